From an optimization exercise on the open Yosys and OpenROAD flow, aimed at small area, a short achievable clock period and few clock cycles; shortcuts taken in it are not production practice. Function was checked by simulation only, so behaviour that the tests miss may differ from the original. The runs stand in the order in which they began. Some may have run side by side, so a run need not build on the results above it, and the first need not be the original design. Some runs may be left out. An edit can pass the tests and still lose a function that they never use.

==> design.v <==
module gc_anim (
    input  wire        clk,
    input  wire        rst,          
    input  wire        bus_req,
    input  wire        bus_we,
    input  wire [7:0]  bus_addr,
    input  wire [31:0] bus_wdata,
    output reg         bus_ack,
    output reg         bus_err,
    output reg  [31:0] bus_rdata,
    output reg         rnd_req,
    output reg  [7:0]  rnd_lo,
    output reg  [7:0]  rnd_hi,
    input  wire        rnd_ack,
    input  wire [7:0]  rnd_data,
    output reg         px_valid,
    output reg         px_latch,
    output reg  [23:0] px_color,
    input  wire        px_ready
);
    localparam P            = 16;
    localparam NB           = 3;
    localparam LAVA_ON_MAX  = 24;
    localparam LAVA_OFF_MAX = 12;
    localparam CYLON_EDGE_N = 32;
    localparam IW           = 5;     
    localparam PW           = 4;     
    localparam [PW-1:0] PMAX = 4'd15;    
    localparam [2:0] K_SOLID = 3'd0, K_PULSE = 3'd1, K_CYLON = 3'd2,
                     K_ALT   = 3'd3, K_FLICK = 3'd4, K_LAVA  = 3'd5;
    localparam [3:0] E_OK = 4'd0, E_UNSUP = 4'd1, E_ILLEGAL = 4'd2,
                     E_BADKIND = 4'd3, E_BADCOLOR = 4'd4;
    localparam [1:0] F_SOLID = 2'd0, F_CYLON = 2'd1, F_ALT = 2'd2, F_LAVA = 2'd3;
    function [6:0] mix_ch(input [6:0] x, input [6:0] y, input [6:0] n);
        reg [13:0] t;
        reg [13:0] q;
        begin
            t = {7'd0, x} * {7'd0, 7'd127 - n} + {7'd0, y} * {7'd0, n};
            q = t / 14'd127;
            mix_ch = q[6:0];
        end
    endfunction
    function [23:0] mix(input [23:0] a, input [23:0] b, input [6:0] n);
        mix = {1'b0, mix_ch(a[22:16], b[22:16], n),
               1'b0, mix_ch(a[14:8],  b[14:8],  n),
               1'b0, mix_ch(a[6:0],   b[6:0],   n)};
    endfunction
    function [6:0] morph_ch(input [6:0] x, input [6:0] y);
        morph_ch = (x < y) ? x + 7'd1 : (x > y) ? x - 7'd1 : x;
    endfunction
    function [23:0] morph(input [23:0] base, input [23:0] target);
        morph = {1'b0, morph_ch(base[22:16], target[22:16]),
                 1'b0, morph_ch(base[14:8],  target[14:8]),
                 1'b0, morph_ch(base[6:0],   target[6:0])};
    endfunction
    function valid_col(input [23:0] c);
        valid_col = (c[23] == 1'b0 && c[15] == 1'b0 && c[7] == 1'b0) ||
                    c == 24'h808080 || c == 24'h818181;
    endfunction
    reg [2:0]  cfg_kind;
    reg [23:0] cfg_a, cfg_b;
    reg [31:0] cfg_speed;
    reg [2:0]  act_kind;
    reg [23:0] act_a, act_b;
    reg [31:0] act_speed;
    reg [31:0] now_r, next_due, last_delay;
    reg [23:0] opa, opb, res;
    reg [3:0]  st_err;
    reg        st_ran, st_init;
    reg [23:0] col_l, col_r;         
    reg [6:0]  pc;                   
    reg        pup;                  
    reg        cdir;                 
    reg [PW-1:0] cpos;               
    reg        aphase;               
    reg [31:0] fw;                   
    reg        fst;                  
    reg [23:0] lbg;                  
    reg [23:0] buf_q [0:P-1];        
    reg        b_act [0:NB-1];
    reg [7:0]  b_cd  [0:NB-1];
    reg [PW-1:0] b_pos [0:NB-1];
    reg [PW-1:0] b_r   [0:NB-1];
    reg [23:0] b_col [0:NB-1];
    localparam [5:0]
        S_IDLE   = 6'd0,  S_EXP    = 6'd1,  S_EXPD   = 6'd2,  S_DRAW   = 6'd3,
        S_EMIT   = 6'd4,  S_FIN    = 6'd5,  S_EXPC   = 6'd6,  S_ADV    = 6'd7,
        S_SOL1   = 6'd8,
        S_PUL1   = 6'd9,  S_PUL2   = 6'd10, S_PUL3   = 6'd11, S_PUL4   = 6'd12,
        S_PUL5   = 6'd13, S_PUL6   = 6'd14,
        S_CYL1   = 6'd15, S_CYL2   = 6'd16, S_CYL3   = 6'd17, S_CYL4   = 6'd18,
        S_CYL5   = 6'd19, S_CYL6   = 6'd20,
        S_ALT1   = 6'd21, S_ALT2   = 6'd22, S_ALT3   = 6'd23,
        S_FLK1   = 6'd24, S_FLK2   = 6'd25, S_FLK3   = 6'd26, S_FLK4   = 6'd27,
        S_FLK5   = 6'd28, S_FLK6   = 6'd29, S_FLKD   = 6'd30,
        S_LAV1   = 6'd31, S_LAV2   = 6'd32, S_LAV3   = 6'd33, S_LAVB   = 6'd34,
        S_SP1    = 6'd35, S_SP2    = 6'd36, S_SP3    = 6'd37, S_SP4    = 6'd38,
        S_DS1    = 6'd39, S_LAVN   = 6'd40, S_LAVM   = 6'd41, S_LAVD   = 6'd42;
    reg [5:0]  state;
    reg [5:0]  exp_ret, drw_ret, emit_ret;
    reg [23:0] exp_src;
    reg [23:0] xc;                   
    reg        exp_prim;
    reg [1:0]  exp_cnt;
    reg [7:0]  drw_lo, drw_hi, drw_val;
    reg [1:0]  frm_mode;
    reg [23:0] frm_col;
    reg [IW-1:0] idx;
    reg        tick_init;
    reg [31:0] delay;
    reg [1:0]  bj;                   
    reg [PW-1:0] li;                 
    integer k, m;
    wire [23:0] cyl_edge = mix(24'h000000, col_l, CYLON_EDGE_N[6:0]);
    reg  [23:0] pix;
    always @(*) begin
        pix = frm_col;
        case (frm_mode)
            F_SOLID: pix = frm_col;
            F_CYLON: begin
                if (idx[PW-1:0] == cpos && idx < P)
                    pix = col_l;
                else if ((idx < P) && ({1'b0, idx[PW-1:0]} == {1'b0, cpos} + 1'b1 ||
                                       {1'b0, idx[PW-1:0]} + 1'b1 == {1'b0, cpos}))
                    pix = cyl_edge;
                else
                    pix = col_r;
            end
            F_ALT:   pix = ((idx[0] == 1'b0) != (aphase == 1'b1)) ? col_l : col_r;
            F_LAVA:  pix = buf_q[idx[PW-1:0]];
        endcase
    end
    always @(*) begin
        rnd_req  = (state == S_DRAW) || (state == S_EXPD);
        rnd_lo   = (state == S_DRAW) ? drw_lo : 8'd0;
        rnd_hi   = (state == S_DRAW) ? drw_hi : (exp_prim ? 8'd1 : 8'd127);
        px_valid = (state == S_EMIT);
        px_latch = (state == S_EMIT) && (idx == P);
        px_color = (state == S_EMIT && idx != P) ? pix : 24'h000000;
    end
    function covered(input [PW-1:0] i, input [PW-1:0] bp, input [PW-1:0] r);
        reg [PW:0] d;
        begin
            d = (i >= bp) ? ({1'b0, i} - {1'b0, bp}) : ({1'b0, i} + P - {1'b0, bp});
            covered = (d <= {1'b0, r}) || ((P - d) <= {1'b0, r});
        end
    endfunction
    reg [23:0] lava_px;
    always @(*) begin
        lava_px = morph(buf_q[li], lbg);
        for (k = 0; k < NB; k = k + 1)
            if (b_act[k] && covered(li, b_pos[k], b_r[k]))
                lava_px = morph(lava_px, b_col[k]);
    end
    wire [3:0]  cmd_op  = bus_wdata[3:0];
    wire [6:0]  cmd_n   = bus_wdata[10:4];
    wire        cmd_ill = cmd_op[3] || (bus_wdata[31:11] != 21'd0) ||
                          (cmd_n != 7'd0 && cmd_op != 4'h3 && cmd_op != 4'h4);
    wire        addr_bad = (bus_addr[1:0] != 2'b00) || (bus_addr > 8'h44);
    reg [31:0] rd_val;
    always @(*) begin
        case (bus_addr)
            8'h00: rd_val = 32'd0;
            8'h04: rd_val = {26'd0, st_init, st_ran, st_err};
            8'h08: rd_val = {29'd0, cfg_kind};
            8'h0C: rd_val = {8'd0, cfg_a};
            8'h10: rd_val = {8'd0, cfg_b};
            8'h14: rd_val = cfg_speed;
            8'h18: rd_val = {29'd0, act_kind};
            8'h1C: rd_val = {8'd0, act_a};
            8'h20: rd_val = {8'd0, act_b};
            8'h24: rd_val = act_speed;
            8'h28: rd_val = now_r;
            8'h2C: rd_val = next_due;
            8'h30: rd_val = last_delay;
            8'h34: rd_val = {8'd0, opa};
            8'h38: rd_val = {8'd0, opb};
            8'h3C: rd_val = {8'd0, res};
            8'h40: rd_val = P;
            8'h44: rd_val = NB;
            default: rd_val = 32'd0;
        endcase
    end
    wire        tk_init = (next_due == 32'd0);
    wire [31:0] tk_due  = tk_init ? now_r : next_due;
    wire [31:0] cyl_base = act_speed / (2 * P);
    wire        cyl_bounce = cdir ? (cpos == 0) : (cpos == PMAX);
    wire        fl_lo = (fw == 32'd0) && (drw_val == 8'd0);
    wire        fl_hi = !fl_lo && (fw == act_speed) && (drw_val == 8'd2);
    wire [31:0] fl_w  = (drw_val == 8'd0) ? fw - 1 : (drw_val == 8'd2) ? fw + 1 : fw;
    always @(posedge clk) begin
        if (rst) begin
            state      <= S_IDLE;
            bus_ack    <= 1'b0;
            bus_err    <= 1'b0;
            bus_rdata  <= 32'd0;
            cfg_kind   <= 3'd0;
            cfg_a      <= 24'd0;
            cfg_b      <= 24'd0;
            cfg_speed  <= 32'd0;
            act_kind   <= 3'd0;
            act_a      <= 24'd0;
            act_b      <= 24'd0;
            act_speed  <= 32'd0;
            now_r      <= 32'd0;
            next_due   <= 32'd0;
            last_delay <= 32'd0;
            opa        <= 24'd0;
            opb        <= 24'd0;
            res        <= 24'd0;
            st_err     <= 4'd0;
            st_ran     <= 1'b0;
            st_init    <= 1'b0;
            exp_prim   <= 1'b0;
        end else begin
            bus_ack <= 1'b0;
            case (state)
            S_IDLE: if (bus_req && !bus_ack) begin
                bus_rdata <= 32'd0;
                bus_err   <= 1'b0;
                if (addr_bad) begin
                    bus_err <= 1'b1;
                    bus_ack <= 1'b1;
                end else if (!bus_we) begin
                    bus_rdata <= rd_val;
                    bus_ack   <= 1'b1;
                end else begin
                    case (bus_addr)
                    8'h08: begin cfg_kind  <= bus_wdata[2:0];  bus_ack <= 1'b1; end
                    8'h0C: begin cfg_a     <= bus_wdata[23:0]; bus_ack <= 1'b1; end
                    8'h10: begin cfg_b     <= bus_wdata[23:0]; bus_ack <= 1'b1; end
                    8'h14: begin cfg_speed <= bus_wdata;       bus_ack <= 1'b1; end
                    8'h28: begin now_r     <= bus_wdata;       bus_ack <= 1'b1; end
                    8'h34: begin opa       <= bus_wdata[23:0]; bus_ack <= 1'b1; end
                    8'h38: begin opb       <= bus_wdata[23:0]; bus_ack <= 1'b1; end
                    8'h00: begin
                        if (cmd_ill) begin
                            st_err  <= E_ILLEGAL;
                            bus_ack <= 1'b1;
                        end else begin
                            case (cmd_op[2:0])
                            3'd0: begin st_err <= E_OK; bus_ack <= 1'b1; end
                            3'd1: begin
                                if (cfg_kind > K_LAVA)
                                    st_err <= E_BADKIND;
                                else if (!valid_col(cfg_a) || !valid_col(cfg_b))
                                    st_err <= E_BADCOLOR;
                                else begin
                                    st_err    <= E_OK;
                                    act_kind  <= cfg_kind;
                                    act_a     <= cfg_a;
                                    act_b     <= cfg_b;
                                    act_speed <= cfg_speed;
                                    next_due  <= 32'd0;
                                end
                                bus_ack <= 1'b1;
                            end
                            3'd2: begin
                                if (now_r < tk_due) begin
                                    st_err  <= E_OK;
                                    st_ran  <= 1'b0;
                                    st_init <= 1'b0;
                                    bus_ack <= 1'b1;
                                end else begin
                                    next_due  <= tk_due;
                                    tick_init <= tk_init;
                                    state     <= S_ADV;
                                end
                            end
                            3'd3: begin
                                res <= mix(opa, opb, cmd_n);
                                st_err <= E_OK; bus_ack <= 1'b1;
                            end
                            3'd4: begin
                                res <= mix(24'h000000, opa, cmd_n);
                                st_err <= E_OK; bus_ack <= 1'b1;
                            end
                            3'd5: begin
                                res <= morph(opa, opb);
                                st_err <= E_OK; bus_ack <= 1'b1;
                            end
                            3'd6: begin
                                exp_src <= opa;
                                exp_ret <= S_EXPC;
                                state   <= S_EXP;
                            end
                            3'd7: begin st_err <= E_UNSUP; bus_ack <= 1'b1; end
                            endcase
                        end
                    end
                    default: begin    
                        bus_err <= 1'b1;
                        bus_ack <= 1'b1;
                    end
                    endcase
                end
            end
            S_EXP: begin
                exp_cnt <= 2'd0;
                if (exp_src == 24'h808080) begin
                    exp_prim <= 1'b0;
                    state    <= S_EXPD;
                end else if (exp_src == 24'h818181) begin
                    exp_prim <= 1'b1;
                    state    <= S_EXPD;
                end else begin
                    xc    <= exp_src;
                    state <= exp_ret;
                end
            end
            S_EXPD: if (rnd_ack) begin
                xc      <= {xc[15:0], exp_prim ? (rnd_data[0] ? 8'h7F : 8'h00) : {1'b0, rnd_data[6:0]}};
                exp_cnt <= exp_cnt + 2'd1;
                if (exp_cnt == 2'd2)
                    state <= exp_ret;
            end
            S_DRAW: if (rnd_ack) begin
                drw_val <= rnd_data;
                state   <= drw_ret;
            end
            S_EMIT: if (px_ready) begin
                if (idx == P)
                    state <= emit_ret;
                else
                    idx <= idx + 1'b1;
            end
            S_EXPC: begin
                res     <= xc;
                st_err  <= E_OK;
                bus_ack <= 1'b1;
                state   <= S_IDLE;
            end
            S_FIN: begin
                next_due   <= next_due + delay;
                last_delay <= delay;
                st_ran     <= 1'b1;
                st_init    <= tick_init;
                st_err     <= E_OK;
                bus_ack    <= 1'b1;
                state      <= S_IDLE;
            end
            S_ADV: begin
                idx <= 0;
                case (act_kind)
                K_SOLID: begin
                    exp_src <= act_a; exp_ret <= S_SOL1; state <= S_EXP;
                end
                K_PULSE: begin
                    if (tick_init) begin
                        exp_src <= act_a; exp_ret <= S_PUL1; state <= S_EXP;
                    end else
                        state <= S_PUL3;
                end
                K_CYLON: begin
                    if (tick_init) begin
                        cdir <= 1'b0; cpos <= 0;
                        exp_src <= act_a; exp_ret <= S_CYL1; state <= S_EXP;
                    end else
                        state <= S_CYL3;
                end
                K_ALT: begin
                    if (tick_init) aphase <= 1'b0;
                    exp_src <= act_a; exp_ret <= S_ALT1; state <= S_EXP;
                end
                K_FLICK: begin
                    if (tick_init) begin
                        exp_src <= act_a; exp_ret <= S_FLK1; state <= S_EXP;
                    end else begin
                        drw_lo <= 8'd0; drw_hi <= 8'd2; drw_ret <= S_FLK3; state <= S_DRAW;
                    end
                end
                default: begin    
                    if (tick_init) begin
                        exp_src <= act_b; exp_ret <= S_LAV1; state <= S_EXP;
                    end else begin
                        bj <= 2'd0; state <= S_LAVB;
                    end
                end
                endcase
            end
            S_SOL1: begin
                frm_col <= xc; frm_mode <= F_SOLID; delay <= act_speed;
                emit_ret <= S_FIN; state <= S_EMIT;
            end
            S_PUL1: begin
                col_l <= xc; exp_src <= act_b; exp_ret <= S_PUL2; state <= S_EXP;
            end
            S_PUL2: begin
                col_r <= xc; pc <= 7'd0; pup <= 1'b1; state <= S_PUL3;
            end
            S_PUL3: begin
                frm_col <= mix(col_l, col_r, pc); frm_mode <= F_SOLID;
                emit_ret <= S_PUL4; state <= S_EMIT;
            end
            S_PUL4: begin
                delay <= act_speed / 127;
                if (pup) begin
                    pc <= pc + 7'd1;
                    if (pc == 7'd126) begin
                        pup <= 1'b0; exp_src <= act_a; exp_ret <= S_PUL5; state <= S_EXP;
                    end else
                        state <= S_FIN;
                end else begin
                    pc <= pc - 7'd1;
                    if (pc == 7'd1) begin
                        pup <= 1'b1; exp_src <= act_b; exp_ret <= S_PUL6; state <= S_EXP;
                    end else
                        state <= S_FIN;
                end
            end
            S_PUL5: begin col_l <= xc; state <= S_FIN; end
            S_PUL6: begin col_r <= xc; state <= S_FIN; end
            S_CYL1: begin
                col_l <= xc; exp_src <= act_b; exp_ret <= S_CYL2; state <= S_EXP;
            end
            S_CYL2: begin col_r <= xc; state <= S_CYL3; end
            S_CYL3: begin
                frm_mode <= F_CYLON; emit_ret <= S_CYL4; state <= S_EMIT;
            end
            S_CYL4: begin
                if (cyl_bounce) begin
                    cdir  <= !cdir;
                    delay <= cyl_base * 3;
                    if (cdir) begin
                        if (cpos != PMAX) cpos <= cpos + 1'b1;
                    end else begin
                        if (cpos != 0) cpos <= cpos - 1'b1;
                    end
                    exp_src <= act_a; exp_ret <= S_CYL5; state <= S_EXP;
                end else begin
                    delay <= cyl_base;
                    cpos  <= cdir ? cpos - 1'b1 : cpos + 1'b1;
                    state <= S_FIN;
                end
            end
            S_CYL5: begin
                col_l <= xc; exp_src <= act_b; exp_ret <= S_CYL6; state <= S_EXP;
            end
            S_CYL6: begin col_r <= xc; state <= S_FIN; end
            S_ALT1: begin
                col_l <= xc; exp_src <= act_b; exp_ret <= S_ALT2; state <= S_EXP;
            end
            S_ALT2: begin
                col_r <= xc; frm_mode <= F_ALT; emit_ret <= S_ALT3; state <= S_EMIT;
            end
            S_ALT3: begin
                aphase <= !aphase; delay <= act_speed; state <= S_FIN;
            end
            S_FLK1: begin
                col_l <= xc; exp_src <= act_b; exp_ret <= S_FLK2; state <= S_EXP;
            end
            S_FLK2: begin
                col_r <= xc; fw <= act_speed >> 1; fst <= 1'b0;
                frm_col <= xc; frm_mode <= F_SOLID; emit_ret <= S_FLKD; state <= S_EMIT;
            end
            S_FLK3: begin
                if (fl_lo) begin
                    fw <= 32'd0; exp_src <= act_a; exp_ret <= S_FLK4; state <= S_EXP;
                end else if (fl_hi) begin
                    fw <= act_speed; exp_src <= act_b; exp_ret <= S_FLK5; state <= S_EXP;
                end else begin
                    fw <= fl_w; state <= S_FLK6;
                end
            end
            S_FLK4: begin col_l <= xc; state <= S_FLK6; end
            S_FLK5: begin col_r <= xc; state <= S_FLK6; end
            S_FLK6: begin
                if ((fw > (act_speed >> 1)) != fst) begin
                    fst <= !fst;
                    frm_col <= fst ? col_r : col_l;
                    frm_mode <= F_SOLID; emit_ret <= S_FLKD; state <= S_EMIT;
                end else
                    state <= S_FLKD;
            end
            S_FLKD: begin delay <= 32'd10; state <= S_FIN; end
            S_LAV1: begin
                lbg <= xc;
                for (m = 0; m < P; m = m + 1) buf_q[m] <= 24'h000000;
                bj <= 2'd0; state <= S_LAV2;
            end
            S_LAV2: begin
                b_act[bj] <= 1'b0;
                drw_lo <= 8'd1; drw_hi <= LAVA_OFF_MAX; drw_ret <= S_LAV3; state <= S_DRAW;
            end
            S_LAV3: begin
                b_cd[bj] <= drw_val;
                if (bj == NB - 1) begin
                    bj <= 2'd0; state <= S_LAVB;
                end else begin
                    bj <= bj + 2'd1; state <= S_LAV2;
                end
            end
            S_LAVB: begin
                b_cd[bj] <= b_cd[bj] - 8'd1;
                if (b_cd[bj] == 8'd1) begin
                    if (!b_act[bj]) begin
                        drw_lo <= 8'd0; drw_hi <= P - 1; drw_ret <= S_SP1; state <= S_DRAW;
                    end else begin
                        b_act[bj] <= 1'b0;
                        drw_lo <= 8'd1; drw_hi <= LAVA_OFF_MAX; drw_ret <= S_DS1; state <= S_DRAW;
                    end
                end else
                    state <= S_LAVN;
            end
            S_SP1: begin
                b_pos[bj] <= drw_val[PW-1:0];
                drw_lo <= 8'd0; drw_hi <= P - 1; drw_ret <= S_SP2; state <= S_DRAW;
            end
            S_SP2: begin
                b_r[bj] <= drw_val[PW-1:0];
                drw_lo <= 8'd1; drw_hi <= LAVA_ON_MAX; drw_ret <= S_SP3; state <= S_DRAW;
            end
            S_SP3: begin
                b_cd[bj] <= drw_val;
                exp_src <= act_a; exp_ret <= S_SP4; state <= S_EXP;
            end
            S_SP4: begin
                b_col[bj] <= xc; b_act[bj] <= 1'b1; state <= S_LAVN;
            end
            S_DS1: begin
                b_cd[bj] <= drw_val; state <= S_LAVN;
            end
            S_LAVN: begin
                if (bj == NB - 1) begin
                    li <= 0; state <= S_LAVM;
                end else begin
                    bj <= bj + 2'd1; state <= S_LAVB;
                end
            end
            S_LAVM: begin
                buf_q[li] <= lava_px;
                li <= li + 1'b1;
                if (li == PMAX) begin
                    frm_mode <= F_LAVA; emit_ret <= S_LAVD; state <= S_EMIT;
                end
            end
            S_LAVD: begin delay <= 32'd10; state <= S_FIN; end
            default: state <= S_IDLE;
            endcase
        end
    end
endmodule
==> run.sh <==
#!/bin/bash
# synth_recipe.tcl (not shown) runs the flow's synth.tcl, then flattens the netlist and writes it again
# the make line also repeats each setting of config.mk as NAME=value (left out here)
make -C /OpenROAD-flow-scripts/flow DESIGN_CONFIG=/design/flow/config.mk WORK_HOME=/design/flow/orfs CLKGATE_MAP_FILE= SYNTH_SCRIPT=/design/flow/synth_recipe.tcl finish
==> config.mk <==
export PLATFORM = sky130hd
export DESIGN_NAME = gc_anim
export DESIGN_NICKNAME = gc_anim
export VERILOG_FILES = /design/flow/design.v
export SDC_FILE = /design/flow/constraint.sdc
export NUM_CORES = 4
export LEC_CHECK = 0
export CAP_MARGIN = 20
export CORE_MARGIN = 2
export CORE_UTILIZATION = 40
export PLACE_DENSITY = 0.6
export SLEW_MARGIN = 20
==> constraint.sdc <==
create_clock -name core_clock -period 40.0 [get_ports {clk}]
set_input_delay 8.0000 -clock core_clock [delete_from_list [all_inputs] [get_ports {clk}]]
set_output_delay 8.0000 -clock core_clock [all_outputs]
set_load 0.01 [all_outputs]
==> impl_metrics.py, run 1 <==
metrics = {
    "status": {
        "status": "no timing/DRC/antenna violations",
    },
    "sta": {
        "rsz0062_at_grt": "no",
        "drv_slew": 0,
        "worst_pin_slew_ns": 1.19,
        "fmax_mhz": 36.3,
        "fin_skew_ns": 0.0770,
        "post-route-period-util": 0.689,
        "max_slew_margin": 0.203,
        "period_minus_slack_ns": 27.55,
        "fin_tns_setup_ns": 0,
        "hold_violations": 0,
        "setup_viol": 0,
    },
    "floorplanning": {
        "initial_core_util": 0.402,
        "dieWidth_um": 520,
        "core_um2": 265000,
        "die_h_um": 520,
        "ios": 131,
        "die_area_um2": 270000,
        "rows": 189,
    },
    "worst_hold_path": {
        "min_from": "last_delay[4]$_SDFFE_PP0P_",
        "hold_class": "register to register",
    },
    "run": {
        "maxCapViolations": 0,
    },
    "global_route": {
        "gr-total-overflow": 0,
        "grt_usage": 0.257,
        "gr-usage-met1": 0.325,
        "grt_pass1_vias": 90900,
        "gr-usage-met3": 0.0442,
        "grt_pass1_wl_mm": 545,
        "grt_antenna_before_repair": 18,
        "grt_most_used_layer": "met2",
        "grtUsageMet2": 0.432,
        "grt_max_degree": 101,
    },
    "critical_path": {
        "arrival_ns": 28.02,
        "crit_path_start_kind": "register",
        "end_kind": "register",
        "crit_path_start": "act_speed[22]$_SDFFE_PP0P_",
        "rr_startpoint": "act_speed[22]$_SDFFE_PP0P_",
        "max_stage_delay_ns": 0.96,
        "worstSetupPathType": "register to register",
        "cp_max_fo": 27,
        "cpMaxStageDelayCell": "a2111oi_2",
        "critPathRequiredTime_ns": 40.47,
        "path_common_cell": "nand3_1",
    },
    "route": {
        "vias": 91400,
        "viasPerCell": 5.95,
        "route.detailed.drc": 0,
        "drt-initial-drc-count": 9081,
        "wl_per_cell_um": 23.3,
        "firstDrtPassIters": 8,
        "drt.antenna.violating_nets": 0,
        "routed_wl_mm": 357,
    },
    "synth": {
        "synth_edf_count": 717,
        "post-synth-top-count-cell": "nand2_1",
        "synth.top_cells.by_count": "1334 x nand2_1, 1052 x inv_1, 1033 x nor2_1, 915 x a21oi_1, 835 x ha_1",
        "syn_area_um2": 106000,
        "synth_seq_area_share": 0.276,
        "synth_area_leader_cell": "edfxtp_1",
        "yosysUniqueCellTypes": 147,
        "yosysWarnings": 1,
        "synthCells": 12000,
        "syn_avg_cell_area_um2": 8.88,
        "async_flop_share": 0,
        "synth.area.top_cells": "edfxtp_1 20%, ha_1 9.8%, fa_1 9.1%",
        "yosys.area.top_type_share": 0.202,
        "synth_flop_cell": "edfxtp_1",
        "ys_ff_latch": 1107,
    },
    "clock_network": {
        "cts-root-buf": "clkbuf_16",
        "numClockSinks": 1107,
        "cts_setup_buffers": 0,
        "hold_buffers": 0,
        "postCtsResizedCells": 0,
        "htree_levels": 3,
        "clkTransAtPathRegs_ns": 0.07,
        "clk_path_buf_depth": 3,
        "cts_tree": "built",
        "insertion_delay_ns": 0.76,
        "cts_buffers": 108,
    },
    "cells_and_area": {
        "syn_to_final_growth_pct": 7.83,
        "finalNetCount": 13100,
        "drive_gt1_frac": 0.0753,
        "fill_cells": 25800,
    },
    "placed_design": {
        "port_buffers": 122,
        "dp_hpwl_mm": 259,
        "gp_congestion": 0.941,
    },
}
metal layers:
metal | up-vias | part of all wire | wire length [µm]
met1 | 45100 | 0.40 | 143000
met4 | 14 | 0.048 | 17100
met2 | 3873 | 0.47 | 169000
met5 | - | 0.00025 | 90
met3 | 816 | 0.080 | 28600
li1 | 41600 | - | -
path summary, 6_finish.rpt:
| kind | end | slack, ns | depth (start not counted) |
|---|---|---|---|
| max | delay[0]$_DFFE_PP_ | 12.45 | 73 |
| max reg2reg | delay[0]$_DFFE_PP_ | 12.45 | 73 |
| min reg2reg | last_delay[4]$_SDFFE_PP0P_ | 0.46 | 2 |
| min | last_delay[4]$_SDFFE_PP0P_ | 0.46 | 2 |
cells in the final DEF, fill, tap and decap left out, types with 188 or more instances in the layout:
| master | synthesis | routed |
|---|---|---|
| nand2b_1 | 212 | 211 |
| nor3_1 | 195 | 189 |
| inv_1 | 1052 | 1052 |
| o21ai_0 | 318 | 318 |
| xor2_1 | 204 | 204 |
| fa_1 | 486 | 486 |
| xnor2_1 | 476 | 474 |
| dfxtp_1 | 390 | 383 |
| mux4_2 | 211 | 211 |
| a21oi_1 | 915 | 914 |
| nand3_1 | 200 | 188 |
| edfxtp_1 | 717 | 717 |
| nor2b_1 | 254 | 253 |
| nor2_1 | 1033 | 1017 |
| nand2_1 | 1334 | 1316 |
| ha_1 | 835 | 835 |
| and2_1 | 312 | 311 |
critical path: cells and delay by family (launching register included):
kind | cells | cell delay [ns]
AOI/OAI and AO/OA | 40 | 15.04
and+or+nand+nor | 26 | 8.42
xor gates and xnor gates | 3 | 1.46
muxes | 2 | 1.08
DFF | 1 | 0.67
adders and majority gates | 1 | 0.28
buffers and inverters | 1 | 0.27
kinds of logic after synthesis:
kind of cell	count (synthesis)	synth area share
compound gates	2468	0.154
simple gates	4211	0.193
other cells	1	0.0000353
flops	1107	0.276
fa+ha+maj	1343	0.192
xor+xnor	688	0.0572
mux	424	0.0654
buf+inv	1730	0.0624
sequential cells by signal, summed over array words and instances (netlist names), 32 cells and up, named ones only:
| name | count |
|---|---|
| cfg_speed | 32 |
| next_due | 32 |
| fw | 32 |
| b_col | 63 |
| now_r | 32 |
| last_delay | 32 |
| bus_rdata | 32 |
| delay | 32 |
| act_speed | 32 |
| buf_q | 336 |
cell type report:
cell class	instances	area, µm²	area share
sequential	1107	29400	0.256
clock inverter	59	648	0.00565
inverter	1055	3960	0.0345
tap	3533	4420	0.0385
multi-input combinational	9148	70700	0.617
timing repair buffer	303	2570	0.0224
antenna	1	2.50	0.0000218
clock buffer	140	3000	0.0261
stage by stage:
stage / std cells / hold WS, ns / cell area [µm²] / utilization / setup WS, ns
after detailed placement: 15100 / 0.449 / 111000 / 0.419 / 12.97
after global routing: 15300 / 0.471 / 115000 / 0.433 / 10.43
final: 15300 / 0.456 / 115000 / 0.433 / 12.45
after CTS: 15300 / 0.458 / 115000 / 0.433 / 12.91
after global placement: 15100 / 0.442 / 111000 / 0.419 / 13.59
after floorplan: 12000 / 0.432 / 106000 / - / 17.96
Testbench counts, summed over its fixed seeds: cycles 120,396.
Power of run 1 is not shown: the default activity estimate is doubtful for this run.
==> inputs of run 2 (changes only) <==
==> design.v (replaced) <==
module gc_anim (
    input  wire        clk,
    input  wire        rst,          
    input  wire        bus_req,
    input  wire        bus_we,
    input  wire [7:0]  bus_addr,
    input  wire [31:0] bus_wdata,
    output reg         bus_ack,
    output reg         bus_err,
    output reg  [31:0] bus_rdata,
    output reg         rnd_req,
    output wire [7:0]  rnd_lo,
    output wire [7:0]  rnd_hi,
    input  wire        rnd_ack,
    input  wire [7:0]  rnd_data,
    output reg         px_valid,
    output reg         px_latch,
    output wire [23:0] px_color,
    input  wire        px_ready
);
    localparam [2:0] K_SOLID = 3'd0, K_PULSE = 3'd1, K_CYLON = 3'd2,
                     K_ALT   = 3'd3, K_FLICK = 3'd4, K_LAVA  = 3'd5;
    localparam [2:0] E_OK = 3'd0, E_UNSUP = 3'd1, E_ILLEGAL = 3'd2,
                     E_BADKIND = 3'd3, E_BADCOLOR = 3'd4;
    localparam [1:0] F_SOLID = 2'd0, F_CYLON = 2'd1, F_ALT = 2'd2, F_LAVA = 2'd3;
    localparam [2:0] X_COLL = 3'd0, X_COLR = 3'd1, X_LBG = 3'd2, X_BCOL = 3'd3, X_RES = 3'd4;
    function [20:0] c21(input [23:0] c);
        c21 = {c[22:16], c[14:8], c[6:0]};
    endfunction
    function [6:0] mix_ch(input [6:0] x, input [6:0] y, input [6:0] n);
        reg [13:0] t;
        reg [7:0]  s;
        integer i;
        begin
            t = 14'd0;
            for (i = 0; i < 7; i = i + 1)
                t = t + ({7'd0, (n[i] ? y : x)} << i);
            s = {1'b0, t[13:7]} + {1'b0, t[6:0]};
            mix_ch = t[13:7] + ((s >= 8'd127) ? 7'd1 : 7'd0);
        end
    endfunction
    function [6:0] morph_ch(input [6:0] x, input [6:0] y);
        morph_ch = (x < y) ? x + 7'd1 : (x > y) ? x - 7'd1 : x;
    endfunction
    function [20:0] morph21(input [20:0] b, input [20:0] t);
        morph21 = {morph_ch(b[20:14], t[20:14]), morph_ch(b[13:7], t[13:7]),
                   morph_ch(b[6:0], t[6:0])};
    endfunction
    function [6:0] edge_ch(input [6:0] c);
        edge_ch = {2'b00, c[6:2]} + ((c == 7'd127) ? 7'd1 : 7'd0);
    endfunction
    function valid_col(input [23:0] c);
        valid_col = (c[23] == 1'b0 && c[15] == 1'b0 && c[7] == 1'b0) ||
                    c == 24'h808080 || c == 24'h818181;
    endfunction
    function covered(input [3:0] i, input [3:0] bp, input [3:0] r);
        reg [3:0] d;
        begin
            d = i - bp;
            covered = ({1'b0, d} <= {1'b0, r}) || ((5'd16 - {1'b0, d}) <= {1'b0, r});
        end
    endfunction
    reg [2:0]  cfg_kind;
    reg [23:0] cfg_a, cfg_b;
    reg [31:0] cfg_speed;
    reg [2:0]  act_kind;
    reg [23:0] act_a, act_b;
    reg [31:0] act_speed;
    reg [31:0] now_r, next_due, last_delay;
    reg [23:0] opa, opb, res;
    reg [2:0]  st_err;
    reg        st_ran, st_init;
    reg [20:0] col_l, col_r;
    reg [6:0]  pc;
    reg        pup;
    reg        cdir;
    reg [3:0]  cpos;
    reg        aphase;           
    reg [31:0] fw;
    reg        fst;
    reg        fv0, fv2;         
    reg [20:0] lbg;
    reg [20:0] lbuf [0:15];      
    reg [2:0]  b_act;
    reg [4:0]  b_cd  [0:2];
    reg [3:0]  b_pos [0:2];
    reg [3:0]  b_r   [0:2];
    reg [20:0] b_col [0:2];
    localparam [4:0]
        S_IDLE = 5'd0,  S_FIN  = 5'd1,  S_X    = 5'd2,  S_XB   = 5'd3,
        S_WF   = 5'd4,  S_MX   = 5'd5,  S_MXA  = 5'd6,  S_EXA  = 5'd7,
        S_SOL  = 5'd8,  S_PF   = 5'd9,  S_PM   = 5'd10, S_CF   = 5'd11,
        S_CW   = 5'd12, S_AF   = 5'd13, S_FF   = 5'd14, S_FD   = 5'd15,
        S_F3   = 5'd16, S_F6   = 5'd17, S_LI0  = 5'd18, S_LI   = 5'd19,
        S_LB   = 5'd20, S_LH   = 5'd21, S_SP   = 5'd22, S_DS   = 5'd23;
    reg [4:0]  st;
    reg [4:0]  xret, xret2;
    reg [2:0]  xdst;
    reg        xprim;
    reg [1:0]  xcnt;
    reg        tick_init;
    reg [1:0]  lk;               
    reg [2:0]  lhit;             
    reg [1:0]  scnt;             
    reg        lo_r;             
    reg [6:0]  hi_r;             
    reg [20:0] pxc;
    reg [3:0]  idx;              
    reg [1:0]  fmode;
    reg [1:0]  mst;              
    reg        mpulse, mdim;
    reg [6:0]  mixn;
    reg [6:0]  drem;
    reg [3:0]  dcnt;
    reg        dbusy;
    assign rnd_lo   = {7'd0, lo_r};
    assign rnd_hi   = {1'b0, hi_r};
    assign px_color = {1'b0, pxc[20:14], 1'b0, pxc[13:7], 1'b0, pxc[6:0]};
    wire [3:0]  nidx = idx + 4'd1;
    wire [20:0] cyl_edge = {edge_ch(col_l[20:14]), edge_ch(col_l[13:7]), edge_ch(col_l[6:0])};
    wire [20:0] cyl_pix = (nidx == cpos) ? col_l :
                          ((cpos != 4'd15 && nidx == cpos + 4'd1) ||
                           (nidx != 4'd15 && nidx + 4'd1 == cpos)) ? cyl_edge : col_r;
    wire [20:0] alt_pix = ((nidx[0] == 1'b0) == aphase) ? col_l : col_r;
    reg [20:0] lava_px;
    integer k;
    always @(*) begin
        lava_px = morph21(tick_init ? 21'd0 : lbuf[0], lbg);
        for (k = 0; k < 3; k = k + 1)
            if (b_act[k] && covered(nidx, b_pos[k], b_r[k]))
                lava_px = morph21(lava_px, b_col[k]);
    end
    wire [20:0] mx_x = mpulse ? col_l : mdim ? 21'd0 : c21(opa);
    wire [20:0] mx_y = mpulse ? col_r : mdim ? c21(opa) : c21(opb);
    wire [6:0]  mx_n = mpulse ? pc : mixn;
    wire [6:0]  mx_xc = (mst == 2'd0) ? mx_x[20:14] : (mst == 2'd1) ? mx_x[13:7] : mx_x[6:0];
    wire [6:0]  mx_yc = (mst == 2'd0) ? mx_y[20:14] : (mst == 2'd1) ? mx_y[13:7] : mx_y[6:0];
    wire [6:0]  mx_q  = mix_ch(mx_xc, mx_yc, mx_n);
    wire [7:0] dv_r1 = {drem, last_delay[31]};
    wire       dv_q1 = dv_r1 >= 8'd127;
    wire [6:0] dv_s1 = dv_q1 ? dv_r1 - 8'd127 : dv_r1[6:0];
    wire [7:0] dv_r2 = {dv_s1, last_delay[30]};
    wire       dv_q2 = dv_r2 >= 8'd127;
    wire [6:0] dv_s2 = dv_q2 ? dv_r2 - 8'd127 : dv_r2[6:0];
    wire [3:0]  cmd_op  = bus_wdata[3:0];
    wire [6:0]  cmd_n   = bus_wdata[10:4];
    wire        cmd_ill = cmd_op[3] || (bus_wdata[31:11] != 21'd0) ||
                          (cmd_n != 7'd0 && cmd_op != 4'h3 && cmd_op != 4'h4);
    wire        addr_bad = (bus_addr[1:0] != 2'b00) || (bus_addr > 8'h44);
    reg [31:0] rd_val;
    always @(*) begin
        case (bus_addr[6:2])
            5'h01: rd_val = {26'd0, st_init, st_ran, 1'b0, st_err};
            5'h02: rd_val = {29'd0, cfg_kind};
            5'h03: rd_val = {8'd0, cfg_a};
            5'h04: rd_val = {8'd0, cfg_b};
            5'h05: rd_val = cfg_speed;
            5'h06: rd_val = {29'd0, act_kind};
            5'h07: rd_val = {8'd0, act_a};
            5'h08: rd_val = {8'd0, act_b};
            5'h09: rd_val = act_speed;
            5'h0A: rd_val = now_r;
            5'h0B: rd_val = next_due;
            5'h0C: rd_val = last_delay;
            5'h0D: rd_val = {8'd0, opa};
            5'h0E: rd_val = {8'd0, opb};
            5'h0F: rd_val = {8'd0, res};
            5'h10: rd_val = 32'd16;
            5'h11: rd_val = 32'd3;
            default: rd_val = 32'd0;
        endcase
    end
    wire        req_new = bus_req && !bus_ack && st == S_IDLE;
    wire        tk_init = (next_due == 32'd0);
    wire [31:0] tk_due  = tk_init ? now_r : next_due;
    wire        tk_run  = !(now_r < tk_due);
    wire        a_sent = act_a[23];
    wire        b_sent = act_b[23];
    wire [20:0] a21 = c21(act_a);
    wire [20:0] b21 = c21(act_b);
    wire        p15_done = px_latch || !px_valid || (idx == 4'd15 && px_ready);
    wire        frm_done = !px_valid || (px_latch && px_ready);
    wire [31:0] cyl_base = {5'd0, act_speed[31:5]};
    wire        cyl_bounce = cdir ? (cpos == 4'd0) : (cpos == 4'd15);
    wire        fl_lo = (fw == 32'd0) && fv0;
    wire        fl_hi = !fl_lo && (fw == act_speed) && fv2;
    wire [31:0] fl_w  = fv0 ? fw - 32'd1 : fv2 ? fw + 32'd1 : fw;
    wire [2:0]  lb_hit = {b_cd[2] == 5'd1, b_cd[1] == 5'd1, b_cd[0] == 5'd1};
    wire [1:0]  lh_k   = lhit[0] ? 2'd0 : lhit[1] ? 2'd1 : 2'd2;
    wire [6:0]  x_ch   = xprim ? {7{rnd_data[0]}} : rnd_data[6:0];
    integer m;
    always @(posedge clk) begin
        if (rst) begin
            st         <= S_IDLE;
            bus_ack    <= 1'b0;
            rnd_req    <= 1'b0;
            px_valid   <= 1'b0;
            px_latch   <= 1'b0;
            idx        <= 4'd15;
            mst        <= 2'd0;
            dbusy      <= 1'b0;
            cfg_kind   <= 3'd0;
            cfg_a      <= 24'd0;
            cfg_b      <= 24'd0;
            cfg_speed  <= 32'd0;
            act_kind   <= 3'd0;
            act_a      <= 24'd0;
            act_b      <= 24'd0;
            act_speed  <= 32'd0;
            now_r      <= 32'd0;
            next_due   <= 32'd0;
            last_delay <= 32'd0;
            opa        <= 24'd0;
            opb        <= 24'd0;
            res        <= 24'd0;
            st_err     <= 3'd0;
            st_ran     <= 1'b0;
            st_init    <= 1'b0;
        end else begin
            bus_ack <= 1'b0;
            if (rnd_req && rnd_ack)
                rnd_req <= 1'b0;
            if (px_valid && px_ready) begin
                if (px_latch)
                    px_valid <= 1'b0;
                else if (idx == 4'd15)
                    px_latch <= 1'b1;
                else begin
                    idx <= nidx;
                    case (fmode)
                    F_CYLON: pxc <= cyl_pix;
                    F_ALT:   pxc <= alt_pix;
                    F_LAVA: begin
                        pxc <= lava_px;
                        for (m = 0; m < 15; m = m + 1) lbuf[m] <= lbuf[m + 1];
                        lbuf[15] <= lava_px;
                    end
                    default: ;
                    endcase
                end
            end
            if (mst != 2'd0) begin
                mst <= (mst == 2'd2) ? 2'd0 : 2'd2;
                if (mpulse) begin
                    if (mst == 2'd1) pxc[13:7] <= mx_q; else pxc[6:0] <= mx_q;
                end else begin
                    if (mst == 2'd1) res[14:8] <= mx_q; else res[6:0] <= mx_q;
                end
            end
            if (dbusy) begin
                last_delay <= {last_delay[29:0], dv_q1, dv_q2};
                drem       <= dv_s2;
                dcnt       <= dcnt + 4'd1;
                if (dcnt == 4'd15) dbusy <= 1'b0;
            end
            case (st)
            S_IDLE: if (bus_req && !bus_ack) begin
                bus_err   <= 1'b0;
                bus_rdata <= 32'd0;
                if (addr_bad) begin
                    bus_err <= 1'b1;
                    bus_ack <= 1'b1;
                end else if (!bus_we) begin
                    bus_rdata <= rd_val;
                    bus_ack   <= 1'b1;
                end else begin
                    case (bus_addr[6:2])
                    5'h02: begin cfg_kind  <= bus_wdata[2:0];  bus_ack <= 1'b1; end
                    5'h03: begin cfg_a     <= bus_wdata[23:0]; bus_ack <= 1'b1; end
                    5'h04: begin cfg_b     <= bus_wdata[23:0]; bus_ack <= 1'b1; end
                    5'h05: begin cfg_speed <= bus_wdata;       bus_ack <= 1'b1; end
                    5'h0A: begin now_r     <= bus_wdata;       bus_ack <= 1'b1; end
                    5'h0D: begin opa       <= bus_wdata[23:0]; bus_ack <= 1'b1; end
                    5'h0E: begin opb       <= bus_wdata[23:0]; bus_ack <= 1'b1; end
                    5'h00: begin
                        if (cmd_ill) begin
                            st_err  <= E_ILLEGAL;
                            bus_ack <= 1'b1;
                        end else begin
                            case (cmd_op[2:0])
                            3'd0: begin st_err <= E_OK; bus_ack <= 1'b1; end
                            3'd1: begin
                                if (cfg_kind > K_LAVA)
                                    st_err <= E_BADKIND;
                                else if (!valid_col(cfg_a) || !valid_col(cfg_b))
                                    st_err <= E_BADCOLOR;
                                else begin
                                    st_err    <= E_OK;
                                    act_kind  <= cfg_kind;
                                    act_a     <= cfg_a;
                                    act_b     <= cfg_b;
                                    act_speed <= cfg_speed;
                                    next_due  <= 32'd0;
                                end
                                bus_ack <= 1'b1;
                            end
                            3'd2: begin
                                if (!tk_run) begin
                                    st_err  <= E_OK;
                                    st_ran  <= 1'b0;
                                    st_init <= 1'b0;
                                    bus_ack <= 1'b1;
                                end else begin
                                    next_due  <= tk_due;
                                    tick_init <= tk_init;
                                    case (act_kind)
                                    K_SOLID: begin
                                        last_delay <= act_speed;
                                        col_l <= a21;
                                        if (a_sent) begin
                                            xdst <= X_COLL; xprim <= act_a[16]; xcnt <= 2'd0;
                                            xret <= S_SOL; st <= S_X;
                                            rnd_req <= 1'b1; lo_r <= 1'b0; hi_r <= act_a[16] ? 7'd1 : 7'd127;
                                        end else begin
                                            px_valid <= 1'b1; px_latch <= 1'b0; idx <= 4'd0;
                                            fmode <= F_SOLID; pxc <= a21;
                                            st <= S_WF;
                                        end
                                    end
                                    K_PULSE: begin
                                        last_delay <= act_speed; drem <= 7'd0; dcnt <= 4'd0; dbusy <= 1'b1;
                                        mpulse <= 1'b1;
                                        if (tk_init) begin
                                            pc <= 7'd1; pup <= 1'b1;
                                            col_l <= a21; col_r <= b21;
                                            if (a_sent) begin
                                                xdst <= X_COLL; xprim <= act_a[16]; xcnt <= 2'd0;
                                                xret <= S_XB; xret2 <= S_PF; st <= S_X;
                                                rnd_req <= 1'b1; lo_r <= 1'b0; hi_r <= act_a[16] ? 7'd1 : 7'd127;
                                            end else if (b_sent) begin
                                                xdst <= X_COLR; xprim <= act_b[16]; xcnt <= 2'd0;
                                                xret <= S_PF; st <= S_X;
                                                rnd_req <= 1'b1; lo_r <= 1'b0; hi_r <= act_b[16] ? 7'd1 : 7'd127;
                                            end else begin
                                                px_valid <= 1'b1; px_latch <= 1'b0; idx <= 4'd0;
                                                fmode <= F_SOLID; pxc <= a21;
                                                st <= S_PM;
                                            end
                                        end else begin
                                            px_valid <= 1'b1; px_latch <= 1'b0; idx <= 4'd0;
                                            fmode <= F_SOLID;
                                            st <= S_PM;
                                            if (pup) begin
                                                pc <= pc + 7'd1;
                                                if (pc == 7'd126) begin
                                                    pup <= 1'b0;
                                                    col_l <= a21;
                                                    if (a_sent) begin
                                                        xdst <= X_COLL; xprim <= act_a[16]; xcnt <= 2'd0;
                                                        xret <= S_PM; st <= S_X;
                                                        rnd_req <= 1'b1; lo_r <= 1'b0; hi_r <= act_a[16] ? 7'd1 : 7'd127;
                                                    end
                                                end
                                            end else begin
                                                pc <= pc - 7'd1;
                                                if (pc == 7'd1) begin
                                                    pup <= 1'b1;
                                                    col_r <= b21;
                                                    if (b_sent) begin
                                                        xdst <= X_COLR; xprim <= act_b[16]; xcnt <= 2'd0;
                                                        xret <= S_PM; st <= S_X;
                                                        rnd_req <= 1'b1; lo_r <= 1'b0; hi_r <= act_b[16] ? 7'd1 : 7'd127;
                                                    end
                                                end
                                            end
                                        end
                                    end
                                    K_CYLON: begin
                                        last_delay <= cyl_base;
                                        if (tk_init) begin
                                            cdir <= 1'b0; cpos <= 4'd0;
                                            col_l <= a21; col_r <= b21;
                                            if (a_sent) begin
                                                xdst <= X_COLL; xprim <= act_a[16]; xcnt <= 2'd0;
                                                xret <= S_XB; xret2 <= S_CF; st <= S_X;
                                                rnd_req <= 1'b1; lo_r <= 1'b0; hi_r <= act_a[16] ? 7'd1 : 7'd127;
                                            end else if (b_sent) begin
                                                xdst <= X_COLR; xprim <= act_b[16]; xcnt <= 2'd0;
                                                xret <= S_CF; st <= S_X;
                                                rnd_req <= 1'b1; lo_r <= 1'b0; hi_r <= act_b[16] ? 7'd1 : 7'd127;
                                            end else begin
                                                px_valid <= 1'b1; px_latch <= 1'b0; idx <= 4'd0;
                                                fmode <= F_CYLON; pxc <= a21;
                                                st <= S_CW;
                                            end
                                        end else begin
                                            px_valid <= 1'b1; px_latch <= 1'b0; idx <= 4'd0;
                                            fmode <= F_CYLON; pxc <= cyl_pix;
                                            st <= S_CW;
                                        end
                                    end
                                    K_ALT: begin
                                        last_delay <= act_speed;
                                        aphase <= tk_init ? 1'b1 : !aphase;
                                        col_l <= a21; col_r <= b21;
                                        if (a_sent) begin
                                            xdst <= X_COLL; xprim <= act_a[16]; xcnt <= 2'd0;
                                            xret <= S_XB; xret2 <= S_AF; st <= S_X;
                                            rnd_req <= 1'b1; lo_r <= 1'b0; hi_r <= act_a[16] ? 7'd1 : 7'd127;
                                        end else if (b_sent) begin
                                            xdst <= X_COLR; xprim <= act_b[16]; xcnt <= 2'd0;
                                            xret <= S_AF; st <= S_X;
                                            rnd_req <= 1'b1; lo_r <= 1'b0; hi_r <= act_b[16] ? 7'd1 : 7'd127;
                                        end else begin
                                            px_valid <= 1'b1; px_latch <= 1'b0; idx <= 4'd0;
                                            fmode <= F_ALT; pxc <= (tk_init || !aphase) ? a21 : b21;
                                            st <= S_WF;
                                        end
                                    end
                                    K_FLICK: begin
                                        last_delay <= 32'd10;
                                        if (tk_init) begin
                                            fw <= {1'b0, act_speed[31:1]}; fst <= 1'b0;
                                            col_l <= a21; col_r <= b21;
                                            if (a_sent) begin
                                                xdst <= X_COLL; xprim <= act_a[16]; xcnt <= 2'd0;
                                                xret <= S_XB; xret2 <= S_FF; st <= S_X;
                                                rnd_req <= 1'b1; lo_r <= 1'b0; hi_r <= act_a[16] ? 7'd1 : 7'd127;
                                            end else if (b_sent) begin
                                                xdst <= X_COLR; xprim <= act_b[16]; xcnt <= 2'd0;
                                                xret <= S_FF; st <= S_X;
                                                rnd_req <= 1'b1; lo_r <= 1'b0; hi_r <= act_b[16] ? 7'd1 : 7'd127;
                                            end else begin
                                                px_valid <= 1'b1; px_latch <= 1'b0; idx <= 4'd0;
                                                fmode <= F_SOLID; pxc <= b21;
                                                st <= S_WF;
                                            end
                                        end else begin
                                            rnd_req <= 1'b1; lo_r <= 1'b0; hi_r <= 7'd2;
                                            st <= S_FD;
                                        end
                                    end
                                    default: begin   
                                        last_delay <= 32'd10;
                                        if (tk_init) begin
                                            b_act <= 3'b000;
                                            lbg <= b21;
                                            if (b_sent) begin
                                                xdst <= X_LBG; xprim <= act_b[16]; xcnt <= 2'd0;
                                                xret <= S_LI0; st <= S_X;
                                                rnd_req <= 1'b1; lo_r <= 1'b0; hi_r <= act_b[16] ? 7'd1 : 7'd127;
                                            end else begin
                                                lk <= 2'd0;
                                                rnd_req <= 1'b1; lo_r <= 1'b1; hi_r <= 7'd12;
                                                st <= S_LI;
                                            end
                                        end else begin
                                            lhit <= lb_hit;
                                            for (m = 0; m < 3; m = m + 1) b_cd[m] <= b_cd[m] - 5'd1;
                                            st <= S_LH;
                                        end
                                    end
                                    endcase
                                end
                            end
                            3'd3, 3'd4: begin
                                mixn   <= cmd_n;
                                mpulse <= 1'b0;
                                mdim   <= cmd_op[2];
                                st_err <= E_OK;
                                st     <= S_MX;
                            end
                            3'd5: begin
                                res <= {1'b0, morph_ch(opa[22:16], opb[22:16]),
                                        1'b0, morph_ch(opa[14:8],  opb[14:8]),
                                        1'b0, morph_ch(opa[6:0],   opb[6:0])};
                                st_err <= E_OK; bus_ack <= 1'b1;
                            end
                            3'd6: begin
                                st_err <= E_OK;
                                if (opa == 24'h808080 || opa == 24'h818181) begin
                                    xdst <= X_RES; xprim <= opa[16]; xcnt <= 2'd0;
                                    xret <= S_EXA; st <= S_X;
                                    rnd_req <= 1'b1; lo_r <= 1'b0; hi_r <= opa[16] ? 7'd1 : 7'd127;
                                end else begin
                                    res <= opa;
                                    bus_ack <= 1'b1;
                                end
                            end
                            default: begin st_err <= E_UNSUP; bus_ack <= 1'b1; end
                            endcase
                        end
                    end
                    default: begin    
                        bus_err <= 1'b1;
                        bus_ack <= 1'b1;
                    end
                    endcase
                end
            end
            S_X: if (rnd_ack) begin
                case (xdst)
                X_COLL: col_l <= {col_l[13:0], x_ch};
                X_COLR: col_r <= {col_r[13:0], x_ch};
                X_LBG:  lbg   <= {lbg[13:0], x_ch};
                X_BCOL: b_col[lk] <= {b_col[lk][13:0], x_ch};
                default: res  <= {res[15:0], 1'b0, x_ch};
                endcase
                xcnt <= xcnt + 2'd1;
                if (xcnt == 2'd2)
                    st <= xret;
                else
                    rnd_req <= 1'b1;
            end
            S_XB: begin
                if (b_sent) begin
                    xdst <= X_COLR; xprim <= act_b[16]; xcnt <= 2'd0;
                    rnd_req <= 1'b1; lo_r <= 1'b0; hi_r <= act_b[16] ? 7'd1 : 7'd127;
                    xret <= xret2; st <= S_X;
                end else
                    st <= xret2;
            end
            S_SOL: begin
                px_valid <= 1'b1; px_latch <= 1'b0; idx <= 4'd0;
                fmode <= F_SOLID; pxc <= col_l;
                st <= S_WF;
            end
            S_PF: begin
                px_valid <= 1'b1; px_latch <= 1'b0; idx <= 4'd0;
                fmode <= F_SOLID; pxc <= col_l;
                st <= S_PM;
            end
            S_CF: begin
                px_valid <= 1'b1; px_latch <= 1'b0; idx <= 4'd0;
                fmode <= F_CYLON; pxc <= cyl_pix;
                st <= S_CW;
            end
            S_AF: begin
                px_valid <= 1'b1; px_latch <= 1'b0; idx <= 4'd0;
                fmode <= F_ALT; pxc <= alt_pix;
                st <= S_WF;
            end
            S_FF: begin
                px_valid <= 1'b1; px_latch <= 1'b0; idx <= 4'd0;
                fmode <= F_SOLID; pxc <= col_r;
                st <= S_WF;
            end
            S_PM: if (p15_done) begin
                pxc[20:14] <= mx_q;
                mst <= 2'd1;
                st  <= S_WF;
            end
            S_CW: if (p15_done) begin
                if (cyl_bounce) begin
                    cdir <= !cdir;
                    last_delay <= {act_speed[31:5], 1'b0} + cyl_base;
                    if (cdir) cpos <= cpos + 4'd1;
                    else      cpos <= cpos - 4'd1;
                    col_l <= a21; col_r <= b21;
                    if (a_sent) begin
                        xdst <= X_COLL; xprim <= act_a[16]; xcnt <= 2'd0;
                        xret <= b_sent ? S_XB : S_WF; xret2 <= S_WF; st <= S_X;
                        rnd_req <= 1'b1; lo_r <= 1'b0; hi_r <= act_a[16] ? 7'd1 : 7'd127;
                    end else if (b_sent) begin
                        xdst <= X_COLR; xprim <= act_b[16]; xcnt <= 2'd0;
                        xret <= S_WF; st <= S_X;
                        rnd_req <= 1'b1; lo_r <= 1'b0; hi_r <= act_b[16] ? 7'd1 : 7'd127;
                    end else
                        st <= S_WF;
                end else begin
                    cpos <= cdir ? cpos - 4'd1 : cpos + 4'd1;
                    st <= S_WF;
                end
            end
            S_FD: if (rnd_ack) begin
                fv0 <= (rnd_data == 8'd0);
                fv2 <= (rnd_data == 8'd2);
                st  <= S_F3;
            end
            S_F3: begin
                st <= S_F6;
                if (fl_lo) begin
                    fw <= 32'd0;
                    col_l <= a21;
                    if (a_sent) begin
                        xdst <= X_COLL; xprim <= act_a[16]; xcnt <= 2'd0;
                        xret <= S_F6; st <= S_X;
                        rnd_req <= 1'b1; lo_r <= 1'b0; hi_r <= act_a[16] ? 7'd1 : 7'd127;
                    end
                end else if (fl_hi) begin
                    fw <= act_speed;
                    col_r <= b21;
                    if (b_sent) begin
                        xdst <= X_COLR; xprim <= act_b[16]; xcnt <= 2'd0;
                        xret <= S_F6; st <= S_X;
                        rnd_req <= 1'b1; lo_r <= 1'b0; hi_r <= act_b[16] ? 7'd1 : 7'd127;
                    end
                end else
                    fw <= fl_w;
            end
            S_F6: begin
                if ((fw > {1'b0, act_speed[31:1]}) != fst) begin
                    fst <= !fst;
                    px_valid <= 1'b1; px_latch <= 1'b0; idx <= 4'd0;
                    fmode <= F_SOLID; pxc <= fst ? col_r : col_l;
                    st <= S_WF;
                end else begin
                    bus_ack <= 1'b1;
                    st <= S_FIN;
                end
            end
            S_LI0: begin
                lk <= 2'd0;
                rnd_req <= 1'b1; lo_r <= 1'b1; hi_r <= 7'd12;
                st <= S_LI;
            end
            S_LI: if (rnd_ack) begin
                b_cd[lk] <= rnd_data[4:0];
                lk <= lk + 2'd1;
                if (lk == 2'd2)
                    st <= S_LB;
                else
                    rnd_req <= 1'b1;
            end
            S_LB: begin
                lhit <= lb_hit;
                for (m = 0; m < 3; m = m + 1) b_cd[m] <= b_cd[m] - 5'd1;
                st <= S_LH;
            end
            S_LH: begin
                if (lhit == 3'b000) begin
                    px_valid <= 1'b1; px_latch <= 1'b0; idx <= 4'd0;
                    fmode <= F_LAVA; pxc <= lava_px;
                    for (m = 0; m < 15; m = m + 1) lbuf[m] <= lbuf[m + 1];
                    lbuf[15] <= lava_px;
                    st <= S_WF;
                end else begin
                    lk <= lh_k;
                    lhit[lh_k] <= 1'b0;
                    rnd_req <= 1'b1;
                    if (!b_act[lh_k]) begin
                        b_act[lh_k] <= 1'b1;
                        lo_r <= 1'b0; hi_r <= 7'd15;
                        scnt <= 2'd0;
                        st <= S_SP;
                    end else begin
                        b_act[lh_k] <= 1'b0;
                        lo_r <= 1'b1; hi_r <= 7'd12;
                        st <= S_DS;
                    end
                end
            end
            S_DS: if (rnd_ack) begin
                b_cd[lk] <= rnd_data[4:0];
                st <= S_LH;
            end
            S_SP: if (rnd_ack) begin
                scnt <= scnt + 2'd1;
                case (scnt)
                2'd0: begin
                    b_pos[lk] <= rnd_data[3:0];
                    rnd_req <= 1'b1; lo_r <= 1'b0; hi_r <= 7'd15;
                end
                2'd1: begin
                    b_r[lk] <= rnd_data[3:0];
                    rnd_req <= 1'b1; lo_r <= 1'b1; hi_r <= 7'd24;
                end
                default: begin
                    b_cd[lk] <= rnd_data[4:0];
                    b_col[lk] <= a21;
                    if (a_sent) begin
                        xdst <= X_BCOL; xprim <= act_a[16]; xcnt <= 2'd0;
                        xret <= S_LH; st <= S_X;
                        rnd_req <= 1'b1; lo_r <= 1'b0; hi_r <= act_a[16] ? 7'd1 : 7'd127;
                    end else
                        st <= S_LH;
                end
                endcase
            end
            S_MX: begin
                res[23:16] <= {1'b0, mx_q};
                res[15]    <= 1'b0;
                res[7]     <= 1'b0;
                mst <= 2'd1;
                st  <= S_MXA;
            end
            S_MXA: begin
                bus_ack <= 1'b1;         
                st <= S_IDLE;
            end
            S_EXA: begin
                bus_ack <= 1'b1;
                st <= S_IDLE;
            end
            S_WF: if (frm_done && !(dbusy && dcnt != 4'd15)) begin
                bus_ack <= 1'b1;
                st <= S_FIN;
            end
            S_FIN: begin
                next_due   <= next_due + last_delay;
                st_ran     <= 1'b1;
                st_init    <= tick_init;
                st_err     <= E_OK;
                st         <= S_IDLE;
            end
            default: st <= S_IDLE;
            endcase
        end
    end
endmodule
==> run 2 against run 1 <==
  * Clock skew down 0.048 ns
  * Setup slack better by 14 ns
  * Wire length down 22%
  * Clock-buffer cell count up 4
  * Flip-flop and latch count down 76
  * Global-route usage up 5.3 points
  * Critical path type is now primary input to register
  * Die area down 35%
  * Cell count down 31%
==> impl_metrics.py, run 2 <==
metrics = {
    "synth": {
        "synth_edf_count": 674,
        "post-synth-top-count-cell": "nand2_1",
        "synth_area_leader_cell": "edfxtp_1",
        "yosysWarnings": 2,
        "async_flop_share": 0,
        "synthCells": 8213,
        "yosysUniqueCellTypes": 111,
        "syn_area_um2": 68800,
        "synth_flop_cell": "edfxtp_1",
        "yosys.area.top_type_share": 0.294,
        "synth.area.top_cells": "edfxtp_1 29%, nand2_1 11%, dfxtp_1 10%",
        "ys_ff_latch": 1031,
        "synth_seq_area_share": 0.398,
        "synth.top_cells.by_count": "1956 x nand2_1, 726 x a21oi_1, 674 x edfxtp_1, 542 x nor2_1, 464 x clkbuf_1",
        "syn_avg_cell_area_um2": 8.38,
    },
    "cells_and_area": {
        "reg_top3": "lbuf (336), b_col (77)",
        "seq_area_um2": 27400,
        "final_cell_mix": "1952 x nand2_1, 725 x a21oi_1, 674 x edfxtp_1, 529 x nor2_1, 395 x o21ai_0",
        "syn_to_final_growth_pct": 11.1,
        "regMostFlops": "lbuf",
        "finalNetCount": 8582,
        "fill_cells": 16900,
        "drive_gt1_frac": 0.0690,
        "instances_no_fill": 10500,
        "multi_input_area_um2": 38400,
        "largest_reg_flops": 336,
        "final_common_cell": "nand2_1",
    },
    "route": {
        "wl_per_cell_um": 26.5,
        "route.detailed.drc": 0,
        "vias": 64700,
        "routed_wl_mm": 280,
        "firstDrtPassIters": 9,
        "drt-initial-drc-count": 8812,
        "viasPerCell": 6.14,
        "drt.antenna.violating_nets": 0,
    },
    "critical_path": {
        "r2r_cells": 38,
        "critPathRequiredTime_ns": 40.51,
        "cp_max_fo": 24,
        "arrival_ns": 13.73,
        "end_kind": "register",
        "crit_path_start_kind": "primary input",
        "worstSetupPathType": "primary input to register",
    },
    "floorplanning": {
        "core_um2": 171000,
        "die_area_um2": 175000,
        "die_h_um": 419,
        "dieWidth_um": 419,
        "rows": 152,
        "initial_core_util": 0.402,
        "ios": 131,
    },
    "clock_network": {
        "cts_buffers": 116,
        "htree_levels": 3,
        "hold_buffers": 0,
        "numClockSinks": 1031,
        "insertion_delay_ns": 0.80,
        "cts-root-buf": "clkbuf_16",
        "cts_tree": "built",
        "cts_setup_buffers": 0,
        "clkTransAtPathRegs_ns": 0.06,
        "clk_path_buf_depth": 3,
        "postCtsResizedCells": 0,
    },
    "worst_hold_path": {
        "min_path_cells": 2,
        "hold_class": "register to register",
    },
    "sta": {
        "rsz0062_at_grt": "no",
        "post-route-period-util": 0.331,
        "hold_violations": 0,
        "period_minus_slack_ns": 13.22,
        "fin_skew_ns": 0.0294,
        "fin_tns_setup_ns": 0,
        "max_slew_margin": 0.204,
        "drv_slew": 0,
        "worst_pin_slew_ns": 1.19,
        "fmax_mhz": 75.6,
        "hold_ws_ns": 0.461,
        "setup_viol": 0,
    },
    "placed_design": {
        "dp_hpwl_mm": 200,
        "gp_congestion": 1.04,
        "post-place-cells": 10300,
        "port_buffers": 119,
    },
    "global_route": {
        "gr-usage-met1": 0.385,
        "grt_antenna_before_repair": 25,
        "grt_pass1_vias": 60700,
        "grt_usage": 0.310,
        "grt_most_used_layer": "met2",
        "grt_max_degree": 104,
        "grtUsageMet2": 0.471,
        "gr-total-overflow": 0,
        "grt_pass1_wl_mm": 407,
        "gr-usage-met3": 0.0722,
    },
    "status": {
        "status": "no timing/DRC/antenna violations",
    },
    "run": {
        "maxCapViolations": 0,
    },
}
run 2: cell types whose count changed after synthesis, moves of 276 or more:
cell,previous run,this run
nor2_1,1033,542
xnor2_1,476,148
inv_1,1052,343
nand2_1,1334,1956
and2_1,312,36
fa_1,486,34
ha_1,835,376
run 2: layout make-up:
| class | instances | area share |
|---|---|---|
| sequential | 1031 | 0.358 |
| antenna | 10 | 0.000327 |
| clock buffer | 144 | 0.0413 |
| multi-input combinational | 6319 | 0.502 |
| clock inverter | 76 | 0.00910 |
| timing repair buffer | 303 | 0.0339 |
| inverter | 347 | 0.0171 |
| tap | 2310 | 0.0378 |
run 2: final timing paths:
| kind | startpoint | slack, ns | to |
|---|---|---|---|
| hold reg to reg | act_speed[15]$_SDFFE_PP0P_ | 0.46 | act_speed[15]$_SDFFE_PP0P_ |
| setup reg to reg | tick_init$_DFFE_PP_ | 28.54 | pxc[13]$_DFFE_PN_ |
| hold / removal | act_speed[15]$_SDFFE_PP0P_ | 0.46 | act_speed[15]$_SDFFE_PP0P_ |
| setup / recovery | bus_wdata[3] | 26.78 | pxc[2]$_DFFE_PN_ |
run 2: through the flow:
stage                     setup slack, ns  utilization  cell area [µm²]
after floorplan                     20.26            -            68900
after global placement              26.38        0.423            72500
after detailed placement            26.23        0.423            72500
after CTS                           27.01        0.446            76400
after global routing                26.75        0.446            76400
final                               26.78        0.446            76400
run 2: layer usage:
layer,share of wire,vias to the layer above
met5,0.00039,-
met4,0.085,16
met3,0.096,980
met2,0.43,3502
met1,0.39,31000
li1,-,29300
run 2: kinds of logic after synthesis:
logic type / share of synthesized area
AND/OR/NAND/NOR: 0.212
AO/OA/AOI/OAI: 0.192
flip-flops: 0.398
buffers and inverters: 0.0486
adder cells (fa/ha/maj): 0.0784
XOR/XNOR: 0.0350
multiplexers: 0.0362
other: 0.0000545
run 2: worst max-delay path, stage by stage:
cell and delay [ns]:
clkdlybuf4s50_1 0.64, nor4_1 0.69, nand4_1 0.16, or4_1 0.63, a21oi_1 0.63, nand4_1 0.50, nor3_2 0.28, buf_4 0.35
nand3_1 0.22, a21oi_1 0.95, a22oi_1 0.20, or3_1 0.45
Testbench counts for the RTL of run 2, summed over its fixed seeds: cycles 87,501.
Power of run 2 is not shown: the default activity estimate is doubtful for this run.
==> inputs of run 3 (changes only) <==
==> design.v (replaced) <==
module gc_anim (
    input  wire        clk,
    input  wire        rst,          
    input  wire        bus_req,
    input  wire        bus_we,
    input  wire [7:0]  bus_addr,
    input  wire [31:0] bus_wdata,
    output reg         bus_ack,
    output reg         bus_err,
    output reg  [31:0] bus_rdata,
    output reg         rnd_req,
    output wire [7:0]  rnd_lo,
    output wire [7:0]  rnd_hi,
    input  wire        rnd_ack,
    input  wire [7:0]  rnd_data,
    output reg         px_valid,
    output reg         px_latch,
    output wire [23:0] px_color,
    input  wire        px_ready
);
    localparam [2:0] K_SOLID = 3'd0, K_PULSE = 3'd1, K_CYLON = 3'd2,
                     K_ALT   = 3'd3, K_FLICK = 3'd4, K_LAVA  = 3'd5;
    localparam [2:0] E_OK = 3'd0, E_UNSUP = 3'd1, E_ILLEGAL = 3'd2,
                     E_BADKIND = 3'd3, E_BADCOLOR = 3'd4;
    localparam [1:0] F_SOLID = 2'd0, F_CYLON = 2'd1, F_ALT = 2'd2, F_LAVA = 2'd3;
    localparam [2:0] X_COLL = 3'd0, X_COLR = 3'd1, X_LBG = 3'd2, X_BCOL = 3'd3, X_RES = 3'd4;
    localparam [2:0] P_HOLD = 3'd0, P_A = 3'd1, P_B = 3'd2, P_COLL = 3'd3,
                     P_COLR = 3'd4, P_CYL = 3'd5, P_ALT = 3'd6, P_LAVA = 3'd7;
    function [20:0] c21(input [23:0] c);
        c21 = {c[22:16], c[14:8], c[6:0]};
    endfunction
    function [6:0] mix_ch(input [6:0] x, input [6:0] y, input [6:0] n);
        reg [13:0] t;
        reg [14:0] u;
        integer i;
        begin
            t = 14'd0;
            for (i = 0; i < 7; i = i + 1)
                t = t + ({7'd0, (n[i] ? y : x)} << i);
            u = {1'b0, t} + {8'd0, t[13:7]} + 15'd1;
            mix_ch = u[13:7];
        end
    endfunction
    function [6:0] morph_ch(input [6:0] x, input [6:0] y);
        morph_ch = (x < y) ? x + 7'd1 : (x > y) ? x - 7'd1 : x;
    endfunction
    function [20:0] morph21(input [20:0] b, input [20:0] t);
        morph21 = {morph_ch(b[20:14], t[20:14]), morph_ch(b[13:7], t[13:7]),
                   morph_ch(b[6:0], t[6:0])};
    endfunction
    function [6:0] edge_ch(input [6:0] c);
        edge_ch = {2'b00, c[6:2]} + ((c == 7'd127) ? 7'd1 : 7'd0);
    endfunction
    function valid_col(input [23:0] c);
        valid_col = (c[23] == 1'b0 && c[15] == 1'b0 && c[7] == 1'b0) ||
                    c == 24'h808080 || c == 24'h818181;
    endfunction
    function covered(input [3:0] i, input [3:0] bp, input [3:0] r);
        reg [3:0] d;
        begin
            d = i - bp;
            covered = ({1'b0, d} <= {1'b0, r}) || ((5'd16 - {1'b0, d}) <= {1'b0, r});
        end
    endfunction
    reg [2:0]  cfg_kind;
    reg [23:0] cfg_a, cfg_b;
    reg [31:0] cfg_speed;
    reg [2:0]  act_kind;
    reg [23:0] act_a, act_b;
    reg [31:0] act_speed;
    reg [31:0] now_r, next_due, last_delay;
    reg [23:0] opa, opb, res;
    reg [2:0]  st_err;
    reg        st_ran, st_init;
    reg [20:0] col_l, col_r;
    reg [6:0]  pc;
    reg        pup;
    reg        cdir;
    reg [3:0]  cpos;
    reg        aphase;           
    reg [31:0] fw;
    reg        fst;
    reg        fv0, fv2;         
    reg [20:0] lbg;
    reg [335:0] ring;            
    reg [2:0]  b_act;
    reg [4:0]  b_cd0, b_cd1, b_cd2;
    reg [3:0]  b_pos0, b_pos1, b_pos2;
    reg [3:0]  b_r0, b_r1, b_r2;
    reg [20:0] b_col0, b_col1, b_col2;
    localparam [4:0]
        S_IDLE = 5'd0,  S_FIN  = 5'd1,  S_X    = 5'd2,  S_XB   = 5'd3,
        S_WF   = 5'd4,  S_MX   = 5'd5,  S_MXA  = 5'd6,  S_EXA  = 5'd7,
        S_SOL  = 5'd8,  S_PF   = 5'd9,  S_PM   = 5'd10, S_CF   = 5'd11,
        S_CW   = 5'd12, S_AF   = 5'd13, S_FF   = 5'd14, S_FD   = 5'd15,
        S_F3   = 5'd16, S_F6   = 5'd17, S_LI0  = 5'd18, S_LI   = 5'd19,
        S_LB   = 5'd20, S_LH   = 5'd21, S_SP   = 5'd22, S_DS   = 5'd23,
        S_CMD  = 5'd24, S_T2   = 5'd25;
    reg [4:0]  st;
    reg [4:0]  xret, xret2;
    reg [2:0]  xdst;
    reg        xprim;
    reg [1:0]  xcnt;
    reg        tick_init;
    reg [1:0]  lk;               
    reg [2:0]  lhit;             
    reg [1:0]  scnt;             
    reg        lo_r;             
    reg [6:0]  hi_r;             
    reg [20:0] pxc;
    reg [3:0]  idx;              
    reg [1:0]  fmode;
    reg        m_g, m_b;         
    reg        mpulse;
    reg [6:0]  drem;
    reg [3:0]  dcnt;
    reg        dbusy;
    assign rnd_lo   = {7'd0, lo_r};
    assign rnd_hi   = {1'b0, hi_r};
    assign px_color = {1'b0, pxc[20:14], 1'b0, pxc[13:7], 1'b0, pxc[6:0]};
    wire [3:0]  nidx = idx + 4'd1;
    wire [20:0] cyl_edge = {edge_ch(col_l[20:14]), edge_ch(col_l[13:7]), edge_ch(col_l[6:0])};
    wire [20:0] cyl_pix = (nidx == cpos) ? col_l :
                          ((cpos != 4'd15 && nidx == cpos + 4'd1) ||
                           (nidx != 4'd15 && nidx + 4'd1 == cpos)) ? cyl_edge : col_r;
    wire [20:0] alt_pix = ((nidx[0] == 1'b0) == aphase) ? col_l : col_r;
    reg  [20:0] lp;
    reg         lv_fresh;        
    wire        lv_go   = st == S_LH && lh_cur == 3'b000 && lv_fresh;
    wire        lv_r1   = px_valid || lv_go;
    wire [3:0]  lv_i1   = lv_r1 ? nidx + 4'd1 : nidx;
    wire [20:0] lv_in   = tick_init ? 21'd0 : lv_r1 ? ring[41:21] : ring[20:0];
    wire [20:0] lv0 = morph21(lv_in, lbg);
    wire [20:0] lv1 = (b_act[0] && covered(lv_i1, b_pos0, b_r0)) ? morph21(lv0, b_col0) : lv0;
    wire [20:0] lv2 = (b_act[1] && covered(nidx, b_pos1, b_r1)) ? morph21(lp, b_col1) : lp;
    wire [20:0] lava_px = (b_act[2] && covered(nidx, b_pos2, b_r2)) ? morph21(lv2, b_col2) : lv2;
    wire        mx_p = mpulse && st != S_CMD;
    wire        mdim = cq_op[2];
    wire [20:0] mx_x = mx_p ? col_l : mdim ? 21'd0 : c21(opa);
    wire [20:0] mx_y = mx_p ? col_r : mdim ? c21(opa) : c21(opb);
    wire [6:0]  mx_n = mx_p ? pc : cq_n;
    wire        m_r   = !m_g && !m_b;
    wire [6:0]  mx_xc = ({7{m_r}} & mx_x[20:14]) | ({7{m_g}} & mx_x[13:7]) | ({7{m_b}} & mx_x[6:0]);
    wire [6:0]  mx_yc = ({7{m_r}} & mx_y[20:14]) | ({7{m_g}} & mx_y[13:7]) | ({7{m_b}} & mx_y[6:0]);
    wire [6:0]  mx_q  = mix_ch(mx_xc, mx_yc, mx_n);
    wire [7:0] dv_r1 = {drem, last_delay[31]};
    wire       dv_q1 = dv_r1 >= 8'd127;
    wire [6:0] dv_s1 = dv_q1 ? dv_r1 - 8'd127 : dv_r1[6:0];
    wire [7:0] dv_r2 = {dv_s1, last_delay[30]};
    wire       dv_q2 = dv_r2 >= 8'd127;
    wire [6:0] dv_s2 = dv_q2 ? dv_r2 - 8'd127 : dv_r2[6:0];
    wire [4:0]  ra      = bus_addr[6:2];
    wire        addr_bad = (bus_addr[1:0] != 2'b00) || (bus_addr > 8'h44);
    wire        ra_wr   = (ra == 5'h00) || (ra == 5'h02) || (ra == 5'h03) || (ra == 5'h04) ||
                          (ra == 5'h05) || (ra == 5'h0A) || (ra == 5'h0D) || (ra == 5'h0E);
    reg [31:0] rd_val;
    always @(*) begin
        case (ra)
            5'h01: rd_val = {26'd0, st_init, st_ran, 1'b0, st_err};
            5'h02: rd_val = {29'd0, cfg_kind};
            5'h03: rd_val = {8'd0, cfg_a};
            5'h04: rd_val = {8'd0, cfg_b};
            5'h05: rd_val = cfg_speed;
            5'h06: rd_val = {29'd0, act_kind};
            5'h07: rd_val = {8'd0, act_a};
            5'h08: rd_val = {8'd0, act_b};
            5'h09: rd_val = act_speed;
            5'h0A: rd_val = now_r;
            5'h0B: rd_val = next_due;
            5'h0C: rd_val = last_delay;
            5'h0D: rd_val = {8'd0, opa};
            5'h0E: rd_val = {8'd0, opb};
            5'h0F: rd_val = {8'd0, res};
            5'h10: rd_val = 32'd16;
            5'h11: rd_val = 32'd3;
            default: rd_val = 32'd0;
        endcase
    end
    wire        req_new = bus_req && !bus_ack && st == S_IDLE;
    wire        wr      = req_new && bus_we && !addr_bad;
    wire        is_cmdw = req_new && bus_we && bus_addr == 8'h00;
    wire        is_tick = is_cmdw && bus_wdata == 32'd2;
    reg  [3:0]  cq_op;
    reg  [6:0]  cq_n;
    reg         cq_z;            
    always @(posedge clk)
        if (st == S_IDLE) begin
            cq_op <= bus_wdata[3:0];
            cq_n  <= bus_wdata[10:4];
            cq_z  <= bus_wdata[31:11] == 21'd0;
        end
    wire        c_ill   = cq_op[3] || !cq_z ||
                          (cq_n != 7'd0 && cq_op[2:0] != 3'd3 && cq_op[2:0] != 3'd4);
    wire        c_ok    = st == S_CMD && !c_ill;
    wire        kind_bad = cfg_kind > K_LAVA;
    wire        col_bad  = !valid_col(cfg_a) || !valid_col(cfg_b);
    wire        setpat_ok = c_ok && cq_op[2:0] == 3'd1 && !kind_bad && !col_bad;
    wire        tk_init = (next_due == 32'd0);
    wire        tk_run  = tk_init || !(now_r < next_due);
    wire        a_sent = act_a[23];
    wire        b_sent = act_b[23];
    wire        a_prim = act_a[16];
    wire        b_prim = act_b[16];
    wire [20:0] a21 = c21(act_a);
    wire [20:0] b21 = c21(act_b);
    wire        opa_sent = (opa == 24'h808080) || (opa == 24'h818181);
    wire        em_adv   = px_valid && px_ready && !px_latch && idx != 4'd15;
    wire        p15_done = px_latch || !px_valid || (idx == 4'd15 && px_ready);
    wire        frm_done = !px_valid || (px_latch && px_ready);
    wire [31:0] cyl_base = {5'd0, act_speed[31:5]};
    wire        cyl_bounce = cdir ? (cpos == 4'd0) : (cpos == 4'd15);
    wire        fl_lo = (fw == 32'd0) && fv0;
    wire        fl_hi = !fl_lo && (fw == act_speed) && fv2;
    wire [31:0] fl_w  = fw + {{31{fv0}}, fv0 | fv2};
    wire [31:0] fl_n  = fl_lo ? 32'd0 : fl_hi ? act_speed : fl_w;
    wire [2:0]  lb_hit = {b_cd2 == 5'd1, b_cd1 == 5'd1, b_cd0 == 5'd1};
    wire [2:0]  lh_cur = t2 ? lb_hit : lhit;
    wire [1:0]  lh_k   = lh_cur[0] ? 2'd0 : lh_cur[1] ? 2'd1 : 2'd2;
    wire        lh_act = b_act[lh_k];
    wire [6:0]  x_ch   = xprim ? {7{rnd_data[0]}} : rnd_data[6:0];
    wire        x_sh   = st == S_X && rnd_ack;
    reg [4:0]  st_n;
    reg        ack_n;
    reg        rq_set, rq_keep, rq_lo, rq_go1;
    reg [6:0]  rq_hi;
    reg        x_go;
    reg [2:0]  x_dst;
    reg        x_prim;
    reg [4:0]  x_ret, x_ret2;
    reg        f_start, f_go1;    
    reg [2:0]  f_sel;
    reg [1:0]  f_mode;
    reg        coll_ld, colr_ld, lbg_ld, bcol_ld;
    reg        pul_init, pul_step, cyl_init, cyl_step, alt_go;
    reg        flk_init, flk_upd, flk_flip;
    reg        lav_init, lav_pass, lk_zero, lk_inc, lk_set, spawn, desp, scnt_zero;
    reg        dl_speed, dl_base, dl_ten, dl_three, d_start;
    reg        fin, mix_cmd, mixr_p, mixr_r;
    reg        bk, alt_flip;
    reg        t2;               
    always @(*) begin
        st_n = st;      ack_n = 1'b0;
        rq_set = 1'b0;  rq_keep = 1'b0; rq_lo = 1'b0; rq_hi = 7'd0; rq_go1 = 1'b0;
        x_go = 1'b0;    x_dst = X_COLL; x_prim = 1'b0; x_ret = S_IDLE; x_ret2 = S_IDLE;
        f_start = 1'b0; f_go1 = 1'b0; f_sel = P_HOLD; f_mode = F_SOLID;
        coll_ld = 1'b0; colr_ld = 1'b0; lbg_ld = 1'b0; bcol_ld = 1'b0;
        pul_init = 1'b0; pul_step = 1'b0; cyl_init = 1'b0; cyl_step = 1'b0; alt_go = 1'b0;
        flk_init = 1'b0; flk_upd = 1'b0; flk_flip = 1'b0;
        lav_init = 1'b0; lav_pass = 1'b0; lk_zero = 1'b0; lk_inc = 1'b0; lk_set = 1'b0;
        spawn = 1'b0; desp = 1'b0; scnt_zero = 1'b0;
        dl_speed = 1'b0; dl_base = 1'b0; dl_ten = 1'b0; dl_three = 1'b0; d_start = 1'b0;
        fin = 1'b0; mix_cmd = 1'b0; mixr_p = 1'b0; mixr_r = 1'b0;
        bk = 1'b0; alt_flip = 1'b0;
        case (st)
        S_IDLE: if (req_new) begin
            if (!is_cmdw)
                ack_n = 1'b1;    
            else if (!is_tick)
                st_n = S_CMD;
            else if (!tk_run)
                ack_n = 1'b1;
            else if (tk_init)
                st_n = S_T2;
            else case (act_kind)
                K_SOLID: if (a_sent)
                    st_n = S_T2;
                else begin
                    f_go1 = 1'b1;      
                    st_n = S_WF; bk = 1'b1;
                end
                K_PULSE: begin
                    f_go1 = 1'b1;
                    st_n = S_PM; bk = 1'b1;
                end
                K_CYLON: begin
                    f_go1 = 1'b1;      
                    st_n = S_CW; bk = 1'b1;
                end
                K_ALT: if (a_sent || b_sent)
                    st_n = S_T2;
                else begin
                    alt_flip = 1'b1;
                    f_go1 = 1'b1; st_n = S_WF;
                    bk = 1'b1;
                end
                K_FLICK: begin
                    rq_go1 = 1'b1; st_n = S_FD; bk = 1'b1;    
                end
                default: begin   
                    st_n = S_LH; bk = 1'b1;
                end
            endcase
        end
        S_CMD: if (c_ill) begin
            ack_n = 1'b1; st_n = S_IDLE;
        end else case (cq_op[2:0])
            3'd3, 3'd4: begin
                mixr_r = 1'b1; st_n = S_MXA;
            end
            3'd6: if (opa_sent) begin
                x_go = 1'b1; x_dst = X_RES; x_prim = opa[16]; x_ret = S_EXA;
            end else begin
                ack_n = 1'b1; st_n = S_IDLE;
            end
            default: begin           
                ack_n = 1'b1; st_n = S_IDLE;
            end
        endcase
        S_T2: case (act_kind)
            K_SOLID: begin
                dl_speed = 1'b1;
                coll_ld  = 1'b1;
                st_n = S_WF;
                if (a_sent) begin
                    x_go = 1'b1; x_dst = X_COLL; x_prim = a_prim; x_ret = S_SOL;
                end else begin
                    f_start = 1'b1; f_sel = P_A; f_mode = F_SOLID;
                end
            end
            K_PULSE: begin
                d_start = 1'b1;
                st_n = S_PM;
                if (tick_init) begin
                    pul_init = 1'b1;
                    coll_ld = 1'b1; colr_ld = 1'b1;
                    if (a_sent) begin
                        x_go = 1'b1; x_dst = X_COLL; x_prim = a_prim; x_ret = S_XB; x_ret2 = S_PF;
                    end else if (b_sent) begin
                        x_go = 1'b1; x_dst = X_COLR; x_prim = b_prim; x_ret = S_PF;
                    end else begin
                        f_start = 1'b1; f_sel = P_A; f_mode = F_SOLID;
                    end
                end else begin
                    pul_step = 1'b1;
                    if (pup && pc == 7'd126) begin
                        coll_ld = 1'b1;
                        if (a_sent) begin
                            x_go = 1'b1; x_dst = X_COLL; x_prim = a_prim; x_ret = S_PM;
                        end
                    end else if (!pup && pc == 7'd1) begin
                        colr_ld = 1'b1;
                        if (b_sent) begin
                            x_go = 1'b1; x_dst = X_COLR; x_prim = b_prim; x_ret = S_PM;
                        end
                    end
                end
            end
            K_CYLON: begin
                dl_base = 1'b1;
                st_n = S_CW;
                if (tick_init) begin
                    cyl_init = 1'b1;
                    coll_ld = 1'b1; colr_ld = 1'b1;
                    if (a_sent) begin
                        x_go = 1'b1; x_dst = X_COLL; x_prim = a_prim; x_ret = S_XB; x_ret2 = S_CF;
                    end else if (b_sent) begin
                        x_go = 1'b1; x_dst = X_COLR; x_prim = b_prim; x_ret = S_CF;
                    end else begin
                        f_start = 1'b1; f_sel = P_A; f_mode = F_CYLON;
                    end
                end
            end
            K_ALT: begin
                dl_speed = 1'b1;
                alt_go   = 1'b1;
                coll_ld = 1'b1; colr_ld = 1'b1;
                if (a_sent) begin
                    x_go = 1'b1; x_dst = X_COLL; x_prim = a_prim; x_ret = S_XB; x_ret2 = S_AF;
                end else if (b_sent) begin
                    x_go = 1'b1; x_dst = X_COLR; x_prim = b_prim; x_ret = S_AF;
                end else begin
                    f_start = 1'b1; f_sel = (tick_init || !aphase) ? P_A : P_B;
                    f_mode = F_ALT; st_n = S_WF;
                end
            end
            K_FLICK: begin
                dl_ten = 1'b1;
                if (tick_init) begin
                    flk_init = 1'b1;
                    coll_ld = 1'b1; colr_ld = 1'b1;
                    st_n = S_WF;
                    if (a_sent) begin
                        x_go = 1'b1; x_dst = X_COLL; x_prim = a_prim; x_ret = S_XB; x_ret2 = S_FF;
                    end else if (b_sent) begin
                        x_go = 1'b1; x_dst = X_COLR; x_prim = b_prim; x_ret = S_FF;
                    end else begin
                        f_start = 1'b1; f_sel = P_B; f_mode = F_SOLID;
                    end
                end else begin
                    rq_set = 1'b1; rq_lo = 1'b0; rq_hi = 7'd2; st_n = S_FD;
                end
            end
            default: begin   
                dl_ten = 1'b1;
                if (tick_init) begin
                    lav_init = 1'b1;
                    lbg_ld   = 1'b1;
                    if (b_sent) begin
                        x_go = 1'b1; x_dst = X_LBG; x_prim = b_prim; x_ret = S_LI0;
                    end else begin
                        lk_zero = 1'b1;
                        rq_set = 1'b1; rq_lo = 1'b1; rq_hi = 7'd12; st_n = S_LI;
                    end
                end else begin
                    lav_pass = 1'b1; st_n = S_LH;
                end
            end
        endcase
        S_X: if (rnd_ack) begin
            if (xcnt == 2'd2) st_n = xret;
            else rq_keep = 1'b1;
        end
        S_XB: if (b_sent) begin
            x_go = 1'b1; x_dst = X_COLR; x_prim = b_prim; x_ret = xret2;
        end else
            st_n = xret2;
        S_SOL: begin f_start = 1'b1; f_sel = P_COLL; f_mode = F_SOLID; st_n = S_WF; end
        S_PF:  begin f_start = 1'b1; f_sel = P_COLL; f_mode = F_SOLID; st_n = S_PM; end
        S_CF:  begin f_start = 1'b1; f_sel = P_CYL;  f_mode = F_CYLON; st_n = S_CW; end
        S_AF:  begin f_start = 1'b1; f_sel = P_ALT;  f_mode = F_ALT;   st_n = S_WF; end
        S_FF:  begin f_start = 1'b1; f_sel = P_COLR; f_mode = F_SOLID; st_n = S_WF; end
        S_PM: if (p15_done) begin
            mixr_p = 1'b1; st_n = S_WF;
        end
        S_CW: if (p15_done) begin
            cyl_step = 1'b1;
            st_n = S_WF;
            if (cyl_bounce) begin
                dl_three = 1'b1;
                coll_ld = 1'b1; colr_ld = 1'b1;
                if (a_sent) begin
                    x_go = 1'b1; x_dst = X_COLL; x_prim = a_prim;
                    x_ret = b_sent ? S_XB : S_WF; x_ret2 = S_WF;
                end else if (b_sent) begin
                    x_go = 1'b1; x_dst = X_COLR; x_prim = b_prim; x_ret = S_WF;
                end
            end
        end
        S_FD: if (rnd_ack) st_n = S_F3;
        S_F3: begin
            flk_upd = 1'b1;
            st_n = S_F6;
            if (fl_lo) coll_ld = 1'b1;
            if (fl_hi) colr_ld = 1'b1;
            if (fl_lo && a_sent) begin
                x_go = 1'b1; x_dst = X_COLL; x_prim = a_prim; x_ret = S_F6;
            end else if (fl_hi && b_sent) begin
                x_go = 1'b1; x_dst = X_COLR; x_prim = b_prim; x_ret = S_F6;
            end
        end
        S_F6: if ((fw > {1'b0, act_speed[31:1]}) != fst) begin
            flk_flip = 1'b1;
            f_start = 1'b1; f_sel = fst ? P_COLR : P_COLL; f_mode = F_SOLID; st_n = S_WF;
        end else begin
            ack_n = 1'b1; st_n = S_FIN;
        end
        S_LI0: begin
            lk_zero = 1'b1;
            rq_set = 1'b1; rq_lo = 1'b1; rq_hi = 7'd12; st_n = S_LI;
        end
        S_LI: if (rnd_ack) begin
            lk_inc = 1'b1;
            if (lk == 2'd2) st_n = S_LB;
            else rq_keep = 1'b1;
        end
        S_LB: begin lav_pass = 1'b1; st_n = S_LH; end
        S_LH: if (lh_cur == 3'b000) begin
            if (lv_fresh) begin
                f_start = 1'b1; f_sel = P_LAVA; f_mode = F_LAVA; st_n = S_WF;
            end
        end else begin
            lk_set = 1'b1;
            if (!lh_act) begin
                spawn = 1'b1; scnt_zero = 1'b1;
                rq_set = 1'b1; rq_lo = 1'b0; rq_hi = 7'd15; st_n = S_SP;
            end else begin
                desp = 1'b1;
                rq_set = 1'b1; rq_lo = 1'b1; rq_hi = 7'd12; st_n = S_DS;
            end
        end
        S_DS: if (rnd_ack) st_n = S_LH;
        S_SP: if (rnd_ack) begin
            case (scnt)
            2'd0: begin rq_set = 1'b1; rq_lo = 1'b0; rq_hi = 7'd15; end
            2'd1: begin rq_set = 1'b1; rq_lo = 1'b1; rq_hi = 7'd24; end
            default: begin
                bcol_ld = 1'b1;
                st_n = S_LH;
                if (a_sent) begin
                    x_go = 1'b1; x_dst = X_BCOL; x_prim = a_prim; x_ret = S_LH;
                end
            end
            endcase
        end
        S_MXA: begin ack_n = 1'b1; st_n = S_IDLE; end    
        S_EXA: begin ack_n = 1'b1; st_n = S_IDLE; end
        S_WF: if (frm_done && !(dbusy && dcnt != 4'd15)) begin
            ack_n = 1'b1; st_n = S_FIN;
        end
        S_FIN: begin fin = 1'b1; st_n = S_IDLE; end
        default: st_n = S_IDLE;
        endcase
        if (t2) case (act_kind)
            K_SOLID, K_ALT: dl_speed = 1'b1;
            K_PULSE: begin
                d_start  = 1'b1;
                pul_step = 1'b1;
                if (pup && pc == 7'd126) begin
                    coll_ld = 1'b1;
                    if (a_sent) begin
                        x_go = 1'b1; x_dst = X_COLL; x_prim = a_prim; x_ret = S_PM;
                    end
                end else if (!pup && pc == 7'd1) begin
                    colr_ld = 1'b1;
                    if (b_sent) begin
                        x_go = 1'b1; x_dst = X_COLR; x_prim = b_prim; x_ret = S_PM;
                    end
                end
            end
            K_CYLON: dl_base = 1'b1;
            K_LAVA: begin dl_ten = 1'b1; lav_pass = 1'b1; end
            default: dl_ten = 1'b1;
        endcase
        if (x_go) begin
            st_n = S_X;
            rq_set = 1'b1; rq_lo = 1'b0; rq_hi = x_prim ? 7'd1 : 7'd127;
        end
    end
    wire tick_go = is_tick && tk_run;
    always @(posedge clk) begin
        if (rst) begin
            st      <= S_IDLE;
            bus_ack <= 1'b0;
            rnd_req <= 1'b0;
        end else begin
            st      <= st_n;
            bus_ack <= ack_n;
            rnd_req <= rq_set || rq_keep || rq_go1 || (rnd_req && !rnd_ack);
        end
    end
    always @(posedge clk) begin
        bus_err   <= addr_bad || (bus_we && !ra_wr);
        bus_rdata <= rd_val;
        if (rq_set) begin
            lo_r <= rq_lo;
            hi_r <= rq_hi;
        end else if (st == S_IDLE) begin
            lo_r <= 1'b0;        
            hi_r <= 7'd2;
        end
        if (x_go) begin
            xdst  <= x_dst;
            xprim <= x_prim;
            xret  <= x_ret;
            xret2 <= x_ret2;
        end
        xcnt <= x_go ? 2'd0 : x_sh ? xcnt + 2'd1 : xcnt;
        if (st == S_IDLE) tick_init <= tk_init;
        t2 <= !rst && bk;
    end
    always @(posedge clk) begin
        if (rst) begin
            cfg_kind  <= 3'd0;
            cfg_a     <= 24'd0;
            cfg_b     <= 24'd0;
            cfg_speed <= 32'd0;
            now_r     <= 32'd0;
            opa       <= 24'd0;
            opb       <= 24'd0;
        end else if (wr) begin
            if (ra == 5'h02) cfg_kind  <= bus_wdata[2:0];
            if (ra == 5'h03) cfg_a     <= bus_wdata[23:0];
            if (ra == 5'h04) cfg_b     <= bus_wdata[23:0];
            if (ra == 5'h05) cfg_speed <= bus_wdata;
            if (ra == 5'h0A) now_r     <= bus_wdata;
            if (ra == 5'h0D) opa       <= bus_wdata[23:0];
            if (ra == 5'h0E) opb       <= bus_wdata[23:0];
        end
    end
    always @(posedge clk) begin
        if (rst) begin
            act_kind  <= 3'd0;
            act_a     <= 24'd0;
            act_b     <= 24'd0;
            act_speed <= 32'd0;
        end else if (setpat_ok) begin
            act_kind  <= cfg_kind;
            act_a     <= cfg_a;
            act_b     <= cfg_b;
            act_speed <= cfg_speed;
        end
    end
    always @(posedge clk) begin
        if (rst)
            next_due <= 32'd0;
        else if (setpat_ok)
            next_due <= 32'd0;
        else if (st == S_T2 && tick_init)
            next_due <= now_r;
        else if (fin)
            next_due <= next_due + last_delay;
    end
    always @(posedge clk) begin
        if (rst) begin
            st_err  <= 3'd0;
            st_ran  <= 1'b0;
            st_init <= 1'b0;
        end else if (is_tick) begin
            st_err  <= E_OK;
            st_ran  <= tk_run;
            st_init <= tk_run && tk_init;
        end else if (st == S_CMD) begin
            if (c_ill)
                st_err <= E_ILLEGAL;
            else if (cq_op[2:0] == 3'd7)
                st_err <= E_UNSUP;
            else if (cq_op[2:0] == 3'd1 && kind_bad)
                st_err <= E_BADKIND;
            else if (cq_op[2:0] == 3'd1 && col_bad)
                st_err <= E_BADCOLOR;
            else
                st_err <= E_OK;
        end
    end
    always @(posedge clk) begin
        if (rst)
            res <= 24'd0;
        else if (c_ok && cq_op[2:0] == 3'd5)
            res <= {1'b0, morph_ch(opa[22:16], opb[22:16]),
                    1'b0, morph_ch(opa[14:8],  opb[14:8]),
                    1'b0, morph_ch(opa[6:0],   opb[6:0])};
        else if (c_ok && cq_op[2:0] == 3'd6)
            res <= opa;      
        else if (x_sh && xdst == X_RES)
            res <= {res[15:0], 1'b0, x_ch};
        else if (mixr_r)
            res <= {1'b0, mx_q, 1'b0, res[14:8], 1'b0, res[6:0]};
        else if (m_g && !mpulse)
            res[14:8] <= mx_q;
        else if (m_b && !mpulse)
            res[6:0] <= mx_q;
    end
    always @(posedge clk) begin
        if (rst)
            last_delay <= 32'd0;
        else if (dl_speed || d_start)
            last_delay <= act_speed;
        else if (dl_base)
            last_delay <= cyl_base;
        else if (dl_ten)
            last_delay <= 32'd10;
        else if (dl_three)
            last_delay <= {act_speed[31:5], 1'b0} + cyl_base;
        else if (dbusy)
            last_delay <= {last_delay[29:0], dv_q1, dv_q2};
    end
    always @(posedge clk) begin
        if (rst)
            dbusy <= 1'b0;
        else if (d_start)
            dbusy <= 1'b1;
        else if (dbusy && dcnt == 4'd15)
            dbusy <= 1'b0;
        if (d_start) begin
            drem <= 7'd0;
            dcnt <= 4'd0;
        end else if (dbusy) begin
            drem <= dv_s2;
            dcnt <= dcnt + 4'd1;
        end
    end
    always @(posedge clk) begin
        if (rst) begin
            m_g <= 1'b0;
            m_b <= 1'b0;
        end else begin
            m_g <= mixr_p || mixr_r;
            m_b <= m_g;
        end
        if (d_start)
            mpulse <= 1'b1;
        else if (st == S_CMD)
            mpulse <= 1'b0;
    end
    reg [20:0] idle_px;
    reg [1:0]  idle_mode;
    always @(*) begin
        idle_px   = pxc;
        idle_mode = F_SOLID;
        case (act_kind)
        K_SOLID: idle_px = a21;
        K_CYLON: begin idle_px = cyl_pix; idle_mode = F_CYLON; end
        K_ALT:   begin idle_px = aphase ? b21 : a21; idle_mode = F_ALT; end
        default: ;
        endcase
    end
    reg [2:0]  p_sel;
    reg [20:0] p_src;
    always @(*) begin
        if (f_start)
            p_sel = f_sel;
        else case (fmode)
            F_CYLON: p_sel = P_CYL;
            F_ALT:   p_sel = P_ALT;
            F_LAVA:  p_sel = P_LAVA;
            default: p_sel = P_HOLD;
        endcase
        case (p_sel)
            P_A:     p_src = a21;
            P_B:     p_src = b21;
            P_COLL:  p_src = col_l;
            P_COLR:  p_src = col_r;
            P_CYL:   p_src = cyl_pix;
            P_ALT:   p_src = alt_pix;
            P_LAVA:  p_src = lava_px;
            default: p_src = pxc;
        endcase
    end
    always @(posedge clk) begin
        if (rst) begin
            px_valid <= 1'b0;
            idx      <= 4'd15;
        end else begin
            if (f_start || f_go1)
                px_valid <= 1'b1;
            else if (px_valid && px_ready && px_latch)
                px_valid <= 1'b0;
            if (f_start || f_go1)
                idx <= 4'd0;
            else if (em_adv)
                idx <= nidx;
        end
        if (f_start || f_go1)
            px_latch <= 1'b0;
        else if (px_valid && px_ready && !px_latch && idx == 4'd15)
            px_latch <= 1'b1;
        if (st == S_IDLE)
            fmode <= idle_mode;
        else if (f_start)
            fmode <= f_mode;
        if (st == S_IDLE)
            pxc <= idle_px;
        else if (f_start || em_adv)
            pxc <= p_src;
        else if (mixr_p)
            pxc[20:14] <= mx_q;
        else if (m_g && mpulse)
            pxc[13:7] <= mx_q;
        else if (m_b && mpulse)
            pxc[6:0] <= mx_q;
    end
    wire ring_sh = (f_start && f_mode == F_LAVA) || (em_adv && fmode == F_LAVA);
    always @(posedge clk)
        if (ring_sh) ring <= {lava_px, ring[335:21]};
    wire lv_wr = lav_init || lbg_ld || spawn || desp || sp_wr || bcol_ld ||
                 (x_sh && (xdst == X_LBG || xdst == X_BCOL)) ||
                 (st == S_IDLE && tick_init != tk_init);
    always @(posedge clk) begin
        if (ring_sh || !lv_r1)
            lp <= lv1;
        lv_fresh <= !lv_wr;
    end
    wire alt_pre = st == S_IDLE && act_kind == K_ALT;
    always @(posedge clk) begin
        if (coll_ld || alt_pre)
            col_l <= a21;
        else if (x_sh && xdst == X_COLL)
            col_l <= {col_l[13:0], x_ch};
        if (colr_ld || alt_pre)
            col_r <= b21;
        else if (x_sh && xdst == X_COLR)
            col_r <= {col_r[13:0], x_ch};
        if (lbg_ld)
            lbg <= b21;
        else if (x_sh && xdst == X_LBG)
            lbg <= {lbg[13:0], x_ch};
    end
    always @(posedge clk) begin
        if (pul_init) begin
            pc  <= 7'd1;
            pup <= 1'b1;
        end else if (pul_step) begin
            if (pup) begin
                pc <= pc + 7'd1;
                if (pc == 7'd126) pup <= 1'b0;
            end else begin
                pc <= pc - 7'd1;
                if (pc == 7'd1) pup <= 1'b1;
            end
        end
    end
    always @(posedge clk) begin
        if (cyl_init) begin
            cdir <= 1'b0;
            cpos <= 4'd0;
        end else if (cyl_step) begin
            if (cyl_bounce) begin
                cdir <= !cdir;
                cpos <= cdir ? cpos + 4'd1 : cpos - 4'd1;
            end else
                cpos <= cdir ? cpos - 4'd1 : cpos + 4'd1;
        end
    end
    always @(posedge clk)
        if (alt_flip) aphase <= !aphase;
        else if (alt_go) aphase <= tick_init ? 1'b1 : !aphase;
    always @(posedge clk) begin
        if (flk_init)
            fw <= {1'b0, act_speed[31:1]};
        else if (flk_upd)
            fw <= fl_n;
        if (flk_init)
            fst <= 1'b0;
        else if (flk_flip)
            fst <= !fst;
        if (st == S_FD && rnd_ack) begin
            fv0 <= (rnd_data == 8'd0);
            fv2 <= (rnd_data == 8'd2);
        end
    end
    wire cd_wr = rnd_ack && (st == S_LI || st == S_DS || (st == S_SP && scnt == 2'd2));
    wire sp_wr = rnd_ack && st == S_SP;
    always @(posedge clk) begin
        if (lav_init)
            b_act <= 3'b000;
        else if (spawn)
            b_act[lh_k] <= 1'b1;
        else if (desp)
            b_act[lh_k] <= 1'b0;
        if (lav_pass || lk_set)
            lhit <= (lav_pass ? lb_hit : lhit) & ~(lk_set ? (3'b001 << lh_k) : 3'b000);
        if (lk_zero)
            lk <= 2'd0;
        else if (lk_inc)
            lk <= lk + 2'd1;
        else if (lk_set)
            lk <= lh_k;
        if (scnt_zero)
            scnt <= 2'd0;
        else if (sp_wr)
            scnt <= scnt + 2'd1;
        if (lav_pass)                   b_cd0 <= b_cd0 - 5'd1;
        else if (cd_wr && lk == 2'd0)   b_cd0 <= rnd_data[4:0];
        if (lav_pass)                   b_cd1 <= b_cd1 - 5'd1;
        else if (cd_wr && lk == 2'd1)   b_cd1 <= rnd_data[4:0];
        if (lav_pass)                   b_cd2 <= b_cd2 - 5'd1;
        else if (cd_wr && lk == 2'd2)   b_cd2 <= rnd_data[4:0];
        if (sp_wr && scnt == 2'd0 && lk == 2'd0) b_pos0 <= rnd_data[3:0];
        if (sp_wr && scnt == 2'd0 && lk == 2'd1) b_pos1 <= rnd_data[3:0];
        if (sp_wr && scnt == 2'd0 && lk == 2'd2) b_pos2 <= rnd_data[3:0];
        if (sp_wr && scnt == 2'd1 && lk == 2'd0) b_r0 <= rnd_data[3:0];
        if (sp_wr && scnt == 2'd1 && lk == 2'd1) b_r1 <= rnd_data[3:0];
        if (sp_wr && scnt == 2'd1 && lk == 2'd2) b_r2 <= rnd_data[3:0];
        if (bcol_ld && lk == 2'd0)                          b_col0 <= a21;
        else if (x_sh && xdst == X_BCOL && lk == 2'd0)      b_col0 <= {b_col0[13:0], x_ch};
        if (bcol_ld && lk == 2'd1)                          b_col1 <= a21;
        else if (x_sh && xdst == X_BCOL && lk == 2'd1)      b_col1 <= {b_col1[13:0], x_ch};
        if (bcol_ld && lk == 2'd2)                          b_col2 <= a21;
        else if (x_sh && xdst == X_BCOL && lk == 2'd2)      b_col2 <= {b_col2[13:0], x_ch};
    end
endmodule
==> run 3 against run 2 <==
  * Hold slack worse by 0.054 ns
  * Critical endpoint is now idx[2]$_SDFFE_PP1P_
  * Still clean on timing, DRC and antenna
  * Die area shrank 10%
  * Critical path type unchanged
  * Fmax grew 7.8%
  * First-iteration DRC count decreased by 24%
  * Synthesized area fell by 10%
  * Design area fell by 9.6%
  * Cell count fell by 16%
  * Clock skew rose by 0.017 ns
  * Synthesized cell count down 18%
==> impl_metrics.py, run 3 <==
metrics = {
    "worst_hold_path": {
        "min_from": "ring[84]$_DFFE_PP_",
        "hold_class": "register to register",
    },
    "floorplanning": {
        "die_h_um": 397,
        "core_um2": 154000,
        "dieWidth_um": 397,
        "rows": 144,
        "initial_core_util": 0.402,
        "die_area_um2": 158000,
        "ios": 131,
    },
    "clock_network": {
        "clk_path_buf_depth": 3,
        "cts_setup_buffers": 0,
        "postCtsResizedCells": 0,
        "cts_tree": "built",
        "hold_buffers": 0,
        "numClockSinks": 1041,
        "cts_buffers": 111,
        "insertion_delay_ns": 0.76,
        "clkTransAtPathRegs_ns": 0.06,
        "cts-root-buf": "clkbuf_16",
        "htree_levels": 3,
    },
    "sta": {
        "fin_skew_ns": 0.0464,
        "hold_violations": 0,
        "post-route-period-util": 0.307,
        "rsz0062_at_grt": "no",
        "worst_pin_slew_ns": 1.14,
        "period_minus_slack_ns": 12.27,
        "fin_tns_setup_ns": 0,
        "drv_slew": 0,
        "hold_ws_ns": 0.407,
        "fmax_mhz": 81.5,
        "setup_viol": 0,
        "max_slew_margin": 0.232,
    },
    "placed_design": {
        "port_buffers": 119,
        "gp_congestion": 0.998,
        "dp_hpwl_mm": 167,
        "dpl-instance-area_um2": 65100,
    },
    "critical_path": {
        "crit_path_start_kind": "primary input",
        "crit_path_start": "bus_wdata[24]",
        "end_kind": "register",
        "rr_startpoint": "st[1]$_SDFFE_PP0P_",
        "critPathRequiredTime_ns": 40.65,
        "worstSetupPathType": "primary input to register",
        "cp_max_fo": 6,
        "arrival_ns": 12.92,
    },
    "cells_and_area": {
        "finalNetCount": 7150,
        "design_area_um2": 69000,
        "final_common_cell": "nand2_1",
        "largest_reg_flops": 336,
        "syn_to_final_growth_pct": 11.8,
        "final_cell_mix": "919 x nand2_1, 707 x a21oi_1, 615 x edfxtp_1, 425 x dfxtp_1, 402 x nor2_1",
        "fill_cells": 14700,
        "regMostFlops": "ring",
        "drive_gt1_frac": 0.0758,
    },
    "synth": {
        "synth_edf_count": 615,
        "syn_area_um2": 61700,
        "syn_avg_cell_area_um2": 9.21,
        "synth.top_cells.by_count": "923 x nand2_1, 707 x a21oi_1, 615 x edfxtp_1, 426 x dfxtp_1, 409 x nor2_1",
        "synth_seq_area_share": 0.437,
        "synth.area.top_cells": "edfxtp_1 30%, dfxtp_1 14%, ha_1 7.9%",
        "async_flop_share": 0,
        "yosysWarnings": 1,
        "synth_flop_cell": "edfxtp_1",
        "yosysUniqueCellTypes": 106,
        "synth_area_leader_cell": "edfxtp_1",
        "synthCells": 6702,
        "post-synth-top-count-cell": "nand2_1",
        "ys_ff_latch": 1041,
        "yosys.area.top_type_share": 0.299,
    },
    "route": {
        "route.detailed.drc": 0,
        "drt.antenna.violating_nets": 0,
        "routed_wl_mm": 229,
        "wl_per_cell_um": 26.0,
        "vias": 54000,
        "firstDrtPassIters": 9,
        "viasPerCell": 6.13,
        "drt-initial-drc-count": 6710,
    },
    "global_route": {
        "grt_pass1_vias": 50500,
        "grt_max_degree": 105,
        "gr-total-overflow": 0,
        "grt_antenna_before_repair": 21,
        "grt_usage": 0.281,
        "grt_pass1_wl_mm": 333,
    },
    "run": {
        "maxCapViolations": 0,
    },
    "status": {
        "status": "no timing/DRC/antenna violations",
    },
}
run 3: changes by cell type after synthesis, sizes merged, moves of 64 or more:
| cell | change |
|---|---|
| nor2 | -131 |
| dfxtp | +69 |
| o21ai | -64 |
| clkbuf | -110 |
| nand2 | -1034 |
| mux2i | -82 |
run 3: worst paths after layout:
kind / cells after the start / slack [ns] / endpoint
worst max-delay path: 12 / 27.73 / idx[2]$_SDFFE_PP1P_
worst min-delay path: 0 / 0.41 / ring[63]$_DFFE_PP_
worst max register to register: 30 / 30.02 / pxc[4]$_DFFE_PP_
worst min register to register: 0 / 0.41 / ring[63]$_DFFE_PP_
run 3: cells by family after synthesis:
logic type,count (synthesis),synth area share
AO/OA/AOI/OAI,1898,0.196
adder cells (fa/ha/maj),424,0.0899
flip-flops,1041,0.437
multiplexers,153,0.0267
buffers and inverters,755,0.0476
AND/OR/NAND/NOR,2164,0.164
XOR/XNOR,266,0.0389
other,1,0.0000607
run 3: per-layer routing:
layer / share of wire / global-route usage / up-vias
met1: 0.40 / 0.356 / 25900
li1: - / - / 24500
met4: 0.073 / 0.174 / 24
met5: 0.00068 / 0 / -
met3: 0.088 / 0.0581 / 739
met2: 0.44 / 0.440 / 2806
run 3: layout make-up:
type                            instances  area (µm²)  share of cell area
Clock buffer                          134        2940              0.0425
Timing Repair Buffer                  269        2330              0.0337
Multi-Input combinational cell       4916       32000               0.464
Inverter                              333        1250              0.0181
Tap cell                             2044        2560              0.0370
Clock inverter                         77         930              0.0135
Sequential cell                      1041       27000               0.391
Antenna cell                            5        12.5            0.000181
run 3: metrics by stage:
stage,instances,worst slack (ns),util
after floorplan,6712,5.76,-
after global placement,8602,26.77,0.424
after detailed placement,8602,26.74,0.424
after CTS,8813,27.53,0.449
after global routing,8814,27.66,0.449
final,8819,27.73,0.449
run 3: critical path: stages:
cell and delay, ns:
clkdlybuf4s50_1 0.44, nor4_1 0.98, buf_4 0.24, nand4_1 0.13
nor4_2 0.63, nand4_1 0.43, or2_2 0.48, nor2_1 0.23
o21ai_1 0.27, o21ai_0 0.61, o32ai_1 0.16, a211o_1 0.31
Testbench counts for the RTL of run 3, summed over its fixed seeds: cycles 88,326.
Power of run 3 is not shown: the default activity estimate is doubtful for this run.
==> inputs of run 4 (changes only) <==
--- a/design.v
+++ b/design.v
@@ -24,8 +24,7 @@
                      E_BADKIND = 3'd3, E_BADCOLOR = 3'd4;
     localparam [1:0] F_SOLID = 2'd0, F_CYLON = 2'd1, F_ALT = 2'd2, F_LAVA = 2'd3;
     localparam [2:0] X_COLL = 3'd0, X_COLR = 3'd1, X_LBG = 3'd2, X_BCOL = 3'd3, X_RES = 3'd4;
-    localparam [2:0] P_HOLD = 3'd0, P_A = 3'd1, P_B = 3'd2, P_COLL = 3'd3,
-                     P_COLR = 3'd4, P_CYL = 3'd5, P_ALT = 3'd6, P_LAVA = 3'd7;
+    localparam [2:0] P_HOLD = 3'd0, P_COLL = 3'd3, P_COLR = 3'd4, P_CYL = 3'd5, P_ALT = 3'd6;
     function [20:0] c21(input [23:0] c);
         c21 = {c[22:16], c[14:8], c[6:0]};
     endfunction
@@ -81,13 +80,12 @@
     reg [31:0] fw;
     reg        fst;
     reg        fv0, fv2;         
-    reg [20:0] lbg;
     reg [335:0] ring;            
     reg [2:0]  b_act;
     reg [4:0]  b_cd0, b_cd1, b_cd2;
     reg [3:0]  b_pos0, b_pos1, b_pos2;
     reg [3:0]  b_r0, b_r1, b_r2;
-    reg [20:0] b_col0, b_col1, b_col2;
+    reg [20:0] b_col1, b_col2;       
     localparam [4:0]
         S_IDLE = 5'd0,  S_FIN  = 5'd1,  S_X    = 5'd2,  S_XB   = 5'd3,
         S_WF   = 5'd4,  S_MX   = 5'd5,  S_MXA  = 5'd6,  S_EXA  = 5'd7,
@@ -118,22 +116,27 @@
     assign rnd_lo   = {7'd0, lo_r};
     assign rnd_hi   = {1'b0, hi_r};
     assign px_color = {1'b0, pxc[20:14], 1'b0, pxc[13:7], 1'b0, pxc[6:0]};
-    wire [3:0]  nidx = idx + 4'd1;
+    wire [3:0]  nidx = (st == S_IDLE || f_start) ? 4'd0 : idx + 4'd1;
     wire [20:0] cyl_edge = {edge_ch(col_l[20:14]), edge_ch(col_l[13:7]), edge_ch(col_l[6:0])};
     wire [20:0] cyl_pix = (nidx == cpos) ? col_l :
                           ((cpos != 4'd15 && nidx == cpos + 4'd1) ||
                            (nidx != 4'd15 && nidx + 4'd1 == cpos)) ? cyl_edge : col_r;
-    wire [20:0] alt_pix = ((nidx[0] == 1'b0) == aphase) ? col_l : col_r;
+    wire [20:0] alt_pix = ((nidx[0] == 1'b0) != aphase) ? col_l : col_r;
     reg  [20:0] lp;
     reg         lv_fresh;        
     wire        lv_go   = st == S_LH && lh_cur == 3'b000 && lv_fresh;
-    wire        lv_r1   = px_valid || lv_go;
-    wire [3:0]  lv_i1   = lv_r1 ? nidx + 4'd1 : nidx;
-    wire [20:0] lv_in   = tick_init ? 21'd0 : lv_r1 ? ring[41:21] : ring[20:0];
-    wire [20:0] lv0 = morph21(lv_in, lbg);
-    wire [20:0] lv1 = (b_act[0] && covered(lv_i1, b_pos0, b_r0)) ? morph21(lv0, b_col0) : lv0;
-    wire [20:0] lv2 = (b_act[1] && covered(nidx, b_pos1, b_r1)) ? morph21(lp, b_col1) : lp;
-    wire [20:0] lava_px = (b_act[2] && covered(nidx, b_pos2, b_r2)) ? morph21(lv2, b_col2) : lv2;
+    reg         lav_on;          
+    reg  [3:0]  lph;             
+    reg  [4:0]  le;              
+    wire        lv_start = lv_go;
+    wire        rot     = lv_start || lav_on;
+    wire [3:0]  lv_i1   = rot ? lph + 4'd1 : lph;
+    wire [20:0] lv_in   = tick_init ? 21'd0 : rot ? ring[41:21] : ring[20:0];
+    wire [20:0] lv0 = morph21(lv_in, col_r);
+    wire [20:0] lv1 = (b_act[0] && covered(lv_i1, b_pos0, b_r0)) ? morph21(lv0, col_l) : lv0;
+    wire [20:0] lv2 = (b_act[1] && covered(lph, b_pos1, b_r1)) ? morph21(lp, b_col1) : lp;
+    wire [20:0] lava_px = (b_act[2] && covered(lph, b_pos2, b_r2)) ? morph21(lv2, b_col2) : lv2;
+    wire        lv_load = rot && lph == le[3:0] && !le[4] && (!px_valid || px_ready);
     wire        mx_p = mpulse && st != S_CMD;
     wire        mdim = cq_op[2];
     wire [20:0] mx_x = mx_p ? col_l : mdim ? 21'd0 : c21(opa);
@@ -178,8 +181,9 @@
     end
     wire        req_new = bus_req && !bus_ack && st == S_IDLE;
     wire        wr      = req_new && bus_we && !addr_bad;
-    wire        is_cmdw = req_new && bus_we && bus_addr == 8'h00;
-    wire        is_tick = is_cmdw && bus_wdata == 32'd2;
+    wire        is_cmdw, is_tick;
+    gc_anim_dec u_dec (.req(req_new), .we(bus_we), .addr(bus_addr), .wdata(bus_wdata),
+                       .is_cmdw(is_cmdw), .is_tick(is_tick));
     reg  [3:0]  cq_op;
     reg  [6:0]  cq_n;
     reg         cq_z;            
@@ -204,9 +208,12 @@
     wire [20:0] a21 = c21(act_a);
     wire [20:0] b21 = c21(act_b);
     wire        opa_sent = (opa == 24'h808080) || (opa == 24'h818181);
-    wire        em_adv   = px_valid && px_ready && !px_latch && idx != 4'd15;
+    reg         lfact;           
+    wire        em_more  = px_valid && px_ready && !px_latch && idx != 4'd15;
     wire        p15_done = px_latch || !px_valid || (idx == 4'd15 && px_ready);
-    wire        frm_done = !px_valid || (px_latch && px_ready);
+    wire        frm_done = (!px_valid && !lfact) || (px_valid && px_latch && px_ready);
+    wire        p15r     = px_latch || !px_valid;
+    wire        div_ok   = !(dbusy && dcnt != 4'd15);
     wire [31:0] cyl_base = {5'd0, act_speed[31:5]};
     wire        cyl_bounce = cdir ? (cpos == 4'd0) : (cpos == 4'd15);
     wire        fl_lo = (fw == 32'd0) && fv0;
@@ -219,11 +226,30 @@
     wire        lh_act = b_act[lh_k];
     wire [6:0]  x_ch   = xprim ? {7{rnd_data[0]}} : rnd_data[6:0];
     wire        x_sh   = st == S_X && rnd_ack;
+    reg [4:0]  tk_st;
+    reg        tk_fast, tk_bk, tk_rq;
+    always @(*) begin
+        tk_st = S_T2; tk_fast = 1'b0; tk_bk = 1'b0; tk_rq = 1'b0;
+        if (!tk_run)
+            tk_st = S_IDLE;
+        else if (!tk_init) case (act_kind)
+            K_SOLID: if (!a_sent) begin
+                tk_st = S_WF; tk_fast = 1'b1; tk_bk = 1'b1;
+            end
+            K_PULSE: begin tk_st = S_PM; tk_fast = 1'b1; tk_bk = 1'b1; end
+            K_CYLON: begin tk_st = S_CW; tk_fast = 1'b1; tk_bk = 1'b1; end
+            K_ALT: if (!a_sent && !b_sent) begin
+                tk_st = S_WF; tk_fast = 1'b1; tk_bk = 1'b1;
+            end
+            K_FLICK: begin tk_st = S_FD; tk_rq = 1'b1; tk_bk = 1'b1; end    
+            default: begin tk_st = S_LH; tk_bk = 1'b1; end                  
+        endcase
+    end
     reg [4:0]  st_n;
     reg        ack_n;
     reg        rq_set, rq_keep, rq_lo, rq_go1;
     reg [6:0]  rq_hi;
-    reg        x_go;
+    reg        x_go, x_pre;
     reg [2:0]  x_dst;
     reg        x_prim;
     reg [4:0]  x_ret, x_ret2;
@@ -236,12 +262,12 @@
     reg        lav_init, lav_pass, lk_zero, lk_inc, lk_set, spawn, desp, scnt_zero;
     reg        dl_speed, dl_base, dl_ten, dl_three, d_start;
     reg        fin, mix_cmd, mixr_p, mixr_r;
-    reg        bk, alt_flip;
+    reg        bk;
     reg        t2;               
     always @(*) begin
         st_n = st;      ack_n = 1'b0;
         rq_set = 1'b0;  rq_keep = 1'b0; rq_lo = 1'b0; rq_hi = 7'd0; rq_go1 = 1'b0;
-        x_go = 1'b0;    x_dst = X_COLL; x_prim = 1'b0; x_ret = S_IDLE; x_ret2 = S_IDLE;
+        x_go = 1'b0;    x_pre = 1'b0;   x_dst = X_COLL; x_prim = 1'b0; x_ret = S_IDLE; x_ret2 = S_IDLE;
         f_start = 1'b0; f_go1 = 1'b0; f_sel = P_HOLD; f_mode = F_SOLID;
         coll_ld = 1'b0; colr_ld = 1'b0; lbg_ld = 1'b0; bcol_ld = 1'b0;
         pul_init = 1'b0; pul_step = 1'b0; cyl_init = 1'b0; cyl_step = 1'b0; alt_go = 1'b0;
@@ -250,46 +276,14 @@
         spawn = 1'b0; desp = 1'b0; scnt_zero = 1'b0;
         dl_speed = 1'b0; dl_base = 1'b0; dl_ten = 1'b0; dl_three = 1'b0; d_start = 1'b0;
         fin = 1'b0; mix_cmd = 1'b0; mixr_p = 1'b0; mixr_r = 1'b0;
-        bk = 1'b0; alt_flip = 1'b0;
+        bk = 1'b0;
         case (st)
-        S_IDLE: if (req_new) begin
-            if (!is_cmdw)
-                ack_n = 1'b1;    
-            else if (!is_tick)
-                st_n = S_CMD;
-            else if (!tk_run)
-                ack_n = 1'b1;
-            else if (tk_init)
-                st_n = S_T2;
-            else case (act_kind)
-                K_SOLID: if (a_sent)
-                    st_n = S_T2;
-                else begin
-                    f_go1 = 1'b1;      
-                    st_n = S_WF; bk = 1'b1;
-                end
-                K_PULSE: begin
-                    f_go1 = 1'b1;
-                    st_n = S_PM; bk = 1'b1;
-                end
-                K_CYLON: begin
-                    f_go1 = 1'b1;      
-                    st_n = S_CW; bk = 1'b1;
-                end
-                K_ALT: if (a_sent || b_sent)
-                    st_n = S_T2;
-                else begin
-                    alt_flip = 1'b1;
-                    f_go1 = 1'b1; st_n = S_WF;
-                    bk = 1'b1;
-                end
-                K_FLICK: begin
-                    rq_go1 = 1'b1; st_n = S_FD; bk = 1'b1;    
-                end
-                default: begin   
-                    st_n = S_LH; bk = 1'b1;
-                end
-            endcase
+        S_IDLE: begin
+            st_n   = is_tick ? tk_st : is_cmdw ? S_CMD : S_IDLE;
+            ack_n  = req_new && (is_tick ? !tk_run : !is_cmdw);
+            f_go1  = is_tick && tk_fast;
+            bk     = is_tick && tk_bk;
+            rq_go1 = is_tick && tk_rq;
         end
         S_CMD: if (c_ill) begin
             ack_n = 1'b1; st_n = S_IDLE;
@@ -313,9 +307,8 @@
                 st_n = S_WF;
                 if (a_sent) begin
                     x_go = 1'b1; x_dst = X_COLL; x_prim = a_prim; x_ret = S_SOL;
-                end else begin
-                    f_start = 1'b1; f_sel = P_A; f_mode = F_SOLID;
-                end
+                end else
+                    st_n = S_SOL;
             end
             K_PULSE: begin
                 d_start = 1'b1;
@@ -327,9 +320,8 @@
                         x_go = 1'b1; x_dst = X_COLL; x_prim = a_prim; x_ret = S_XB; x_ret2 = S_PF;
                     end else if (b_sent) begin
                         x_go = 1'b1; x_dst = X_COLR; x_prim = b_prim; x_ret = S_PF;
-                    end else begin
-                        f_start = 1'b1; f_sel = P_A; f_mode = F_SOLID;
-                    end
+                    end else
+                        st_n = S_PF;
                 end else begin
                     pul_step = 1'b1;
                     if (pup && pc == 7'd126) begin
@@ -355,9 +347,8 @@
                         x_go = 1'b1; x_dst = X_COLL; x_prim = a_prim; x_ret = S_XB; x_ret2 = S_CF;
                     end else if (b_sent) begin
                         x_go = 1'b1; x_dst = X_COLR; x_prim = b_prim; x_ret = S_CF;
-                    end else begin
-                        f_start = 1'b1; f_sel = P_A; f_mode = F_CYLON;
-                    end
+                    end else
+                        st_n = S_CF;
                 end
             end
             K_ALT: begin
@@ -368,10 +359,8 @@
                     x_go = 1'b1; x_dst = X_COLL; x_prim = a_prim; x_ret = S_XB; x_ret2 = S_AF;
                 end else if (b_sent) begin
                     x_go = 1'b1; x_dst = X_COLR; x_prim = b_prim; x_ret = S_AF;
-                end else begin
-                    f_start = 1'b1; f_sel = (tick_init || !aphase) ? P_A : P_B;
-                    f_mode = F_ALT; st_n = S_WF;
-                end
+                end else
+                    st_n = S_AF;
             end
             K_FLICK: begin
                 dl_ten = 1'b1;
@@ -383,9 +372,8 @@
                         x_go = 1'b1; x_dst = X_COLL; x_prim = a_prim; x_ret = S_XB; x_ret2 = S_FF;
                     end else if (b_sent) begin
                         x_go = 1'b1; x_dst = X_COLR; x_prim = b_prim; x_ret = S_FF;
-                    end else begin
-                        f_start = 1'b1; f_sel = P_B; f_mode = F_SOLID;
-                    end
+                    end else
+                        st_n = S_FF;
                 end else begin
                     rq_set = 1'b1; rq_lo = 1'b0; rq_hi = 7'd2; st_n = S_FD;
                 end
@@ -419,12 +407,19 @@
         S_CF:  begin f_start = 1'b1; f_sel = P_CYL;  f_mode = F_CYLON; st_n = S_CW; end
         S_AF:  begin f_start = 1'b1; f_sel = P_ALT;  f_mode = F_ALT;   st_n = S_WF; end
         S_FF:  begin f_start = 1'b1; f_sel = P_COLR; f_mode = F_SOLID; st_n = S_WF; end
-        S_PM: if (p15_done) begin
-            mixr_p = 1'b1; st_n = S_WF;
+        S_PM: if (p15r) begin
+            mixr_p = 1'b1;
+            if (frm_done && div_ok) begin
+                ack_n = 1'b1; st_n = S_FIN;
+            end else
+                st_n = S_WF;
         end
-        S_CW: if (p15_done) begin
+        S_CW: if (p15r) begin
             cyl_step = 1'b1;
-            st_n = S_WF;
+            if (!cyl_bounce && frm_done) begin
+                ack_n = 1'b1; st_n = S_FIN;
+            end else
+                st_n = S_WF;
             if (cyl_bounce) begin
                 dl_three = 1'b1;
                 coll_ld = 1'b1; colr_ld = 1'b1;
@@ -466,7 +461,7 @@
         S_LB: begin lav_pass = 1'b1; st_n = S_LH; end
         S_LH: if (lh_cur == 3'b000) begin
             if (lv_fresh) begin
-                f_start = 1'b1; f_sel = P_LAVA; f_mode = F_LAVA; st_n = S_WF;
+                f_start = 1'b1; f_mode = F_LAVA; st_n = S_WF;
             end
         end else begin
             lk_set = 1'b1;
@@ -479,22 +474,23 @@
             end
         end
         S_DS: if (rnd_ack) st_n = S_LH;
-        S_SP: if (rnd_ack) begin
-            case (scnt)
-            2'd0: begin rq_set = 1'b1; rq_lo = 1'b0; rq_hi = 7'd15; end
-            2'd1: begin rq_set = 1'b1; rq_lo = 1'b1; rq_hi = 7'd24; end
-            default: begin
-                bcol_ld = 1'b1;
-                st_n = S_LH;
-                if (a_sent) begin
-                    x_go = 1'b1; x_dst = X_BCOL; x_prim = a_prim; x_ret = S_LH;
+        S_SP: begin
+            if (scnt == 2'd2) begin
+                x_pre = 1'b1; x_dst = X_BCOL; x_prim = a_prim; x_ret = S_LH;
+            end
+            if (rnd_ack) case (scnt)
+                2'd0: begin rq_set = 1'b1; rq_lo = 1'b0; rq_hi = 7'd15; end
+                2'd1: begin rq_set = 1'b1; rq_lo = 1'b1; rq_hi = 7'd24; end
+                default: begin
+                    bcol_ld = 1'b1;
+                    st_n = S_LH;
+                    if (a_sent) x_go = 1'b1;
                 end
-            end
             endcase
         end
         S_MXA: begin ack_n = 1'b1; st_n = S_IDLE; end    
         S_EXA: begin ack_n = 1'b1; st_n = S_IDLE; end
-        S_WF: if (frm_done && !(dbusy && dcnt != 4'd15)) begin
+        S_WF: if (frm_done && div_ok) begin
             ack_n = 1'b1; st_n = S_FIN;
         end
         S_FIN: begin fin = 1'b1; st_n = S_IDLE; end
@@ -548,13 +544,13 @@
             lo_r <= 1'b0;        
             hi_r <= 7'd2;
         end
-        if (x_go) begin
+        if (x_go || x_pre) begin
             xdst  <= x_dst;
             xprim <= x_prim;
             xret  <= x_ret;
             xret2 <= x_ret2;
         end
-        xcnt <= x_go ? 2'd0 : x_sh ? xcnt + 2'd1 : xcnt;
+        xcnt <= (x_go || x_pre) ? 2'd0 : x_sh ? xcnt + 2'd1 : xcnt;
         if (st == S_IDLE) tick_init <= tk_init;
         t2 <= !rst && bk;
     end
@@ -625,14 +621,14 @@
     always @(posedge clk) begin
         if (rst)
             res <= 24'd0;
+        else if (x_sh && xdst == X_RES)
+            res <= {res[15:0], 1'b0, x_ch};
         else if (c_ok && cq_op[2:0] == 3'd5)
             res <= {1'b0, morph_ch(opa[22:16], opb[22:16]),
                     1'b0, morph_ch(opa[14:8],  opb[14:8]),
                     1'b0, morph_ch(opa[6:0],   opb[6:0])};
         else if (c_ok && cq_op[2:0] == 3'd6)
             res <= opa;      
-        else if (x_sh && xdst == X_RES)
-            res <= {res[15:0], 1'b0, x_ch};
         else if (mixr_r)
             res <= {1'b0, mx_q, 1'b0, res[14:8], 1'b0, res[6:0]};
         else if (m_g && !mpulse)
@@ -682,98 +678,114 @@
         else if (st == S_CMD)
             mpulse <= 1'b0;
     end
-    reg [20:0] idle_px;
     reg [1:0]  idle_mode;
-    always @(*) begin
-        idle_px   = pxc;
-        idle_mode = F_SOLID;
-        case (act_kind)
-        K_SOLID: idle_px = a21;
-        K_CYLON: begin idle_px = cyl_pix; idle_mode = F_CYLON; end
-        K_ALT:   begin idle_px = aphase ? b21 : a21; idle_mode = F_ALT; end
-        default: ;
-        endcase
-    end
     reg [2:0]  p_sel;
     reg [20:0] p_src;
     always @(*) begin
-        if (f_start)
+        idle_mode = F_SOLID;
+        p_sel     = P_HOLD;
+        if (st == S_IDLE)
+            case (act_kind)
+            K_SOLID: p_sel = P_COLL;
+            K_CYLON: begin p_sel = P_CYL; idle_mode = F_CYLON; end
+            K_ALT:   begin p_sel = P_ALT; idle_mode = F_ALT;   end
+            default: ;
+            endcase
+        else if (f_start)
             p_sel = f_sel;
         else case (fmode)
             F_CYLON: p_sel = P_CYL;
             F_ALT:   p_sel = P_ALT;
-            F_LAVA:  p_sel = P_LAVA;
             default: p_sel = P_HOLD;
         endcase
         case (p_sel)
-            P_A:     p_src = a21;
-            P_B:     p_src = b21;
             P_COLL:  p_src = col_l;
             P_COLR:  p_src = col_r;
             P_CYL:   p_src = cyl_pix;
             P_ALT:   p_src = alt_pix;
-            P_LAVA:  p_src = lava_px;
             default: p_src = pxc;
         endcase
     end
+    wire sent  = px_valid && px_ready;
+    wire f_any = (f_start && f_mode != F_LAVA) || f_go1;    
+    wire em_adv = em_more && fmode != F_LAVA;
+    wire lv_latch = fmode == F_LAVA && lfact && le[4] && !px_latch && (sent || !px_valid);
     always @(posedge clk) begin
-        if (rst) begin
+        if (rst)
             px_valid <= 1'b0;
-            idx      <= 4'd15;
+        else
+            px_valid <= f_any || lv_load || lv_latch ||
+                        (px_valid && (!px_ready || (!px_latch && fmode != F_LAVA)));
+    end
+    always @(posedge clk) begin
+        if (rst) begin
+            idx      <= 4'd0;
+            px_latch <= 1'b0;
+            lfact    <= 1'b0;
+            lav_on   <= 1'b0;
+            lph      <= 4'd0;
+            le       <= 5'd0;
         end else begin
-            if (f_start || f_go1)
-                px_valid <= 1'b1;
-            else if (px_valid && px_ready && px_latch)
-                px_valid <= 1'b0;
-            if (f_start || f_go1)
-                idx <= 4'd0;
-            else if (em_adv)
-                idx <= nidx;
+            if (sent && px_latch) begin
+                px_latch <= 1'b0;
+                idx      <= 4'd0;
+                le       <= 5'd0;
+                lfact    <= 1'b0;
+            end else begin
+                if (lv_start)
+                    lfact <= 1'b1;
+                if (lv_load)
+                    le <= le + 5'd1;
+                if (lv_latch || (sent && idx == 4'd15 && fmode != F_LAVA))
+                    px_latch <= 1'b1;
+                if (em_adv)
+                    idx <= nidx;
+            end
+            if (rot) begin
+                lph    <= lph + 4'd1;
+                lav_on <= !(lph == 4'd15 && (le[4] || (lv_load && le[3:0] == 4'd15)));
+            end
         end
-        if (f_start || f_go1)
-            px_latch <= 1'b0;
-        else if (px_valid && px_ready && !px_latch && idx == 4'd15)
-            px_latch <= 1'b1;
         if (st == S_IDLE)
             fmode <= idle_mode;
         else if (f_start)
             fmode <= f_mode;
-        if (st == S_IDLE)
-            pxc <= idle_px;
-        else if (f_start || em_adv)
-            pxc <= p_src;
-        else if (mixr_p)
+        if (mixr_p)
             pxc[20:14] <= mx_q;
         else if (m_g && mpulse)
             pxc[13:7] <= mx_q;
         else if (m_b && mpulse)
             pxc[6:0] <= mx_q;
+        else if (lv_load)
+            pxc <= lava_px;
+        else if (st == S_IDLE || f_start || em_adv)
+            pxc <= p_src;
     end
-    wire ring_sh = (f_start && f_mode == F_LAVA) || (em_adv && fmode == F_LAVA);
     always @(posedge clk)
-        if (ring_sh) ring <= {lava_px, ring[335:21]};
+        if (rot) ring <= {lv_load ? lava_px : ring[20:0], ring[335:21]};
     wire lv_wr = lav_init || lbg_ld || spawn || desp || sp_wr || bcol_ld ||
-                 (x_sh && (xdst == X_LBG || xdst == X_BCOL)) ||
+                 coll_a || colr_b || x_sh ||
                  (st == S_IDLE && tick_init != tk_init);
     always @(posedge clk) begin
-        if (ring_sh || !lv_r1)
-            lp <= lv1;
+        lp       <= lv1;
         lv_fresh <= !lv_wr;
     end
-    wire alt_pre = st == S_IDLE && act_kind == K_ALT;
+    wire pre_on  = st == S_IDLE || st == S_FIN;
+    wire pre_l   = pre_on && (act_kind == K_SOLID || act_kind == K_ALT);
+    wire pre_r   = pre_on && act_kind == K_ALT;
+    wire coll_a  = coll_ld || pre_l || (bcol_ld && lk == 2'd0);
+    wire coll_sh = x_sh && (xdst == X_COLL || (xdst == X_BCOL && lk == 2'd0));
+    wire colr_b  = colr_ld || pre_r || lbg_ld;
+    wire colr_sh = x_sh && (xdst == X_COLR || xdst == X_LBG);
     always @(posedge clk) begin
-        if (coll_ld || alt_pre)
+        if (coll_a)
             col_l <= a21;
-        else if (x_sh && xdst == X_COLL)
+        else if (coll_sh)
             col_l <= {col_l[13:0], x_ch};
-        if (colr_ld || alt_pre)
+        if (colr_b)
             col_r <= b21;
-        else if (x_sh && xdst == X_COLR)
+        else if (colr_sh)
             col_r <= {col_r[13:0], x_ch};
-        if (lbg_ld)
-            lbg <= b21;
-        else if (x_sh && xdst == X_LBG)
-            lbg <= {lbg[13:0], x_ch};
     end
     always @(posedge clk) begin
         if (pul_init) begin
@@ -802,8 +814,8 @@
         end
     end
     always @(posedge clk)
-        if (alt_flip) aphase <= !aphase;
-        else if (alt_go) aphase <= tick_init ? 1'b1 : !aphase;
+        if (alt_go && tick_init) aphase <= 1'b0;
+        else if (fin && act_kind == K_ALT) aphase <= !aphase;
     always @(posedge clk) begin
         if (flk_init)
             fw <= {1'b0, act_speed[31:1]};
@@ -851,11 +863,20 @@
         if (sp_wr && scnt == 2'd1 && lk == 2'd0) b_r0 <= rnd_data[3:0];
         if (sp_wr && scnt == 2'd1 && lk == 2'd1) b_r1 <= rnd_data[3:0];
         if (sp_wr && scnt == 2'd1 && lk == 2'd2) b_r2 <= rnd_data[3:0];
-        if (bcol_ld && lk == 2'd0)                          b_col0 <= a21;
-        else if (x_sh && xdst == X_BCOL && lk == 2'd0)      b_col0 <= {b_col0[13:0], x_ch};
         if (bcol_ld && lk == 2'd1)                          b_col1 <= a21;
         else if (x_sh && xdst == X_BCOL && lk == 2'd1)      b_col1 <= {b_col1[13:0], x_ch};
         if (bcol_ld && lk == 2'd2)                          b_col2 <= a21;
         else if (x_sh && xdst == X_BCOL && lk == 2'd2)      b_col2 <= {b_col2[13:0], x_ch};
     end
 endmodule
+module gc_anim_dec (
+    input  wire        req,
+    input  wire        we,
+    input  wire [7:0]  addr,
+    input  wire [31:0] wdata,
+    output wire        is_cmdw,
+    output wire        is_tick
+);
+    assign is_cmdw = req && we && addr == 8'h00;
+    assign is_tick = is_cmdw && wdata == 32'd2;
+endmodule
==> run 4 against run 3 <==
  * Wire length fell by 4.5%
  * First-iteration DRC count is 12% lower
  * Flip-flop and latch count down 31
  * Clock-buffer cell count grew 13
  * Highest routed layer unchanged
  * Fmax grew 10%
  * Clock skew increased by 0.014 ns
  * Hold slack got worse by 0.017 ns
  * Still clean on timing, DRC and antenna
  * Die area is 3.5% lower
  * Critical path depth decreased by 5
  * Synthesized cell count down 3.4%
  * Global-route usage fell by 0.19 points
  * Design area fell by 3.6%
==> impl_metrics.py, run 4 <==
metrics = {
    "critical_path": {
        "critPathRequiredTime_ns": 40.60,
        "r2r_cells": 27,
        "rr_startpoint": "st[4]$_SDFFE_PP0P_",
        "cp_max_fo": 24,
        "rr_endpoint": "res[18]$_SDFFE_PP0P_",
        "crit_path_start": "bus_addr[1]",
        "worstSetupPathType": "primary input to register",
        "crit_path_start_kind": "primary input",
        "cp-endpoint": "opb[16]$_SDFFE_PP0P_",
        "arrival_ns": 11.72,
        "r2r_slack_ns": 30.71,
        "end_kind": "register",
    },
    "clock_network": {
        "insertion_delay_ns": 0.79,
        "clkTransAtPathRegs_ns": 0.06,
        "cts_buffers": 111,
        "hold_buffers": 0,
        "cts_setup_buffers": 0,
        "htree_levels": 3,
        "numClockSinks": 1010,
        "cts-root-buf": "clkbuf_16",
        "postCtsResizedCells": 0,
        "clk_path_buf_depth": 3,
        "cts_tree": "built",
    },
    "cells_and_area": {
        "final_cell_mix": "944 x nand2_1, 622 x a21oi_1, 551 x edfxtp_1, 458 x dfxtp_1, 395 x ha_1",
        "regMostFlops": "ring",
        "syn_to_final_growth_pct": 11.8,
        "drive_gt1_frac": 0.0686,
        "largest_reg_flops": 336,
        "final_common_cell": "nand2_1",
        "finalNetCount": 6935,
    },
    "synth": {
        "async_flop_share": 0,
        "synth_edf_count": 551,
        "synth_area_leader_cell": "edfxtp_1",
        "synth_seq_area_share": 0.432,
        "yosys.area.top_type_share": 0.278,
        "synth.top_cells.by_count": "946 x nand2_1, 622 x a21oi_1, 551 x edfxtp_1, 459 x dfxtp_1, 395 x ha_1",
        "post-synth-top-count-cell": "nand2_1",
        "syn_avg_cell_area_um2": 9.20,
        "ys_ff_latch": 1010,
        "synth.area.top_cells": "edfxtp_1 28%, dfxtp_1 15%, ha_1 8.3%",
        "synth_flop_cell": "edfxtp_1",
        "syn_area_um2": 59500,
        "yosysUniqueCellTypes": 115,
        "synthCells": 6473,
        "yosysWarnings": 1,
    },
    "route": {
        "routed_wl_mm": 219,
        "viasPerCell": 6.11,
        "wl_per_cell_um": 25.8,
        "vias": 51900,
        "drt.antenna.violating_nets": 0,
        "route.detailed.drc": 0,
        "drt-initial-drc-count": 5910,
        "firstDrtPassIters": 7,
    },
    "sta": {
        "fin_skew_ns": 0.0604,
        "period_minus_slack_ns": 11.12,
        "fmax_mhz": 89.9,
        "worst_pin_slew_ns": 1.27,
        "drv_slew": 0,
        "max_slew_margin": 0.151,
        "post-route-period-util": 0.278,
        "fin_tns_setup_ns": 0,
        "hold_violations": 0,
        "setup_viol": 0,
        "rsz0062_at_grt": "no",
    },
    "floorplanning": {
        "initial_core_util": 0.403,
        "dieWidth_um": 390,
        "die_h_um": 390,
        "ios": 131,
        "core_um2": 148000,
        "die_area_um2": 152000,
        "rows": 141,
    },
    "run": {
        "maxCapViolations": 0,
    },
    "global_route": {
        "grt_usage": 0.279,
        "gr-total-overflow": 0,
        "grt_pass1_vias": 48400,
        "grt_pass1_wl_mm": 319,
        "grt_max_degree": 178,
        "grt_antenna_before_repair": 18,
    },
    "placed_design": {
        "port_buffers": 119,
        "gp_congestion": 0.982,
        "dp_hpwl_mm": 160,
    },
    "worst_hold_path": {
        "hold_class": "register to register",
    },
    "status": {
        "status": "no timing/DRC/antenna violations",
    },
}
run 4: cell types whose count changed after synthesis, moves of 21 or more:
| cell | before | now |
|---|---|---|
| a21oi_1 | 707 | 622 |
| a22oi_1 | 69 | 90 |
| clkbuf_1 | 353 | 315 |
| dfxtp_1 | 426 | 459 |
| edfxtp_1 | 615 | 551 |
| mux2_2 | 84 | 56 |
| nand2_1 | 923 | 946 |
| nor2_1 | 409 | 369 |
| o21ai_0 | 329 | 278 |
run 4: per-layer routing:
metal	routed length, µm	track usage
met5	56	0
met3	20300	0.0598
met1	90000	0.370
met2	92200	0.414
met4	16100	0.178
run 4: how the worst min path moves through the flow:
stage                     cells after the start                 from                   to  slack [ns]
final                                         0  ring[266]$_DFFE_PN_  ring[245]$_DFFE_PN_        0.39
after global routing                          0  ring[266]$_DFFE_PN_  ring[245]$_DFFE_PN_        0.39
after CTS                                     0  ring[266]$_DFFE_PN_  ring[245]$_DFFE_PN_        0.39
after detailed placement                      0  ring[131]$_DFFE_PN_  ring[110]$_DFFE_PN_        0.40
after global placement                        0  ring[118]$_DFFE_PN_   ring[97]$_DFFE_PN_        0.40
after floorplan                               0  ring[121]$_DFFE_PN_  ring[100]$_DFFE_PN_        0.40
run 4: area by class of cell:
| class | instances | area (µm²) |
|---|---|---|
| tap | 1930 | 2410 |
| clock inverter | 61 | 778 |
| sequential | 1010 | 25700 |
| inverter | 341 | 1290 |
| clock buffer | 147 | 3050 |
| fill | 14200 | 81300 |
| timing repair buffer | 229 | 2040 |
| multi-input combinational | 4760 | 31200 |
| antenna | 9 | 22.5 |
run 4: critical path: stages:
cell	delay, ns
clkdlybuf4s50_1	0.40
nor3_1	0.73
nand3_1	0.51
nor2_1	0.83
nand2_1	0.85
nand2_1	0.28
a21oi_1	0.09
run 4: through the flow:
step                      instances  instance area, µm²  setup WS, ns  hold WS (ns)  utilization
after floorplan                6483               59600         29.76         0.400            -
after global placement         8268               62700         28.21         0.400        0.424
after detailed placement       8269               62700         28.20         0.405        0.424
after CTS                      8477               66500         29.00         0.387        0.450
after global routing           8482               66500         28.83         0.391        0.450
final                          8487               66500         28.88         0.390        0.450
run 4: cells by family (layout without fill, tap and decap cells):
logic type | count (synthesis) | after routing | synth area share
buffers and inverters | 713 | 778 | 0.0467
flip-flops | 1010 | 1010 | 0.432
AO/OA/AOI/OAI | 1787 | 1787 | 0.196
other | 1 | 20 | 0.0000630
AND/OR/NAND/NOR | 2133 | 2133 | 0.167
multiplexers | 132 | 132 | 0.0239
adder cells (fa/ha/maj) | 429 | 429 | 0.0943
XOR/XNOR | 268 | 268 | 0.0397
Testbench counts for the RTL of run 4, summed over its fixed seeds: cycles 88,382.
Power of run 4 is not shown: the default activity estimate is doubtful for this run.
==> inputs of run 5 (changes only) <==
--- a/design.v
+++ b/design.v
@@ -137,7 +137,7 @@
     wire [20:0] lv2 = (b_act[1] && covered(lph, b_pos1, b_r1)) ? morph21(lp, b_col1) : lp;
     wire [20:0] lava_px = (b_act[2] && covered(lph, b_pos2, b_r2)) ? morph21(lv2, b_col2) : lv2;
     wire        lv_load = rot && lph == le[3:0] && !le[4] && (!px_valid || px_ready);
-    wire        mx_p = mpulse && st != S_CMD;
+    wire        mx_p = mpulse;
     wire        mdim = cq_op[2];
     wire [20:0] mx_x = mx_p ? col_l : mdim ? 21'd0 : c21(opa);
     wire [20:0] mx_y = mx_p ? col_r : mdim ? c21(opa) : c21(opb);
@@ -179,7 +179,9 @@
             default: rd_val = 32'd0;
         endcase
     end
-    wire        req_new = bus_req && !bus_ack && st == S_IDLE;
+    reg         rst_q;
+    always @(posedge clk) rst_q <= rst;
+    wire        req_new = bus_req && !bus_ack && st == S_IDLE && !rst_q;
     wire        wr      = req_new && bus_we && !addr_bad;
     wire        is_cmdw, is_tick;
     gc_anim_dec u_dec (.req(req_new), .we(bus_we), .addr(bus_addr), .wdata(bus_wdata),
@@ -555,7 +557,7 @@
         t2 <= !rst && bk;
     end
     always @(posedge clk) begin
-        if (rst) begin
+        if (rst_q) begin
             cfg_kind  <= 3'd0;
             cfg_a     <= 24'd0;
             cfg_b     <= 24'd0;
@@ -574,7 +576,7 @@
         end
     end
     always @(posedge clk) begin
-        if (rst) begin
+        if (rst_q) begin
             act_kind  <= 3'd0;
             act_a     <= 24'd0;
             act_b     <= 24'd0;
@@ -587,7 +589,7 @@
         end
     end
     always @(posedge clk) begin
-        if (rst)
+        if (rst_q)
             next_due <= 32'd0;
         else if (setpat_ok)
             next_due <= 32'd0;
@@ -597,7 +599,7 @@
             next_due <= next_due + last_delay;
     end
     always @(posedge clk) begin
-        if (rst) begin
+        if (rst_q) begin
             st_err  <= 3'd0;
             st_ran  <= 1'b0;
             st_init <= 1'b0;
@@ -619,7 +621,7 @@
         end
     end
     always @(posedge clk) begin
-        if (rst)
+        if (rst_q)
             res <= 24'd0;
         else if (x_sh && xdst == X_RES)
             res <= {res[15:0], 1'b0, x_ch};
@@ -637,7 +639,7 @@
             res[6:0] <= mx_q;
     end
     always @(posedge clk) begin
-        if (rst)
+        if (rst_q)
             last_delay <= 32'd0;
         else if (dl_speed || d_start)
             last_delay <= act_speed;
@@ -675,8 +677,8 @@
         end
         if (d_start)
             mpulse <= 1'b1;
-        else if (st == S_CMD)
-            mpulse <= 1'b0;
+        else if (is_cmdw)
+            mpulse <= 1'b0;      
     end
     reg [1:0]  idle_mode;
     reg [2:0]  p_sel;
==> run 5 against run 4 <==
  * Largest cell class unchanged
  * Register-to-register slack lost 0.22 ns
  * Fmax shrank 1.7%
  * Global-route usage shrank 0.095 points
  * Clock skew shrank 0.021 ns
==> impl_metrics.py, run 5 <==
metrics = {
    "status": {
        "status": "no timing/DRC/antenna violations",
    },
    "floorplanning": {
        "dieWidth_um": 390,
        "ios": 131,
        "die_area_um2": 152000,
        "die_h_um": 390,
        "rows": 141,
        "core_um2": 148000,
        "initial_core_util": 0.404,
    },
    "cells_and_area": {
        "syn_to_final_growth_pct": 12.3,
        "largest_reg_flops": 336,
        "regMostFlops": "ring",
        "design_area_um2": 67000,
        "finalNetCount": 6910,
        "fin_util": 0.453,
        "seq_area_um2": 25800,
        "fill_cells": 14200,
        "final_common_cell": "nand2_1",
        "multi_input_area_um2": 31400,
        "final_cell_mix": "797 x nand2_1, 551 x edfxtp_1, 536 x a21oi_1, 472 x nor2_1, 459 x dfxtp_1",
        "drive_gt1_frac": 0.0737,
    },
    "worst_hold_path": {
        "hold_class": "register to register",
    },
    "placed_design": {
        "port_buffers": 119,
        "dpl-instance-area_um2": 63100,
        "dp_hpwl_mm": 159,
        "gp_congestion": 0.988,
    },
    "synth": {
        "synth_seq_area_share": 0.432,
        "syn_area_um2": 59700,
        "synth_area_leader_cell": "edfxtp_1",
        "synth_flop_cell": "edfxtp_1",
        "post-synth-top-count-cell": "nand2_1",
        "yosys.area.top_type_share": 0.277,
        "syn_avg_cell_area_um2": 9.32,
        "synthCells": 6403,
        "async_flop_share": 0,
        "yosysWarnings": 1,
        "synth.top_cells.by_count": "801 x nand2_1, 551 x edfxtp_1, 536 x a21oi_1, 480 x nor2_1, 460 x dfxtp_1",
        "synth.area.top_cells": "edfxtp_1 28%, dfxtp_1 15%, ha_1 8.3%",
        "synth_edf_count": 551,
        "ys_ff_latch": 1011,
        "yosysUniqueCellTypes": 104,
    },
    "route": {
        "firstDrtPassIters": 7,
        "routed_wl_mm": 218,
        "viasPerCell": 6.15,
        "vias": 52000,
        "drt-initial-drc-count": 6383,
        "route.detailed.drc": 0,
        "drt.antenna.violating_nets": 0,
        "wl_per_cell_um": 25.8,
    },
    "clock_network": {
        "hold_buffers": 0,
        "insertion_delay_ns": 0.78,
        "numClockSinks": 1011,
        "clkTransAtPathRegs_ns": 0.07,
        "postCtsResizedCells": 0,
        "htree_levels": 3,
        "cts_tree": "built",
        "cts_buffers": 115,
        "cts_setup_buffers": 0,
        "clk_path_buf_depth": 3,
        "cts-root-buf": "clkbuf_16",
    },
    "critical_path": {
        "worstSetupPathType": "primary input to register",
        "cp_max_fo": 8,
        "path_cells": "clkdlybuf4s50_1 > nor3_1 > nand4_1 > nor4_1 > and4_1 > nand2_1 > nor4_1 > o21ai_0 > a211oi_1",
        "arrival_ns": 11.96,
        "critPathRequiredTime_ns": 40.66,
        "max_stage_delay_ns": 0.91,
        "end_kind": "register",
        "path_delay_family": "simple AND/OR/NAND/NOR gates",
        "worst-path-buf-inv": 1,
        "crit_path_start_kind": "primary input",
        "path_common_cell": "nor4_1",
        "cpMaxStageDelayCell": "nor3_1",
    },
    "sta": {
        "hold_violations": 0,
        "period_minus_slack_ns": 11.31,
        "setup_viol": 0,
        "fin_skew_ns": 0.0396,
        "rsz0062_at_grt": "no",
        "max_slew_margin": 0.196,
        "fmax_mhz": 88.5,
        "worst_pin_slew_ns": 1.17,
        "fin_tns_setup_ns": 0,
        "drv_slew": 0,
        "post-route-period-util": 0.283,
    },
    "global_route": {
        "grt_pass1_wl_mm": 320,
        "grt_antenna_before_repair": 9,
        "grt_pass1_vias": 48300,
        "gr-total-overflow": 0,
        "grt_usage": 0.279,
        "grt_max_degree": 207,
    },
    "run": {
        "maxCapViolations": 0,
    },
}
run 5: changes by cell type after synthesis, moves of 23 or more:
cell / change
clkbuf_1: -23
mux2i_1: +108
nor2_1: +111
a21o_1: -28
a21oi_1: -86
nand2_1: -145
run 5: cells by family after synthesis:
logic type,share of synthesized area
muxes,0.0430
other,0.0000628
AOI/OAI and AO/OA,0.183
xor gates and xnor gates,0.0385
buffers and inverters,0.0451
DFF,0.432
adders and majority gates,0.0942
and+or+nand+nor,0.164
run 5: final timing paths:
check	from	endpoint	slack, ns	cells after the start
worst max-delay path	bus_wdata[28]	st[2]$_SDFFE_PP0P_	28.69	9
worst min register to register	ring[252]$_DFFE_PN_	ring[231]$_DFFE_PN_	0.41	0
worst max register to register	m_g$_SDFF_PP0_	pxc[18]$_DFFE_PP_	30.49	28
worst min-delay path	ring[252]$_DFFE_PN_	ring[231]$_DFFE_PN_	0.41	0
run 5: cell type report:
cell class | count | area share
clock inverters | 48 | 0.00712
inverters | 339 | 0.0192
repair buffers | 254 | 0.0331
diodes | 1 | 0.0000374
flip-flops and latches | 1011 | 0.385
multi-input cells | 4707 | 0.469
clock buffers | 167 | 0.0507
well taps | 1930 | 0.0361
run 5: metal layers:
metal  up-vias  track usage  wire length, µm
met5         -            0               86
met1     25100        0.383            92100
li1      23600            -                -
met2      2671        0.410            91700
met3       612       0.0599            21300
met4        16        0.146            13100
run 5: stage by stage:
step / hold slack, ns / setup WS, ns / std cells
detailed placement: 0.405 / 28.17 / 8240
global placement: 0.401 / 28.27 / 8240
global route: 0.415 / 28.48 / 8456
finish: 0.410 / 28.69 / 8457
CTS: 0.414 / 28.96 / 8455
floorplan: 0.400 / 29.98 / 6413
Testbench counts for the RTL of run 5, summed over its fixed seeds: cycles 88,390.
Power of run 5 is not shown: the default activity estimate is doubtful for this run.
==> inputs of run 6 (changes only) <==
==> design.v: back to that of run 4 <==
==> flow/run.sh (new file) <==
#!/bin/bash
# Layout flow: the standard ORFS flow (standard.sh: the standard
# synthesis, floorplan, power grid, placement, CTS, routing and finish),
# with one change: the timing repair steps that the standard flow runs after
# floorplan, CTS and global routing are asked to keep SETUP_SLACK_MARGIN ns
# of setup slack at the design's unchanged 40 ns clock and constraints, so
# that they also speed up paths that already meet the 40 ns clock.
# The make/ORFS output goes to flow_standard.log; each ORFS step keeps its
# own log under orfs/logs.
set -euo pipefail
MARGIN=30.5
export SETUP_SLACK_MARGIN=$MARGIN
bash standard.sh SETUP_SLACK_MARGIN=$MARGIN finish > flow_standard.log 2>&1
==> standard.sh (new file) <==
#!/bin/bash
# synth_recipe.tcl (not shown) runs the flow's synth.tcl, then flattens the netlist and writes it again
# the make line also repeats each setting of config.mk as NAME=value (left out here)
make -C /OpenROAD-flow-scripts/flow DESIGN_CONFIG=/design/flow/config.mk WORK_HOME=/design/flow/orfs CLKGATE_MAP_FILE= SYNTH_SCRIPT=/design/flow/synth_recipe.tcl "${@:-finish}"
removed: run.sh
==> run 6 against run 5 <==
  * Register-to-register slack improved by 0.42 ns
  * Die area decreased by 0.21%
  * First-iteration DRC count decreased by 0.55%
  * Critical path type is now register to output port
  * Global-route usage increased by 0.87 points
  * Sequential share of layout area decreased by 0.60 points
  * Flip-flop and latch count decreased by 1
==> impl_metrics.py, run 6 <==
metrics = {
    "critical_path": {
        "cp_max_fo": 1,
        "critPathRequiredTime_ns": 32.00,
        "r2r_cells": 28,
        "rr_startpoint": "st[4]$_SDFFE_PP0P_",
        "crit_path_start": "bus_rdata[10]$_DFF_P_",
        "cpMaxStageDelayCell": "dfxtp_1",
        "arrival_ns": 1.48,
        "crit_cells": 1,
        "end_kind": "output port",
        "worst-path-buf-inv": 1,
        "path_cells": "dlygate4sd2_1",
        "crit_path_start_kind": "register",
        "path_delay_family": "flip-flops",
        "worstSetupPathType": "register to output port",
        "max_stage_delay_ns": 0.42,
    },
    "synth": {
        "async_flop_share": 0,
        "yosysUniqueCellTypes": 115,
        "synth_seq_area_share": 0.432,
        "yosysWarnings": 1,
        "post-synth-top-count-cell": "nand2_1",
        "synth_mux_area_frac": 0.0239,
        "yosys.area.top_type_share": 0.278,
        "synthCells": 6473,
        "synth_flop_cell": "edfxtp_1",
        "synth.area.top_cells": "edfxtp_1 28%, dfxtp_1 15%, ha_1 8.3%",
        "synth-compound-area-share": 0.196,
        "syn_area_um2": 59500,
        "synth_adder_area_share": 0.0943,
        "synth.top_cells.by_count": "946 x nand2_1, 622 x a21oi_1, 551 x edfxtp_1, 459 x dfxtp_1, 395 x ha_1",
        "ys_ff_latch": 1010,
        "synth_xor_area_frac": 0.0397,
        "synth_area_leader_cell": "edfxtp_1",
        "synth_comb_area_leader": "compound AO/OA/AOI/OAI gates",
        "synth_edf_count": 551,
        "syn_avg_cell_area_um2": 9.20,
        "synth-simple-area-share": 0.167,
    },
    "floorplanning": {
        "ios": 131,
        "die_area_um2": 152000,
        "rows": 141,
        "core_um2": 148000,
        "die_h_um": 390,
        "initial_core_util": 0.403,
        "dieWidth_um": 390,
    },
    "route": {
        "firstDrtPassIters": 6,
        "drt-initial-drc-count": 6348,
        "drt.antenna.violating_nets": 0,
        "route.detailed.drc": 0,
        "viasPerCell": 6.13,
        "routed_wl_mm": 225,
        "vias": 52500,
        "wl_per_cell_um": 26.3,
    },
    "global_route": {
        "grt_usage": 0.287,
        "grt_antenna_before_repair": 13,
        "grt_pass1_wl_mm": 327,
        "gr-total-overflow": 0,
        "grt_pass1_vias": 48500,
        "grt_max_degree": 198,
    },
    "cells_and_area": {
        "final_common_cell": "nand2_1",
        "fin_util": 0.460,
        "largest_reg_flops": 336,
        "syn_to_final_growth_pct": 14.3,
        "final_cell_mix": "932 x nand2_1, 619 x a21oi_1, 551 x edfxtp_1, 448 x dfxtp_1, 395 x ha_1",
        "regMostFlops": "ring",
        "drive_gt1_frac": 0.0962,
        "finalNetCount": 7008,
    },
    "sta": {
        "drv_slew": 0,
        "rsz0062_at_grt": "yes",
        "worst_pin_slew_ns": 1.22,
        "period_minus_slack_ns": 9.48,
        "fin_skew_ns": 0.0816,
        "setup_viol": 0,
        "max_slew_margin": 0.182,
        "fmax_mhz": 105,
        "hold_violations": 0,
        "fin_tns_setup_ns": 0,
        "post-route-period-util": 0.237,
    },
    "placed_design": {
        "dp_hpwl_mm": 165,
        "port_buffers": 119,
        "gp_congestion": 0.981,
    },
    "clock_network": {
        "hold_buffers": 0,
        "clkTransAtPathRegs_ns": 0.07,
        "cts-root-buf": "clkbuf_16",
        "cts_buffers": 114,
        "numClockSinks": 1010,
        "clk_path_buf_depth": 3,
        "cts_tree": "built",
        "htree_levels": 3,
        "insertion_delay_ns": 0.79,
    },
    "worst_hold_path": {
        "hold_class": "register to register",
        "min_from": "ring[289]$_DFFE_PN_",
        "min_path_cells": 0,
    },
    "status": {
        "status": "no timing/DRC/antenna violations",
    },
    "run": {
        "maxCapViolations": 0,
    },
}
run 6: cell types whose count changed after synthesis, moves of 23 or more:
cell	previous run	this run
mux2i_1	180	72
nand2_1	801	946
a21o_1	73	101
nor2_1	480	369
a21oi_1	536	622
clkbuf_1	292	315
run 6: per-stage QoR:
| step | hold slack, ns | cell area, µm² | std cells | worst slack, ns |
|---|---|---|---|---|
| after global routing | 0.389 | 68100 | 8558 | 30.49 |
| after floorplan | 0.400 | 59900 | 6483 | 30.33 |
| final | 0.377 | 68100 | 8559 | 30.52 |
| after global placement | 0.400 | 63000 | 8289 | 28.55 |
| after detailed placement | 0.405 | 63000 | 8289 | 28.56 |
| after CTS | 0.377 | 67500 | 8513 | 30.44 |
run 6: kinds of logic after synthesis:
| logic type | Yosys count |
|---|---|
| and+or+nand+nor | 2133 |
| AOI/OAI and AO/OA | 1787 |
| DFF | 1010 |
| buffers and inverters | 713 |
| adders and majority gates | 429 |
| xor gates and xnor gates | 268 |
| muxes | 132 |
| other | 1 |
run 6: what timing repair did:
action	CTS	global route
setup buffers	10	39
pin swaps	16	21
cloned	1	1
endpoints found under the setup margin	462	217
gates resized for setup	236	76
run 6: worst register-to-register path: cells and delay by family (launching register included):
| kind | cells | cell delay, ns |
|---|---|---|
| adder cells (fa/ha/maj) | 7 | 2.60 |
| AO/OA/AOI/OAI | 9 | 2.04 |
| AND/OR/NAND/NOR | 4 | 1.28 |
| multiplexers | 2 | 1.19 |
| buffers and inverters | 4 | 0.88 |
| XOR/XNOR | 2 | 0.72 |
| flip-flops | 1 | 0.31 |
run 6: final cells by class:
| class | instances | area [µm²] |
|---|---|---|
| fill | 14200 | 79800 |
| multi-input combinational | 4761 | 31800 |
| sequential | 1010 | 25800 |
| clock buffer | 138 | 3080 |
| timing repair buffer | 298 | 2690 |
| tap | 1930 | 2410 |
| inverter | 341 | 1290 |
| clock inverter | 75 | 988 |
| antenna | 6 | 15.0 |
run 6: worst paths after layout:
check / endpoint / slack (ns)
hold reg to reg: ring[268]$_DFFE_PN_ / 0.38
setup / recovery: bus_rdata[10] / 30.52
setup reg to reg: res[10]$_SDFFE_PP0P_ / 30.91
hold / removal: ring[268]$_DFFE_PN_ / 0.38
run 6: routing by layer:
metal,part of all wire,GRT usage,wire [µm],vias to the layer above
met2,0.44,0.435,98200,2639
met3,0.086,0.0513,19300,612
met4,0.060,0.152,13600,6
li1,-,-,-,23800
met1,0.42,0.390,94100,25400
met5,0.00019,0,43,-
Testbench counts for the RTL of run 6, summed over its fixed seeds: cycles 88,382.
Power of run 6 is not shown: the default activity estimate is doubtful for this run.
==> inputs of run 7 (changes only) <==
--- a/design.v
+++ b/design.v
@@ -131,13 +131,14 @@
     wire        lv_start = lv_go;
     wire        rot     = lv_start || lav_on;
     wire [3:0]  lv_i1   = rot ? lph + 4'd1 : lph;
-    wire [20:0] lv_in   = tick_init ? 21'd0 : rot ? ring[41:21] : ring[20:0];
-    wire [20:0] lv0 = morph21(lv_in, col_r);
+    wire        mo_cmd  = st == S_CMD && cq_op[2:0] == 3'd5;
+    wire [20:0] lv_in   = mo_cmd ? c21(opa) : tick_init ? 21'd0 : rot ? ring[41:21] : ring[20:0];
+    wire [20:0] lv0 = morph21(lv_in, mo_cmd ? c21(opb) : col_r);
     wire [20:0] lv1 = (b_act[0] && covered(lv_i1, b_pos0, b_r0)) ? morph21(lv0, col_l) : lv0;
     wire [20:0] lv2 = (b_act[1] && covered(lph, b_pos1, b_r1)) ? morph21(lp, b_col1) : lp;
     wire [20:0] lava_px = (b_act[2] && covered(lph, b_pos2, b_r2)) ? morph21(lv2, b_col2) : lv2;
     wire        lv_load = rot && lph == le[3:0] && !le[4] && (!px_valid || px_ready);
-    wire        mx_p = mpulse && st != S_CMD;
+    wire        mx_p = mpulse;
     wire        mdim = cq_op[2];
     wire [20:0] mx_x = mx_p ? col_l : mdim ? 21'd0 : c21(opa);
     wire [20:0] mx_y = mx_p ? col_r : mdim ? c21(opa) : c21(opb);
@@ -179,7 +180,9 @@
             default: rd_val = 32'd0;
         endcase
     end
-    wire        req_new = bus_req && !bus_ack && st == S_IDLE;
+    reg         rst_q;
+    always @(posedge clk) rst_q <= rst;
+    wire        req_new = bus_req && !bus_ack && st == S_IDLE && !rst_q;
     wire        wr      = req_new && bus_we && !addr_bad;
     wire        is_cmdw, is_tick;
     gc_anim_dec u_dec (.req(req_new), .we(bus_we), .addr(bus_addr), .wdata(bus_wdata),
@@ -218,7 +221,13 @@
     wire        cyl_bounce = cdir ? (cpos == 4'd0) : (cpos == 4'd15);
     wire        fl_lo = (fw == 32'd0) && fv0;
     wire        fl_hi = !fl_lo && (fw == act_speed) && fv2;
-    wire [31:0] fl_w  = fw + {{31{fv0}}, fv0 | fv2};
+    wire        ad_f3 = st == S_F3;
+    wire        ad_f6 = st == S_F6;
+    wire [31:0] ad_a  = ad_f3 ? fw : ad_f6 ? {1'b0, act_speed[31:1]} : next_due;
+    wire [31:0] ad_b  = ad_f3 ? {{31{fv0}}, fv0 | fv2} : ad_f6 ? ~fw : last_delay;
+    wire [32:0] ad_s  = {1'b0, ad_a} + {1'b0, ad_b} + {32'd0, ad_f6};
+    wire [31:0] fl_w  = ad_s[31:0];
+    wire        fl_gt = !ad_s[32];
     wire [31:0] fl_n  = fl_lo ? 32'd0 : fl_hi ? act_speed : fl_w;
     wire [2:0]  lb_hit = {b_cd2 == 5'd1, b_cd1 == 5'd1, b_cd0 == 5'd1};
     wire [2:0]  lh_cur = t2 ? lb_hit : lhit;
@@ -443,7 +452,7 @@
                 x_go = 1'b1; x_dst = X_COLR; x_prim = b_prim; x_ret = S_F6;
             end
         end
-        S_F6: if ((fw > {1'b0, act_speed[31:1]}) != fst) begin
+        S_F6: if (fl_gt != fst) begin
             flk_flip = 1'b1;
             f_start = 1'b1; f_sel = fst ? P_COLR : P_COLL; f_mode = F_SOLID; st_n = S_WF;
         end else begin
@@ -555,7 +564,7 @@
         t2 <= !rst && bk;
     end
     always @(posedge clk) begin
-        if (rst) begin
+        if (rst_q) begin
             cfg_kind  <= 3'd0;
             cfg_a     <= 24'd0;
             cfg_b     <= 24'd0;
@@ -574,7 +583,7 @@
         end
     end
     always @(posedge clk) begin
-        if (rst) begin
+        if (rst_q) begin
             act_kind  <= 3'd0;
             act_a     <= 24'd0;
             act_b     <= 24'd0;
@@ -587,17 +596,17 @@
         end
     end
     always @(posedge clk) begin
-        if (rst)
+        if (rst_q)
             next_due <= 32'd0;
         else if (setpat_ok)
             next_due <= 32'd0;
         else if (st == S_T2 && tick_init)
             next_due <= now_r;
         else if (fin)
-            next_due <= next_due + last_delay;
+            next_due <= ad_s[31:0];
     end
     always @(posedge clk) begin
-        if (rst) begin
+        if (rst_q) begin
             st_err  <= 3'd0;
             st_ran  <= 1'b0;
             st_init <= 1'b0;
@@ -619,14 +628,12 @@
         end
     end
     always @(posedge clk) begin
-        if (rst)
+        if (rst_q)
             res <= 24'd0;
         else if (x_sh && xdst == X_RES)
             res <= {res[15:0], 1'b0, x_ch};
         else if (c_ok && cq_op[2:0] == 3'd5)
-            res <= {1'b0, morph_ch(opa[22:16], opb[22:16]),
-                    1'b0, morph_ch(opa[14:8],  opb[14:8]),
-                    1'b0, morph_ch(opa[6:0],   opb[6:0])};
+            res <= {1'b0, lv0[20:14], 1'b0, lv0[13:7], 1'b0, lv0[6:0]};
         else if (c_ok && cq_op[2:0] == 3'd6)
             res <= opa;      
         else if (mixr_r)
@@ -637,7 +644,7 @@
             res[6:0] <= mx_q;
     end
     always @(posedge clk) begin
-        if (rst)
+        if (rst_q)
             last_delay <= 32'd0;
         else if (dl_speed || d_start)
             last_delay <= act_speed;
@@ -675,8 +682,8 @@
         end
         if (d_start)
             mpulse <= 1'b1;
-        else if (st == S_CMD)
-            mpulse <= 1'b0;
+        else if (is_cmdw)
+            mpulse <= 1'b0;      
     end
     reg [1:0]  idle_mode;
     reg [2:0]  p_sel;
@@ -763,7 +770,7 @@
     end
     always @(posedge clk)
         if (rot) ring <= {lv_load ? lava_px : ring[20:0], ring[335:21]};
-    wire lv_wr = lav_init || lbg_ld || spawn || desp || sp_wr || bcol_ld ||
+    wire lv_wr = lav_init || lbg_ld || spawn || desp || sp_wr || bcol_ld || mo_cmd ||
                  coll_a || colr_b || x_sh ||
                  (st == S_IDLE && tick_init != tk_init);
     always @(posedge clk) begin
==> run 7 against run 6 <==
  * Global-route usage up 0.54 points
  * Clock skew decreased by 0.029 ns
  * Synthesized area is 2.1% lower
  * Critical endpoint is now pxc[17]$_DFFE_PP_
  * Largest cell class unchanged
  * Highest routed layer unchanged
==> impl_metrics.py, run 7 <==
metrics = {
    "status": {
        "status": "no timing/DRC/antenna violations",
    },
    "global_route": {
        "grt_pass1_wl_mm": 324,
        "grt_max_degree": 113,
        "grt_pass1_vias": 48300,
        "gr-total-overflow": 0,
        "grt_usage": 0.293,
        "grt_antenna_before_repair": 17,
    },
    "placed_design": {
        "dp_hpwl_mm": 163,
        "dpl-instance-area_um2": 61800,
        "gp_congestion": 0.997,
        "port_buffers": 119,
        "post-place-cells": 8091,
    },
    "cells_and_area": {
        "regMostFlops": "ring",
        "largest_reg_flops": 336,
        "seq_area_um2": 25800,
        "fill_cells": 13800,
        "drive_gt1_frac": 0.104,
        "design_area_um2": 66600,
        "finalNetCount": 6730,
        "final_common_cell": "nand2_1",
        "syn_to_final_growth_pct": 14.3,
        "instances_no_fill": 8359,
        "multi_input_area_um2": 30900,
        "final_cell_mix": "958 x nand2_1, 600 x a21oi_1, 551 x edfxtp_1, 449 x dfxtp_1, 398 x nor2_1",
    },
    "critical_path": {
        "max_stage_delay_ns": 0.54,
        "critPathRequiredTime_ns": 40.46,
        "end_kind": "register",
        "crit_cells": 7,
        "cpMaxStageDelayCell": "clkdlybuf4s50_1",
        "worst-path-buf-inv": 2,
        "r2r_cells": 30,
        "crit_path_start_kind": "primary input",
        "path_delay_family": "buffers and inverters",
        "path_cells": "clkdlybuf4s50_1 > nor3b_2 > nand2_2 > a2bb2oi_4 > o21ai_0 > o21ai_2 > buf_4",
        "cp_max_fo": 6,
        "arrival_ns": 9.99,
        "worstSetupPathType": "primary input to register",
    },
    "clock_network": {
        "numClockSinks": 1011,
        "hold_buffers": 0,
        "htree_levels": 3,
        "insertion_delay_ns": 0.77,
        "clkTransAtPathRegs_ns": 0.06,
        "clk_path_buf_depth": 3,
        "cts-root-buf": "clkbuf_16",
        "cts_tree": "built",
        "cts_buffers": 112,
    },
    "route": {
        "viasPerCell": 6.18,
        "route.detailed.drc": 0,
        "routed_wl_mm": 224,
        "wl_per_cell_um": 26.8,
        "drt.antenna.violating_nets": 0,
        "vias": 51700,
        "firstDrtPassIters": 8,
        "drt-initial-drc-count": 6620,
    },
    "sta": {
        "fin_skew_ns": 0.0530,
        "max_slew_margin": 0.233,
        "setup_viol": 0,
        "period_minus_slack_ns": 9.53,
        "drv_slew": 0,
        "post-route-period-util": 0.238,
        "worst_pin_slew_ns": 1.14,
        "hold_violations": 0,
        "fin_tns_setup_ns": 0,
        "fmax_mhz": 105,
        "rsz0062_at_grt": "yes",
    },
    "run": {
        "maxCapViolations": 0,
    },
    "synth": {
        "synth_seq_area_share": 0.442,
        "yosys.area.top_type_share": 0.284,
        "async_flop_share": 0,
        "synthCells": 6281,
        "yosysWarnings": 1,
        "synth.top_cells.by_count": "969 x nand2_1, 607 x a21oi_1, 551 x edfxtp_1, 460 x dfxtp_1, 413 x nor2_1",
        "ys_ff_latch": 1011,
        "yosysUniqueCellTypes": 114,
        "synth_edf_count": 551,
        "synth_area_leader_cell": "edfxtp_1",
        "syn_avg_cell_area_um2": 9.28,
        "post-synth-top-count-cell": "nand2_1",
        "synth_flop_cell": "edfxtp_1",
        "synth.area.top_cells": "edfxtp_1 28%, dfxtp_1 16%, ha_1 6.5%",
        "syn_area_um2": 58300,
    },
    "floorplanning": {
        "ios": 131,
        "rows": 140,
        "dieWidth_um": 386,
        "initial_core_util": 0.401,
        "die_h_um": 386,
        "core_um2": 145000,
        "die_area_um2": 149000,
    },
    "worst_hold_path": {
        "min_path_cells": 0,
        "hold_class": "register to register",
    },
}
-- run 7: changes by cell type after synthesis, sizes merged, moves of 36 or more --
cell / before / now
inv: 340 / 258
nand3: 155 / 119
mux2i: 75 / 205
nor2: 371 / 417
ha: 395 / 304
a221oi: 116 / 55
a22o: 82 / 20
-- run 7: repair_timing --
action | 4_1_cts | 5_1_grt
setup endpoints to repair | 477 | 164
gates cloned | 5 | 4
hold endpoints to repair | 0 | 0
setup buffers | 26 | 14
resized for setup | 238 | 99
pin swaps | 16 | 16
-- run 7: through the flow --
step                       util  hold WS [ns]  worst slack [ns]
final                     0.459         0.387             30.47
after global routing      0.459         0.403             30.38
after CTS                 0.456         0.400             30.43
after detailed placement  0.425         0.405             28.46
after global placement    0.425         0.400             28.41
after floorplan               -         0.400             30.18
-- run 7: worst paths after layout --
kind                                          start             endpoint  slack [ns]
worst max-delay path                       px_ready    pxc[17]$_DFFE_PP_       30.47
worst min register to register  ring[158]$_DFFE_PN_  ring[137]$_DFFE_PN_        0.39
worst min-delay path            ring[158]$_DFFE_PN_  ring[137]$_DFFE_PN_        0.39
worst max register to register   cq_op[2]$_DFFE_PP_     pxc[6]$_DFFE_PP_       30.87
-- run 7: layer usage --
layer / part of all wire / GRT usage / wire, µm
met5: 0.00017 / 0 / 39
met4: 0.065 / 0.161 / 14500
met3: 0.10 / 0.0623 / 23300
met2: 0.43 / 0.442 / 96300
met1: 0.40 / 0.389 / 90400
-- run 7: area by class of cell --
type,count,area share
Tap cell,1917,0.0360
Multi-Input combinational cell,4651,0.463
Antenna cell,7,0.000263
Inverter,259,0.0147
Clock inverter,65,0.0124
Sequential cell,1011,0.387
Timing Repair Buffer,304,0.0407
Clock buffer,145,0.0458
-- run 7: logic make-up after synthesis --
family,count (synthesis),share of synthesized area
AOI/OAI and AO/OA,1631,0.180
xor gates and xnor gates,250,0.0391
adders and majority gates,340,0.0771
buffers and inverters,634,0.0425
DFF,1011,0.442
muxes,278,0.0497
other,1,0.0000644
and+or+nand+nor,2136,0.169
-- run 7: worst register-to-register path, delay by kind of cell (launching register included) --
kind | cells | cell delay, ns
buf+inv | 5 | 0.66
compound gates | 10 | 2.59
flops | 1 | 0.32
mux | 2 | 0.65
fa+ha+maj | 7 | 2.59
xor+xnor | 2 | 1.26
simple gates | 4 | 0.91
Testbench counts for the RTL of run 7, summed over its fixed seeds: cycles 88,390.
Power of run 7 is not shown: the default activity estimate is doubtful for this run.
==> inputs of run 8 (changes only) <==
--- a/design.v
+++ b/design.v
@@ -95,7 +95,7 @@
         S_LB   = 5'd20, S_LH   = 5'd21, S_SP   = 5'd22, S_DS   = 5'd23,
         S_CMD  = 5'd24, S_T2   = 5'd25;
     reg [4:0]  st;
-    reg [4:0]  xret, xret2;
+    reg [4:0]  xret;
     reg [2:0]  xdst;
     reg        xprim;
     reg [1:0]  xcnt;
@@ -222,9 +222,12 @@
     wire        fl_lo = (fw == 32'd0) && fv0;
     wire        fl_hi = !fl_lo && (fw == act_speed) && fv2;
     wire        ad_f3 = st == S_F3;
+    wire        ad_cw = st == S_CW;      
     wire        ad_f6 = st == S_F6;
-    wire [31:0] ad_a  = ad_f3 ? fw : ad_f6 ? {1'b0, act_speed[31:1]} : next_due;
-    wire [31:0] ad_b  = ad_f3 ? {{31{fv0}}, fv0 | fv2} : ad_f6 ? ~fw : last_delay;
+    wire [31:0] ad_a  = ad_f3 ? fw : ad_f6 ? {1'b0, act_speed[31:1]} :
+                        ad_cw ? {4'd0, act_speed[31:5], 1'b0} : next_due;
+    wire [31:0] ad_b  = ad_f3 ? {{31{fv0}}, fv0 | fv2} : ad_f6 ? ~fw :
+                        ad_cw ? cyl_base : last_delay;
     wire [32:0] ad_s  = {1'b0, ad_a} + {1'b0, ad_b} + {32'd0, ad_f6};
     wire [31:0] fl_w  = ad_s[31:0];
     wire        fl_gt = !ad_s[32];
@@ -254,6 +257,14 @@
             default: begin tk_st = S_LH; tk_bk = 1'b1; end                  
         endcase
     end
+    reg [4:0]  xb_ret;
+    always @(*)
+        case (act_kind)
+        K_PULSE: xb_ret = S_PF;
+        K_CYLON: xb_ret = tick_init ? S_CF : S_WF;
+        K_ALT:   xb_ret = S_AF;
+        default: xb_ret = S_FF;
+        endcase
     reg [4:0]  st_n;
     reg        ack_n;
     reg        rq_set, rq_keep, rq_lo, rq_go1;
@@ -261,7 +272,7 @@
     reg        x_go, x_pre;
     reg [2:0]  x_dst;
     reg        x_prim;
-    reg [4:0]  x_ret, x_ret2;
+    reg [4:0]  x_ret;
     reg        f_start, f_go1;    
     reg [2:0]  f_sel;
     reg [1:0]  f_mode;
@@ -276,7 +287,7 @@
     always @(*) begin
         st_n = st;      ack_n = 1'b0;
         rq_set = 1'b0;  rq_keep = 1'b0; rq_lo = 1'b0; rq_hi = 7'd0; rq_go1 = 1'b0;
-        x_go = 1'b0;    x_pre = 1'b0;   x_dst = X_COLL; x_prim = 1'b0; x_ret = S_IDLE; x_ret2 = S_IDLE;
+        x_go = 1'b0;    x_pre = 1'b0;   x_dst = X_COLL; x_prim = 1'b0; x_ret = S_IDLE;
         f_start = 1'b0; f_go1 = 1'b0; f_sel = P_HOLD; f_mode = F_SOLID;
         coll_ld = 1'b0; colr_ld = 1'b0; lbg_ld = 1'b0; bcol_ld = 1'b0;
         pul_init = 1'b0; pul_step = 1'b0; cyl_init = 1'b0; cyl_step = 1'b0; alt_go = 1'b0;
@@ -326,7 +337,7 @@
                     pul_init = 1'b1;
                     coll_ld = 1'b1; colr_ld = 1'b1;
                     if (a_sent) begin
-                        x_go = 1'b1; x_dst = X_COLL; x_prim = a_prim; x_ret = S_XB; x_ret2 = S_PF;
+                        x_go = 1'b1; x_dst = X_COLL; x_prim = a_prim; x_ret = S_XB;
                     end else if (b_sent) begin
                         x_go = 1'b1; x_dst = X_COLR; x_prim = b_prim; x_ret = S_PF;
                     end else
@@ -353,7 +364,7 @@
                     cyl_init = 1'b1;
                     coll_ld = 1'b1; colr_ld = 1'b1;
                     if (a_sent) begin
-                        x_go = 1'b1; x_dst = X_COLL; x_prim = a_prim; x_ret = S_XB; x_ret2 = S_CF;
+                        x_go = 1'b1; x_dst = X_COLL; x_prim = a_prim; x_ret = S_XB;
                     end else if (b_sent) begin
                         x_go = 1'b1; x_dst = X_COLR; x_prim = b_prim; x_ret = S_CF;
                     end else
@@ -365,7 +376,7 @@
                 alt_go   = 1'b1;
                 coll_ld = 1'b1; colr_ld = 1'b1;
                 if (a_sent) begin
-                    x_go = 1'b1; x_dst = X_COLL; x_prim = a_prim; x_ret = S_XB; x_ret2 = S_AF;
+                    x_go = 1'b1; x_dst = X_COLL; x_prim = a_prim; x_ret = S_XB;
                 end else if (b_sent) begin
                     x_go = 1'b1; x_dst = X_COLR; x_prim = b_prim; x_ret = S_AF;
                 end else
@@ -378,7 +389,7 @@
                     coll_ld = 1'b1; colr_ld = 1'b1;
                     st_n = S_WF;
                     if (a_sent) begin
-                        x_go = 1'b1; x_dst = X_COLL; x_prim = a_prim; x_ret = S_XB; x_ret2 = S_FF;
+                        x_go = 1'b1; x_dst = X_COLL; x_prim = a_prim; x_ret = S_XB;
                     end else if (b_sent) begin
                         x_go = 1'b1; x_dst = X_COLR; x_prim = b_prim; x_ret = S_FF;
                     end else
@@ -408,9 +419,9 @@
             else rq_keep = 1'b1;
         end
         S_XB: if (b_sent) begin
-            x_go = 1'b1; x_dst = X_COLR; x_prim = b_prim; x_ret = xret2;
+            x_go = 1'b1; x_dst = X_COLR; x_prim = b_prim; x_ret = xb_ret;
         end else
-            st_n = xret2;
+            st_n = xb_ret;
         S_SOL: begin f_start = 1'b1; f_sel = P_COLL; f_mode = F_SOLID; st_n = S_WF; end
         S_PF:  begin f_start = 1'b1; f_sel = P_COLL; f_mode = F_SOLID; st_n = S_PM; end
         S_CF:  begin f_start = 1'b1; f_sel = P_CYL;  f_mode = F_CYLON; st_n = S_CW; end
@@ -434,7 +445,7 @@
                 coll_ld = 1'b1; colr_ld = 1'b1;
                 if (a_sent) begin
                     x_go = 1'b1; x_dst = X_COLL; x_prim = a_prim;
-                    x_ret = b_sent ? S_XB : S_WF; x_ret2 = S_WF;
+                    x_ret = b_sent ? S_XB : S_WF;
                 end else if (b_sent) begin
                     x_go = 1'b1; x_dst = X_COLR; x_prim = b_prim; x_ret = S_WF;
                 end
@@ -557,7 +568,6 @@
             xdst  <= x_dst;
             xprim <= x_prim;
             xret  <= x_ret;
-            xret2 <= x_ret2;
         end
         xcnt <= (x_go || x_pre) ? 2'd0 : x_sh ? xcnt + 2'd1 : xcnt;
         if (st == S_IDLE) tick_init <= tk_init;
@@ -653,7 +663,7 @@
         else if (dl_ten)
             last_delay <= 32'd10;
         else if (dl_three)
-            last_delay <= {act_speed[31:5], 1'b0} + cyl_base;
+            last_delay <= ad_s[31:0];
         else if (dbusy)
             last_delay <= {last_delay[29:0], dv_q1, dv_q2};
     end
==> run 8 against run 7 <==
  * Global-route usage grew 1.3 points
  * Utilization grew 0.32 points
  * Still clean
  * Via count shrank 1.1%
  * Critical path depth grew 3
  * First-iteration DRC count grew 7.2%
  * Wire length grew 2.4%
  * Highest routed layer unchanged
  * Register-to-register slack is essentially flat
  * Die area shrank 1.7%
  * Clock skew grew 0.0060 ns
  * Fmax shrank 0.80%
==> impl_metrics.py, run 8 <==
metrics = {
    "critical_path": {
        "path_cells": "buf_8 > nor3_4 > nand4_1 > nor4_4 > and4_4 > nor2b_4 > o21ai_4 > a21oi_2 > o21ai_1 > a211oi_2",
        "r2r_slack_ns": 30.88,
        "worst-path-buf-inv": 1,
        "critPathRequiredTime_ns": 40.70,
        "crit_path_start_kind": "primary input",
        "rr_startpoint": "st[3]$_SDFFE_PP0P_",
        "max_stage_delay_ns": 0.50,
        "crit_cells": 10,
        "rr_endpoint": "pxc[3]$_DFFE_PP_",
        "path_delay_family": "simple AND/OR/NAND/NOR gates",
        "r2r_cells": 35,
        "cp_max_fo": 3,
        "worstSetupPathType": "primary input to register",
        "end_kind": "register",
        "arrival_ns": 10.31,
        "crit_path_start": "bus_wdata[29]",
        "cpMaxStageDelayCell": "nor3_4",
    },
    "cells_and_area": {
        "drive_gt1_frac": 0.102,
        "final_common_cell": "nand2_1",
        "fill_cells": 13500,
        "final_cell_mix": "943 x nand2_1, 604 x a21oi_1, 547 x edfxtp_1, 445 x dfxtp_1, 389 x nor2_1",
        "finalNetCount": 6584,
        "syn_to_final_growth_pct": 14.4,
        "regMostFlops": "ring",
        "largest_reg_flops": 336,
        "seq_area_um2": 25700,
        "multi_input_area_um2": 29900,
        "design_area_um2": 65500,
    },
    "clock_network": {
        "numClockSinks": 1007,
        "htree_levels": 3,
        "cts_tree": "built",
        "insertion_delay_ns": 0.79,
        "clkTransAtPathRegs_ns": 0.06,
        "cts-root-buf": "clkbuf_16",
        "clk_path_buf_depth": 3,
        "hold_buffers": 0,
        "cts_buffers": 112,
    },
    "placed_design": {
        "dp_hpwl_mm": 164,
        "gp_congestion": 1.01,
        "dpl-instance-area_um2": 60600,
        "port_buffers": 119,
    },
    "synth": {
        "yosysUniqueCellTypes": 102,
        "synth.top_cells.by_count": "951 x nand2_1, 610 x a21oi_1, 547 x edfxtp_1, 460 x dfxtp_1, 414 x nor2_1",
        "synthCells": 6206,
        "post-synth-top-count-cell": "nand2_1",
        "async_flop_share": 0,
        "synth_flop_cell": "edfxtp_1",
        "yosys.area.top_type_share": 0.287,
        "synth_edf_count": 547,
        "ys_ff_latch": 1007,
        "synth_seq_area_share": 0.448,
        "synth.area.top_cells": "edfxtp_1 29%, dfxtp_1 16%, nand2_1 6.2%",
        "syn_avg_cell_area_um2": 9.23,
        "syn_area_um2": 57300,
        "synth_area_leader_cell": "edfxtp_1",
        "yosysWarnings": 1,
    },
    "worst_hold_path": {
        "min_path_cells": 0,
        "min_from": "ring[267]$_DFFE_PN_",
        "min_to": "ring[246]$_DFFE_PN_",
        "hold_class": "register to register",
    },
    "status": {
        "status": "no timing/DRC/antenna violations",
    },
    "run": {
        "maxCapViolations": 0,
    },
    "sta": {
        "hold_ws_ns": 0.384,
        "period_minus_slack_ns": 9.60,
        "post-route-period-util": 0.240,
        "hold_violations": 0,
        "fmax_mhz": 104,
        "fin_skew_ns": 0.0590,
        "fin_tns_setup_ns": 0,
        "worst_pin_slew_ns": 1.28,
        "max_slew_margin": 0.142,
        "rsz0062_at_grt": "yes",
        "setup_viol": 0,
        "drv_slew": 0,
    },
    "floorplanning": {
        "rows": 138,
        "dieWidth_um": 382,
        "initial_core_util": 0.404,
        "die_area_um2": 146000,
        "core_um2": 142000,
        "die_h_um": 382,
        "ios": 131,
    },
    "global_route": {
        "grtUsageMet2": 0.443,
        "grt_antenna_before_repair": 12,
        "grt_pass1_wl_mm": 332,
        "grt_usage": 0.306,
        "gr-usage-met3": 0.0724,
        "grt_max_degree": 184,
        "gr-usage-met1": 0.417,
        "gr-total-overflow": 0,
        "grt_most_used_layer": "met2",
        "grt_pass1_vias": 47500,
    },
    "route": {
        "wl_per_cell_um": 28.0,
        "firstDrtPassIters": 8,
        "routed_wl_mm": 230,
        "route.detailed.drc": 0,
        "vias": 51100,
        "drt-initial-drc-count": 7098,
        "viasPerCell": 6.23,
        "drt.antenna.violating_nets": 0,
    },
}
-- run 8: worst max path at each step --
stage	endpoint	slack [ns]
floorplan	st[2]$_SDFFE_PP0P_	30.10
finish	st[2]$_SDFFE_PP0P_	30.40
CTS	pxc[0]$_DFFE_PP_	30.42
detailed placement	st[2]$_SDFFE_PP0P_	28.12
global placement	st[2]$_SDFFE_PP0P_	28.29
global route	st[2]$_SDFFE_PP0P_	30.45
-- run 8: kinds of logic after synthesis --
family,Yosys count,share of synthesized area
XOR/XNOR,227,0.0353
multiplexers,247,0.0450
buffers and inverters,659,0.0447
other,1,0.0000655
AO/OA/AOI/OAI,1656,0.188
adder cells (fa/ha/maj),310,0.0719
AND/OR/NAND/NOR,2099,0.168
flip-flops,1007,0.448
-- run 8: metrics by stage --
stage                util  instances  worst slack, ns
CTS                 0.460       8203            30.42
global route        0.462       8207            30.45
floorplan               -       6216            30.10
detailed placement  0.428       7965            28.12
finish              0.462       8211            30.40
global placement    0.427       7964            28.29
-- run 8: metal layers --
layer / up-vias / routed length, µm
met4: 8 / 15200
met3: 687 / 25200
li1: 22700 / -
met1: 24700 / 93700
met2: 3094 / 95600
met5: - / 60
-- run 8: timing repair --
| item | CTS | global route |
|---|---|---|
| gates resized for setup | 276 | 73 |
| pin swaps | 25 | 18 |
| setup buffers | 23 | 3 |
| endpoints found under the setup margin | 497 | 158 |
| cloned | 6 | 0 |
-- run 8: final cells by class --
class	count	area share
clock inverter	67	0.0142
timing repair buffer	276	0.0385
tap	1890	0.0361
clock buffer	142	0.0468
antenna	5	0.000191
inverter	273	0.0158
multi-input combinational	4551	0.457
sequential	1007	0.392
Testbench counts for the RTL of run 8, summed over its fixed seeds: cycles 88,390.
Power of run 8 is not shown: the default activity estimate is doubtful for this run.
==> inputs of run 9 (changes only) <==
--- a/design.v
+++ b/design.v
@@ -124,20 +124,25 @@
     wire [20:0] alt_pix = ((nidx[0] == 1'b0) != aphase) ? col_l : col_r;
     reg  [20:0] lp;
     reg         lv_fresh;        
-    wire        lv_go   = st == S_LH && lh_cur == 3'b000 && lv_fresh;
-    reg         lav_on;          
     reg  [3:0]  lph;             
     reg  [4:0]  le;              
+    reg         lfact;           
+    reg         ltap;            
+    wire        lv_go   = st == S_LH && lh_cur == 3'b000 && lv_fresh &&
+                          lph[2:0] == 3'd0;     
     wire        lv_start = lv_go;
-    wire        rot     = lv_start || lav_on;
-    wire [3:0]  lv_i1   = rot ? lph + 4'd1 : lph;
+    wire        lv_run  = lfact || lv_start;
+    wire        tap8    = lfact ? ltap : lph[3];
+    wire [3:0]  lv_hidx = lph + {tap8, 3'b000};              
+    wire        s9      = lv_run ? tap8 : !lph[3];
+    wire [3:0]  lv_i1   = lph + 4'd1 + {s9, 3'b000};
     wire        mo_cmd  = st == S_CMD && cq_op[2:0] == 3'd5;
-    wire [20:0] lv_in   = mo_cmd ? c21(opa) : tick_init ? 21'd0 : rot ? ring[41:21] : ring[20:0];
+    wire [20:0] lv_in   = mo_cmd ? c21(opa) : tick_init ? 21'd0 : s9 ? ring[209:189] : ring[41:21];
     wire [20:0] lv0 = morph21(lv_in, mo_cmd ? c21(opb) : col_r);
     wire [20:0] lv1 = (b_act[0] && covered(lv_i1, b_pos0, b_r0)) ? morph21(lv0, col_l) : lv0;
-    wire [20:0] lv2 = (b_act[1] && covered(lph, b_pos1, b_r1)) ? morph21(lp, b_col1) : lp;
-    wire [20:0] lava_px = (b_act[2] && covered(lph, b_pos2, b_r2)) ? morph21(lv2, b_col2) : lv2;
-    wire        lv_load = rot && lph == le[3:0] && !le[4] && (!px_valid || px_ready);
+    wire [20:0] lv2 = (b_act[1] && covered(lv_hidx, b_pos1, b_r1)) ? morph21(lp, b_col1) : lp;
+    wire [20:0] lava_px = (b_act[2] && covered(lv_hidx, b_pos2, b_r2)) ? morph21(lv2, b_col2) : lv2;
+    wire        lv_load = lv_run && lv_hidx == le[3:0] && !le[4] && (!px_valid || px_ready);
     wire        mx_p = mpulse;
     wire        mdim = cq_op[2];
     wire [20:0] mx_x = mx_p ? col_l : mdim ? 21'd0 : c21(opa);
@@ -211,7 +216,6 @@
     wire [20:0] a21 = c21(act_a);
     wire [20:0] b21 = c21(act_b);
     wire        opa_sent = (opa == 24'h808080) || (opa == 24'h818181);
-    reg         lfact;           
     wire        em_more  = px_valid && px_ready && !px_latch && idx != 4'd15;
     wire        p15_done = px_latch || !px_valid || (idx == 4'd15 && px_ready);
     wire        frm_done = (!px_valid && !lfact) || (px_valid && px_latch && px_ready);
@@ -480,7 +484,7 @@
         end
         S_LB: begin lav_pass = 1'b1; st_n = S_LH; end
         S_LH: if (lh_cur == 3'b000) begin
-            if (lv_fresh) begin
+            if (lv_go) begin          
                 f_start = 1'b1; f_mode = F_LAVA; st_n = S_WF;
             end
         end else begin
@@ -739,7 +743,6 @@
             idx      <= 4'd0;
             px_latch <= 1'b0;
             lfact    <= 1'b0;
-            lav_on   <= 1'b0;
             lph      <= 4'd0;
             le       <= 5'd0;
         end else begin
@@ -758,10 +761,9 @@
                 if (em_adv)
                     idx <= nidx;
             end
-            if (rot) begin
-                lph    <= lph + 4'd1;
-                lav_on <= !(lph == 4'd15 && (le[4] || (lv_load && le[3:0] == 4'd15)));
-            end
+            lph <= lph + 4'd1;
+            if (lv_start)
+                ltap <= lph[3];
         end
         if (st == S_IDLE)
             fmode <= idle_mode;
@@ -779,7 +781,8 @@
             pxc <= p_src;
     end
     always @(posedge clk)
-        if (rot) ring <= {lv_load ? lava_px : ring[20:0], ring[335:21]};
+        ring <= {(lv_load && !tap8) ? lava_px : ring[20:0], ring[335:189],
+                 (lv_load &&  tap8) ? lava_px : ring[188:168], ring[167:21]};
     wire lv_wr = lav_init || lbg_ld || spawn || desp || sp_wr || bcol_ld || mo_cmd ||
                  coll_a || colr_b || x_sh ||
                  (st == S_IDLE && tick_init != tk_init);
==> run 9 against run 8 <==
  * Still clean on timing, DRC and antenna
  * Setup slack better by 0.078 ns
  * Largest cell class unchanged
  * Utilization is 0.50 points lower
  * Fmax is 0.82% higher
  * Wire length is 5.2% lower
  * Synthesized cell count is 0.53% higher
  * Clock skew is 0.019 ns lower
  * First-iteration DRC count is 6.7% lower
  * Synthesized area is 5.3% lower
  * Global-route usage hardly changed
  * Clock-buffer cell count is 9 higher
==> impl_metrics.py, run 9 <==
metrics = {
    "status": {
        "status": "no timing/DRC/antenna violations",
    },
    "synth": {
        "synth_seq_area_share": 0.411,
        "yosysUniqueCellTypes": 99,
        "synth.area.top_cells": "dfxtp_1 29%, edfxtp_1 12%, nand2_1 6.9%",
        "yosys.area.top_type_share": 0.294,
        "synth.top_cells.by_count": "994 x nand2_1, 795 x dfxtp_1, 539 x a21oi_1, 421 x nor2_1, 354 x clkbuf_1",
        "synth_area_leader_cell": "dfxtp_1",
        "syn_area_um2": 54200,
        "syn_avg_cell_area_um2": 8.69,
        "ys_ff_latch": 1007,
        "synth_edf_count": 212,
        "yosysWarnings": 1,
        "synth_flop_cell": "dfxtp_1",
        "synthCells": 6239,
        "async_flop_share": 0,
        "post-synth-top-count-cell": "nand2_1",
    },
    "sta": {
        "post-route-period-util": 0.238,
        "max_slew_margin": 0.152,
        "drv_slew": 0,
        "fmax_mhz": 105,
        "period_minus_slack_ns": 9.52,
        "fin_skew_ns": 0.0400,
        "fin_tns_setup_ns": 0,
        "worst_pin_slew_ns": 1.26,
        "hold_violations": 0,
        "setup_viol": 0,
        "rsz0062_at_grt": "yes",
    },
    "route": {
        "route.detailed.drc": 0,
        "drt-initial-drc-count": 6620,
        "routed_wl_mm": 218,
        "firstDrtPassIters": 8,
        "drt.antenna.violating_nets": 0,
        "viasPerCell": 6.15,
        "wl_per_cell_um": 26.8,
        "vias": 50000,
    },
    "floorplanning": {
        "die_h_um": 372,
        "ios": 131,
        "rows": 135,
        "core_um2": 135000,
        "initial_core_util": 0.402,
        "die_area_um2": 138000,
        "dieWidth_um": 372,
    },
    "placed_design": {
        "post-place-cells": 7890,
        "port_buffers": 119,
        "dp_hpwl_mm": 160,
        "gp_congestion": 0.989,
    },
    "global_route": {
        "grt_max_degree": 111,
        "grt_pass1_vias": 46000,
        "grt_usage": 0.305,
        "gr-total-overflow": 0,
        "grt_antenna_before_repair": 12,
        "grt_pass1_wl_mm": 314,
    },
    "critical_path": {
        "crit_path_start_kind": "primary input",
        "arrival_ns": 9.98,
        "max_stage_delay_ns": 0.47,
        "cpMaxStageDelayCell": "nand4_1",
        "path_cells": "clkdlybuf4s15_2 > and2_1 > and3_1 > buf_4 > a222oi_1 > nand4_1",
        "worstSetupPathType": "primary input to register",
        "cp_max_fo": 26,
        "critPathRequiredTime_ns": 40.45,
        "end_kind": "register",
    },
    "run": {
        "maxCapViolations": 0,
    },
    "clock_network": {
        "hold_buffers": 0,
        "clkTransAtPathRegs_ns": 0.06,
        "clk_path_buf_depth": 3,
        "numClockSinks": 1007,
        "cts-root-buf": "clkbuf_16",
        "htree_levels": 3,
        "cts_buffers": 109,
        "insertion_delay_ns": 0.78,
        "cts_tree": "built",
    },
    "cells_and_area": {
        "final_cell_mix": "981 x nand2_1, 790 x dfxtp_1, 534 x a21oi_1, 406 x nor2_1, 278 x ha_1",
        "finalNetCount": 6613,
        "drive_gt1_frac": 0.112,
        "regMostFlops": "ring",
        "instances_no_fill": 8126,
        "syn_to_final_growth_pct": 13.7,
        "largest_reg_flops": 336,
        "final_common_cell": "nand2_1",
    },
    "worst_hold_path": {
        "hold_class": "register to register",
    },
}
-- run 9: cell count changes after synthesis, moves of 33 or more --
cell / previous run / this run
edfxtp_1: 547 / 212
a22o_1: 50 / 83
a21oi_1: 610 / 539
a31o_2: 2 / 53
dfxtp_1: 460 / 795
nand2_1: 951 / 994
clkbuf_1: 320 / 354
o21ai_0: 242 / 276
-- run 9: cells by family (layout without fill, tap and decap cells) --
| kind of cell | count (synthesis) | count (layout) | synth area share |
|---|---|---|---|
| flops | 1007 | 1007 | 0.411 |
| buf+inv | 662 | 755 | 0.0472 |
| other cells | 1 | 14 | 0.0000692 |
| xor+xnor | 227 | 227 | 0.0375 |
| simple gates | 2189 | 2189 | 0.186 |
| mux | 244 | 244 | 0.0475 |
| fa+ha+maj | 311 | 311 | 0.0762 |
| compound gates | 1598 | 1598 | 0.195 |
-- run 9: layout make-up --
cell class	instances	area [µm²]
antenna	3	7.51
clock buffer	151	3180
clock inverter	54	509
timing repair buffer	286	2400
fill	13100	73300
sequential	1007	22300
multi-input combinational	4580	30100
inverter	264	995
tap	1781	2230
-- run 9: per-stage QoR --
step / area, µm² / hold WS, ns / worst slack, ns / utilization
after detailed placement: 57500 / 0.312 / 28.75 / 0.426
after CTS: 61400 / 0.312 / 30.50 / 0.455
after floorplan: 54700 / 0.310 / 30.26 / -
final: 61700 / 0.315 / 30.48 / 0.457
after global placement: 57500 / 0.310 / 28.76 / 0.426
after global routing: 61700 / 0.322 / 30.45 / 0.457
-- run 9: repair_timing --
action | in CTS | in global routing
pin swaps | 19 | 15
gates resized for setup | 262 | 61
setup endpoints to repair | 534 | 177
setup buffers | 16 | 10
-- run 9: layer usage --
metal / GRT usage / vias to the layer above / routed length (µm)
met2: 0.459 / 2824 / 92900
li1: - / 22400 / -
met5: 0 / - / 13
met1: 0.409 / 24100 / 89100
met4: 0.154 / 2 / 12800
met3: 0.0702 / 643 / 23100
-- run 9: path summary, 6_finish.rpt --
path,start,end,slack [ns],depth (start not counted)
max,bus_addr[3],bus_rdata[0]$_DFF_P_,30.48,6
min,ring[231]$_DFF_P_,ring[210]$_DFF_P_,0.31,0
max reg2reg,mpulse$_SDFFE_PP1P_,res[16]$_SDFFE_PP0P_,30.87,28
min reg2reg,ring[231]$_DFF_P_,ring[210]$_DFF_P_,0.31,0
-- run 9: worst max-delay path, delay by kind of cell --
kind                   cells  cell delay, ns
and+or+nand+nor            3            0.95
buffers and inverters      2            0.59
AOI/OAI and AO/OA          1            0.43
Testbench counts for the RTL of run 9, summed over its fixed seeds: cycles 90,379.
Power of run 9 is not shown: the default activity estimate is doubtful for this run.

## port drivers added, routing unchanged
In the flow no input, the clock included, has a driving cell. The finished layouts below were timed again as built, in two steps. Step 1: set_driving_cell puts a clkbuf_16 on clk and a buf_2 on each other input, an assumption about the parent block. Step 2 times the ports against the registers' clock, not the clock port: input delays grow and output delays shrink by t, the midpoint of the rising clock arrivals with the driver on. a / b / c = ideal / step 1 / step 2; a / b = the first two.
| run | t (ns) | setup WS [ns] | worst hold slack (ns) | worst slew at a driven data input, ns |
|---|---|---|---|---|
| run 1 | 0.819 | 12.446 / 12.446 / 12.446 | 0.456 / 0.456 / 0.456 | 0.21 |
| run 2 | 0.869 | 26.778 / 26.847 / 25.977 | 0.461 / 0.461 / 0.461 | 0.33 |
| run 3 | 0.833 | 27.731 / 27.792 / 26.959 | 0.407 / 0.407 / 0.407 | 0.13 |
| run 4 | 0.843 | 28.881 / 28.940 / 28.097 | 0.390 / 0.390 / 0.390 | 0.15 |
| run 5 | 0.839 | 28.695 / 28.752 / 27.912 | 0.410 / 0.410 / 0.410 | 0.18 |
| run 6 | 0.835 | 30.520 / 30.436 / 29.697 | 0.377 / 0.377 / 0.377 | 0.13 |
| run 7 | 0.822 | 30.474 / 30.429 / 29.608 | 0.387 / 0.387 / 0.387 | 0.17 |
| run 8 | 0.845 | 30.397 / 30.439 / 29.594 | 0.384 / 0.384 / 0.384 | 0.10 |
| run 9 | 0.839 | 30.475 / 30.425 / 29.590 | 0.315 / 0.315 / 0.315 | 0.20 |
After both steps every run listed still meets setup and hold. The setup slack of run 9, which loses most, moves by -0.050 ns with the drivers and by -0.885 ns with both steps.
